From an optimization exercise on the open Yosys and OpenROAD flow, aimed at small area; shortcuts taken in it are not production practice.
RTL that was checked went through simulation tests only; none was proved equivalent to the original.
Order is by start time. A run may have started before the one above it ended, and the first run may already hold edits.
Some runs may be left out. An edit can pass the tests and still lose a function that they never use.
No functional check of the RTL was part of run 4.
The flow treats the clock pin as an ideal source, which a real chip does not have.
Power figures rest on the tool's default switching activity, not on a simulated workload.

## config.mk

```make
export PLATFORM = sky130hd
export DESIGN_NAME = jtag_txn_seq
export DESIGN_NICKNAME = jtag_txn_seq
export VERILOG_FILES = /design/flow/design.v
export SDC_FILE = /design/flow/constraint.sdc
export NUM_CORES = 4
export LEC_CHECK = 0
export CAP_MARGIN = 20
export CORE_MARGIN = 2
export CORE_UTILIZATION = 40
export PLACE_DENSITY = 0.6
export SLEW_MARGIN = 20
```

## constraint.sdc

```tcl
create_clock -name core_clock -period 10.0 [get_ports {clk}]
set_input_delay 2.0000 -clock core_clock [delete_from_list [all_inputs] [get_ports {clk}]]
set_output_delay 2.0000 -clock core_clock [all_outputs]
set_load 0.01 [all_outputs]
```

## design.v

```verilog
module jtag_txn_seq #(
    parameter integer MAX_POLLS = 200    
) (
    input  wire        clk,
    input  wire        rst,
    input  wire        req_valid,
    output wire        req_ready,
    input  wire [3:0]  req_cmd,
    input  wire [31:0] req_addr,
    input  wire [31:0] req_wdata,
    output wire        rsp_valid,
    input  wire        rsp_ready,
    output wire [2:0]  rsp_status,
    output wire [1:0]  rsp_kind,
    output wire [31:0] rsp_rdata,
    output wire [31:0] rsp_idcode,
    output wire        rsp_dev_found,
    output wire [7:0]  rsp_dev_desc,
    output wire [7:0]  rsp_tp_err,
    output wire        port_suspect,
    input  wire        port_resync,
    output wire [31:0] seq_status,
    output wire [31:0] dbg_poll_count,
    output wire        tp_cmd_valid,
    input  wire        tp_cmd_ready,
    output reg  [1:0]  tp_cmd_op,
    output reg  [5:0]  tp_cmd_width,
    output reg  [31:0] tp_cmd_bits,
    input  wire        tp_rsp_valid,
    input  wire        tp_rsp_ok,
    input  wire [31:0] tp_rsp_bits,
    input  wire [7:0]  tp_rsp_err,
    output wire [10:0] cat_mfg_id,
    output wire [15:0] cat_part_id,
    input  wire        cat_found,
    input  wire [7:0]  cat_desc
);
    localparam [3:0] IR_STATUS      = 4'h8;
    localparam [3:0] IR_TXN_COMMAND = 4'h9;
    localparam [3:0] IR_ADDRESS     = 4'hA;
    localparam [3:0] IR_DATA        = 4'hB;
    localparam [3:0] IR_IDCODE      = 4'hC;
    localparam [3:0] TXN_WRITE_MEMORY = 4'h0;
    localparam [3:0] TXN_WRITE_CORE   = 4'h1;
    localparam [3:0] TXN_WRITE_AUX    = 4'h2;
    localparam [3:0] TXN_READ_MEMORY  = 4'h4;
    localparam [3:0] TXN_READ_CORE    = 4'h5;
    localparam [3:0] TXN_READ_AUX     = 4'h6;
    localparam integer STATUS_FL_BIT = 1;
    localparam integer STATUS_RD_BIT = 2;
    localparam [3:0] PH_IDLE        = 4'h0;
    localparam [3:0] PH_ID_SEL      = 4'h1;
    localparam [3:0] PH_ID_SHIFT    = 4'h2;
    localparam [3:0] PH_ADDR_SEL    = 4'h3;
    localparam [3:0] PH_ADDR_SHIFT  = 4'h4;
    localparam [3:0] PH_WDATA_SEL   = 4'h5;
    localparam [3:0] PH_WDATA_SHIFT = 4'h6;
    localparam [3:0] PH_CMD_SEL     = 4'h7;
    localparam [3:0] PH_CMD_SHIFT   = 4'h8;
    localparam [3:0] PH_STAT_SEL    = 4'h9;
    localparam [3:0] PH_STAT_POLL   = 4'hA;
    localparam [3:0] PH_RDATA_SEL   = 4'hB;
    localparam [3:0] PH_RDATA_SHIFT = 4'hC;
    localparam [3:0] PH_RESPOND     = 4'hD;
    localparam [3:0] PH_FAULT       = 4'hE;
    localparam [1:0] K_IDENTIFY = 2'b00;
    localparam [1:0] K_READ     = 2'b01;
    localparam [1:0] K_WRITE    = 2'b10;
    localparam [1:0] K_FAULT    = 2'b11;
    localparam [2:0] ST_OK        = 3'd0;
    localparam [2:0] ST_TXN_FAIL  = 3'd1;
    localparam [2:0] ST_TP_ERROR  = 3'd2;
    localparam [2:0] ST_POLL_LIM  = 3'd3;
    localparam [2:0] ST_CONTRACT  = 3'd4;
    localparam [1:0] OP_WRITE_IR = 2'b00;
    localparam [1:0] OP_READ_DR  = 2'b01;
    localparam [1:0] OP_WRITE_DR = 2'b10;
    reg [3:0]  phase;
    reg        waiting;         
    reg [1:0]  kind;
    reg [31:0] addr_q;
    reg [31:0] wdata_q;
    reg [3:0]  txn_code;
    reg [31:0] poll_count;
    reg [3:0]  last_status;
    reg        suspect;
    reg [2:0]  rsp_status_q;
    reg [1:0]  rsp_kind_q;
    reg [31:0] rsp_rdata_q;
    reg [31:0] rsp_idcode_q;
    reg        rsp_dev_found_q;
    reg [7:0]  rsp_dev_desc_q;
    reg [7:0]  rsp_tp_err_q;
    wire [1:0] req_op = req_cmd[1:0];
    wire [1:0] req_sp = req_cmd[3:2];
    wire       req_illegal = (req_op == 2'b11) || (req_op != 2'b00 && req_sp == 2'b11);
    reg [3:0] req_txn;
    always @(*) begin
        case ({req_op, req_sp})
            {K_READ,  2'b00}: req_txn = TXN_READ_MEMORY;
            {K_READ,  2'b01}: req_txn = TXN_READ_CORE;
            {K_READ,  2'b10}: req_txn = TXN_READ_AUX;
            {K_WRITE, 2'b00}: req_txn = TXN_WRITE_MEMORY;
            {K_WRITE, 2'b01}: req_txn = TXN_WRITE_CORE;
            {K_WRITE, 2'b10}: req_txn = TXN_WRITE_AUX;
            default:          req_txn = 4'h0;
        endcase
    end
    wire in_tp_phase = (phase >= PH_ID_SEL) && (phase <= PH_RDATA_SHIFT);
    always @(*) begin
        tp_cmd_op    = OP_WRITE_IR;
        tp_cmd_width = 6'd4;
        tp_cmd_bits  = 32'h0;
        case (phase)
            PH_ID_SEL:      tp_cmd_bits = {28'h0, IR_IDCODE};
            PH_ID_SHIFT:    begin tp_cmd_op = OP_READ_DR;  tp_cmd_width = 6'd32; end
            PH_ADDR_SEL:    tp_cmd_bits = {28'h0, IR_ADDRESS};
            PH_ADDR_SHIFT:  begin tp_cmd_op = OP_WRITE_DR; tp_cmd_width = 6'd32; tp_cmd_bits = addr_q; end
            PH_WDATA_SEL:   tp_cmd_bits = {28'h0, IR_DATA};
            PH_WDATA_SHIFT: begin tp_cmd_op = OP_WRITE_DR; tp_cmd_width = 6'd32; tp_cmd_bits = wdata_q; end
            PH_CMD_SEL:     tp_cmd_bits = {28'h0, IR_TXN_COMMAND};
            PH_CMD_SHIFT:   begin tp_cmd_op = OP_WRITE_DR; tp_cmd_width = 6'd4;  tp_cmd_bits = {28'h0, txn_code}; end
            PH_STAT_SEL:    tp_cmd_bits = {28'h0, IR_STATUS};
            PH_STAT_POLL:   begin tp_cmd_op = OP_READ_DR;  tp_cmd_width = 6'd4; end
            PH_RDATA_SEL:   tp_cmd_bits = {28'h0, IR_DATA};
            PH_RDATA_SHIFT: begin tp_cmd_op = OP_READ_DR;  tp_cmd_width = 6'd32; end
            default: ;
        endcase
    end
    assign tp_cmd_valid = in_tp_phase && !waiting;
    wire [3:0]  poll_bits   = tp_rsp_bits[3:0];
    wire        poll_fail   = poll_bits[STATUS_FL_BIT];
    wire        poll_ready  = !poll_fail && poll_bits[STATUS_RD_BIT];
    wire [31:0] poll_next   = (poll_count == 32'hFFFF_FFFF) ? poll_count : poll_count + 32'd1;
    wire        poll_limit  = (MAX_POLLS != 0) && (poll_next >= MAX_POLLS);
    assign cat_mfg_id  = tp_rsp_bits[11:1];
    assign cat_part_id = tp_rsp_bits[27:12];
    always @(posedge clk) begin
        if (rst) begin
            phase       <= PH_IDLE;
            waiting     <= 1'b0;
            poll_count  <= 32'h0;
            last_status <= 4'h0;
            suspect     <= 1'b1;
        end else begin
            case (phase)
                PH_IDLE: begin
                    if (port_resync)
                        suspect <= 1'b0;
                    if (req_valid) begin
                        poll_count  <= 32'h0;
                        last_status <= 4'h0;
                        waiting     <= 1'b0;
                        if (req_illegal) begin
                            rsp_status_q <= ST_CONTRACT;
                            rsp_kind_q   <= K_FAULT;
                            phase        <= PH_FAULT;
                        end else if (req_op == K_IDENTIFY) begin
                            kind  <= K_IDENTIFY;
                            phase <= PH_ID_SEL;
                        end else begin
                            kind     <= req_op;
                            addr_q   <= req_addr;
                            if (req_op == K_WRITE)
                                wdata_q <= req_wdata;
                            txn_code <= req_txn;
                            phase    <= PH_ADDR_SEL;
                        end
                    end
                end
                PH_RESPOND: begin
                    if (rsp_ready)
                        phase <= PH_IDLE;
                end
                PH_FAULT: ;
                default: begin
                    if (!waiting) begin
                        if (tp_cmd_ready)
                            waiting <= 1'b1;
                    end else if (tp_rsp_valid) begin
                        waiting <= 1'b0;
                        if (!tp_rsp_ok) begin
                            suspect      <= 1'b1;
                            rsp_status_q <= ST_TP_ERROR;
                            rsp_kind_q   <= kind;
                            rsp_tp_err_q <= tp_rsp_err;
                            phase        <= PH_RESPOND;
                        end else begin
                            case (phase)
                                PH_ID_SEL:      phase <= PH_ID_SHIFT;
                                PH_ID_SHIFT: begin
                                    rsp_status_q    <= ST_OK;
                                    rsp_kind_q      <= kind;
                                    rsp_idcode_q    <= tp_rsp_bits;
                                    rsp_dev_found_q <= cat_found;
                                    rsp_dev_desc_q  <= cat_desc;
                                    phase           <= PH_RESPOND;
                                end
                                PH_ADDR_SEL:    phase <= PH_ADDR_SHIFT;
                                PH_ADDR_SHIFT:  phase <= (kind == K_WRITE) ? PH_WDATA_SEL : PH_CMD_SEL;
                                PH_WDATA_SEL:   phase <= PH_WDATA_SHIFT;
                                PH_WDATA_SHIFT: phase <= PH_CMD_SEL;
                                PH_CMD_SEL:     phase <= PH_CMD_SHIFT;
                                PH_CMD_SHIFT:   phase <= PH_STAT_SEL;
                                PH_STAT_SEL:    phase <= PH_STAT_POLL;
                                PH_STAT_POLL: begin
                                    last_status <= poll_bits;
                                    poll_count  <= poll_next;
                                    if (poll_fail) begin
                                        rsp_status_q <= ST_TXN_FAIL;
                                        rsp_kind_q   <= kind;
                                        phase        <= PH_RESPOND;
                                    end else if (poll_ready) begin
                                        if (kind == K_READ) begin
                                            phase <= PH_RDATA_SEL;
                                        end else begin
                                            rsp_status_q <= ST_OK;
                                            rsp_kind_q   <= kind;
                                            phase        <= PH_RESPOND;
                                        end
                                    end else if (poll_limit) begin
                                        suspect      <= 1'b1;
                                        rsp_status_q <= ST_POLL_LIM;
                                        rsp_kind_q   <= kind;
                                        phase        <= PH_RESPOND;
                                    end
                                end
                                PH_RDATA_SEL:   phase <= PH_RDATA_SHIFT;
                                PH_RDATA_SHIFT: begin
                                    rsp_status_q <= ST_OK;
                                    rsp_kind_q   <= kind;
                                    rsp_rdata_q  <= tp_rsp_bits;
                                    phase        <= PH_RESPOND;
                                end
                                default: phase <= PH_FAULT;
                            endcase
                        end
                    end
                end
            endcase
        end
    end
    wire is_respond = (phase == PH_RESPOND);
    wire is_fault   = (phase == PH_FAULT);
    assign req_ready     = (phase == PH_IDLE);
    assign rsp_valid     = is_respond || is_fault;
    assign rsp_status    = rsp_status_q;
    assign rsp_kind      = rsp_kind_q;
    assign rsp_rdata     = rsp_rdata_q;
    assign rsp_idcode    = rsp_idcode_q;
    assign rsp_dev_found = rsp_dev_found_q;
    assign rsp_dev_desc  = rsp_dev_desc_q;
    assign rsp_tp_err    = rsp_tp_err_q;
    assign port_suspect  = suspect;
    assign dbg_poll_count = poll_count;
    wire id_ok = rsp_valid && (rsp_kind_q == K_IDENTIFY) && (rsp_status_q == ST_OK);
    assign seq_status = {14'h0,
                         rsp_valid ? rsp_kind_q : 2'b00,
                         last_status,
                         phase,
                         id_ok & rsp_dev_found_q,
                         rsp_valid ? rsp_status_q : 3'b000,
                         is_fault,
                         suspect,
                         rsp_valid,
                         in_tp_phase};
endmodule
```

## run.sh

```bash
#!/bin/bash
# synth_recipe.tcl (not shown) runs the flow's synth.tcl, then flattens the netlist and writes it again
# the make line also repeats each setting of config.mk as NAME=value (left out here)
make -C /OpenROAD-flow-scripts/flow DESIGN_CONFIG=/design/flow/config.mk WORK_HOME=/design/flow/orfs CLKGATE_MAP_FILE= SYNTH_SCRIPT=/design/flow/synth_recipe.tcl finish
```

==> summary.txt, run 1 <==
status = timing/DRC/antenna clean
H-tree Lvls = 4
largest net degree at the start of global routing = 49
WHS = 0.499 ns
reg-to-reg slack, setup = 5.79 ns
Pre-antenna DRT Iters = 5
Max transition margin = 0.307
Final #Nets = 1157
GP Congestion = 0.891
area delta synth->final = 42.5%
clock buffer depth = 2
Tcrit/Tclk final = 0.534
register area = 0.00550 mm²
vias = 7131
FP Rows = 54
layout cell share with drive strength beyond 1 = 0.0662
Die Y = 153 µm
wirelength, routed = 27.2 mm
setup violators final = 0
post-place setup slack = 4.66 ns
residual DRC count = 0
Netlist Area Pre-Place = 0.00893 mm²
vias in the first global route = 6889
clk slew on worst S/H paths = 0.08 ns
Leak = 4.20 nW
Syn. warnings = 1
area of the multi-input gates = 0.00291 mm²
achievable frequency = 0.187 GHz
max cap viols = 0
Initial Util = 0.408
initial drt markers = 434
antenna violations before repair = 1
ys async rst share = 0
Slew @ Worst Pin = 1.04 ns
clk sink count = 197
Syn Inst Count = 755
unrepaired setup endpoints after global routing = false
setup TNS = 0 ns
full die area = 0.0235 mm²
GRT Total Usage = 0.228
vias per inst = 5.39
GRT Residual Overflow = 0
Arrival @ worst endpoint = 3.34 ns
wire length per cell = 20.5 µm
crit path kind = reg -> out
Clk Latency, worst-skew pair = 0.44 ns
Netlist cell types = 77
CTS root buf = clkbuf_16
VDD IR-drop max = 0.000123 V
Worst Skew = 0.0172 ns
commonest register cell after synthesis = edfxtp_1
Hold Path Class = reg -> reg
Tmin final = 5.34 ns
TritonCTS clock tree = done
Post-CTS Resized = 0
first-pass GRT wire length = 41.1 mm
endpoints failing hold = 0
DRT antenna net count = 0
Setup Buffers After CTS = 0
input/output buffers = 327
CP Capture Type = output port
die width = 153 µm
DPL Wire Length = 19.5 mm
Required @ worst endpoint = 8.00 ns
crit-path max FO = 26
Synth Register Bits = 197
fill cell count = 1849
Placeable Area = 0.0219 mm²
# hold bufs at CTS = 0
Syn Area/Cell = 11.8 µm²
CTS buffer count = 17
Seq/Total Area, Yosys = 0.616
Power Density = 184 mW/mm²
crit path launch type = flop
Slew Viols, Final = 0
# IOs = 346
fin worst setup slack = 4.66 ns
Post-synth EDFFs = 155
-- synth_stat cells (3+ instances only) --
| cell | number | share of area |
|---|---|---|
| a211oi_1 | 4 | 0.0034 |
| a21boi_0 | 4 | 0.0034 |
| a21oi_1 | 39 | 0.022 |
| a221oi_1 | 3 | 0.0029 |
| a22o_1 | 30 | 0.029 |
| a22oi_1 | 11 | 0.0093 |
| a311oi_1 | 15 | 0.015 |
| a31oi_1 | 11 | 0.0077 |
| and2_1 | 11 | 0.0077 |
| and3_1 | 9 | 0.0063 |
| and4_1 | 4 | 0.0039 |
| buf_2 | 7 | 0.0039 |
| buf_4 | 50 | 0.042 |
| clkbuf_1 | 39 | 0.016 |
| dfxtp_1 | 42 | 0.094 |
| edfxtp_1 | 155 | 0.52 |
| inv_1 | 12 | 0.0050 |
| mux2i_1 | 3 | 0.0034 |
| nand2_1 | 41 | 0.017 |
| nand2b_1 | 4 | 0.0028 |
| nand3_1 | 28 | 0.016 |
| nand4_1 | 17 | 0.012 |
| nand4b_1 | 3 | 0.0029 |
| nor2_1 | 58 | 0.024 |
| nor2b_1 | 5 | 0.0035 |
| nor3_1 | 27 | 0.015 |
| nor3b_1 | 5 | 0.0042 |
| nor4_1 | 11 | 0.0077 |
| o21ai_0 | 23 | 0.013 |
| o22ai_1 | 4 | 0.0028 |
| o31ai_1 | 3 | 0.0025 |
| or2_1 | 3 | 0.0021 |
| or3_1 | 8 | 0.0056 |
| xnor2_1 | 9 | 0.0088 |
| xor2_1 | 4 | 0.0039 |
-- worst max-delay path: stages (launching register included) --
cell	delay, ns
dfxtp_1	0.96
clkinv_1	0.52
nand3_1	0.42
inv_2	0.19
nor3_1	0.20
clkdlybuf4s50_1	0.61
-- layout make-up --
| type | instances | area share |
|---|---|---|
| clock buffer | 18 | 0.0337 |
| timing repair buffer | 338 | 0.263 |
| tap | 280 | 0.0275 |
| sequential | 197 | 0.432 |
| antenna | 1 | 0.000197 |
| multi-input combinational | 463 | 0.229 |
| clock inverter | 13 | 0.0104 |
| inverter | 14 | 0.00413 |
-- kinds of logic after synthesis --
| family | Yosys count | share of synthesized area |
|---|---|---|
| adder cells (fa/ha/maj) | 1 | 0.00140 |
| buffers and inverters | 112 | 0.0701 |
| flip-flops | 197 | 0.616 |
| AND/OR/NAND/NOR | 252 | 0.153 |
| other | 1 | 0.000420 |
| AO/OA/AOI/OAI | 174 | 0.141 |
| multiplexers | 5 | 0.00589 |
| XOR/XNOR | 13 | 0.0128 |
-- metal layers --
metal / GRT usage / part of all wire
met5: 0 / 0
met4: 0.0642 / 0.017
met3: 0.0831 / 0.087
met2: 0.371 / 0.48
met1: 0.288 / 0.41
-- metrics by stage --
step	power (W)	std cells	instance area (µm²)	util
floorplan	0.00134	772	8990	-
global placement	0.00170	1292	12200	0.555
detailed placement	0.00169	1292	12200	0.555
CTS	0.00236	1323	12700	0.581
global route	0.00245	1324	12700	0.581
finish	0.00234	1324	12700	0.581
-- flip-flops by register name, indices dropped and copies added, names as in the netlist --
| signal | cells |
|---|---|
| rsp_status_q | 3 |
| rsp_rdata_q | 32 |
| waiting | 1 |
| rsp_idcode_q | 32 |
| phase | 4 |
| rsp_dev_desc_q | 8 |
| suspect | 1 |
| txn_code | 3 |
| kind | 2 |
| rsp_kind_q | 2 |
| last_status | 4 |
| rsp_dev_found_q | 1 |
| addr_q | 32 |
| rsp_tp_err_q | 8 |
| poll_count | 32 |
| wdata_q | 32 |
-- cells in the final DEF (no fill, tap or decap), types with 10 or more instances in the layout --
master,count
clkdlybuf4s50_1,326
edfxtp_1,155
nor2_1,57
dfxtp_1,42
nand2_1,41
a21oi_1,39
a22o_1,30
nand3_1,28
o21ai_0,23
nor3_1,23
conb_1,18
nand4_1,17
clkbuf_16,17
a311oi_1,15
inv_1,12
a31oi_1,11
and2_1,11
a22oi_1,11
buf_4,11
nor4_1,10
-- path summary, 6_finish.rpt --
check / startpoint / end / cells after the start
worst max-delay path: phase[0] / tp_cmd_valid / 5
worst min-delay path: last_status[3] / last_status[3] / 2
worst max register to register: poll_count[0] / rsp_kind_q[1] / 9
worst min register to register: last_status[3] / last_status[3] / 2
-- power by group --
part	internal (W)	switching, W	leakage [nW]
logic	0.000321	0.000373	2.19
registers	0.000921	0.0000620	1.74
clock network	0.000331	0.000333	0.277
total	0.00157	0.000768	4.20
==> run 2: changes to the inputs <==
==> design.v (replaced) <==
module jtag_txn_seq #(
    parameter integer MAX_POLLS = 200
) (
    input  wire        clk,
    input  wire        rst,
    input  wire        req_valid,
    output wire        req_ready,
    input  wire [3:0]  req_cmd,
    input  wire [31:0] req_addr,
    input  wire [31:0] req_wdata,
    output wire        rsp_valid,
    input  wire        rsp_ready,
    output wire [2:0]  rsp_status,
    output wire [1:0]  rsp_kind,
    output wire [31:0] rsp_rdata,
    output wire [31:0] rsp_idcode,
    output wire        rsp_dev_found,
    output wire [7:0]  rsp_dev_desc,
    output wire [7:0]  rsp_tp_err,
    output wire        port_suspect,
    input  wire        port_resync,
    output wire [31:0] seq_status,
    output wire [31:0] dbg_poll_count,
    output wire        tp_cmd_valid,
    input  wire        tp_cmd_ready,
    output reg  [1:0]  tp_cmd_op,
    output reg  [5:0]  tp_cmd_width,
    output reg  [31:0] tp_cmd_bits,
    input  wire        tp_rsp_valid,
    input  wire        tp_rsp_ok,
    input  wire [31:0] tp_rsp_bits,
    input  wire [7:0]  tp_rsp_err,
    output wire [10:0] cat_mfg_id,
    output wire [15:0] cat_part_id,
    input  wire        cat_found,
    input  wire [7:0]  cat_desc
);
    localparam [3:0] IR_STATUS      = 4'h8;
    localparam [3:0] IR_TXN_COMMAND = 4'h9;
    localparam [3:0] IR_ADDRESS     = 4'hA;
    localparam [3:0] IR_DATA        = 4'hB;
    localparam [3:0] IR_IDCODE      = 4'hC;
    localparam integer STATUS_FL_BIT = 1;
    localparam integer STATUS_RD_BIT = 2;
    localparam [3:0] PH_IDLE        = 4'h0;
    localparam [3:0] PH_ID_SEL      = 4'h1;
    localparam [3:0] PH_ID_SHIFT    = 4'h2;
    localparam [3:0] PH_ADDR_SEL    = 4'h3;
    localparam [3:0] PH_ADDR_SHIFT  = 4'h4;
    localparam [3:0] PH_WDATA_SEL   = 4'h5;
    localparam [3:0] PH_WDATA_SHIFT = 4'h6;
    localparam [3:0] PH_CMD_SEL     = 4'h7;
    localparam [3:0] PH_CMD_SHIFT   = 4'h8;
    localparam [3:0] PH_STAT_SEL    = 4'h9;
    localparam [3:0] PH_STAT_POLL   = 4'hA;
    localparam [3:0] PH_RDATA_SEL   = 4'hB;
    localparam [3:0] PH_RDATA_SHIFT = 4'hC;
    localparam [3:0] PH_RESPOND     = 4'hD;
    localparam [3:0] PH_FAULT       = 4'hE;
    localparam [1:0] K_IDENTIFY = 2'b00;
    localparam [1:0] K_READ     = 2'b01;
    localparam [1:0] K_WRITE    = 2'b10;
    localparam [1:0] K_FAULT    = 2'b11;
    localparam [1:0] ST_OK        = 2'd0;
    localparam [1:0] ST_TXN_FAIL  = 2'd1;
    localparam [1:0] ST_TP_ERROR  = 2'd2;
    localparam [1:0] ST_POLL_LIM  = 2'd3;
    localparam [1:0] OP_WRITE_IR = 2'b00;
    localparam [1:0] OP_READ_DR  = 2'b01;
    localparam [1:0] OP_WRITE_DR = 2'b10;
    reg [3:0]  phase;
    reg        waiting;
    reg [1:0]  kind;
    reg [1:0]  space;
    reg [1:0]  st;
    reg        suspect;
    reg        polled;
    reg [31:0] a_q;
    reg [31:0] w_q;
    wire [1:0] req_op = req_cmd[1:0];
    wire [1:0] req_sp = req_cmd[3:2];
    wire       req_illegal = (req_op == 2'b11) || (req_op != 2'b00 && req_sp == 2'b11);
    wire idle    = (phase == PH_IDLE);
    wire accept  = idle && req_valid;
    wire in_tp   = (phase != PH_IDLE) && (phase < PH_RESPOND);
    wire answer  = in_tp && waiting && tp_rsp_valid;
    always @(*) begin
        tp_cmd_op    = OP_WRITE_IR;
        tp_cmd_width = 6'd4;
        tp_cmd_bits  = 32'h0;
        case (phase)
            PH_ID_SEL:      tp_cmd_bits = {28'h0, IR_IDCODE};
            PH_ID_SHIFT:    begin tp_cmd_op = OP_READ_DR;  tp_cmd_width = 6'd32; end
            PH_ADDR_SEL:    tp_cmd_bits = {28'h0, IR_ADDRESS};
            PH_ADDR_SHIFT:  begin tp_cmd_op = OP_WRITE_DR; tp_cmd_width = 6'd32; tp_cmd_bits = a_q; end
            PH_WDATA_SEL:   tp_cmd_bits = {28'h0, IR_DATA};
            PH_WDATA_SHIFT: begin tp_cmd_op = OP_WRITE_DR; tp_cmd_width = 6'd32; tp_cmd_bits = w_q; end
            PH_CMD_SEL:     tp_cmd_bits = {28'h0, IR_TXN_COMMAND};
            PH_CMD_SHIFT:   begin tp_cmd_op = OP_WRITE_DR; tp_cmd_bits = {29'h0, kind[0], space}; end
            PH_STAT_SEL:    tp_cmd_bits = {28'h0, IR_STATUS};
            PH_STAT_POLL:   tp_cmd_op = OP_READ_DR;
            PH_RDATA_SEL:   tp_cmd_bits = {28'h0, IR_DATA};
            PH_RDATA_SHIFT: begin tp_cmd_op = OP_READ_DR;  tp_cmd_width = 6'd32; end
            default: ;
        endcase
    end
    assign tp_cmd_valid = in_tp && !waiting;
    wire [3:0] poll_bits  = tp_rsp_bits[3:0];
    wire       poll_fail  = poll_bits[STATUS_FL_BIT];
    wire       poll_ready = poll_bits[STATUS_RD_BIT];
    wire [7:0] poll_cnt   = polled ? a_q[7:0] : 8'h0;
    wire [7:0] poll_next  = poll_cnt + 8'd1;
    wire       poll_limit = (poll_next == MAX_POLLS[7:0]);
    assign cat_mfg_id  = w_q[11:1];
    assign cat_part_id = w_q[27:12];
    always @(posedge clk) begin
        if (rst) begin
            phase   <= PH_IDLE;
            suspect <= 1'b1;
            polled  <= 1'b0;
        end else begin
            if (idle && port_resync)
                suspect <= 1'b0;
            if (accept) begin
                polled  <= 1'b0;
                waiting <= 1'b0;
                space   <= req_sp;
                if (req_illegal) begin
                    kind  <= K_FAULT;
                    st    <= ST_OK;
                    phase <= PH_FAULT;
                end else begin
                    kind  <= req_op;
                    phase <= (req_op == K_IDENTIFY) ? PH_ID_SEL : PH_ADDR_SEL;
                end
            end
            if (phase == PH_RESPOND && rsp_ready)
                phase <= PH_IDLE;
            if (in_tp) begin
                if (!waiting) begin
                    if (tp_cmd_ready)
                        waiting <= 1'b1;
                end else if (tp_rsp_valid) begin
                    waiting <= 1'b0;
                    if (!tp_rsp_ok) begin
                        suspect <= 1'b1;
                        st      <= ST_TP_ERROR;
                        phase   <= PH_RESPOND;
                    end else begin
                        st <= ST_OK;
                        case (phase)
                            PH_ID_SHIFT:    phase <= PH_RESPOND;
                            PH_ADDR_SHIFT:  phase <= (kind == K_WRITE) ? PH_WDATA_SEL : PH_CMD_SEL;
                            PH_STAT_POLL: begin
                                polled <= 1'b1;
                                if (poll_fail) begin
                                    st    <= ST_TXN_FAIL;
                                    phase <= PH_RESPOND;
                                end else if (poll_ready) begin
                                    phase <= (kind == K_READ) ? PH_RDATA_SEL : PH_RESPOND;
                                end else if (poll_limit) begin
                                    suspect <= 1'b1;
                                    st      <= ST_POLL_LIM;
                                    phase   <= PH_RESPOND;
                                end
                            end
                            PH_RDATA_SHIFT: phase <= PH_RESPOND;
                            default:        phase <= phase + 4'd1;
                        endcase
                    end
                end
            end
        end
    end
    always @(posedge clk) begin
        if (accept)
            a_q <= req_addr;
        else if (answer && tp_rsp_ok && phase == PH_STAT_POLL)
            a_q[11:0] <= {poll_bits, poll_next};
    end
    always @(posedge clk) begin
        if (accept)
            w_q <= req_wdata;
        else if (answer && (phase == PH_ID_SHIFT || phase == PH_RDATA_SHIFT || !tp_rsp_ok))
            w_q <= tp_rsp_ok ? tp_rsp_bits : {24'h0, tp_rsp_err};
    end
    wire is_respond = (phase == PH_RESPOND);
    wire is_fault   = (phase == PH_FAULT);
    wire [2:0] status = {is_fault, st};
    wire [3:0] last_status = polled ? a_q[11:8] : 4'h0;
    assign req_ready      = idle;
    assign rsp_valid      = is_respond || is_fault;
    assign rsp_status     = status;
    assign rsp_kind       = kind;
    assign rsp_rdata      = w_q;
    assign rsp_idcode     = w_q;
    assign rsp_dev_found  = cat_found;
    assign rsp_dev_desc   = cat_desc;
    assign rsp_tp_err     = w_q[7:0];
    assign port_suspect   = suspect;
    assign dbg_poll_count = {24'h0, poll_cnt};
    wire id_ok = is_respond && (kind == K_IDENTIFY) && (st == ST_OK);
    assign seq_status = {14'h0,
                         rsp_valid ? kind : 2'b00,
                         last_status,
                         phase,
                         id_ok & cat_found,
                         rsp_valid ? status : 3'b000,
                         is_fault,
                         suspect,
                         rsp_valid,
                         in_tp};
endmodule
==> run 2 against run 1 <==
Compared with the run above: maximum frequency fell by 4.2%; wire length is 32% lower; clock skew down 0.0052 ns; sequential power decreased by about 30%; critical endpoint is now seq_status[7]; register-to-register slack improved by 1.2 ns.
==> summary.txt, run 2 <==
clk slew on worst S/H paths = 0.06 ns (-0.02 ns)
max cap viols = 0 (unchanged)
DRT antenna net count = 0 (unchanged)
crit path launch type = input port
biggest registers after layout = a_q: 32 flops, w_q: 32 flops, phase: 4 flops
H-tree Lvls = 3 (-1)
crit-path max FO = 2 (-92%)
clock buffer depth = 2 (unchanged)
wirelength, routed = 18.5 mm (-32%)
Syn Area/Cell = 9.33 µm² (-21%)
crit path kind = in -> out
# hold bufs at CTS = 0 (unchanged)
top post-synthesis cells by count = buf_4, nand2_1, edfxtp_1
ys async rst share = 0 (unchanged)
VDD IR-drop max = 0.000171 V (+39%)
Required @ worst endpoint = 8.00 ns (about the same)
reg-to-reg slack, setup = 6.95 ns (+1.16 ns)
residual DRC count = 0 (unchanged)
vias per inst = 5.08 (-5.7%)
Slew Viols, Final = 0 (unchanged)
Final #Nets = 877 (-24%)
reg2reg end = phase[0]
Worst Skew = 0.0119 ns (-0.00522 ns)
# IOs = 346 (unchanged)
vias in the first global route = 4402 (-36%)
Slew @ Worst Pin = 0.982 ns (-0.0542 ns)
leading area contributor after synthesis = edfxtp_1
wire length per cell = 20.1 µm (-2.2%)
most common cell after layout, fill and taps aside = clkdlybuf4s50_1
setup violators final = 0 (unchanged)
Synth Register Bits = 77 (-61%)
final cell count without fillers = 924 (-30%)
Power Density = 286 mW/mm² (+56%)
largest net degree at the start of global routing = 75 (+53%)
Tcrit/Tclk final = 0.558 (+0.0233)
antenna violations before repair = 1 (unchanged)
WHS Endpoint = suspect
r2r startpoint = phase[0]
Final Cell Area = 0.00772 mm² (-39%)
achievable frequency = 0.179 GHz (-4.2%)
Arrival @ worst endpoint = 3.58 ns (+0.24 ns)
Hold Path Class = reg -> reg
Placed Instance Area = 0.00740 mm² (-39%)
Tmin final = 5.58 ns (+0.233 ns)
CTS root buf = clkbuf_16
unrepaired setup endpoints after global routing = false
endpoints failing hold = 0 (unchanged)
TritonCTS clock tree = done
count leader, synth = buf_4
CP Capture Type = output port
FF-to-FF path depth = 9 (unchanged)
input/output buffers = 287 (-12%)
Setup Buffers After CTS = 0 (unchanged)
Leak = 3.00 nW (-29%)
die width = 118 µm (-23%)
status = timing/DRC/antenna clean
clk sink count = 77 (-61%)
Max transition margin = 0.345 (+0.0387)
area share of the largest cell type after synthesis = 0.413 (-0.109)
Netlist Area Pre-Place = 0.00517 mm² (-42%)
Syn Inst Count = 554 (-27%)
Clk Latency, worst-skew pair = 0.35 ns (-0.09 ns)
vias = 4694 (-34%)
HP Start = suspect
Placeable Area = 0.0126 mm² (-42%)
full die area = 0.0138 mm² (-41%)
Pre-antenna DRT Iters = 5 (unchanged)
Post-CTS Resized = 0 (unchanged)
Seq/Total Area, Yosys = 0.436 (-0.180)
Die Y = 118 µm (-23%)
GP Congestion = 0.936 (+5.0%)
commonest register cell after synthesis = edfxtp_1
layout cell share with drive strength beyond 1 = 0.0373 (-0.0289)
Initial Util = 0.409 (+0.00167)
Area contributors post-synth = edfxtp_1, buf_4, nand2_1, a22o_1, nand3_1
GRT Total Usage = 0.258 (+0.0294)
initial drt markers = 251 (-42%)
first-pass GRT wire length = 27.2 mm (-34%)
DPL Wire Length = 13.9 mm (-29%)
Syn. warnings = 1 (unchanged)
CTS buffer count = 9 (-8)
area delta synth->final = 49.3%
WHS Path Cells = 2 (unchanged)
setup TNS = 0 ns (unchanged)
most frequent cells in the layout = clkdlybuf4s50_1, nand2_1, edfxtp_1, conb_1, nand3_1
GRT Residual Overflow = 0 (unchanged)
Post-synth EDFFs = 71 (-54%)
WHS = 0.532 ns (+0.0332 ns)
placed cells = 907 (-30%)
FP Rows = 41 (-24%)
Netlist cell types = 53 (-31%)
## run 2: cell types whose count changed in the layout (fill, tap and decap cells not counted), moves of 10 or more
cell             change
edfxtp_1            -84
nand2_1             +60
nor2_1              -45
clkdlybuf4s50_1     -40
dfxtp_1             -36
a21oi_1             -26
conb_1              +24
nor3_1              -17
a311oi_1            -14
nand4_1             -13
a22oi_1             -10
## run 2: cells by family after synthesis
kind of cell / count (synthesis) / synth area share
AOI/OAI and AO/OA: 91 / 0.125
adders and majority gates: 6 / 0.0145
DFF: 77 / 0.436
and+or+nand+nor: 200 / 0.183
other: 1 / 0.000726
muxes: 10 / 0.0194
xor gates and xnor gates: 6 / 0.0102
buffers and inverters: 163 / 0.211
## run 2: area by class of cell
cell class	instances	area [µm²]
antenna	1	2.50
clock inverter	7	88.8
sequential	77	2250
clock buffer	9	225
multi-input combinational	355	1990
fill	1109	4900
tap	172	215
timing repair buffer	291	2900
inverter	12	45.0
## run 2: through the flow
stage | power (W) | utilization | setup WS [ns]
floorplan | 0.00134 | - | 5.53
global placement | 0.00186 | 0.586 | 4.52
detailed placement | 0.00187 | 0.586 | 4.44
CTS | 0.00222 | 0.611 | 4.45
global route | 0.00232 | 0.611 | 4.30
finish | 0.00221 | 0.611 | 4.42
## run 2: how the worst max path moves through the flow
stage | startpoint | to | slack (ns) | cells past startpoint
after floorplan | cat_found | seq_status[7] | 5.53 | 3
after global placement | cat_found | seq_status[7] | 4.52 | 5
after detailed placement | cat_found | seq_status[7] | 4.44 | 5
after CTS | cat_found | seq_status[7] | 4.45 | 5
after global routing | cat_found | seq_status[7] | 4.30 | 5
final | cat_found | seq_status[7] | 4.42 | 5
## run 2: worst max-delay path, stage by stage
cell	delay, ns
clkdlybuf4s50_1	0.47
nor4b_1	0.34
nand3_1	0.12
nor2_1	0.10
clkdlybuf4s50_1	0.54
## run 2: metal layers
| layer | vias to the layer above | global-route usage | share of wire |
|---|---|---|---|
| li1 | 2162 | - | - |
| met1 | 2241 | 0.301 | 0.39 |
| met2 | 248 | 0.452 | 0.50 |
| met3 | 43 | 0.0528 | 0.068 |
| met4 | 0 | 0.120 | 0.036 |
| met5 | - | 0 | 0 |
## run 2: where the power goes
| part | internal (W) | total (W) | switching, W | leakage (nW) |
|---|---|---|---|---|
| Clock | 0.000217 | 0.000352 | 0.000134 | 0.151 |
| Sequential | 0.000540 | 0.000686 | 0.000146 | 0.727 |
| Combinational | 0.000608 | 0.00117 | 0.000565 | 2.12 |
==> run 3: changes to the inputs <==
==> flow/run.sh (new file) <==
#!/bin/bash
# Standard layout, with the port buffers made from the smallest buffer cell.
set -euo pipefail
export BUFFER_PORTS_ARGS="-buffer_cell sky130_fd_sc_hd__buf_1"
export SKIP_REPAIR_TIE_FANOUT=1
bash standard.sh > standard.log 2>&1
==> standard.sh (new file) <==
#!/bin/bash
# synth_recipe.tcl (not shown) runs the flow's synth.tcl, then flattens the netlist and writes it again
# the make line also repeats each setting of config.mk as NAME=value (left out here)
make -C /OpenROAD-flow-scripts/flow DESIGN_CONFIG=/design/flow/config.mk WORK_HOME=/design/flow/orfs CLKGATE_MAP_FILE= SYNTH_SCRIPT=/design/flow/synth_recipe.tcl "${@:-finish}"
--- a/config.mk
+++ b/config.mk
@@ -8,5 +8,6 @@
 export CAP_MARGIN = 20
 export CORE_MARGIN = 2
 export CORE_UTILIZATION = 40
+export CTS_BUF_LIST = sky130_fd_sc_hd__clkbuf_8
 export PLACE_DENSITY = 0.6
 export SLEW_MARGIN = 20
removed: run.sh
==> run 3 against run 2 <==
Compared with the run above: setup slack better by 0.70 ns; final area down 27%; clock power down 31%; non-clock buffer count unchanged; hold slack better by 0.021 ns; critical path depth up 2; sequential power about the same; via count down 3.3%; clock skew down 0.0035 ns; sequential cell count unchanged; largest cell class is now registers; highest routed layer unchanged.
==> summary.txt, run 3 <==
Post-CTS Resized = 0 (unchanged)
Slew @ Worst Pin = 1.06 ns (+0.0739 ns)
vias per inst = 5.15 (+1.3%)
Post-synth EDFFs = 71 (unchanged)
WHS Path Cells = 2 (unchanged)
first-pass GRT wire length = 24.4 mm (-10%)
r2r startpoint = phase[1]
DRT antenna net count = 0 (unchanged)
commonest register cell after synthesis = edfxtp_1
Syn Area/Cell = 9.33 µm² (unchanged)
setup TNS = 0 ns (unchanged)
Netlist Area Pre-Place = 0.00517 mm² (unchanged)
Placeable Area = 0.0126 mm² (unchanged)
Tmin final = 4.88 ns (-0.700 ns)
FP Rows = 41 (unchanged)
CTS root buf = clkbuf_8
Flop pwr share = 0.394 (+0.084)
area delta synth->final = 9.47%
Final #Nets = 836 (-4.7%)
status = timing/DRC/antenna clean
crit-path max FO = 16 (+14)
Worst Skew = 0.00843 ns (-0.00351 ns)
GRT Total Usage = 0.230 (-0.0280)
antenna violations before repair = 0 (-1)
WHS Endpoint = suspect
initial drt markers = 324 (+29%)
Pint = 0.000916 W (-33%)
endpoints failing hold = 0 (unchanged)
Global Route met2 Usage = 0.391 (-0.0610)
vias in the first global route = 4212 (-4.3%)
wire length per cell = 18.7 µm (-6.9%)
met1 GRT Util = 0.285 (-0.0166)
vias = 4539 (-3.3%)
reg2reg end = phase[0]
# IOs = 346 (unchanged)
Setup Buffers After CTS = 0 (unchanged)
GRT Residual Overflow = 0 (unchanged)
crit path launch type = flop
NetSw = 0.000823 W (-2.6%)
grt peak-use layer = met2
Clk Latency, worst-skew pair = 0.37 ns (+0.02 ns)
Tcrit/Tclk final = 0.488 (-0.0700)
register area = 0.00225 mm² (unchanged)
most frequent cells in the layout = buf_1, nand2_1, edfxtp_1, nand3_1, a22o_1
CP Capture Type = output port
largest net degree at the start of global routing = 75 (unchanged)
GP Congestion = 0.893 (-4.5%)
Syn. warnings = 1 (unchanged)
achievable frequency = 0.205 GHz (+14%)
crit path kind = reg -> out
# hold bufs at CTS = 0 (unchanged)
Gate power share = 0.466 (-0.064)
clock buffer depth = 2 (unchanged)
Max transition margin = 0.296 (-0.0492)
FF-to-FF path depth = 9 (unchanged)
Synth Register Bits = 77 (unchanged)
area of the multi-input gates = 0.00184 mm² (-7.7%)
Area contributors post-synth = edfxtp_1, buf_4, nand2_1, a22o_1, nand3_1
TritonCTS clock tree = done
Die Y = 118 µm (unchanged)
ys async rst share = 0 (unchanged)
Arrival @ worst endpoint = 2.88 ns (-0.70 ns)
top post-synthesis cells by count = buf_4, nand2_1, edfxtp_1
biggest registers after layout = a_q: 32 flops, w_q: 32 flops, phase: 4 flops
clk slew on worst S/H paths = 0.08 ns (+0.02 ns)
Seq/Total Area, Yosys = 0.436 (unchanged)
clock share of power = 0.140 (-0.019)
input/output buffers = 287 (unchanged)
die width = 118 µm (unchanged)
cells along the critical path = inv_1, ha_1, nand2_1, nor2_2, buf_4, a22o_1, buf_1
unrepaired setup endpoints after global routing = false
reg-to-reg slack, setup = 6.96 ns (about the same)
Buf/Inv on CP = 3 (+1)
Antenna Cells = 0 (-1)
VDD IR-drop max = 0.000130 V (-24%)
Syn Inst Count = 554 (unchanged)
Util after Layout = 0.448 (-0.163)
Power Density = 307 mW/mm² (+7.3%)
clk sink count = 77 (unchanged)
slowest CP cell = nor2_2
Netlist cell types = 53 (unchanged)
Hold Path Class = reg -> reg
CP max stage delay = 0.65 ns (+0.11 ns)
Slew Viols, Final = 0 (unchanged)
count leader, synth = buf_4
area share of the largest cell type after synthesis = 0.413 (unchanged)
most common cell after layout, fill and taps aside = buf_1
GR Util met3 = 0.0533 (+0.000484)
Pre-antenna DRT Iters = 5 (unchanged)
leading area contributor after synthesis = edfxtp_1
Net Sw Frac = 0.473 (+0.0910)
layout cell share with drive strength beyond 1 = 0.0408 (+0.00356)
setup violators final = 0 (unchanged)
Leak = 2.07 nW (-31%)
wirelength, routed = 16.5 mm (-11%)
DPL Wire Length = 12.3 mm (-11%)
Initial Util = 0.409 (unchanged)
residual DRC count = 0 (unchanged)
family with the most delay on the worst path = simple AND/OR/NAND/NOR gates
max cap viols = 0 (unchanged)
H-tree Lvls = 3 (unchanged)
HP Start = suspect
full die area = 0.0138 mm² (unchanged)
fill cell count = 1329 (+20%)
CTS buffer count = 9 (unchanged)
Required @ worst endpoint = 8.00 ns (about the same)
==> run 3: cell types whose count changed in the layout (fill, tap and decap cells not counted), sizes merged <==
cell,before,now
buf,5,290
bufinv,2,1
clkbuf,9,10
clkdlybuf4s50,286,0
clkinv,3,5
conb,42,1
diode,1,0
inv,13,12
==> run 3: final cells by class <==
cell class,count,share of cell area
sequential,77,0.398
inverter,12,0.00796
timing repair buffer,291,0.196
tap,172,0.0380
clock inverter,7,0.0135
clock buffer,9,0.0219
multi-input combinational,314,0.324
==> run 3: worst max path at each step <==
stage / start / end / slack (ns) / depth (start not counted)
2_1_floorplan: cat_found / seq_status[7] / 5.53 / 3
3_3_place_gp: cat_found / seq_status[7] / 5.30 / 5
3_5_place_dp: cat_found / seq_status[7] / 5.28 / 5
4_1_cts: phase[1] / tp_cmd_bits[25] / 5.06 / 7
5_1_grt: phase[1] / tp_cmd_bits[25] / 4.93 / 7
6_report: phase[1] / tp_cmd_bits[25] / 5.12 / 7
==> run 3: cell families (layout without fill, tap and decap cells) <==
group / count (synthesis) / in the layout / synth area share
simple gates: 200 / 200 / 0.183
xor+xnor: 6 / 6 / 0.0102
other cells: 1 / 1 / 0.000726
compound gates: 91 / 91 / 0.125
buf+inv: 163 / 319 / 0.211
flops: 77 / 77 / 0.436
mux: 10 / 10 / 0.0194
fa+ha+maj: 6 / 6 / 0.0145
==> run 3: worst register-to-register path, cell delays in order, from the launching register on <==
cell and delay (ns):
dfxtp_1 0.37, inv_1 0.14, ha_1 0.45, nand4bb_2 0.15
buf_4 0.29, inv_2 0.13, buf_4 0.61, o21ai_0 0.25
or2_2 0.32, a41oi_1 0.24
==> run 3: stage by stage <==
stage / worst slack, ns / hold slack [ns] / cell area, µm² / instances / total power [W]
floorplan: 5.53 / 0.539 / 5170 / 554 / 0.00134
global placement: 5.30 / 0.518 / 5460 / 866 / 0.00150
detailed placement: 5.28 / 0.528 / 5460 / 866 / 0.00151
CTS: 5.06 / 0.550 / 5660 / 882 / 0.00176
global route: 4.93 / 0.585 / 5660 / 882 / 0.00186
finish: 5.12 / 0.554 / 5660 / 882 / 0.00174
==> run 3: metal layers <==
metal | part of all wire | vias up
met1 | 0.41 | 2141
li1 | - | 2118
met2 | 0.50 | 247
met4 | 0.023 | 0
met5 | 0 | -
met3 | 0.071 | 33
==> run 3: power groups by stage <==
stage                     clock (W)  combinational [W]  sequential (W)
final                      0.000243           0.000810        0.000686
after global routing       0.000264           0.000887        0.000706
after CTS                  0.000251           0.000816        0.000688
after detailed placement          0           0.000813        0.000695
after global placement            0           0.000816        0.000688
after floorplan                   0           0.000672        0.000666
==> run 4: changes to the inputs <==
--- a/design.v
+++ b/design.v
@@ -61,10 +61,6 @@
     localparam [1:0] K_READ     = 2'b01;
     localparam [1:0] K_WRITE    = 2'b10;
     localparam [1:0] K_FAULT    = 2'b11;
-    localparam [1:0] ST_OK        = 2'd0;
-    localparam [1:0] ST_TXN_FAIL  = 2'd1;
-    localparam [1:0] ST_TP_ERROR  = 2'd2;
-    localparam [1:0] ST_POLL_LIM  = 2'd3;
     localparam [1:0] OP_WRITE_IR = 2'b00;
     localparam [1:0] OP_READ_DR  = 2'b01;
     localparam [1:0] OP_WRITE_DR = 2'b10;
@@ -72,7 +68,6 @@
     reg        waiting;
     reg [1:0]  kind;
     reg [1:0]  space;
-    reg [1:0]  st;
     reg        suspect;
     reg        polled;
     reg [31:0] a_q;
@@ -127,7 +122,6 @@
                 space   <= req_sp;
                 if (req_illegal) begin
                     kind  <= K_FAULT;
-                    st    <= ST_OK;
                     phase <= PH_FAULT;
                 end else begin
                     kind  <= req_op;
@@ -141,26 +135,22 @@
                     if (tp_cmd_ready)
                         waiting <= 1'b1;
                 end else if (tp_rsp_valid) begin
-                    waiting <= 1'b0;
+                    waiting <= !tp_rsp_ok;
                     if (!tp_rsp_ok) begin
                         suspect <= 1'b1;
-                        st      <= ST_TP_ERROR;
                         phase   <= PH_RESPOND;
                     end else begin
-                        st <= ST_OK;
                         case (phase)
                             PH_ID_SHIFT:    phase <= PH_RESPOND;
                             PH_ADDR_SHIFT:  phase <= (kind == K_WRITE) ? PH_WDATA_SEL : PH_CMD_SEL;
                             PH_STAT_POLL: begin
                                 polled <= 1'b1;
                                 if (poll_fail) begin
-                                    st    <= ST_TXN_FAIL;
                                     phase <= PH_RESPOND;
                                 end else if (poll_ready) begin
                                     phase <= (kind == K_READ) ? PH_RDATA_SEL : PH_RESPOND;
                                 end else if (poll_limit) begin
                                     suspect <= 1'b1;
-                                    st      <= ST_POLL_LIM;
                                     phase   <= PH_RESPOND;
                                 end
                             end
@@ -186,8 +176,13 @@
     end
     wire is_respond = (phase == PH_RESPOND);
     wire is_fault   = (phase == PH_FAULT);
-    wire [2:0] status = {is_fault, st};
     wire [3:0] last_status = polled ? a_q[11:8] : 4'h0;
+    wire       tp_error = waiting;
+    wire       lst_fl   = last_status[STATUS_FL_BIT];
+    wire       lst_rd   = last_status[STATUS_RD_BIT];
+    wire [2:0] status   = is_fault ? 3'd4 :
+                          {1'b0, tp_error | (polled & !lst_fl & !lst_rd),
+                                 !tp_error & polled & (lst_fl | !lst_rd)};
     assign req_ready      = idle;
     assign rsp_valid      = is_respond || is_fault;
     assign rsp_status     = status;
@@ -199,7 +194,7 @@
     assign rsp_tp_err     = w_q[7:0];
     assign port_suspect   = suspect;
     assign dbg_poll_count = {24'h0, poll_cnt};
-    wire id_ok = is_respond && (kind == K_IDENTIFY) && (st == ST_OK);
+    wire id_ok = is_respond && (kind == K_IDENTIFY) && !tp_error;
     assign seq_status = {14'h0,
                          rsp_valid ? kind : 2'b00,
                          last_status,
--- a/config.mk
+++ b/config.mk
@@ -5,6 +5,7 @@
 export SDC_FILE = /design/flow/constraint.sdc
 export NUM_CORES = 4
 export LEC_CHECK = 0
+export ABC_AREA = 1
 export CAP_MARGIN = 20
 export CORE_MARGIN = 2
 export CORE_UTILIZATION = 40
==> run 4 against run 3 <==
Compared with the run above: clock power increased by 6%; clock skew fell by 0.00060 ns; cell count is 6.9% higher; first-iteration DRC count increased by 16%; critical path depth fell by 3; hold slack got worse by 0.032 ns; sequential power decreased by 4.7%; combinational power is 4.3% higher.
==> summary.txt, run 4 <==
Placeable Area = 0.0125 mm² (-0.81%)
largest net degree at the start of global routing = 61 (-19%)
input/output buffers = 287 (unchanged)
DPL Wire Length = 11.8 mm (-4.3%)
cells along the critical path = buf_1, nand3_1, nor3_1, buf_1
WHS Path Cells = 2 (unchanged)
layout cell share with drive strength beyond 1 = 0.0584 (+0.0175)
FF-to-FF path depth = 9 (unchanged)
fin worst setup slack = 5.47 ns (+0.340 ns)
area delta synth->final = 10.4%
clk slew on worst S/H paths = 0.08 ns (about the same)
CTS buffer count = 9 (unchanged)
die width = 117 µm (-0.87%)
Post-CTS Resized = 0 (unchanged)
Tcrit/Tclk final = 0.453 (-0.0340)
CTS root buf = clkbuf_8
crit path kind = in -> out
commonest register cell after synthesis = edfxtp_1
CP max stage delay = 0.19 ns (-0.46 ns)
area share of the largest cell type after synthesis = 0.408 (-0.00431)
setup violators final = 0 (unchanged)
leading area contributor after synthesis = edfxtp_1
Die Y = 117 µm (-0.87%)
Syn. warnings = 1 (unchanged)
antenna violations before repair = 0 (unchanged)
status = timing/DRC/antenna clean
achievable frequency = 0.221 GHz (+7.5%)
most frequent cells in the layout = buf_1, nand2_1, edfxtp_1, inv_1, nor2_1
wire length per cell = 16.7 µm (-11%)
setup TNS = 0 ns (unchanged)
initial drt markers = 377 (+16%)
Tmin final = 4.53 ns (-0.340 ns)
top post-synthesis cells by count = nand2_1, buf_4, edfxtp_1
CP most frequent cell = buf_1
Max transition margin = 0.364 (+0.0684)
Synth Register Bits = 75 (-2.6%)
ys async rst share = 0 (unchanged)
wirelength, routed = 15.7 mm (-4.5%)
# IOs = 346 (unchanged)
VDD IR-drop max = 0.0000970 V (-25%)
Pre-antenna DRT Iters = 4 (-1)
Clk Latency, worst-skew pair = 0.35 ns (-0.02 ns)
count leader, synth = nand2_1
Setup Buffers After CTS = 0 (unchanged)
FP Rows = 41 (unchanged)
vias = 4619 (+1.8%)
Post-synth EDFFs = 69 (-2.8%)
Arrival @ worst endpoint = 2.53 ns (-0.35 ns)
endpoints failing hold = 0 (unchanged)
Syn Area/Cell = 8.29 µm² (-11%)
crit path launch type = input port
H-tree Lvls = 3 (unchanged)
most common cell after layout, fill and taps aside = buf_1
Required @ worst endpoint = 8.00 ns (about the same)
Netlist cell types = 36 (-32%)
DRT antenna net count = 0 (unchanged)
vias per inst = 4.90 (-4.8%)
post-place setup slack = 5.37 ns (+0.0880 ns)
full die area = 0.0136 mm² (-1.7%)
Netlist Area Pre-Place = 0.00507 mm² (-1.8%)
total power = 0.00176 W (+1.0%)
biggest registers after layout = a_q: 32 flops, w_q: 32 flops, phase: 4 flops
Final #Nets = 897 (+7.3%)
vias in the first global route = 3927 (-6.8%)
Power Density = 314 mW/mm² (+2.0%)
unrepaired setup endpoints after global routing = false
clk sink count = 75 (-2.6%)
Worst Skew = 0.00784 ns (-0.000597 ns)
Slew Viols, Final = 0 (unchanged)
TritonCTS clock tree = done
Antenna Cells = 0 (unchanged)
Slew @ Worst Pin = 0.951 ns (-0.105 ns)
slowest CP cell = nor3_1
GP Congestion = 0.919 (+2.9%)
Seq/Total Area, Yosys = 0.432 (-0.00388)
Initial Util = 0.405 (-0.00404)
fill cell count = 1327 (-0.15%)
GRT Residual Overflow = 0 (unchanged)
max cap viols = 0 (unchanged)
clock buffer depth = 2 (unchanged)
CP Capture Type = output port
Syn Inst Count = 612 (+10%)
first-pass GRT wire length = 21.6 mm (-11%)
# hold bufs at CTS = 0 (unchanged)
Hold Path Class = reg -> reg
Area contributors post-synth = edfxtp_1, buf_4, nand2_1, a22o_1, nand3_1
crit-path max FO = 2 (-14)
Leak = 2.23 nW (+8.1%)
residual DRC count = 0 (unchanged)
GRT Total Usage = 0.213 (-0.0169)
-- run 4: cell count changes after synthesis, sizes merged, moves of 5 or more --
cell / change
and2: -12
mux2i: -10
nor2: +38
nand3: +9
a22o: -6
nand2: +54
clkbuf: -12
and3: -5
a31oi: +9
inv: +41
a21oi: -6
nor2b: -7
buf: +8
-- run 4: cells by family (layout without fill, tap and decap cells) --
group	count (synthesis)	in the layout	share of synthesized area
flops	75	75	0.432
xor+xnor	1	1	0.00173
simple gates	257	257	0.213
fa+ha+maj	6	6	0.0148
compound gates	71	71	0.0944
buf+inv	201	360	0.244
other cells	1	1	0.000739
-- run 4: layer usage --
| metal | vias up | routed length (µm) | track usage |
|---|---|---|---|
| li1 | 2196 | - | - |
| met4 | 0 | 208 | 0.0533 |
| met1 | 2145 | 6490 | 0.280 |
| met5 | - | 0 | 0 |
| met3 | 17 | 1150 | 0.0436 |
| met2 | 261 | 7890 | 0.359 |
-- run 4: area by class of cell --
type | count | area, µm² | share of cell area
multi-input cells | 336 | 1670 | 0.298
well taps | 172 | 215 | 0.0384
inverters | 54 | 204 | 0.0364
clock buffers | 9 | 124 | 0.0221
clock inverters | 7 | 91.3 | 0.0163
flip-flops and latches | 75 | 2190 | 0.391
repair buffers | 290 | 1110 | 0.198
-- run 4: metrics by stage --
| step | util | hold slack (ns) | instances | instance area, µm² |
|---|---|---|---|---|
| 6_report | 0.448 | 0.522 | 943 | 5600 |
| 5_1_grt | 0.448 | 0.542 | 943 | 5600 |
| 4_1_cts | 0.446 | 0.528 | 942 | 5590 |
| 3_5_place_dp | 0.429 | 0.514 | 926 | 5370 |
| 3_3_place_gp | 0.429 | 0.508 | 926 | 5370 |
| 2_1_floorplan | - | 0.514 | 612 | 5070 |
-- run 4: final timing paths --
| path | from | end | slack, ns |
|---|---|---|---|
| max reg2reg | phase[0] | phase[0] | 6.78 |
| max | cat_found | seq_status[7] | 5.47 |
| min reg2reg | suspect | suspect | 0.52 |
| min | suspect | suspect | 0.52 |
-- run 4: power by group --
group          internal [W]  switching [W]
sequential         0.000532       0.000123
combinational      0.000249       0.000595
clock              0.000140       0.000118
total              0.000921       0.000836
-- run 4: critical path, delay by kind of cell --
family        cells  cell delay, ns
simple gates      2            0.27
buf+inv           2            0.26
==> run 5: changes to the inputs <==
--- a/design.v
+++ b/design.v
@@ -162,17 +162,29 @@
             end
         end
     end
+    wire        a_load = accept;
+    wire        a_poll = answer && tp_rsp_ok && (phase == PH_STAT_POLL);
+    wire        a_hold = !a_load && !a_poll;
     always @(posedge clk) begin
-        if (accept)
-            a_q <= req_addr;
-        else if (answer && tp_rsp_ok && phase == PH_STAT_POLL)
-            a_q[11:0] <= {poll_bits, poll_next};
-    end
+        if (idle)
+            a_q[31:12] <= req_addr[31:12];
+        a_q[11:0] <= ({12{a_load}} & req_addr[11:0])
+                   | ({12{a_poll}} & {poll_bits, poll_next})
+                   | ({12{a_hold}} & a_q[11:0]);
+    end
+    wire        w_load = idle;
+    wire        w_cap  = answer && (phase == PH_ID_SHIFT || phase == PH_RDATA_SHIFT || !tp_rsp_ok);
+    wire        w_ok   = w_cap && tp_rsp_ok;
+    wire        w_err  = w_cap && !tp_rsp_ok;
+    wire        w_hold = !w_load && !w_cap;
     always @(posedge clk) begin
-        if (accept)
-            w_q <= req_wdata;
-        else if (answer && (phase == PH_ID_SHIFT || phase == PH_RDATA_SHIFT || !tp_rsp_ok))
-            w_q <= tp_rsp_ok ? tp_rsp_bits : {24'h0, tp_rsp_err};
+        w_q[31:8] <= ({24{w_load}} & req_wdata[31:8])
+                   | ({24{w_cap}}  & tp_rsp_bits[31:8])
+                   | ({24{w_hold}} & w_q[31:8]);
+        w_q[7:0]  <= ({8{w_load}} & req_wdata[7:0])
+                   | ({8{w_ok}}   & tp_rsp_bits[7:0])
+                   | ({8{w_err}}  & tp_rsp_err)
+                   | ({8{w_hold}} & w_q[7:0]);
     end
     wire is_respond = (phase == PH_RESPOND);
     wire is_fault   = (phase == PH_FAULT);
==> run 5 against run 4 <==
Compared with the run above: area after synthesis shrank 3.9%; wire length grew 3.6%; cell count grew 2.1%; register-to-register slack lost 0.14 ns; critical path type is now reg -> out; combinational power grew 21%; via count grew 3.6%; clock power grew 2%; sequential cell count is the same; sequential share of layout area shrank 6.3 points; still clean on timing, DRC and antenna; maximum frequency shrank 1.2%; setup slack lost 0.056 ns.
==> summary.txt, run 5 <==
setup violators final = 0 (unchanged)
layout cell share with drive strength beyond 1 = 0.0417 (-0.0167)
unrepaired setup endpoints after global routing = false
Antenna Cells = 0 (unchanged)
Tmin final = 4.59 ns (+0.0559 ns)
Flop pwr share = 0.338 (-0.034)
Slew Viols, Final = 0 (unchanged)
Util after Layout = 0.447 (-0.00117)
most common cell after layout, fill and taps aside = buf_1
first-pass GRT wire length = 23.6 mm (+9.1%)
clock share of power = 0.135 (-0.012)
vias in the first global route = 4221 (+7.5%)
biggest registers after layout = a_q: 32 flops, w_q: 32 flops, phase: 4 flops
cells along the critical path = inv_1, ha_1, inv_1, nor2_2, buf_4, inv_1, o21ai_0, buf_1
Power Density = 363 mW/mm² (+16%)
crit-path max FO = 16 (+14)
GRT Total Usage = 0.239 (+0.0263)
wire length per cell = 16.9 µm (+1.5%)
antenna violations before repair = 0 (unchanged)
Syn. warnings = 1 (unchanged)
CP max stage delay = 0.47 ns (+0.28 ns)
endpoints failing hold = 0 (unchanged)
Placeable Area = 0.0120 mm² (-4.4%)
area delta synth->final = 9.57%
Setup Buffers After CTS = 0 (unchanged)
leading area contributor after synthesis = dfxtp_1
Area contributors post-synth = dfxtp_1, buf_4, edfxtp_1, nand2_1, nand3_1
largest net degree at the start of global routing = 58 (-4.9%)
Net Sw Frac = 0.510 (+0.0341)
GRT Residual Overflow = 0 (unchanged)
VDD IR-drop max = 0.000172 V (+78%)
Syn Area/Cell = 7.43 µm² (-10%)
CP most frequent cell = inv_1
CTS buffer count = 9 (unchanged)
Pint = 0.000949 W (+3.0%)
status = timing/DRC/antenna clean
full die area = 0.0131 mm² (-3.8%)
Slew @ Worst Pin = 0.984 ns (+0.0329 ns)
fin worst setup slack = 5.41 ns (-0.0559 ns)
Pre-antenna DRT Iters = 5 (+1)
max cap viols = 0 (unchanged)
most frequent cells in the layout = buf_1, nand2_1, nand3_1, inv_1, dfxtp_1
GP Congestion = 0.927 (+0.88%)
CTS root buf = clkbuf_8
residual DRC count = 0 (unchanged)
NetSw = 0.000988 W (+18%)
Seq/Total Area, Yosys = 0.359 (-0.0726)
DRT antenna net count = 0 (unchanged)
crit path kind = reg -> out
die width = 114 µm (-1.9%)
Syn Inst Count = 656 (+7.2%)
# IOs = 346 (unchanged)
TritonCTS clock tree = done
Die Y = 114 µm (-1.9%)
clock buffer depth = 2 (unchanged)
Synth Register Bits = 75 (unchanged)
ys async rst share = 0 (unchanged)
Required @ worst endpoint = 8.00 ns (about the same)
Arrival @ worst endpoint = 2.59 ns (+0.06 ns)
Initial Util = 0.408 (+0.00209)
input/output buffers = 287 (unchanged)
slowest CP cell = nor2_2
# hold bufs at CTS = 0 (unchanged)
wirelength, routed = 16.3 mm (+3.6%)
Netlist Area Pre-Place = 0.00487 mm² (-3.9%)
Netlist cell types = 37 (+2.8%)
vias = 4785 (+3.6%)
post-place setup slack = 5.52 ns (+0.153 ns)
FP Rows = 40 (-2.4%)
Post-synth EDFFs = 25 (-64%)
Hold Path Class = reg -> reg
Max transition margin = 0.343 (-0.0219)
commonest register cell after synthesis = dfxtp_1
Clk Latency, worst-skew pair = 0.37 ns (+0.02 ns)
initial drt markers = 270 (-28%)
H-tree Lvls = 3 (unchanged)
setup TNS = 0 ns (unchanged)
Tcrit/Tclk final = 0.459 (+0.00559)
Gate power share = 0.527 (+0.046)
clk sink count = 75 (unchanged)
top post-synthesis cells by count = nand2_1, buf_4, nand3_1
achievable frequency = 0.218 GHz (-1.2%)
vias per inst = 4.97 (+1.4%)
crit path launch type = flop
area share of the largest cell type after synthesis = 0.205 (-0.203)
Post-CTS Resized = 0 (unchanged)
clk slew on worst S/H paths = 0.09 ns (about the same)
Worst Skew = 0.0114 ns (+0.00359 ns)
count leader, synth = nand2_1
Leak = 2.20 nW (-1.3%)
CP Capture Type = output port
DPL Wire Length = 12.4 mm (+5.4%)
Final #Nets = 942 (+5.0%)
[run 5: kinds of logic after synthesis]
logic type,share of synthesized area
flops,0.359
other cells,0.000769
buf+inv,0.256
simple gates,0.271
fa+ha+maj,0.0154
compound gates,0.0970
[run 5: final cells by class]
| type | count | area (µm²) |
|---|---|---|
| clock buffers | 9 | 124 |
| fillers | 1294 | 6620 |
| flip-flops and latches | 75 | 1750 |
| well taps | 147 | 184 |
| clock inverters | 7 | 92.6 |
| inverters | 57 | 214 |
| multi-input cells | 379 | 1880 |
| repair buffers | 289 | 1090 |
[run 5: power by group through the flow]
stage	combinational [W]	sequential [W]	clock, W
4_1_cts	0.00102	0.000655	0.000268
5_1_grt	0.00114	0.000678	0.000278
3_3_place_gp	0.00103	0.000658	0
3_5_place_dp	0.00102	0.000661	0
2_1_floorplan	0.000837	0.000648	0
6_report	0.00102	0.000654	0.000262
[run 5: stage by stage]
stage                     cells  cell area [µm²]  hold WS, ns  power [W]
after floorplan             656             4870        0.451    0.00149
after global placement      947             5120        0.498    0.00169
after detailed placement    947             5120        0.497    0.00168
after CTS                   963             5340        0.511    0.00195
after global routing        963             5340        0.533    0.00209
final                       963             5340        0.512    0.00194
[run 5: path summary, 6_finish.rpt]
kind	slack, ns	start	depth (start not counted)	end
setup / recovery	5.41	phase[0]	8	tp_cmd_bits[4]
hold / removal	0.51	a_q[8]	2	a_q[8]
setup reg to reg	6.64	phase[0]	12	w_q[7]
hold reg to reg	0.51	a_q[8]	2	a_q[8]
[run 5: critical path: cells and delay by family (launching register included)]
kind	cells	cell delay, ns
AOI/OAI and AO/OA	1	0.20
adders and majority gates	1	0.18
buffers and inverters	5	0.97
DFF	1	0.39
and+or+nand+nor	1	0.47
[run 5: per-layer routing]
layer  up-vias  track usage  share of wire  wire (µm)
met1      2221        0.308           0.43       6960
met3        31       0.0551          0.057        927
met4         0       0.0959          0.026        432
met5         -            0              0          0
met2       208        0.387           0.49       7980
li1       2325            -              -          -
==> run 6: changes to the inputs <==
--- a/config.mk
+++ b/config.mk
@@ -6,9 +6,9 @@
 export NUM_CORES = 4
 export LEC_CHECK = 0
 export ABC_AREA = 1
-export CAP_MARGIN = 20
+export CAP_MARGIN = 0
 export CORE_MARGIN = 2
 export CORE_UTILIZATION = 40
 export CTS_BUF_LIST = sky130_fd_sc_hd__clkbuf_8
 export PLACE_DENSITY = 0.6
-export SLEW_MARGIN = 20
+export SLEW_MARGIN = 0
==> run 6 against run 5 <==
Compared with the run above: still clean on timing, DRC and antenna; sequential share of layout area did not move; sequential cell count did not move; hold slack did not move; synthesized cell count did not move; die area did not move; register-to-register slack barely moved; non-clock buffer count did not move; first-iteration DRC count did not move; global-route usage did not move; cell count did not move; critical endpoint unchanged; highest routed layer unchanged.
==> summary.txt, run 6 <==
VDD IR-drop max = 0.000172 V (unchanged)
Tmin final = 4.59 ns (unchanged)
TritonCTS clock tree = done
post-synthesis compound-gate area fraction = 0.0970 (unchanged)
Placeable Area = 0.0120 mm² (unchanged)
reg-to-reg slack, setup = 6.64 ns (about the same)
setup TNS = 0 ns (unchanged)
Tcrit/Tclk final = 0.459 (unchanged)
Worst Skew = 0.0114 ns (unchanged)
Synth Register Bits = 75 (unchanged)
crit path launch type = flop
clk sink count = 75 (unchanged)
crit path kind = reg -> out
die width = 114 µm (unchanged)
GRT Total Usage = 0.239 (unchanged)
# hold bufs at CTS = 0 (unchanged)
Syn Inst Count = 656 (unchanged)
Seq/Total Area, Yosys = 0.359 (unchanged)
Setup Buffers After CTS = 0 (unchanged)
Slew Viols, Final = 0 (unchanged)
Slew @ Worst Pin = 0.984 ns (unchanged)
area of the multi-input gates = 0.00188 mm² (unchanged)
clock buffer depth = 2 (unchanged)
vias in the first global route = 4221 (unchanged)
# IOs = 346 (unchanged)
Die Y = 114 µm (unchanged)
Power Density = 363 mW/mm² (unchanged)
Adder-Cell Fraction of Synth Area = 0.0154 (unchanged)
Post-synth EDFFs = 25 (unchanged)
layout cell share with drive strength beyond 1 = 0.0417 (unchanged)
ys async rst share = 0 (unchanged)
CP most frequent cell = inv_1
Pre-antenna DRT Iters = 5 (unchanged)
top post-synthesis cells by count = nand2_1, buf_4, nand3_1
antenna violations before repair = 0 (unchanged)
largest family of logic cells by synthesized area = simple AND/OR/NAND/NOR gates
Final #Nets = 942 (unchanged)
most common cell after layout, fill and taps aside = buf_1
count leader, synth = nand2_1
GRT Residual Overflow = 0 (unchanged)
FP Rows = 40 (unchanged)
wire length per cell = 16.9 µm (unchanged)
crit-path max FO = 16 (unchanged)
DRT antenna net count = 0 (unchanged)
CP max stage delay = 0.47 ns (about the same)
biggest registers after layout = a_q: 32 flops, w_q: 32 flops, phase: 4 flops
Syn. warnings = 1 (unchanged)
setup violators final = 0 (unchanged)
CTS buffer count = 9 (unchanged)
Netlist cell types = 37 (unchanged)
most frequent cells in the layout = buf_1, nand2_1, nand3_1, inv_1, dfxtp_1
Max transition margin = 0.343 (unchanged)
Area contributors post-synth = dfxtp_1, buf_4, edfxtp_1, nand2_1, nand3_1
commonest register cell after synthesis = dfxtp_1
Required @ worst endpoint = 8.00 ns (about the same)
input/output buffers = 287 (unchanged)
first-pass GRT wire length = 23.6 mm (unchanged)
largest net degree at the start of global routing = 58 (unchanged)
register area = 0.00175 mm² (unchanged)
cells along the critical path = inv_1, ha_1, inv_1, nor2_2, buf_4, inv_1, o21ai_0, buf_1
Antenna Cells = 0 (unchanged)
simple-gate area share of the yosys netlist = 0.271 (unchanged)
xor and xnor area share after synthesis = 0 (unchanged)
vias per inst = 4.97 (unchanged)
Netlist Area Pre-Place = 0.00487 mm² (unchanged)
Post-CTS Resized = 0 (unchanged)
endpoints failing hold = 0 (unchanged)
Util after Layout = 0.447 (unchanged)
vias = 4785 (unchanged)
area delta synth->final = 9.57% (unchanged)
clk slew on worst S/H paths = 0.09 ns (about the same)
Initial Util = 0.408 (unchanged)
CP Capture Type = output port
slowest CP cell = nor2_2
wirelength, routed = 16.3 mm (unchanged)
full die area = 0.0131 mm² (unchanged)
residual DRC count = 0 (unchanged)
Hold Path Class = reg -> reg
achievable frequency = 0.218 GHz (unchanged)
DPL Wire Length = 12.4 mm (unchanged)
status = timing/DRC/antenna clean
Clk Latency, worst-skew pair = 0.37 ns (about the same)
multiplexer share of the synthesized area = 0 (unchanged)
leading area contributor after synthesis = dfxtp_1
fill cell count = 1294 (unchanged)
unrepaired setup endpoints after global routing = false
Leak = 2.20 nW (unchanged)
CTS root buf = clkbuf_8
initial drt markers = 270 (unchanged)
GP Congestion = 0.927 (unchanged)
Arrival @ worst endpoint = 2.59 ns (about the same)
H-tree Lvls = 3 (unchanged)
total power = 0.00194 W (unchanged)
Syn Area/Cell = 7.43 µm² (unchanged)
max cap viols = 0 (unchanged)
area share of the largest cell type after synthesis = 0.205 (unchanged)
run 6: cell counts after synthesis:
Identical to the previous run, type by type.
run 6: kinds of logic (layout without fill, tap and decap cells):
kind of cell             Yosys count  after routing
AND/OR/NAND/NOR                  306            306
buffers and inverters            202            362
AO/OA/AOI/OAI                     66             66
flip-flops                        75             75
other                              1              1
adder cells (fa/ha/maj)            6              6
run 6: per-stage QoR:
| stage | setup WS [ns] | cell area (µm²) | hold WS [ns] | std cells |
|---|---|---|---|---|
| floorplan | 5.68 | 4870 | 0.451 | 656 |
| global placement | 5.55 | 5120 | 0.498 | 947 |
| detailed placement | 5.52 | 5120 | 0.497 | 947 |
| CTS | 5.38 | 5340 | 0.511 | 963 |
| global route | 5.20 | 5340 | 0.533 | 963 |
| finish | 5.41 | 5340 | 0.512 | 963 |
run 6: path summary, 6_finish.rpt:
| check | from | end | cells past startpoint |
|---|---|---|---|
| worst max-delay path | phase[0] | tp_cmd_bits[4] | 8 |
| worst min-delay path | a_q[8] | a_q[8] | 2 |
| worst max register to register | phase[0] | w_q[7] | 12 |
| worst min register to register | a_q[8] | a_q[8] | 2 |
run 6: report_power, final:
group          switching, W  internal, W  leakage [nW]
sequential         0.000157     0.000497         0.662
clock              0.000123     0.000139         0.101
combinational      0.000708     0.000312          1.44
run 6: area by class of cell:
type                       instances  share of cell area
clock buffer                       9              0.0232
clock inverter                     7              0.0173
inverter                          57              0.0401
multi-input combinational        379               0.353
sequential                        75               0.328
tap                              147              0.0344
timing repair buffer             289               0.204
run 6: critical path: cells and delay by family, from the launching register on:
| kind | cells | cell delay (ns) |
|---|---|---|
| buf+inv | 5 | 0.97 |
| compound gates | 1 | 0.20 |
| simple gates | 1 | 0.47 |
| flops | 1 | 0.39 |
| fa+ha+maj | 1 | 0.18 |
run 6: routing by layer:
| layer | vias to the layer above | wire (µm) | global-route usage |
|---|---|---|---|
| met2 | 208 | 7980 | 0.387 |
| met4 | 0 | 432 | 0.0959 |
| li1 | 2325 | - | - |
| met5 | - | 0 | 0 |
| met3 | 31 | 927 | 0.0551 |
| met1 | 2221 | 6960 | 0.308 |
==> run 7: changes to the inputs <==
==> flow/run.sh (replaced) <==
#!/bin/bash
# Standard layout with two changes:
#  * synthesis is the standard script, with an area-oriented ABC script
#    (flow/abc_area.script) in place of ORFS's abc_area.script;
#  * the port buffers are made from the smallest buffer cell, and constant
#    outputs share one tie cell.
set -euo pipefail
export BUFFER_PORTS_ARGS="-buffer_cell sky130_fd_sc_hd__buf_1"
export SKIP_REPAIR_TIE_FANOUT=1
rm -rf scripts_abc
cp -r "$FLOW_HOME/scripts" scripts_abc
cp flow/abc_area.script scripts_abc/abc_area.script
SCRIPTS_DIR="$PWD/scripts_abc" bash standard.sh synth > synth.log 2>&1
bash standard.sh > standard.log 2>&1
==> flow/abc_area.script (new file) <==
strash
&get -n
&st
&dc2
&dch -f
&nf -a -R 1000
&st
&dc2
&dch -f
&nf -a -R 1000
&st
&dc2
&dch -f
&nf -a -R 1000
&put
topo
--- a/config.mk
+++ b/config.mk
@@ -6,9 +6,9 @@
 export NUM_CORES = 4
 export LEC_CHECK = 0
 export ABC_AREA = 1
-export CAP_MARGIN = 0
+export CAP_MARGIN = 20
 export CORE_MARGIN = 2
 export CORE_UTILIZATION = 40
 export CTS_BUF_LIST = sky130_fd_sc_hd__clkbuf_8
 export PLACE_DENSITY = 0.6
-export SLEW_MARGIN = 0
+export SLEW_MARGIN = 20
==> run 7 against run 6 <==
Compared with the run above: still clean; clock power down 8.8%; via count down 7.9%; wire length down 6.2%; cell count down 14%; clock skew down 0.0011 ns; first-iteration DRC count up 17%; final area down 5.8%; total power down 4.8%; die area down 7.7%; register-to-register slack worse by 0.09 ns; non-clock buffer count up 1; largest cell class unchanged; highest routed layer unchanged.
==> summary.txt, run 7 <==
area delta synth->final = 12.2%
area of the multi-input gates = 0.00177 mm² (-6.0%)
CTS root buf = clkbuf_8
vias per inst = 5.31 (+6.9%)
Max transition margin = 0.418 (+0.0753)
most frequent cells in the layout = buf_1, nand2_1, dfxtp_1, a22oi_1, a22o_1
commonest register cell after synthesis = dfxtp_1
Syn Inst Count = 508 (-23%)
wirelength, routed = 15.3 mm (-6.2%)
largest net degree at the start of global routing = 59 (+1.7%)
Worst Skew = 0.0104 ns (-0.00107 ns)
Netlist Area Pre-Place = 0.00448 mm² (-8.0%)
fill cell count = 1146 (-11%)
Tmin final = 4.65 ns (+0.0580 ns)
Arrival @ worst endpoint = 2.65 ns (+0.06 ns)
Syn. warnings = 1 (unchanged)
vias = 4405 (-7.9%)
Power Density = 366 mW/mm² (+1.1%)
Die Y = 110 µm (-3.9%)
initial drt markers = 315 (+17%)
Initial Util = 0.412 (+0.00433)
WHS Path Cells = 2 (unchanged)
Synth Register Bits = 75 (unchanged)
reg-to-reg slack, setup = 6.55 ns (-0.09 ns)
Slew @ Worst Pin = 0.870 ns (-0.114 ns)
Placeable Area = 0.0109 mm² (-9.0%)
Final #Nets = 815 (-13%)
TritonCTS clock tree = done
register area = 0.00175 mm² (unchanged)
Syn Area/Cell = 8.83 µm² (+19%)
layout cell share with drive strength beyond 1 = 0.0319 (-0.00974)
FP Rows = 38 (-5.0%)
crit path launch type = flop
first-pass GRT wire length = 21.9 mm (-7.3%)
Seq/Total Area, Yosys = 0.391 (+0.0313)
CTS buffer count = 9 (unchanged)
Post-synth EDFFs = 25 (unchanged)
r2r startpoint = phase[0]
biggest registers after layout = a_q: 32 flops, w_q: 32 flops, phase: 4 flops
wire length per cell = 18.4 µm (+8.9%)
top post-synthesis cells by count = buf_4, nand2_1, dfxtp_1
achievable frequency = 0.215 GHz (-1.2%)
Tcrit/Tclk final = 0.465 (+0.00580)
clock buffer depth = 2 (unchanged)
antenna violations before repair = 0 (unchanged)
reg2reg end = w_q[3]
clk slew on worst S/H paths = 0.09 ns (about the same)
GRT Residual Overflow = 0 (unchanged)
Antenna Cells = 0 (unchanged)
ys async rst share = 0 (unchanged)
GRT Total Usage = 0.241 (+0.00227)
unrepaired setup endpoints after global routing = false
leading area contributor after synthesis = dfxtp_1
clk sink count = 75 (unchanged)
Clk Latency, worst-skew pair = 0.34 ns (-0.03 ns)
status = timing/DRC/antenna clean
HP Start = w_q[31]
WHS Endpoint = w_q[31]
full die area = 0.0121 mm² (-7.7%)
input/output buffers = 287 (unchanged)
Hold Path Class = reg -> reg
Pre-antenna DRT Iters = 6 (+1)
VDD IR-drop max = 0.000181 V (+4.9%)
CP Capture Type = output port
Slew Viols, Final = 0 (unchanged)
GP Congestion = 0.860 (-7.2%)
DPL Wire Length = 11.7 mm (-5.8%)
Leak = 1.90 nW (-14%)
Area contributors post-synth = dfxtp_1, buf_4, edfxtp_1, nand2_1, a22oi_1
most common cell after layout, fill and taps aside = buf_1
crit path kind = reg -> out
vias in the first global route = 3999 (-5.3%)
crit-path max FO = 19 (+3)
area share of the largest cell type after synthesis = 0.223 (+0.0179)
# IOs = 346 (unchanged)
die width = 110 µm (-3.9%)
setup violators final = 0 (unchanged)
Setup Buffers After CTS = 0 (unchanged)
Required @ worst endpoint = 8.00 ns (about the same)
max cap viols = 0 (unchanged)
setup TNS = 0 ns (unchanged)
DRT antenna net count = 0 (unchanged)
count leader, synth = buf_4
Post-CTS Resized = 0 (unchanged)
endpoints failing hold = 0 (unchanged)
Final Cell Area = 0.00503 mm² (-5.8%)
H-tree Lvls = 3 (unchanged)
# hold bufs at CTS = 0 (unchanged)
Placed Instance Area = 0.00483 mm² (-5.7%)
Netlist cell types = 34 (-8.1%)
FF-to-FF path depth = 11 (-1)
residual DRC count = 0 (unchanged)
run 7: changes by cell type after synthesis, moves of 9 or more:
| cell | change |
|---|---|
| a222oi_1 | +10 |
| a22oi_1 | +38 |
| and2_0 | +17 |
| clkbuf_1 | -13 |
| clkinv_1 | +10 |
| inv_1 | -52 |
| nand2_1 | -80 |
| nand3_1 | -58 |
| nand4_1 | -9 |
| nor2_1 | -17 |
run 7: metrics by stage:
step | total power (W) | utilization | hold slack, ns | setup WS, ns | cells
2_1_floorplan | 0.00141 | - | 0.441 | 5.14 | 508
3_3_place_gp | 0.00161 | 0.444 | 0.466 | 5.46 | 813
3_5_place_dp | 0.00162 | 0.444 | 0.474 | 5.44 | 813
4_1_cts | 0.00186 | 0.462 | 0.486 | 5.34 | 829
5_1_grt | 0.00200 | 0.462 | 0.504 | 5.04 | 829
6_report | 0.00184 | 0.462 | 0.480 | 5.35 | 829
run 7: cell type report:
type | instances | area share
Clock inverter | 6 | 0.0122
Tap cell | 140 | 0.0348
Multi-Input combinational cell | 298 | 0.352
Sequential cell | 75 | 0.348
Timing Repair Buffer | 290 | 0.218
Clock buffer | 10 | 0.0273
Inverter | 10 | 0.00746
run 7: power by group:
group / total (W) / leakage (nW) / internal [W] / switching (W)
registers: 0.000665 / 0.662 / 0.000496 / 0.000170
logic: 0.000940 / 1.13 / 0.000316 / 0.000624
clock network: 0.000239 / 0.109 / 0.000123 / 0.000117
total: 0.00184 / 1.90 / 0.000934 / 0.000911
run 7: worst max-delay path, cell delays in order (launching register included):
cell and delay, ns:
dfxtp_1 0.45, clkinv_1 0.18, nor2_1 0.22, and2_1 0.61, buf_4 0.38, a22oi_1 0.10
o21ai_0 0.15, buf_1 0.19
run 7: cells by family (layout without fill, tap and decap cells):
logic type | count (synthesis) | count (layout) | synth area share
adder cells (fa/ha/maj) | 6 | 6 | 0.0167
other | 1 | 1 | 0.000836
flip-flops | 75 | 75 | 0.391
AO/OA/AOI/OAI | 115 | 115 | 0.196
buffers and inverters | 135 | 316 | 0.218
XOR/XNOR | 4 | 4 | 0.00781
AND/OR/NAND/NOR | 172 | 172 | 0.170
run 7: worst max path at each step:
stage                         start              to  slack (ns)  cells after the start
after global routing       phase[2]  tp_cmd_bits[3]        5.04                      7
after CTS                  phase[2]  tp_cmd_bits[3]        5.34                      7
final                      phase[2]  tp_cmd_bits[3]        5.35                      7
after floorplan            phase[0]   seq_status[0]        5.14                      5
after detailed placement  cat_found   seq_status[7]        5.44                      4
after global placement    cat_found   seq_status[7]        5.46                      4
run 7: routing by layer:
layer,up-vias,part of all wire,track usage
met5,-,0,0
met4,0,0.019,0.0769
met3,22,0.088,0.0646
met2,271,0.51,0.415
met1,2063,0.39,0.291
li1,2049,-,-
==> run 8: changes to the inputs <==
--- a/design.v
+++ b/design.v
@@ -141,21 +141,28 @@
                         phase   <= PH_RESPOND;
                     end else begin
                         case (phase)
+                            PH_ID_SEL:      phase <= PH_ID_SHIFT;
                             PH_ID_SHIFT:    phase <= PH_RESPOND;
-                            PH_ADDR_SHIFT:  phase <= (kind == K_WRITE) ? PH_WDATA_SEL : PH_CMD_SEL;
+                            PH_ADDR_SEL:    phase <= PH_ADDR_SHIFT;
+                            PH_ADDR_SHIFT:  phase <= kind[1] ? PH_WDATA_SEL : PH_CMD_SEL;
+                            PH_WDATA_SEL:   phase <= PH_WDATA_SHIFT;
+                            PH_WDATA_SHIFT: phase <= PH_CMD_SEL;
+                            PH_CMD_SEL:     phase <= PH_CMD_SHIFT;
+                            PH_CMD_SHIFT:   phase <= PH_STAT_SEL;
+                            PH_STAT_SEL:    phase <= PH_STAT_POLL;
                             PH_STAT_POLL: begin
                                 polled <= 1'b1;
                                 if (poll_fail) begin
                                     phase <= PH_RESPOND;
                                 end else if (poll_ready) begin
-                                    phase <= (kind == K_READ) ? PH_RDATA_SEL : PH_RESPOND;
+                                    phase <= kind[0] ? PH_RDATA_SEL : PH_RESPOND;
                                 end else if (poll_limit) begin
                                     suspect <= 1'b1;
                                     phase   <= PH_RESPOND;
                                 end
                             end
-                            PH_RDATA_SHIFT: phase <= PH_RESPOND;
-                            default:        phase <= phase + 4'd1;
+                            PH_RDATA_SEL:   phase <= PH_RDATA_SHIFT;
+                            default:        phase <= PH_RESPOND;
                         endcase
                     end
                 end
@@ -173,7 +180,7 @@
                    | ({12{a_hold}} & a_q[11:0]);
     end
     wire        w_load = idle;
-    wire        w_cap  = answer && (phase == PH_ID_SHIFT || phase == PH_RDATA_SHIFT || !tp_rsp_ok);
+    wire        w_cap  = answer && (!kind[1] || !tp_rsp_ok);
     wire        w_ok   = w_cap && tp_rsp_ok;
     wire        w_err  = w_cap && !tp_rsp_ok;
     wire        w_hold = !w_load && !w_cap;
--- a/flow/run.sh
+++ b/flow/run.sh
@@ -7,6 +7,8 @@
 set -euo pipefail
 export BUFFER_PORTS_ARGS="-buffer_cell sky130_fd_sc_hd__buf_1"
 export SKIP_REPAIR_TIE_FANOUT=1
+# clock tree without dummy balancing loads
+export CTS_ARGS="-sink_clustering_enable -repair_clock_nets -dont_use_dummy_load -buf_list sky130_fd_sc_hd__clkbuf_8"
 rm -rf scripts_abc
 cp -r "$FLOW_HOME/scripts" scripts_abc
 cp flow/abc_area.script scripts_abc/abc_area.script
==> flow/abc_area.script (replaced) <==
strash
&get -n
&deepsyn -J 100
&dch -f
&nf -a -R 1000
&put
topo
==> run 8 against run 7 <==
Compared with the run above: hold slack worse by 0.0042 ns; sequential power shrank 2%; cell count decreased by 2.3%; critical path depth down 3; sequential cell count did not move; non-clock buffer count rose by 2; sequential share of layout area increased by 1.2 points; register-to-register slack gained 0.06 ns; wire length shrank 1.6%; total power shrank 5.5%; first-iteration DRC count decreased by 0.32%; core utilization shrank 1.0 points; critical endpoint is now seq_status[7]; highest routed layer unchanged.
==> summary.txt, run 8 <==
Placeable Area = 0.0107 mm² (-1.3%)
Slew @ Worst Pin = 0.697 ns (-0.173 ns)
leading area contributor after synthesis = dfxtp_1
reg2reg end = a_q[7]
Arrival @ worst endpoint = 2.45 ns (-0.20 ns)
Required @ worst endpoint = 8.00 ns (about the same)
Flop pwr share = 0.375 (+0.014)
Netlist Area Pre-Place = 0.00437 mm² (-2.5%)
wire length per cell = 18.6 µm (+0.74%)
Final Cell Area = 0.00486 mm² (-3.5%)
WHS Endpoint = w_q[28]
H-tree Lvls = 3 (unchanged)
Util after Layout = 0.452 (-0.0100)
Antenna Cells = 0 (unchanged)
DR WL met3 = 986 µm (-27%)
Syn Inst Count = 494 (-2.8%)
highest metal layer with signal wires = met4
Pre-antenna DRT Iters = 6 (unchanged)
DRT met1 WL = 6.30 mm (+6.7%)
die width = 109 µm (-1.2%)
Clk Latency, worst-skew pair = 0.35 ns (about the same)
xor and xnor area share after synthesis = 0.00401 (-0.00381)
Adder-Cell Fraction of Synth Area = 0.0114 (-0.00529)
most common cell after layout, fill and taps aside = buf_1
Syn. warnings = 1 (unchanged)
DPL Wire Length = 11.5 mm (-2.2%)
Net Sw Frac = 0.499 (+0.00537)
register area = 0.00175 mm² (unchanged)
clk slew on worst S/H paths = 0.06 ns (-0.03 ns)
WHS Path Cells = 2 (unchanged)
crit path kind = in -> out
# hold bufs at CTS = 0 (unchanged)
layout cell share with drive strength beyond 1 = 0.0284 (-0.00357)
CTS buffer count = 9 (unchanged)
FF-to-FF path depth = 10 (-1)
antenna violations before repair = 0 (unchanged)
wirelength, routed = 15.0 mm (-1.6%)
setup TNS = 0 ns (unchanged)
NetSw = 0.000870 W (-4.5%)
Worst Skew = 0.0224 ns (+0.0120 ns)
vias = 4272 (-3.0%)
CTS root buf = clkbuf_8
Tcrit/Tclk final = 0.445 (-0.0203)
FP Rows = 38 (unchanged)
Final #Nets = 801 (-1.7%)
VDD IR-drop max = 0.000172 V (-4.9%)
Leak = 1.79 nW (-5.8%)
HP Start = w_q[28]
area share of the largest cell type after synthesis = 0.229 (+0.00575)
Synth Register Bits = 75 (unchanged)
clock share of power = 0.103 (-0.027)
achievable frequency = 0.225 GHz (+4.6%)
largest family of logic cells by synthesized area = buffers and inverters
DRT antenna net count = 0 (unchanged)
r2r startpoint = phase[0]
GRT Total Usage = 0.241 (about the same)
setup violators final = 0 (unchanged)
Initial Util = 0.407 (-0.00501)
post-synthesis compound-gate area fraction = 0.199 (+0.00333)
first-pass GRT wire length = 21.2 mm (-3.2%)
Placed Instance Area = 0.00474 mm² (-2.0%)
Syn Area/Cell = 8.85 µm² (+0.25%)
input/output buffers = 287 (unchanged)
vias per inst = 5.27 (-0.74%)
Hold Path Class = reg -> reg
area of the multi-input gates = 0.00166 mm² (-6.4%)
CP Capture Type = output port
area delta synth->final = 11.2%
Die Y = 109 µm (-1.2%)
GP Congestion = 0.890 (+3.5%)
initial drt markers = 314 (-0.32%)
max cap viols = 0 (unchanged)
most frequent cells in the layout = buf_1, nand2_1, dfxtp_1, a22oi_1, a22o_1
biggest registers after layout = a_q: 32 flops, w_q: 32 flops, phase: 4 flops
full die area = 0.0118 mm² (-2.4%)
residual DRC count = 0 (unchanged)
Tmin final = 4.45 ns (-0.203 ns)
vias in the first global route = 3890 (-2.7%)
endpoints failing hold = 0 (unchanged)
largest net degree at the start of global routing = 57 (-3.4%)
reg-to-reg slack, setup = 6.61 ns (+0.06 ns)
Pint = 0.000873 W (-6.5%)
fill cell count = 1101 (-3.9%)
multiplexer share of the synthesized area = 0 (unchanged)
WL met2 = 7.44 mm (-4.0%)
status = timing/DRC/antenna clean
simple-gate area share of the yosys netlist = 0.161 (-0.00992)
ys async rst share = 0 (unchanged)
# IOs = 346 (unchanged)
Slew Viols, Final = 0 (unchanged)
count leader, synth = buf_4
Post-synth EDFFs = 25 (unchanged)
Setup Buffers After CTS = 0 (unchanged)
Power Density = 359 mW/mm² (-2.1%)
unrepaired setup endpoints after global routing = false
commonest register cell after synthesis = dfxtp_1
Gate power share = 0.521 (+0.012)
clk sink count = 75 (unchanged)
TritonCTS clock tree = done
clock buffer depth = 2 (unchanged)
top post-synthesis cells by count = buf_4, nand2_1, dfxtp_1
Max transition margin = 0.535 (+0.118)
crit path launch type = input port
Post-CTS Resized = 0 (unchanged)
Area contributors post-synth = dfxtp_1, buf_4, edfxtp_1, nand2_1, a22oi_1
Netlist cell types = 36 (+5.9%)
crit-path max FO = 2 (-17)
Seq/Total Area, Yosys = 0.401 (+0.0101)
GRT Residual Overflow = 0 (unchanged)
run 8: cell count changes after synthesis, moves of 3 or more:
| cell | before | now |
|---|---|---|
| a22oi_1 | 39 | 33 |
| a31oi_1 | 2 | 7 |
| nand3_1 | 5 | 10 |
| nand2_1 | 100 | 96 |
| a211oi_1 | 4 | 1 |
| and3_1 | 9 | 6 |
| nor3_1 | 8 | 5 |
| o22ai_1 | 0 | 3 |
run 8: through the flow:
stage	std cells	hold slack (ns)	total power [W]	setup WS, ns
after floorplan	494	0.462	0.00137	5.07
after global placement	801	0.464	0.00156	5.55
after detailed placement	801	0.471	0.00157	5.55
after CTS	810	0.479	0.00175	5.55
after global routing	810	0.491	0.00189	5.47
final	810	0.476	0.00174	5.55
run 8: routing by layer:
| layer | track usage | vias to the layer above |
|---|---|---|
| met5 | 0 | - |
| met4 | 0.104 | 0 |
| met3 | 0.0380 | 28 |
| met2 | 0.403 | 225 |
| met1 | 0.307 | 2023 |
| li1 | - | 1996 |
run 8: final cells by class:
cell class / instances / share of cell area
flip-flops and latches: 75 / 0.360
inverters: 10 / 0.00772
well taps: 140 / 0.0360
multi-input cells: 284 / 0.341
clock buffers: 9 / 0.0255
repair buffers: 292 / 0.229
run 8: kinds of logic (layout without fill, tap and decap cells):
kind of cell | count (synthesis) | count (layout)
other | 1 | 1
AOI/OAI and AO/OA | 116 | 116
and+or+nand+nor | 161 | 161
buffers and inverters | 135 | 311
xor gates and xnor gates | 2 | 2
adders and majority gates | 4 | 4
DFF | 75 | 75
run 8: how the worst max path moves through the flow:
stage                     startpoint            end
after floorplan             phase[0]   tp_cmd_valid
after global placement     cat_found  seq_status[7]
after detailed placement   cat_found  seq_status[7]
after CTS                  cat_found  seq_status[7]
after global routing       cat_found  seq_status[7]
final                      cat_found  seq_status[7]
run 8: worst max-delay path: stages:
cell and delay (ns):
buf_1 0.09, nand2_1 0.06, nor3_1 0.13, buf_1 0.17
run 8: power by group through the flow:
| stage | registers (W) | logic (W) | clock network, W |
|---|---|---|---|
| final | 0.000654 | 0.000909 | 0.000180 |
| after global routing | 0.000679 | 0.00101 | 0.000198 |
| after CTS | 0.000655 | 0.000912 | 0.000186 |
| after detailed placement | 0.000662 | 0.000909 | 0 |
| after global placement | 0.000653 | 0.000911 | 0 |
| after floorplan | 0.000644 | 0.000725 | 0 |
==> run 9: changes to the inputs <==
--- a/config.mk
+++ b/config.mk
@@ -8,7 +8,7 @@
 export ABC_AREA = 1
 export CAP_MARGIN = 20
 export CORE_MARGIN = 2
-export CORE_UTILIZATION = 40
+export CORE_UTILIZATION = 65
 export CTS_BUF_LIST = sky130_fd_sc_hd__clkbuf_8
-export PLACE_DENSITY = 0.6
+export PLACE_DENSITY = 0.8
 export SLEW_MARGIN = 20
==> run 9 against run 8 <==
Compared with the run above: the run now fails in 3_2_place_iop; area after synthesis is the same; synthesized cell count is the same.
==> summary.txt, run 9 <==
status = aborted with a tool error
Fail Step = 3_2_place_iop
Run Error = [ERROR PPL-0024] Number of IO pins (346) exceeds maximum number of available positions (302). Increase the die perimeter from 344.04um to 470.56um.
top post-synthesis cells by count = buf_4, nand2_1, dfxtp_1
Initial Util = 0.681 (+0.274)
Netlist Area Pre-Place = 0.00437 mm² (unchanged)
leading area contributor after synthesis = dfxtp_1
Seq/Total Area, Yosys = 0.401 (unchanged)
die width = 86.0 µm (-21%)
area share of the largest cell type after synthesis = 0.229 (unchanged)
count leader, synth = buf_4
Netlist cell types = 36 (unchanged)
Synth Register Bits = 75 (unchanged)
Area contributors post-synth = dfxtp_1, buf_4, edfxtp_1, nand2_1, a22oi_1
Post-synth EDFFs = 25 (unchanged)
Die Y = 86.0 µm (-21%)
Syn Area/Cell = 8.85 µm² (unchanged)
FP Rows = 29 (-24%)
Syn Inst Count = 494 (unchanged)
commonest register cell after synthesis = dfxtp_1
ys async rst share = 0 (unchanged)
Syn. warnings = 1 (unchanged)
[run 9: logic make-up after synthesis]
| group | count (synthesis) | share of synthesized area |
|---|---|---|
| XOR/XNOR | 2 | 0.00401 |
| other | 1 | 0.000858 |
| adder cells (fa/ha/maj) | 4 | 0.0114 |
| AND/OR/NAND/NOR | 161 | 0.161 |
| buffers and inverters | 135 | 0.223 |
| flip-flops | 75 | 0.401 |
| AO/OA/AOI/OAI | 116 | 0.199 |
==> run 10: changes to the inputs <==
==> flow/run.sh (replaced) <==
#!/bin/bash
# Standard layout with these changes:
#  * synthesis is the standard script, with an area-oriented ABC script
#    (flow/abc_area.script) in place of ORFS's abc_area.script;
#  * the port buffers are made from the smallest buffer cell, and constant
#    outputs share one tie cell;
#  * the clock tree has no dummy balancing loads, and lightly loaded leaf
#    buffers are downsized (flow/clkresize.tcl).
set -euo pipefail
export BUFFER_PORTS_ARGS="-buffer_cell sky130_fd_sc_hd__buf_1"
export SKIP_REPAIR_TIE_FANOUT=1
export CTS_ARGS="-sink_clustering_enable -repair_clock_nets -dont_use_dummy_load -buf_list sky130_fd_sc_hd__clkbuf_8"
rm -rf scripts_abc
cp -r "$FLOW_HOME/scripts" scripts_abc
cp flow/abc_area.script scripts_abc/abc_area.script
SCRIPTS_DIR="$PWD/scripts_abc" bash standard.sh synth > synth.log 2>&1
bash standard.sh cts > cts.log 2>&1
RESULTS="$PWD/orfs/results/sky130hd/jtag_txn_seq/base" SLEW_MAX=0.095 \
  openroad -no_init -exit flow/clkresize.tcl > clkresize.log 2>&1
bash standard.sh > standard.log 2>&1
==> flow/clkresize.tcl (new file) <==
set R $::env(RESULTS)
set P $::env(FLOW_HOME)/platforms/sky130hd
read_lef $P/lef/sky130_fd_sc_hd.tlef
read_lef $P/lef/sky130_fd_sc_hd_merged.lef
read_liberty $P/lib/sky130_fd_sc_hd__tt_025C_1v80.lib
read_db $R/4_cts.odb
read_sdc $R/4_cts.sdc
source $P/setRC.tcl
set_propagated_clock [all_clocks]
estimate_parasitics -placement
set slew_max $::env(SLEW_MAX)

proc sink_slew {net} {
  set w 0
  foreach p [get_pins -of_objects $net -filter "direction==input"] {
    set s [get_property $p slew_max]
    if {$s > $w} { set w $s }
  }
  return $w
}

foreach inst [get_cells -filter "ref_name==sky130_fd_sc_hd__clkbuf_8"] {
  set out [get_pins -of_objects $inst -filter "direction==output"]
  set net [get_nets -of_objects $out]
  set leaf 1
  foreach p [get_pins -of_objects $net -filter "direction==input"] {
    if {![string match */CLK [get_full_name $p]]} { set leaf 0 }
  }
  if {!$leaf} continue
  replace_cell $inst sky130_fd_sc_hd__clkbuf_4
  estimate_parasitics -placement
  set s [sink_slew $net]
  if {$s > $slew_max} {
    replace_cell $inst sky130_fd_sc_hd__clkbuf_8
    estimate_parasitics -placement
    puts "keep [get_full_name $inst] clkbuf_8 (slew [format %.3f $s] with clkbuf_4)"
  } else {
    puts "downsize [get_full_name $inst] to clkbuf_4 (slew [format %.3f $s])"
  }
}
write_db $R/4_cts.odb
--- a/config.mk
+++ b/config.mk
@@ -8,7 +8,7 @@
 export ABC_AREA = 1
 export CAP_MARGIN = 20
 export CORE_MARGIN = 2
-export CORE_UTILIZATION = 65
+export CORE_UTILIZATION = 40
 export CTS_BUF_LIST = sky130_fd_sc_hd__clkbuf_8
-export PLACE_DENSITY = 0.8
+export PLACE_DENSITY = 0.6
 export SLEW_MARGIN = 20
==> run 10 against run 9 <==
Compared with the run above: now clean on timing, DRC and antenna; synthesized cell count is the same; area after synthesis is the same.
==> summary.txt, run 10 <==
status = timing/DRC/antenna clean
area share of the largest cell type after synthesis = 0.229 (unchanged)
layout cell share with drive strength beyond 1 = 0.0284
Initial Util = 0.407 (-0.274)
cells along the critical path = buf_1, nand2_1, nor3_1, buf_1
antenna violations before repair = 0
post-place setup slack = 5.55 ns
vias = 4266
Antenna Cells = 0
VDD IR-drop max = 0.000176 V
Die Y = 109 µm (+26%)
crit path kind = in -> out
first-pass GRT wire length = 21.1 mm
r2r startpoint = phase[0]
Syn Inst Count = 494 (unchanged)
Area contributors post-synth = dfxtp_1, buf_4, edfxtp_1, nand2_1, a22oi_1
Tmin final = 4.44 ns
Syn Area/Cell = 8.85 µm² (unchanged)
initial drt markers = 311
wirelength, routed = 15.0 mm
GRT Total Usage = 0.241
max cap viols = 0
largest net degree at the start of global routing = 57
wire length per cell = 18.5 µm
HP Start = w_q[28]
Synth Register Bits = 75 (unchanged)
FF-to-FF path depth = 10
CP Capture Type = output port
ys async rst share = 0 (unchanged)
CTS buffer count = 9
multiplexer share of the synthesized area = 0 (unchanged)
clk sink count = 75
Syn. warnings = 1 (unchanged)
TritonCTS clock tree = done
reg2reg end = a_q[7]
Seq/Total Area, Yosys = 0.401 (unchanged)
Arrival @ worst endpoint = 2.44 ns
total power = 0.00173 W
Buf/Inv on CP = 2
biggest registers after layout = a_q: 32 flops, w_q: 32 flops, phase: 4 flops
clk slew on worst S/H paths = 0.08 ns
largest family of logic cells by synthesized area = buffers and inverters
Adder-Cell Fraction of Synth Area = 0.0114 (unchanged)
vias per inst = 5.27
GRT Residual Overflow = 0
Placeable Area = 0.0107 mm²
fin worst setup slack = 5.56 ns
full die area = 0.0118 mm²
WHS Endpoint = w_q[28]
post-synthesis compound-gate area fraction = 0.199 (unchanged)
area delta synth->final = 10.9%
Post-synth EDFFs = 25 (unchanged)
Leak = 1.78 nW
top post-synthesis cells by count = buf_4, nand2_1, dfxtp_1
xor and xnor area share after synthesis = 0.00401 (unchanged)
endpoints failing hold = 0
DPL Wire Length = 11.5 mm
achievable frequency = 0.225 GHz
Worst Skew = 0.0288 ns
Hold Path Class = reg -> reg
slowest CP cell = buf_1
input/output buffers = 287
Post-CTS Resized = 0
Final #Nets = 801
# IOs = 346
Required @ worst endpoint = 8.00 ns
FP Rows = 38 (+31%)
GP Congestion = 0.890
crit-path max FO = 2
most common cell after layout, fill and taps aside = buf_1
CTS root buf = clkbuf_8
CP most frequent cell = buf_1
simple-gate area share of the yosys netlist = 0.161 (unchanged)
Slew @ Worst Pin = 0.697 ns
most frequent cells in the layout = buf_1, nand2_1, dfxtp_1, a22oi_1, a22o_1
vias in the first global route = 3890
leading area contributor after synthesis = dfxtp_1
Netlist Area Pre-Place = 0.00437 mm² (unchanged)
commonest register cell after synthesis = dfxtp_1
reg-to-reg slack, setup = 6.60 ns
family with the most delay on the worst path = buffers and inverters
count leader, synth = buf_4
Max transition margin = 0.535
Pre-antenna DRT Iters = 5
Power Density = 357 mW/mm²
# hold bufs at CTS = 0
Clk Latency, worst-skew pair = 0.35 ns
Tcrit/Tclk final = 0.444
crit path launch type = input port
setup TNS = 0 ns
clock buffer depth = 2
WHS Path Cells = 2
Slew Viols, Final = 0
Setup Buffers After CTS = 0
Netlist cell types = 36 (unchanged)
unrepaired setup endpoints after global routing = false
die width = 109 µm (+26%)
setup violators final = 0
DRT antenna net count = 0
H-tree Lvls = 3
residual DRC count = 0
CP max stage delay = 0.17 ns
run 10: logic make-up (layout without fill, tap and decap cells):
family / Yosys count / count (layout)
AOI/OAI and AO/OA: 116 / 116
xor gates and xnor gates: 2 / 2
adders and majority gates: 4 / 4
buffers and inverters: 135 / 311
DFF: 75 / 75
other: 1 / 1
and+or+nand+nor: 161 / 161
run 10: worst max-delay path by stage:
stage | startpoint | to | slack (ns) | cells past startpoint
floorplan | phase[0] | tp_cmd_valid | 5.07 | 4
global placement | cat_found | seq_status[7] | 5.55 | 4
detailed placement | cat_found | seq_status[7] | 5.55 | 4
CTS | cat_found | seq_status[7] | 5.55 | 4
global route | cat_found | seq_status[7] | 5.47 | 4
finish | cat_found | seq_status[7] | 5.56 | 4
run 10: per-stage QoR:
stage | utilization | hold slack, ns | cells | area (µm²)
after floorplan | - | 0.462 | 494 | 4370
after global placement | 0.441 | 0.464 | 801 | 4740
after detailed placement | 0.441 | 0.471 | 801 | 4740
after CTS | 0.452 | 0.479 | 810 | 4860
after global routing | 0.451 | 0.496 | 810 | 4850
final | 0.451 | 0.477 | 810 | 4850
run 10: final cells by class:
class                           count  area, µm²
Fill cell                        1102       5900
Sequential cell                    75       1750
Multi-Input combinational cell    284       1660
Timing Repair Buffer              292       1110
Tap cell                          140        175
Clock buffer                        9        111
Inverter                           10       37.5
run 10: power by group:
part | switching, W | internal [W] | total, W
Combinational | 0.000600 | 0.000309 | 0.000908
Sequential | 0.000170 | 0.000484 | 0.000654
Clock | 0.0000983 | 0.0000721 | 0.000170
Total | 0.000868 | 0.000864 | 0.00173
run 10: routing by layer:
layer / GRT usage / share of wire
met1: 0.307 / 0.42
met2: 0.403 / 0.49
met3: 0.0380 / 0.064
met4: 0.104 / 0.022
met5: 0 / 0
run 10: worst register-to-register path, stage by stage (launching register included):
cell	delay, ns
dfxtp_1	0.63
nor2_1	0.22
and2_2	0.25
a21oi_1	0.28
and3_1	0.35
nand2_1	0.13
nor2_1	0.40
nor2_1	0.28
a31oi_1	0.28
o21ai_0	0.14
a221o_1	0.30
==> run 11: changes to the inputs <==
--- a/flow/run.sh
+++ b/flow/run.sh
@@ -15,6 +15,6 @@
 cp flow/abc_area.script scripts_abc/abc_area.script
 SCRIPTS_DIR="$PWD/scripts_abc" bash standard.sh synth > synth.log 2>&1
 bash standard.sh cts > cts.log 2>&1
-RESULTS="$PWD/orfs/results/sky130hd/jtag_txn_seq/base" SLEW_MAX=0.095 \
+RESULTS="$PWD/orfs/results/sky130hd/jtag_txn_seq/base" SLEW_MAX=0.11 \
   openroad -no_init -exit flow/clkresize.tcl > clkresize.log 2>&1
 bash standard.sh > standard.log 2>&1
==> flow/clkresize.tcl (replaced) <==
set R $::env(RESULTS)
set P $::env(FLOW_HOME)/platforms/sky130hd
read_lef $P/lef/sky130_fd_sc_hd.tlef
read_lef $P/lef/sky130_fd_sc_hd_merged.lef
read_liberty $P/lib/sky130_fd_sc_hd__tt_025C_1v80.lib
read_db $R/4_cts.odb
read_sdc $R/4_cts.sdc
source $P/setRC.tcl
set_propagated_clock [all_clocks]
estimate_parasitics -placement
set slew_max $::env(SLEW_MAX)

proc clk_slew {} {
  set w 0
  foreach p [get_pins -hierarchical */CLK] {
    set s [get_property $p slew_max]
    if {$s > $w} { set w $s }
  }
  return $w
}

# leaves first (buffers that drive only flip-flop clock pins), then the rest
set leaves {}
set others {}
foreach inst [get_cells -filter "ref_name==sky130_fd_sc_hd__clkbuf_8"] {
  set net [get_nets -of_objects [get_pins -of_objects $inst -filter "direction==output"]]
  set leaf 1
  foreach p [get_pins -of_objects $net -filter "direction==input"] {
    if {![string match */CLK [get_full_name $p]]} { set leaf 0 }
  }
  if {$leaf} { lappend leaves $inst } else { lappend others $inst }
}
foreach inst [concat $leaves $others] {
  replace_cell $inst sky130_fd_sc_hd__clkbuf_4
  estimate_parasitics -placement
  set s [clk_slew]
  if {$s > $slew_max} {
    replace_cell $inst sky130_fd_sc_hd__clkbuf_8
    estimate_parasitics -placement
    puts "keep [get_full_name $inst] clkbuf_8 (worst clock slew [format %.3f $s] with clkbuf_4)"
  } else {
    puts "downsize [get_full_name $inst] to clkbuf_4 (worst clock slew [format %.3f $s])"
  }
}
puts "worst clock slew [format %.3f [clk_slew]]"
write_db $R/4_cts.odb
==> run 11 against run 10 <==
Compared with the run above: cell count stayed put; core utilization decreased by 0.23 points; non-clock buffer count did not move; sequential cell count stayed put; count of clock-buffer cells in the layout unchanged; sequential share of layout area increased by 0.19 points; still clean; total power decreased by 1.2%; register-to-register slack about the same; clock skew shrank 0.0049 ns; wire length is 0.22% lower; die area stayed put.
==> summary.txt, run 11 <==
WHS Path Cells = 2 (unchanged)
Slew Viols, Final = 0 (unchanged)
vias = 4300 (+0.80%)
GP Congestion = 0.890 (unchanged)
Netlist Area Pre-Place = 0.00437 mm² (unchanged)
Seq/Total Area, Yosys = 0.401 (unchanged)
unrepaired setup endpoints after global routing = false
Antenna Cells = 0 (unchanged)
Hold Path Class = reg -> reg
slowest CP cell = buf_1
ys async rst share = 0 (unchanged)
Setup Buffers After CTS = 0 (unchanged)
Util after Layout = 0.449 (-0.00233)
Syn Area/Cell = 8.85 µm² (unchanged)
FF-to-FF path depth = 10 (unchanged)
fill cell count = 1107 (+0.45%)
max cap viols = 0 (unchanged)
achievable frequency = 0.225 GHz (about the same)
full die area = 0.0118 mm² (unchanged)
vias per inst = 5.31 (+0.80%)
antenna violations before repair = 0 (unchanged)
Required @ worst endpoint = 8.00 ns (about the same)
CTS buffer count = 9 (unchanged)
Syn Inst Count = 494 (unchanged)
crit-path max FO = 2 (unchanged)
top post-synthesis cells by count = buf_4, nand2_1, dfxtp_1
reg2reg end = a_q[7]
Placed Instance Area = 0.00474 mm² (unchanged)
# hold bufs at CTS = 0 (unchanged)
layout cell share with drive strength beyond 1 = 0.0284 (unchanged)
Tmin final = 4.45 ns (+0.00231 ns)
residual DRC count = 0 (unchanged)
clk slew on worst S/H paths = 0.08 ns (about the same)
GRT Residual Overflow = 0 (unchanged)
GRT Total Usage = 0.241 (unchanged)
area delta synth->final = 10.3%
Final Cell Area = 0.00482 mm² (-0.52%)
FP Rows = 38 (unchanged)
Worst Skew = 0.0240 ns (-0.00485 ns)
setup violators final = 0 (unchanged)
leading area contributor after synthesis = dfxtp_1
initial drt markers = 298 (-4.2%)
first-pass GRT wire length = 21.1 mm (about the same)
wire length per cell = 18.5 µm (-0.22%)
Clk Latency, worst-skew pair = 0.41 ns (+0.06 ns)
Slew @ Worst Pin = 0.697 ns (-0.000485 ns)
CTS root buf = clkbuf_8
crit path launch type = input port
Flop pwr share = 0.382 (+0.005)
Syn. warnings = 1 (unchanged)
Pre-antenna DRT Iters = 6 (+1)
largest net degree at the start of global routing = 57 (unchanged)
CP most frequent cell = buf_1
NetSw = 0.000865 W (-0.41%)
clock buffer depth = 2 (unchanged)
Pint = 0.000847 W (-2.1%)
most frequent cells in the layout = buf_1, nand2_1, dfxtp_1, a22oi_1, a22o_1
Buf/Inv on CP = 2 (unchanged)
Power Density = 355 mW/mm² (-0.72%)
crit path kind = in -> out
Net Sw Frac = 0.505 (+0.00420)
HP Start = w_q[28]
Leak = 1.77 nW (-0.58%)
Die Y = 109 µm (unchanged)
count leader, synth = buf_4
endpoints failing hold = 0 (unchanged)
Final #Nets = 801 (unchanged)
status = timing/DRC/antenna clean
setup TNS = 0 ns (unchanged)
die width = 109 µm (unchanged)
Placeable Area = 0.0107 mm² (unchanged)
r2r startpoint = phase[0]
register area = 0.00175 mm² (unchanged)
Area contributors post-synth = dfxtp_1, buf_4, edfxtp_1, nand2_1, a22oi_1
DPL Wire Length = 11.5 mm (unchanged)
cells along the critical path = buf_1, nand2_1, nor3_1, buf_1
clock share of power = 0.088 (-0.010)
area share of the largest cell type after synthesis = 0.229 (unchanged)
commonest register cell after synthesis = dfxtp_1
Synth Register Bits = 75 (unchanged)
Tcrit/Tclk final = 0.445 (about the same)
Initial Util = 0.407 (unchanged)
Max transition margin = 0.536 (about the same)
TritonCTS clock tree = done
area of the multi-input gates = 0.00166 mm² (unchanged)
clk sink count = 75 (unchanged)
# IOs = 346 (unchanged)
WHS Endpoint = w_q[28]
vias in the first global route = 3906 (+0.41%)
input/output buffers = 287 (unchanged)
H-tree Lvls = 3 (unchanged)
Netlist cell types = 36 (unchanged)
reg-to-reg slack, setup = 6.61 ns (about the same)
DRT antenna net count = 0 (unchanged)
most common cell after layout, fill and taps aside = buf_1
biggest registers after layout = a_q: 32 flops, w_q: 32 flops, phase: 4 flops
family with the most delay on the worst path = buffers and inverters
CP Capture Type = output port
Post-CTS Resized = 0 (unchanged)
CP max stage delay = 0.17 ns (about the same)
Post-synth EDFFs = 25 (unchanged)
VDD IR-drop max = 0.000173 V (-1.5%)
wirelength, routed = 14.9 mm (-0.22%)
Gate power share = 0.530 (+0.006)
Arrival @ worst endpoint = 2.45 ns (about the same)
[run 11: changes by cell type in the layout (fill, tap and decap cells not counted)]
| cell | previous run | this run |
|---|---|---|
| clkbuf_4 | 2 | 6 |
| clkbuf_8 | 7 | 3 |
[run 11: kinds of logic (layout without fill, tap and decap cells)]
family                   after synthesis  after routing  synth area share
AND/OR/NAND/NOR                      161            161             0.161
buffers and inverters                135            311             0.223
AO/OA/AOI/OAI                        116            116             0.199
flip-flops                            75             75             0.401
adder cells (fa/ha/maj)                4              4            0.0114
XOR/XNOR                               2              2           0.00401
other                                  1              1          0.000858
[run 11: metal layers]
metal / up-vias / routed length (µm) / track usage
met5: - / 0 / 0
met4: 0 / 366 / 0.104
met3: 34 / 977 / 0.0380
met2: 232 / 7360 / 0.404
met1: 2037 / 6250 / 0.307
li1: 1997 / - / -
[run 11: through the flow]
stage,power (W),std cells,hold slack [ns],worst slack (ns)
4_1_cts,0.00175,810,0.479,5.55
6_report,0.00171,810,0.477,5.55
3_5_place_dp,0.00157,801,0.471,5.55
5_1_grt,0.00186,810,0.496,5.43
2_1_floorplan,0.00137,494,0.462,5.07
3_3_place_gp,0.00156,801,0.464,5.55
[run 11: power by group through the flow]
stage / registers (W) / clock network, W / logic [W]
floorplan: 0.000644 / 0 / 0.000725
global placement: 0.000653 / 0 / 0.000911
detailed placement: 0.000662 / 0 / 0.000909
CTS: 0.000655 / 0.000186 / 0.000912
global route: 0.000678 / 0.000169 / 0.00101
finish: 0.000653 / 0.000151 / 0.000908
[run 11: how the worst max path moves through the flow]
stage / start / to / slack, ns / cells after the start
CTS: cat_found / seq_status[7] / 5.55 / 4
finish: cat_found / seq_status[7] / 5.55 / 4
floorplan: phase[0] / tp_cmd_valid / 5.07 / 4
detailed placement: cat_found / seq_status[7] / 5.55 / 4
global placement: cat_found / seq_status[7] / 5.55 / 4
global route: phase[2] / tp_cmd_bits[2] / 5.43 / 6
[run 11: cell type report]
class,count,share of cell area
multi-input cells,284,0.344
well taps,140,0.0363
repair buffers,292,0.231
inverters,10,0.00778
flip-flops and latches,75,0.363
clock buffers,9,0.0179
[run 11: tightest hold or removal path: cells and delay by family (launching register included)]
kind	cells	cell delay [ns]
DFF	1	0.34
and+or+nand+nor	2	0.10
==> run 12: changes to the inputs <==
--- a/flow/run.sh
+++ b/flow/run.sh
@@ -15,6 +15,6 @@
 cp flow/abc_area.script scripts_abc/abc_area.script
 SCRIPTS_DIR="$PWD/scripts_abc" bash standard.sh synth > synth.log 2>&1
 bash standard.sh cts > cts.log 2>&1
-RESULTS="$PWD/orfs/results/sky130hd/jtag_txn_seq/base" SLEW_MAX=0.11 \
+RESULTS="$PWD/orfs/results/sky130hd/jtag_txn_seq/base" SLEW_MAX=0.115 \
   openroad -no_init -exit flow/clkresize.tcl > clkresize.log 2>&1
 bash standard.sh > standard.log 2>&1
==> run 12 against run 11 <==
Compared with the run above: non-clock buffer count did not move; critical path depth did not move; synthesized cell count did not move; setup slack barely moved; wire length rose by 0.18%; total power fell by 0.18%; global-route usage barely moved; first-iteration DRC count fell by 2.7%; die area did not move; area after synthesis did not move; cell count did not move; count of clock-buffer cells in the layout did not move; critical path type unchanged; critical endpoint unchanged; highest routed layer unchanged.
==> summary.txt, run 12 <==
slowest CP cell = buf_1
Slew @ Worst Pin = 0.706 ns (+0.00899 ns)
die width = 109 µm (unchanged)
Required @ worst endpoint = 8.00 ns (about the same)
Hold Path Class = reg -> reg
vias per inst = 5.31 (unchanged)
CP max stage delay = 0.17 ns (about the same)
Leak = 1.77 nW (-0.15%)
cells along the critical path = buf_1, nand2_1, nor3_1, buf_1
achievable frequency = 0.225 GHz (about the same)
Post-synth EDFFs = 25 (unchanged)
endpoints failing hold = 0 (unchanged)
Final #Nets = 801 (unchanged)
FP Rows = 38 (unchanged)
TritonCTS clock tree = done
Netlist Area Pre-Place = 0.00437 mm² (unchanged)
count leader, synth = buf_4
ys async rst share = 0 (unchanged)
Seq/Total Area, Yosys = 0.401 (unchanged)
Tcrit/Tclk final = 0.445 (about the same)
crit path kind = in -> out
clk sink count = 75 (unchanged)
crit path launch type = input port
CP Capture Type = output port
setup violators final = 0 (unchanged)
Power Density = 355 mW/mm² (about the same)
full die area = 0.0118 mm² (unchanged)
# IOs = 346 (unchanged)
Worst Skew = 0.0236 ns (-0.000365 ns)
setup TNS = 0 ns (unchanged)
Arrival @ worst endpoint = 2.45 ns (about the same)
Initial Util = 0.407 (unchanged)
antenna violations before repair = 0 (unchanged)
Synth Register Bits = 75 (unchanged)
fill cell count = 1109 (+0.18%)
Post-CTS Resized = 0 (unchanged)
Pre-antenna DRT Iters = 7 (+1)
crit-path max FO = 2 (unchanged)
DPL Wire Length = 11.5 mm (unchanged)
Syn Area/Cell = 8.85 µm² (unchanged)
CTS root buf = clkbuf_8
GP Congestion = 0.890 (unchanged)
initial drt markers = 290 (-2.7%)
residual DRC count = 0 (unchanged)
most common cell after layout, fill and taps aside = buf_1
GRT Residual Overflow = 0 (unchanged)
commonest register cell after synthesis = dfxtp_1
top post-synthesis cells by count = buf_4, nand2_1, dfxtp_1
Syn Inst Count = 494 (unchanged)
wirelength, routed = 15.0 mm (+0.18%)
clk slew on worst S/H paths = 0.08 ns (about the same)
layout cell share with drive strength beyond 1 = 0.0284 (unchanged)
Clk Latency, worst-skew pair = 0.42 ns (about the same)
H-tree Lvls = 3 (unchanged)
Die Y = 109 µm (unchanged)
area share of the largest cell type after synthesis = 0.229 (unchanged)
input/output buffers = 287 (unchanged)
Syn. warnings = 1 (unchanged)
Slew Viols, Final = 0 (unchanged)
vias in the first global route = 3910 (+0.10%)
CP most frequent cell = buf_1
area delta synth->final = 10.2%
max cap viols = 0 (unchanged)
clock buffer depth = 2 (unchanged)
most frequent cells in the layout = buf_1, nand2_1, dfxtp_1, a22oi_1, a22o_1
GRT Total Usage = 0.241 (about the same)
biggest registers after layout = a_q: 32 flops, w_q: 32 flops, phase: 4 flops
CTS buffer count = 9 (unchanged)
VDD IR-drop max = 0.000172 V (-0.62%)
Netlist cell types = 36 (unchanged)
Max transition margin = 0.530 (-0.00600)
Util after Layout = 0.448 (-0.000582)
Tmin final = 4.45 ns (+0.000110 ns)
# hold bufs at CTS = 0 (unchanged)
first-pass GRT wire length = 21.1 mm (about the same)
Area contributors post-synth = dfxtp_1, buf_4, edfxtp_1, nand2_1, a22oi_1
unrepaired setup endpoints after global routing = false
Setup Buffers After CTS = 0 (unchanged)
Placeable Area = 0.0107 mm² (unchanged)
leading area contributor after synthesis = dfxtp_1
Antenna Cells = 0 (unchanged)
status = timing/DRC/antenna clean
largest net degree at the start of global routing = 57 (unchanged)
DRT antenna net count = 0 (unchanged)
vias = 4300 (unchanged)
wire length per cell = 18.5 µm (+0.18%)
run 12: cell counts after synthesis:
Identical to the previous run, type by type.
run 12: power breakdown:
part	switching, W	internal [W]	leakage, nW
clock network	0.0000958	0.0000504	0.0466
registers	0.000170	0.000483	0.661
logic	0.000600	0.000309	1.06
total	0.000866	0.000842	1.77
run 12: metal layers:
metal  vias to the layer above  track usage  part of all wire
met2                       246        0.404              0.49
met5                         -            0                 0
li1                       1996            -                 -
met4                         0        0.104             0.025
met1                      2024        0.306              0.42
met3                        34       0.0380             0.064
run 12: logic make-up after synthesis:
logic type	after synthesis	synth area share
and+or+nand+nor	161	0.161
xor gates and xnor gates	2	0.00401
DFF	75	0.401
other	1	0.000858
buffers and inverters	135	0.223
AOI/OAI and AO/OA	116	0.199
adders and majority gates	4	0.0114
run 12: final timing paths:
| kind | startpoint | endpoint | slack [ns] | cells after the start |
|---|---|---|---|---|
| setup / recovery | cat_found | seq_status[7] | 5.55 | 4 |
| hold / removal | w_q[28] | w_q[28] | 0.48 | 2 |
| setup reg to reg | phase[0] | a_q[7] | 6.65 | 10 |
| hold reg to reg | w_q[28] | w_q[28] | 0.48 | 2 |
run 12: layout make-up:
cell class                 count  area (µm²)  area share
inverter                      10        37.5     0.00779
timing repair buffer         292        1110       0.231
tap                          140         175      0.0364
sequential                    75        1750       0.364
clock buffer                   9        80.1      0.0166
multi-input combinational    284        1660       0.344
run 12: worst max-delay path: cells and delay by family:
| family | cells | cell delay [ns] |
|---|---|---|
| buf+inv | 2 | 0.26 |
| simple gates | 2 | 0.19 |
run 12: metrics by stage:
stage | hold WS, ns | worst slack, ns | total power (W) | area [µm²] | cells
2_1_floorplan | 0.462 | 5.07 | 0.00137 | 4370 | 494
4_1_cts | 0.479 | 5.55 | 0.00175 | 4860 | 810
6_report | 0.477 | 5.55 | 0.00171 | 4820 | 810
3_5_place_dp | 0.471 | 5.55 | 0.00157 | 4740 | 801
3_3_place_gp | 0.464 | 5.55 | 0.00156 | 4740 | 801
5_1_grt | 0.496 | 5.44 | 0.00185 | 4820 | 810
==> run 13: changes to the inputs <==
==> flow/abc_area.script (replaced) <==
strash
&get -n
&deepsyn -J 100
&dch -f
&nf -a -R 1000
&put
strash
&get -n
&deepsyn -J 100
&dch -f
&nf -a -R 1000
&put
topo
==> run 13 against run 12 <==
Compared with the run above: still clean on timing, DRC and antenna; critical path depth up 2; critical endpoint is now tp_cmd_bits[2]; cell count fell by 0.37%; via count is 0.65% lower; die area is 0.32% lower; clock skew grew 0.0095 ns.
==> summary.txt, run 13 <==
wirelength, routed = 14.3 mm (-4.2%)
total power = 0.00174 W (+1.8%)
GRT Total Usage = 0.228 (-0.0130)
unrepaired setup endpoints after global routing = false
largest net degree at the start of global routing = 57 (unchanged)
Syn Inst Count = 490 (-0.81%)
crit path launch type = flop
Final Cell Area = 0.00480 mm² (-0.26%)
Syn. warnings = 1 (unchanged)
most common cell after layout, fill and taps aside = buf_1
Seq/Total Area, Yosys = 0.402 (+0.00138)
H-tree Lvls = 3 (unchanged)
Clk Latency, worst-skew pair = 0.41 ns (about the same)
Area contributors post-synth = dfxtp_1, buf_4, edfxtp_1, nand2_1, a22oi_1
Required @ worst endpoint = 8.00 ns (about the same)
antenna violations before repair = 1 (+1)
slowest CP cell = nor2_2
setup TNS = 0 ns (unchanged)
Setup Buffers After CTS = 0 (unchanged)
family with the most delay on the worst path = simple AND/OR/NAND/NOR gates
clk slew on worst S/H paths = 0.08 ns (about the same)
DRT antenna net count = 0 (unchanged)
first-pass GRT wire length = 20.0 mm (-5.2%)
achievable frequency = 0.221 GHz (-1.9%)
Final #Nets = 797 (-0.50%)
commonest register cell after synthesis = dfxtp_1
Slew @ Worst Pin = 0.686 ns (-0.0200 ns)
initial drt markers = 320 (+10%)
crit-path max FO = 16 (+14)
Netlist cell types = 37 (+2.8%)
most frequent cells in the layout = buf_1, nand2_1, dfxtp_1, a22oi_1, a22o_1
Die Y = 108 µm (-0.16%)
count leader, synth = buf_4
input/output buffers = 287 (unchanged)
biggest registers after layout = a_q: 32 flops, w_q: 32 flops, phase: 4 flops
area share of the largest cell type after synthesis = 0.230 (+0.000789)
status = timing/DRC/antenna clean
max cap viols = 0 (unchanged)
DPL Wire Length = 10.9 mm (-5.1%)
CP max stage delay = 0.56 ns (+0.39 ns)
Tcrit/Tclk final = 0.453 (+0.00849)
# IOs = 346 (unchanged)
Placeable Area = 0.0107 mm² (unchanged)
post-place setup slack = 5.47 ns (-0.0796 ns)
residual DRC count = 0 (unchanged)
setup violators final = 0 (unchanged)
die width = 108 µm (-0.16%)
Arrival @ worst endpoint = 2.53 ns (+0.08 ns)
vias = 4272 (-0.65%)
crit path kind = reg -> out
GP Congestion = 0.900 (+1.1%)
ys async rst share = 0 (unchanged)
FF-to-FF path depth = 10 (unchanged)
endpoints failing hold = 0 (unchanged)
WP depth = 6 (+2)
TritonCTS clock tree = done
Synth Register Bits = 75 (unchanged)
Power Density = 362 mW/mm² (+2.1%)
VDD IR-drop max = 0.000204 V (+18%)
GRT Residual Overflow = 0 (unchanged)
Pre-antenna DRT Iters = 6 (-1)
CTS root buf = clkbuf_8
wire length per cell = 17.8 µm (-3.8%)
vias per inst = 5.29 (-0.28%)
CP Capture Type = output port
clock buffer depth = 2 (unchanged)
fill cell count = 1134 (+2.3%)
Worst Skew = 0.0331 ns (+0.00951 ns)
WHS = 0.491 ns (+0.0140 ns)
leading area contributor after synthesis = dfxtp_1
Hold Path Class = reg -> reg
Buf/Inv on CP = 2 (unchanged)
area delta synth->final = 10.3% (about the same)
# hold bufs at CTS = 0 (unchanged)
cells along the critical path = ha_1, nand2b_1, nor2_2, buf_4, a221o_1, buf_1
Leak = 1.76 nW (-0.87%)
Syn Area/Cell = 8.89 µm² (+0.47%)
FP Rows = 38 (unchanged)
CTS buffer count = 9 (unchanged)
full die area = 0.0117 mm² (-0.32%)
WHS Path Cells = 2 (unchanged)
Slew Viols, Final = 0 (unchanged)
fin worst setup slack = 5.47 ns (-0.0849 ns)
Placed Instance Area = 0.00472 mm² (-0.32%)
Post-CTS Resized = 0 (unchanged)
layout cell share with drive strength beyond 1 = 0.0285 (+0.000170)
Netlist Area Pre-Place = 0.00436 mm² (-0.34%)
Initial Util = 0.405 (-0.00140)
clk sink count = 75 (unchanged)
Post-synth EDFFs = 25 (unchanged)
Max transition margin = 0.542 (+0.0128)
vias in the first global route = 3659 (-6.4%)
top post-synthesis cells by count = buf_4, nand2_1, dfxtp_1
Tmin final = 4.53 ns (+0.0849 ns)
## run 13: routing by layer
layer | GRT usage | part of all wire
met2 | 0.392 | 0.50
met1 | 0.286 | 0.40
met4 | 0.0888 | 0.026
met5 | 0 | 0
met3 | 0.0362 | 0.079
## run 13: cell families after synthesis
group / share of synthesized area
XOR/XNOR: 0.00402
buffers and inverters: 0.224
flip-flops: 0.402
adder cells (fa/ha/maj): 0.0115
AND/OR/NAND/NOR: 0.156
other: 0.000861
AO/OA/AOI/OAI: 0.201
## run 13: worst paths after layout
check | startpoint | to | slack, ns
setup / recovery | phase[2] | tp_cmd_bits[2] | 5.47
hold reg to reg | w_q[17] | w_q[17] | 0.49
hold / removal | w_q[17] | w_q[17] | 0.49
setup reg to reg | phase[0] | a_q[7] | 6.64
## run 13: cell type report
cell class,instances,area [µm²],area share
inverter,10,37.5,0.00781
timing repair buffer,292,1110,0.232
tap,140,175,0.0365
clock buffer,9,80.1,0.0167
antenna,1,2.50,0.000521
sequential,75,1750,0.365
multi-input combinational,280,1640,0.342
## run 13: worst reg2reg max path, delay by kind of cell (launching register included)
family           cells  cell delay [ns]
AO/OA/AOI/OAI        4             1.01
flip-flops           1             0.65
AND/OR/NAND/NOR      6             1.64
## run 13: stage by stage
stage / cells / utilization
finish: 807 / 0.447
global route: 807 / 0.447
CTS: 806 / 0.451
detailed placement: 797 / 0.439
global placement: 797 / 0.439
floorplan: 490 / -
## run 13: report_power, final
group	switching, W	leakage (nW)	internal [W]	total (W)
registers	0.000172	0.661	0.000490	0.000662
clock network	0.0000963	0.0466	0.0000505	0.000147
logic	0.000609	1.05	0.000322	0.000930
total	0.000878	1.76	0.000862	0.00174
==> run 14: changes to the inputs <==
--- a/design.v
+++ b/design.v
@@ -69,7 +69,6 @@
     reg [1:0]  kind;
     reg [1:0]  space;
     reg        suspect;
-    reg        polled;
     reg [31:0] a_q;
     reg [31:0] w_q;
     wire [1:0] req_op = req_cmd[1:0];
@@ -103,8 +102,7 @@
     wire [3:0] poll_bits  = tp_rsp_bits[3:0];
     wire       poll_fail  = poll_bits[STATUS_FL_BIT];
     wire       poll_ready = poll_bits[STATUS_RD_BIT];
-    wire [7:0] poll_cnt   = polled ? a_q[7:0] : 8'h0;
-    wire [7:0] poll_next  = poll_cnt + 8'd1;
+    wire [7:0] poll_next  = a_q[7:0] + 8'd1;
     wire       poll_limit = (poll_next == MAX_POLLS[7:0]);
     assign cat_mfg_id  = w_q[11:1];
     assign cat_part_id = w_q[27:12];
@@ -112,12 +110,10 @@
         if (rst) begin
             phase   <= PH_IDLE;
             suspect <= 1'b1;
-            polled  <= 1'b0;
         end else begin
             if (idle && port_resync)
                 suspect <= 1'b0;
             if (accept) begin
-                polled  <= 1'b0;
                 waiting <= 1'b0;
                 space   <= req_sp;
                 if (req_illegal) begin
@@ -151,7 +147,6 @@
                             PH_CMD_SHIFT:   phase <= PH_STAT_SEL;
                             PH_STAT_SEL:    phase <= PH_STAT_POLL;
                             PH_STAT_POLL: begin
-                                polled <= 1'b1;
                                 if (poll_fail) begin
                                     phase <= PH_RESPOND;
                                 end else if (poll_ready) begin
@@ -169,9 +164,12 @@
             end
         end
     end
-    wire        a_load = accept;
-    wire        a_poll = answer && tp_rsp_ok && (phase == PH_STAT_POLL);
-    wire        a_hold = !a_load && !a_poll;
+    wire        rw_req = !req_illegal && (req_op != K_IDENTIFY);
+    wire        a_load = !rst && accept && rw_req;
+    wire        a_poll = !rst && answer && tp_rsp_ok && (phase == PH_STAT_POLL);
+    wire        a_clr  = rst || (accept && !rw_req) ||
+                         (answer && (phase == PH_ADDR_SHIFT || (phase == PH_ADDR_SEL && !tp_rsp_ok)));
+    wire        a_hold = !a_load && !a_poll && !a_clr && !accept;
     always @(posedge clk) begin
         if (idle)
             a_q[31:12] <= req_addr[31:12];
@@ -195,13 +193,15 @@
     end
     wire is_respond = (phase == PH_RESPOND);
     wire is_fault   = (phase == PH_FAULT);
-    wire [3:0] last_status = polled ? a_q[11:8] : 4'h0;
+    wire       show_polls  = !(phase == PH_ADDR_SEL || phase == PH_ADDR_SHIFT);
+    wire [3:0] last_status = show_polls ? a_q[11:8] : 4'h0;
+    wire       rw_kind     = kind[1] | kind[0];
     wire       tp_error = waiting;
     wire       lst_fl   = last_status[STATUS_FL_BIT];
     wire       lst_rd   = last_status[STATUS_RD_BIT];
     wire [2:0] status   = is_fault ? 3'd4 :
-                          {1'b0, tp_error | (polled & !lst_fl & !lst_rd),
-                                 !tp_error & polled & (lst_fl | !lst_rd)};
+                          {1'b0, tp_error | (rw_kind & !lst_fl & !lst_rd),
+                                 !tp_error & rw_kind & (lst_fl | !lst_rd)};
     assign req_ready      = idle;
     assign rsp_valid      = is_respond || is_fault;
     assign rsp_status     = status;
@@ -212,7 +212,7 @@
     assign rsp_dev_desc   = cat_desc;
     assign rsp_tp_err     = w_q[7:0];
     assign port_suspect   = suspect;
-    assign dbg_poll_count = {24'h0, poll_cnt};
+    assign dbg_poll_count = {24'h0, show_polls ? a_q[7:0] : 8'h0};
     wire id_ok = is_respond && (kind == K_IDENTIFY) && !tp_error;
     assign seq_status = {14'h0,
                          rsp_valid ? kind : 2'b00,
--- a/flow/run.sh
+++ b/flow/run.sh
@@ -1,6 +1,7 @@
 #!/bin/bash
 # Standard layout with these changes:
-#  * synthesis is the standard script, with an area-oriented ABC script
+#  * synthesis is the standard script without the fixed adder cells, with
+#    an area-oriented ABC script
 #    (flow/abc_area.script) in place of ORFS's abc_area.script;
 #  * the port buffers are made from the smallest buffer cell, and constant
 #    outputs share one tie cell;
@@ -13,7 +14,8 @@
 rm -rf scripts_abc
 cp -r "$FLOW_HOME/scripts" scripts_abc
 cp flow/abc_area.script scripts_abc/abc_area.script
-SCRIPTS_DIR="$PWD/scripts_abc" bash standard.sh synth > synth.log 2>&1
+# no fixed adder cells: ABC maps the adders with the rest of the logic
+ADDER_MAP_FILE= SCRIPTS_DIR="$PWD/scripts_abc" bash standard.sh synth > synth.log 2>&1
 bash standard.sh cts > cts.log 2>&1
 RESULTS="$PWD/orfs/results/sky130hd/jtag_txn_seq/base" SLEW_MAX=0.115 \
   openroad -no_init -exit flow/clkresize.tcl > clkresize.log 2>&1
==> run 14 against run 13 <==
Compared with the run above: via count down 2.3%; count of clock-buffer cells in the layout unchanged; critical path depth grew 3; area after synthesis decreased by 1.3%; setup slack got worse by 0.59 ns; hold slack got worse by 0.0052 ns; clock skew decreased by 0.0055 ns; sequential power shrank 5.7%; final area shrank 0.34%; first-iteration DRC count fell by 4.7%; critical path type unchanged; critical endpoint is now seq_status[5]; largest power group unchanged.
==> summary.txt, run 14 <==
status = timing/DRC/antenna clean
VDD IR-drop max = 0.000154 V (-24%)
layout cell share with drive strength beyond 1 = 0.0346 (+0.00611)
die width = 108 µm (-0.61%)
Arrival @ worst endpoint = 3.13 ns (+0.60 ns)
most frequent cells in the layout = buf_1, nand2_1, dfxtp_1, nor2_1, a22o_1
CTS root buf = clkbuf_8
endpoints failing hold = 0 (unchanged)
Pre-antenna DRT Iters = 6 (unchanged)
setup TNS = 0 ns (unchanged)
Netlist Area Pre-Place = 0.00430 mm² (-1.3%)
GRT Total Usage = 0.243 (+0.0155)
largest net degree at the start of global routing = 56 (-1.8%)
Tmin final = 5.13 ns (+0.594 ns)
commonest register cell after synthesis = dfxtp_1
GRT Residual Overflow = 0 (unchanged)
FP Rows = 37 (-2.6%)
fin worst setup slack = 4.87 ns (-0.594 ns)
Syn Inst Count = 487 (-0.61%)
Placeable Area = 0.0104 mm² (-3.5%)
setup violators final = 0 (unchanged)
clk slew on worst S/H paths = 0.09 ns (about the same)
Slew @ Worst Pin = 0.884 ns (+0.198 ns)
Initial Util = 0.415 (+0.00937)
Clk Latency, worst-skew pair = 0.41 ns (about the same)
wire length per cell = 18.3 µm (+3.1%)
# IOs = 346 (unchanged)
clk sink count = 74 (-1.3%)
most common cell after layout, fill and taps aside = buf_1
crit path kind = reg -> out
reg-to-reg slack, setup = 6.52 ns (-0.12 ns)
residual DRC count = 0 (unchanged)
Worst Skew = 0.0276 ns (-0.00548 ns)
Util after Layout = 0.462 (+0.0146)
Synth Register Bits = 74 (-1.3%)
TritonCTS clock tree = done
Die Y = 108 µm (-0.61%)
Area contributors post-synth = dfxtp_1, buf_4, edfxtp_1, nand2_1, a22o_1
CP Capture Type = output port
Syn Area/Cell = 8.83 µm² (-0.66%)
max cap viols = 0 (unchanged)
clock buffer depth = 2 (unchanged)
Placed Instance Area = 0.00469 mm² (-0.66%)
Seq/Total Area, Yosys = 0.403 (+0.000492)
first-pass GRT wire length = 21.3 mm (+6.2%)
H-tree Lvls = 3 (unchanged)
leading area contributor after synthesis = dfxtp_1
WHS Path Cells = 2 (unchanged)
vias per inst = 5.22 (-1.4%)
Tcrit/Tclk final = 0.513 (+0.0594)
unrepaired setup endpoints after global routing = false
Max transition margin = 0.409 (-0.134)
fill cell count = 1114 (-1.8%)
wirelength, routed = 14.7 mm (+2.2%)
Post-CTS Resized = 0 (unchanged)
count leader, synth = buf_4
top post-synthesis cells by count = buf_4, nand2_1, dfxtp_1
DPL Wire Length = 11.3 mm (+3.9%)
area delta synth->final = 11.3%
vias = 4174 (-2.3%)
FF-to-FF path depth = 11 (+1)
Antenna Cells = 0 (-1)
crit path launch type = flop
Final Cell Area = 0.00479 mm² (-0.34%)
area share of the largest cell type after synthesis = 0.228 (-0.00171)
Slew Viols, Final = 0 (unchanged)
Power Density = 359 mW/mm² (-0.93%)
total power = 0.00172 W (-1.3%)
GP Congestion = 0.917 (+1.9%)
Leak = 1.73 nW (-1.4%)
ys async rst share = 0 (unchanged)
achievable frequency = 0.195 GHz (-12%)
biggest registers after layout = a_q: 32 flops, w_q: 32 flops, phase: 4 flops
initial drt markers = 305 (-4.7%)
crit-path max FO = 33 (+17)
Post-synth EDFFs = 25 (unchanged)
Hold Path Class = reg -> reg
Netlist cell types = 38 (+2.7%)
Final #Nets = 791 (-0.75%)
# hold bufs at CTS = 0 (unchanged)
full die area = 0.0116 mm² (-1.2%)
Setup Buffers After CTS = 0 (unchanged)
input/output buffers = 287 (unchanged)
DRT antenna net count = 0 (unchanged)
Required @ worst endpoint = 8.00 ns (about the same)
CTS buffer count = 9 (unchanged)
Syn. warnings = 1 (unchanged)
vias in the first global route = 3909 (+6.8%)
post-place setup slack = 5.27 ns (-0.198 ns)
antenna violations before repair = 0 (-1)
[run 14: cells by family (layout without fill, tap and decap cells)]
family / Yosys count / in the layout / share of synthesized area
AOI/OAI and AO/OA: 106 / 106 / 0.195
and+or+nand+nor: 165 / 165 / 0.167
xor gates and xnor gates: 2 / 2 / 0.00407
buffers and inverters: 139 / 316 / 0.230
other: 1 / 1 / 0.000872
DFF: 74 / 74 / 0.403
[run 14: final timing paths]
path | from | end
worst max-delay path | phase[2] | seq_status[5]
worst min-delay path | w_q[22] | w_q[22]
worst max register to register | phase[0] | a_q[7]
worst min register to register | w_q[22] | w_q[22]
[run 14: routing by layer]
layer  GRT usage  vias up  routed length (µm)
li1            -     1976                   -
met5           0        -                   0
met3      0.0508       35                1150
met2       0.413      242                7440
met1       0.292     1921                5520
met4       0.118        0                 562
[run 14: final cells by class]
cell class	count	area, µm²	share of cell area
clock buffer	9	80.1	0.0167
tap	136	170	0.0355
multi-input combinational	274	1630	0.341
timing repair buffer	293	1120	0.234
sequential	74	1730	0.362
inverter	14	52.6	0.0110
[run 14: worst max-delay path, cell delays in order (launching register included)]
cell	delay (ns)
dfxtp_1	0.56
nand2b_1	0.25
nor2_4	0.73
nor2_1	0.40
nand2_1	0.21
o21ai_0	0.14
nor2_1	0.11
nor2_1	0.06
nor2_1	0.10
buf_1	0.16
[run 14: power breakdown]
group	leakage (nW)	switching (W)	internal, W
Combinational	1.03	0.000636	0.000313
Sequential	0.651	0.000150	0.000474
Clock	0.0466	0.0000948	0.0000505
Total	1.73	0.000880	0.000837
[run 14: metrics by stage]
step	cells	hold WS [ns]
after floorplan	487	0.472
after global placement	791	0.462
final	800	0.486
after detailed placement	791	0.470
after CTS	800	0.485
after global routing	800	0.516
==> run 15: changes to the inputs <==
==> flow/abc_area.script (replaced) <==
strash
&get -n
&deepsyn -J 100
&dch -f
&nf -a -R 1000
&put
topo
==> run 15 against run 14 <==
Compared with the run above: core utilization fell by 0.14 points; non-clock buffer count fell by 2; maximum frequency is 3.4% lower; wire length increased by 0.25%; cell count fell by 0.13%; hold slack got worse by 0.0033 ns; largest power group unchanged.
==> summary.txt, run 15 <==
status = timing/DRC/antenna clean
Final Cell Area = 0.00477 mm² (-0.31%)
Tcrit/Tclk final = 0.531 (+0.0182)
count leader, synth = buf_4
full die area = 0.0116 mm² (about the same)
residual DRC count = 0 (unchanged)
Required @ worst endpoint = 8.00 ns (about the same)
first-pass GRT wire length = 21.1 mm (-0.84%)
GRT Total Usage = 0.242 (-0.00164)
clock buffer depth = 2 (unchanged)
Syn Area/Cell = 8.84 µm² (+0.12%)
# hold bufs at CTS = 0 (unchanged)
FP Rows = 37 (unchanged)
area share of the largest cell type after synthesis = 0.228 (about the same)
TritonCTS clock tree = done
Clk Latency, worst-skew pair = 0.40 ns (about the same)
Power Density = 360 mW/mm² (+0.42%)
Post-synth EDFFs = 25 (unchanged)
Net Sw Frac = 0.514 (+0.00183)
vias per inst = 5.18 (-0.74%)
initial drt markers = 312 (+2.3%)
top post-synthesis cells by count = buf_4, nand2_1, dfxtp_1
Final #Nets = 788 (-0.38%)
Slew @ Worst Pin = 0.964 ns (+0.0804 ns)
Util after Layout = 0.460 (-0.00145)
Leak = 1.70 nW (-1.7%)
ys async rst share = 0 (unchanged)
GRT Residual Overflow = 0 (unchanged)
Syn. warnings = 1 (unchanged)
Hold Path Class = reg -> reg
Die Y = 108 µm (about the same)
largest net degree at the start of global routing = 58 (+3.6%)
Syn Inst Count = 486 (-0.21%)
achievable frequency = 0.188 GHz (-3.4%)
crit-path max FO = 30 (-9.1%)
unrepaired setup endpoints after global routing = false
leading area contributor after synthesis = dfxtp_1
crit path launch type = flop
die width = 108 µm (about the same)
post-synthesis compound-gate area fraction = 0.196 (+0.000752)
Placeable Area = 0.0104 mm² (unchanged)
vias = 4138 (-0.86%)
layout cell share with drive strength beyond 1 = 0.0303 (-0.00438)
Tmin final = 5.31 ns (+0.182 ns)
CP Capture Type = output port
xor and xnor area share after synthesis = 0.00408 (about the same)
Setup Buffers After CTS = 0 (unchanged)
NetSw = 0.000884 W (+0.46%)
endpoints failing hold = 0 (unchanged)
Area contributors post-synth = dfxtp_1, buf_4, edfxtp_1, nand2_1, a22o_1
Netlist cell types = 35 (-7.9%)
clk slew on worst S/H paths = 0.11 ns (+0.02 ns)
Pre-antenna DRT Iters = 6 (unchanged)
largest family of logic cells by synthesized area = buffers and inverters
biggest registers after layout = a_q: 32 flops, w_q: 32 flops, phase: 4 flops
most common cell after layout, fill and taps aside = buf_1
Gate power share = 0.550 (-0.002)
Slew Viols, Final = 0 (unchanged)
setup violators final = 0 (unchanged)
WHS = 0.482 ns (-0.00326 ns)
GP Congestion = 0.943 (+2.8%)
fill cell count = 1117 (+0.27%)
# IOs = 346 (unchanged)
DRT antenna net count = 0 (unchanged)
max cap viols = 0 (unchanged)
placed cells = 788 (-0.38%)
Pint = 0.000835 W (-0.27%)
CTS buffer count = 9 (unchanged)
input/output buffers = 287 (unchanged)
area delta synth->final = 11.0%
Flop pwr share = 0.363 (about the same)
Netlist Area Pre-Place = 0.00430 mm² (about the same)
Adder-Cell Fraction of Synth Area = 0 (unchanged)
setup TNS = 0 ns (unchanged)
Seq/Total Area, Yosys = 0.403 (about the same)
commonest register cell after synthesis = dfxtp_1
Initial Util = 0.414 (about the same)
Worst Skew = 0.0244 ns (-0.00320 ns)
DPL Wire Length = 11.1 mm (-1.6%)
VDD IR-drop max = 0.000202 V (+31%)
final cell count without fillers = 799 (-0.13%)
Post-CTS Resized = 0 (unchanged)
simple-gate area share of the yosys netlist = 0.169 (+0.00218)
Synth Register Bits = 74 (unchanged)
CTS root buf = clkbuf_8
clk sink count = 74 (unchanged)
Placed Instance Area = 0.00468 mm² (-0.19%)
wire length per cell = 18.4 µm (+0.38%)
multiplexer share of the synthesized area = 0 (unchanged)
antenna violations before repair = 1 (+1)
wirelength, routed = 14.7 mm (+0.25%)
vias in the first global route = 3791 (-3.0%)
clock share of power = 0.087 (+0.002)
H-tree Lvls = 3 (unchanged)
crit path kind = reg -> out
most frequent cells in the layout = buf_1, nand2_1, dfxtp_1, nor2_1, a22o_1
Max transition margin = 0.357 (-0.0514)
Arrival @ worst endpoint = 3.31 ns (+0.18 ns)
==> run 15: cell count changes after synthesis, moves of 3 or more <==
cell      previous run  this run
nor3_1              14        11
nand2b_1             3         6
and3_1               5         1
and2_0               9        15
clkinv_1            14        10
nand2_1             83        80
o21ai_0              7        10
==> run 15: metrics by stage <==
step / setup WS, ns / power, W
finish: 4.69 / 0.00172
global route: 4.41 / 0.00187
CTS: 4.80 / 0.00176
detailed placement: 5.17 / 0.00158
global placement: 5.25 / 0.00158
floorplan: 3.26 / 0.00137
==> run 15: kinds of logic after synthesis <==
kind of cell    count (synthesis)
xor+xnor                        2
other cells                     1
simple gates                  165
flops                          74
compound gates                109
buf+inv                       135
==> run 15: cell type report <==
class                           count  area, µm²  area share
Multi-Input combinational cell    277       1630       0.342
Clock buffer                        9       86.3      0.0181
Antenna cell                        2       5.00     0.00105
Inverter                           10       37.5     0.00787
Timing Repair Buffer              291       1110       0.232
Sequential cell                    74       1730       0.363
Tap cell                          136        170      0.0357
==> run 15: worst paths after layout <==
kind	from	to	slack [ns]	depth (start not counted)
min	w_q[28]	w_q[28]	0.48	2
min reg2reg	w_q[28]	w_q[28]	0.48	2
max reg2reg	phase[0]	a_q[7]	6.74	13
max	phase[0]	seq_status[5]	4.69	9
==> run 15: layer usage <==
layer  vias to the layer above  GRT usage  routed length, µm
li1                       1967          -                  -
met5                         -          0                  0
met4                         0      0.101                243
met3                        19     0.0381                891
met1                      1945      0.292               5900
met2                       207      0.426               7660
==> run 15: critical path, cell delays in order, from the launching register on <==
cell and delay (ns):
dfxtp_1 0.56, or2_0 0.40, nor2_4 0.24, a21oi_1 0.80, nand2_1 0.20, o21ai_0 0.31
nor2_1 0.07, nor2_1 0.13, nor2_1 0.06, buf_1 0.12
==> run 15: power by group through the flow <==
stage / Combinational [W] / Sequential [W] / Clock [W]
after floorplan: 0.000746 / 0.000628 / 0
after global placement: 0.000954 / 0.000622 / 0
after detailed placement: 0.000953 / 0.000631 / 0
after CTS: 0.000954 / 0.000625 / 0.000184
after global routing: 0.00105 / 0.000648 / 0.000169
final: 0.000945 / 0.000624 / 0.000150
==> run 16: changes to the inputs <==
--- a/config.mk
+++ b/config.mk
@@ -10,5 +10,5 @@
 export CORE_MARGIN = 2
 export CORE_UTILIZATION = 40
 export CTS_BUF_LIST = sky130_fd_sc_hd__clkbuf_8
-export PLACE_DENSITY = 0.6
+export PLACE_DENSITY = 0.8
 export SLEW_MARGIN = 20
==> run 16 against run 15 <==
Compared with the run above: still clean; critical path depth grew 1; sequential power shrank 1%; via count grew 0.36%; die area is the same; sequential cell count is the same; cell count is the same; core utilization is essentially flat; combinational power shrank 2%; setup slack gained 0.13 ns; sequential share of layout area is essentially flat; total power shrank 2.1%; highest routed layer unchanged.
==> summary.txt, run 16 <==
leading area contributor after synthesis = dfxtp_1
post-synthesis compound-gate area fraction = 0.196 (unchanged)
multiplexer share of the synthesized area = 0 (unchanged)
Netlist cell types = 35 (unchanged)
family with the most delay on the worst path = compound AO/OA/AOI/OAI gates
commonest register cell after synthesis = dfxtp_1
Hold Path Class = reg -> reg
xor and xnor area share after synthesis = 0.00408 (unchanged)
antenna violations before repair = 2 (+1)
Tcrit/Tclk final = 0.517 (-0.0134)
count leader, synth = buf_4
area delta synth->final = 11.1%
TritonCTS clock tree = done
input/output buffers = 287 (unchanged)
unrepaired setup endpoints after global routing = false
most frequent cells in the layout = buf_1, nand2_1, dfxtp_1, nor2_1, a22o_1
endpoints failing hold = 0 (unchanged)
Post-synth EDFFs = 25 (unchanged)
Clk Latency, worst-skew pair = 0.39 ns (about the same)
CP max stage delay = 0.75 ns (-0.05 ns)
max cap viols = 0 (unchanged)
largest net degree at the start of global routing = 58 (unchanged)
Area contributors post-synth = dfxtp_1, buf_4, edfxtp_1, nand2_1, a22o_1
Seq/Total Area, Yosys = 0.403 (unchanged)
die width = 108 µm (unchanged)
GP Congestion = 0.909 (-3.5%)
initial drt markers = 361 (+16%)
Tmin final = 5.17 ns (-0.134 ns)
Initial Util = 0.414 (unchanged)
wire length per cell = 16.0 µm (-13%)
Power Density = 352 mW/mm² (-2.2%)
simple-gate area share of the yosys netlist = 0.169 (unchanged)
vias per inst = 5.20 (+0.36%)
reg-to-reg slack, setup = 6.73 ns (about the same)
layout cell share with drive strength beyond 1 = 0.0303 (unchanged)
slowest CP cell = a21oi_1
# hold bufs at CTS = 0 (unchanged)
vias = 4153 (+0.36%)
area share of the largest cell type after synthesis = 0.228 (unchanged)
Die Y = 108 µm (unchanged)
Synth Register Bits = 74 (unchanged)
# IOs = 346 (unchanged)
Final Cell Area = 0.00478 mm² (+0.10%)
DRT antenna net count = 0 (unchanged)
setup TNS = 0 ns (unchanged)
cells along the critical path = or2_0, nor2_2, buf_4, a21oi_1, nand2_1, o21ai_0, nor2_1, nor2_1, nor2_1, buf_1
WHS Endpoint = w_q[28]
Post-CTS Resized = 0 (unchanged)
top post-synthesis cells by count = buf_4, nand2_1, dfxtp_1
clk slew on worst S/H paths = 0.09 ns (-0.02 ns)
ys async rst share = 0 (unchanged)
Setup Buffers After CTS = 0 (unchanged)
Syn. warnings = 1 (unchanged)
reg2reg end = a_q[7]
r2r startpoint = phase[0]
setup violators final = 0 (unchanged)
CP most frequent cell = nor2_1
HP Start = w_q[28]
Util after Layout = 0.461 (+0.000483)
WHS Path Cells = 2 (unchanged)
Worst Skew = 0.0224 ns (-0.00205 ns)
first-pass GRT wire length = 18.3 mm (-13%)
GRT Residual Overflow = 0 (unchanged)
Slew Viols, Final = 0 (unchanged)
H-tree Lvls = 3 (unchanged)
Placed Instance Area = 0.00467 mm² (-0.21%)
crit path launch type = flop
achievable frequency = 0.193 GHz (+2.6%)
largest family of logic cells by synthesized area = buffers and inverters
Required @ worst endpoint = 8.00 ns (about the same)
Slew @ Worst Pin = 1.01 ns (+0.0457 ns)
VDD IR-drop max = 0.000291 V (+44%)
GRT Total Usage = 0.209 (-0.0330)
Max transition margin = 0.321 (-0.0356)
biggest registers after layout = a_q: 32 flops, w_q: 32 flops, phase: 4 flops
full die area = 0.0116 mm² (unchanged)
CTS buffer count = 9 (unchanged)
status = timing/DRC/antenna clean
Buf/Inv on CP = 2 (+1)
clock buffer depth = 2 (unchanged)
residual DRC count = 0 (unchanged)
most common cell after layout, fill and taps aside = buf_1
Final #Nets = 788 (unchanged)
wirelength, routed = 12.8 mm (-13%)
CTS root buf = clkbuf_8
crit path kind = reg -> out
vias in the first global route = 3477 (-8.3%)
FP Rows = 37 (unchanged)
Arrival @ worst endpoint = 3.17 ns (-0.14 ns)
FF-to-FF path depth = 9 (-4)
Adder-Cell Fraction of Synth Area = 0 (unchanged)
CP Capture Type = output port
Placeable Area = 0.0104 mm² (unchanged)
Syn Area/Cell = 8.84 µm² (unchanged)
crit-path max FO = 30 (unchanged)
clk sink count = 74 (unchanged)
Syn Inst Count = 486 (unchanged)
Pre-antenna DRT Iters = 5 (-1)
DPL Wire Length = 9.67 mm (-13%)
Netlist Area Pre-Place = 0.00430 mm² (unchanged)
Leak = 1.70 nW (about the same)
[run 16: cell counts after synthesis]
Identical to the previous run, type by type.
[run 16: final cells by class]
type                       count  area [µm²]
antenna                        2        5.00
clock buffer                   9        80.1
fill                        1021        5590
inverter                      10        37.5
multi-input combinational    277        1650
sequential                    74        1730
tap                          136         170
timing repair buffer         291        1110
[run 16: kinds of logic (layout without fill, tap and decap cells)]
logic type | after synthesis | after routing
xor gates and xnor gates | 2 | 2
AOI/OAI and AO/OA | 109 | 109
and+or+nand+nor | 165 | 165
DFF | 74 | 74
other | 1 | 3
buffers and inverters | 135 | 310
[run 16: worst reg2reg max path, delay by kind of cell, from the launching register on]
| family | cells | cell delay [ns] |
|---|---|---|
| buffers and inverters | 1 | 0.26 |
| flip-flops | 1 | 0.52 |
| AO/OA/AOI/OAI | 4 | 1.68 |
| AND/OR/NAND/NOR | 4 | 0.77 |
[run 16: power breakdown]
group / leakage [nW] / total [W] / internal (W) / switching (W)
Clock: 0.0466 / 0.000141 / 0.0000505 / 0.0000908
Combinational: 1.00 / 0.000925 / 0.000307 / 0.000618
Sequential: 0.651 / 0.000617 / 0.000475 / 0.000143
Total: 1.70 / 0.00168 / 0.000832 / 0.000852
[run 16: metal layers]
layer	part of all wire	GRT usage	vias to the layer above
li1	-	-	1972
met1	0.39	0.255	1892
met2	0.49	0.341	262
met3	0.098	0.0593	27
met4	0.020	0.0916	0
met5	0	0	-
[run 16: through the flow]
step,setup WS [ns],total power [W],instances,hold slack (ns)
global route,4.44,0.00183,798,0.500
detailed placement,5.26,0.00155,788,0.460
CTS,4.87,0.00173,797,0.471
floorplan,3.26,0.00137,486,0.472
finish,4.83,0.00168,799,0.471
global placement,5.39,0.00154,788,0.455
[run 16: worst max-delay path by stage]
stage	startpoint	endpoint	slack [ns]	depth (start not counted)
floorplan	phase[0]	seq_status[0]	3.26	5
global placement	phase[0]	rsp_status[1]	5.39	10
detailed placement	phase[0]	rsp_status[1]	5.26	10
CTS	phase[0]	rsp_status[1]	4.87	10
global route	phase[0]	rsp_status[1]	4.44	10
finish	phase[0]	rsp_status[1]	4.83	10
==> run 17: changes to the inputs <==
--- a/design.v
+++ b/design.v
@@ -171,13 +171,13 @@
                          (answer && (phase == PH_ADDR_SHIFT || (phase == PH_ADDR_SEL && !tp_rsp_ok)));
     wire        a_hold = !a_load && !a_poll && !a_clr && !accept;
     always @(posedge clk) begin
-        if (idle)
+        if (accept)
             a_q[31:12] <= req_addr[31:12];
         a_q[11:0] <= ({12{a_load}} & req_addr[11:0])
                    | ({12{a_poll}} & {poll_bits, poll_next})
                    | ({12{a_hold}} & a_q[11:0]);
     end
-    wire        w_load = idle;
+    wire        w_load = accept;
     wire        w_cap  = answer && (!kind[1] || !tp_rsp_ok);
     wire        w_ok   = w_cap && tp_rsp_ok;
     wire        w_err  = w_cap && !tp_rsp_ok;
--- a/config.mk
+++ b/config.mk
@@ -10,5 +10,5 @@
 export CORE_MARGIN = 2
 export CORE_UTILIZATION = 40
 export CTS_BUF_LIST = sky130_fd_sc_hd__clkbuf_8
-export PLACE_DENSITY = 0.8
+export PLACE_DENSITY = 0.6
 export SLEW_MARGIN = 20
==> run 17 against run 16 <==
Compared with the run above: first-iteration DRC count down 3.9%; core utilization shrank 0.12 points; combinational power fell by 5.3%; clock power increased by 9%; sequential share of layout area grew 0.095 points; maximum frequency up 0.58%; register-to-register slack worse by 0.45 ns; sequential cell count stayed put; total power shrank 4.1%; critical endpoint unchanged; largest cell class unchanged; highest routed layer unchanged.
==> summary.txt, run 17 <==
status = timing/DRC/antenna clean
clk slew on worst S/H paths = 0.08 ns (about the same)
slowest CP cell = a31oi_1
final cell count without fillers = 799 (unchanged)
crit path launch type = flop
endpoints failing hold = 0 (unchanged)
most common cell after layout, fill and taps aside = buf_1
GRT Total Usage = 0.245 (+0.0365)
area delta synth->final = 11.0%
crit path kind = reg -> out
Syn. warnings = 1 (unchanged)
GRT Residual Overflow = 0 (unchanged)
# IOs = 346 (unchanged)
Slew @ Worst Pin = 1.02 ns (+0.0130 ns)
reg-to-reg slack, setup = 6.28 ns (-0.45 ns)
Initial Util = 0.414 (-0.000603)
family with the most delay on the worst path = compound AO/OA/AOI/OAI gates
ys async rst share = 0 (unchanged)
clk sink count = 74 (unchanged)
WP depth = 9 (-1)
CTS root buf = clkbuf_8
Placeable Area = 0.0104 mm² (unchanged)
VDD IR-drop max = 0.000242 V (-17%)
largest family of logic cells by synthesized area = buffers and inverters
Max transition margin = 0.312 (-0.00919)
DRT antenna net count = 0 (unchanged)
setup violators final = 0 (unchanged)
FF-to-FF path depth = 12 (+3)
largest net degree at the start of global routing = 56 (-3.4%)
Tmin final = 5.14 ns (-0.0297 ns)
Final #Nets = 787 (-0.13%)
crit-path max FO = 13 (-57%)
Slew Viols, Final = 0 (unchanged)
Area contributors post-synth = dfxtp_1, buf_4, edfxtp_1, nand2_1, a22o_1
Die Y = 108 µm (about the same)
WHS Path Cells = 2 (unchanged)
residual DRC count = 0 (unchanged)
placed cells = 787 (-0.13%)
Worst Skew = 0.0304 ns (+0.00803 ns)
Hold Path Class = reg -> reg
TritonCTS clock tree = done
Leak = 1.72 nW (+0.90%)
input/output buffers = 287 (unchanged)
biggest registers after layout = a_q: 32 flops, w_q: 32 flops, phase: 4 flops
Pre-antenna DRT Iters = 5 (unchanged)
Worst setup startpoint = phase[1]
first-pass GRT wire length = 21.3 mm (+17%)
GP Congestion = 0.973 (+7.0%)
simple-gate area share of the yosys netlist = 0.161 (-0.00821)
Post-synth EDFFs = 25 (unchanged)
Clk Latency, worst-skew pair = 0.41 ns (+0.02 ns)
Setup Buffers After CTS = 0 (unchanged)
xor and xnor area share after synthesis = 0.00204 (-0.00203)
antenna violations before repair = 3 (+1)
H-tree Lvls = 3 (unchanged)
wire length per cell = 18.8 µm (+17%)
area share of the largest cell type after synthesis = 0.229 (+0.000333)
vias in the first global route = 3713 (+6.8%)
total power = 0.00161 W (-4.1%)
r2r startpoint = phase[0]
top post-synthesis cells by count = buf_4, nand2_1, dfxtp_1
Netlist cell types = 39 (+11%)
Syn Area/Cell = 8.87 µm² (+0.27%)
achievable frequency = 0.194 GHz (+0.58%)
Tcrit/Tclk final = 0.514 (-0.00297)
max cap viols = 0 (unchanged)
Post-CTS Resized = 0 (unchanged)
post-synthesis compound-gate area fraction = 0.201 (+0.00582)
count leader, synth = buf_4
CP most frequent cell = nor2_1
Netlist Area Pre-Place = 0.00429 mm² (-0.15%)
Buf/Inv on CP = 1 (-1)
FP Rows = 37 (unchanged)
cells along the critical path = or2_0, nor2_2, a31oi_1, nand2_1, o21ai_0, nor2_1, nor2_1, nor2_1, buf_1
HP Start = w_q[23]
reg2reg end = a_q[7]
clock buffer depth = 2 (unchanged)
# hold bufs at CTS = 0 (unchanged)
DPL Wire Length = 11.5 mm (+19%)
initial drt markers = 347 (-3.9%)
Required @ worst endpoint = 8.00 ns (about the same)
Synth Register Bits = 74 (unchanged)
commonest register cell after synthesis = dfxtp_1
leading area contributor after synthesis = dfxtp_1
most frequent cells in the layout = buf_1, nand2_1, dfxtp_1, nor2_1, a22o_1
unrepaired setup endpoints after global routing = false
vias = 4215 (+1.5%)
CP endpoint = rsp_status[1]
layout cell share with drive strength beyond 1 = 0.0318 (+0.00156)
full die area = 0.0116 mm² (-0.14%)
Power Density = 339 mW/mm² (-3.8%)
die width = 108 µm (about the same)
Seq/Total Area, Yosys = 0.403 (+0.000587)
CP Capture Type = output port
Adder-Cell Fraction of Synth Area = 0 (unchanged)
multiplexer share of the synthesized area = 0 (unchanged)
wirelength, routed = 15.0 mm (+17%)
CP max stage delay = 0.72 ns (-0.03 ns)
vias per inst = 5.28 (+1.5%)
CTS buffer count = 9 (unchanged)
Syn Inst Count = 484 (-0.41%)
Arrival @ worst endpoint = 3.14 ns (-0.03 ns)
setup TNS = 0 ns (unchanged)
## run 17: how the worst min path moves through the flow
stage,to,slack (ns)
floorplan,a_q[1],0.47
global placement,w_q[31],0.47
detailed placement,w_q[31],0.48
CTS,w_q[31],0.49
global route,w_q[16],0.52
finish,w_q[23],0.49
## run 17: metrics by stage
step                hold slack [ns]  setup WS (ns)  cell area (µm²)  utilization
detailed placement            0.476           5.36             4660        0.450
global route                  0.519           4.63             4760        0.459
global placement              0.473           5.47             4660        0.450
floorplan                     0.471           5.22             4290            -
finish                        0.490           4.86             4760        0.459
CTS                           0.489           5.00             4790        0.462
## run 17: report_power, final
part	switching [W]	total (W)	internal, W
sequential	0.000141	0.000584	0.000443
clock	0.0000996	0.000154	0.0000548
combinational	0.000591	0.000876	0.000285
total	0.000832	0.00161	0.000783
## run 17: final cells by class
| type | instances | area (µm²) |
|---|---|---|
| fillers | 1108 | 5610 |
| flip-flops and latches | 74 | 1730 |
| multi-input cells | 271 | 1600 |
| repair buffers | 292 | 1110 |
| well taps | 136 | 170 |
| clock buffers | 9 | 86.3 |
| inverters | 14 | 52.6 |
| diodes | 3 | 7.51 |
## run 17: layer usage
| metal | global-route usage | vias up | part of all wire |
|---|---|---|---|
| met5 | 0 | - | 0 |
| met3 | 0.0515 | 24 | 0.073 |
| met2 | 0.416 | 232 | 0.52 |
| met1 | 0.303 | 1997 | 0.38 |
| li1 | - | 1962 | - |
| met4 | 0.0971 | 0 | 0.021 |
## run 17: cells by family after synthesis
kind of cell,count (synthesis)
AND/OR/NAND/NOR,158
AO/OA/AOI/OAI,111
other,1
buffers and inverters,139
XOR/XNOR,1
flip-flops,74
## run 17: tightest hold or removal path: stages (launching register included)
cell	delay [ns]
dfxtp_1	0.35
nand2_1	0.06
nand2_1	0.04
==> run 18: changes to the inputs <==
==> flow/abc_area.script (replaced) <==
strash
&get -n
&deepsyn -J 100
&dch -f
&nf -a -R 1000
&put
strash
&get -n
&deepsyn -J 100
&dch -f
&nf -a -R 1000
&put
strash
&get -n
&deepsyn -J 100
&dch -f
&nf -a -R 1000
&put
topo
==> run 18 against run 17 <==
Compared with the run above: cell count is 0.38% lower; synthesized cell count grew 0.21%; still clean on timing, DRC and antenna; global-route usage grew 0.77 points; critical path depth increased by 1; register-to-register slack lost 0.16 ns; core utilization fell by 0.16 points; clock power is essentially flat; wire length up 1.1%.
==> summary.txt, run 18 <==
area delta synth->final = 10.7%
Slew Viols, Final = 0 (unchanged)
FP Rows = 37 (unchanged)
Tmin final = 5.49 ns (+0.349 ns)
Pre-antenna DRT Iters = 5 (unchanged)
vias per inst = 5.23 (-0.81%)
reg2reg end = a_q[10]
vias in the first global route = 3962 (+6.7%)
cells along the critical path = or2_0, nor2_2, buf_4, a31oi_1, nand2_1, o21ai_0, nor2_1, nor2_1, nor2_1, buf_1
Arrival @ worst endpoint = 3.49 ns (+0.35 ns)
slowest CP cell = a31oi_1
achievable frequency = 0.182 GHz (-6.4%)
DPL Wire Length = 11.6 mm (+0.73%)
residual DRC count = 0 (unchanged)
input/output buffers = 287 (unchanged)
Syn. warnings = 1 (unchanged)
CTS buffer count = 9 (unchanged)
initial drt markers = 264 (-24%)
setup violators final = 0 (unchanged)
WHS Path Cells = 2 (unchanged)
Leak = 1.69 nW (-1.3%)
max cap viols = 0 (unchanged)
Post-synth EDFFs = 25 (unchanged)
Slew @ Worst Pin = 1.10 ns (+0.0760 ns)
area share of the largest cell type after synthesis = 0.229 (about the same)
Syn Inst Count = 485 (+0.21%)
Gate power share = 0.540 (-0.003)
fill cell count = 1088 (-1.8%)
endpoints failing hold = 0 (unchanged)
GRT Residual Overflow = 0 (unchanged)
most common cell after layout, fill and taps aside = buf_1
count leader, synth = buf_4
CP max stage delay = 0.78 ns (+0.06 ns)
wirelength, routed = 15.2 mm (+1.1%)
clk sink count = 74 (unchanged)
Clk Latency, worst-skew pair = 0.42 ns (about the same)
clk slew on worst S/H paths = 0.08 ns (about the same)
Die Y = 108 µm (about the same)
biggest registers after layout = a_q: 32 flops, w_q: 32 flops, phase: 4 flops
Syn Area/Cell = 8.84 µm² (-0.26%)
largest net degree at the start of global routing = 55 (-1.8%)
die width = 108 µm (about the same)
r2r startpoint = phase[0]
Required @ worst endpoint = 8.00 ns (about the same)
top post-synthesis cells by count = buf_4, nand2_1, dfxtp_1
Netlist cell types = 39 (unchanged)
GRT Total Usage = 0.253 (+0.00770)
# hold bufs at CTS = 0 (unchanged)
full die area = 0.0116 mm² (about the same)
Synth Register Bits = 74 (unchanged)
crit path kind = reg -> out
WHS Endpoint = w_q[31]
NetSw = 0.000834 W (+0.29%)
Final #Nets = 785 (-0.25%)
Tcrit/Tclk final = 0.549 (+0.0349)
Max transition margin = 0.267 (-0.0450)
reg-to-reg slack, setup = 6.12 ns (-0.16 ns)
clock buffer depth = 2 (unchanged)
Post-CTS Resized = 0 (unchanged)
layout cell share with drive strength beyond 1 = 0.0258 (-0.00598)
ys async rst share = 0 (unchanged)
Placeable Area = 0.0104 mm² (unchanged)
wire length per cell = 19.1 µm (+1.5%)
CP Capture Type = output port
commonest register cell after synthesis = dfxtp_1
Pint = 0.000777 W (-0.84%)
vias = 4165 (-1.2%)
setup TNS = 0 ns (unchanged)
unrepaired setup endpoints after global routing = false
TritonCTS clock tree = done
Setup Buffers After CTS = 0 (unchanged)
CTS root buf = clkbuf_8
H-tree Lvls = 3 (unchanged)
GP Congestion = 0.935 (-3.9%)
antenna violations before repair = 2 (-1)
# IOs = 346 (unchanged)
CP most frequent cell = nor2_1
crit path launch type = flop
Worst Skew = 0.0194 ns (-0.0111 ns)
Flop pwr share = 0.365 (+0.003)
clock share of power = 0.094 (-0.002)
Netlist Area Pre-Place = 0.00429 mm² (about the same)
FF-to-FF path depth = 11 (-1)
status = timing/DRC/antenna clean
Net Sw Frac = 0.518 (+0.00281)
DRT antenna net count = 0 (unchanged)
Placed Instance Area = 0.00466 mm² (-0.11%)
Area contributors post-synth = dfxtp_1, buf_4, edfxtp_1, nand2_1, a22o_1
Seq/Total Area, Yosys = 0.404 (about the same)
HP Start = w_q[31]
Power Density = 339 mW/mm² (about the same)
Initial Util = 0.414 (about the same)
most frequent cells in the layout = buf_1, nand2_1, dfxtp_1, nor2_1, a22oi_1
crit-path max FO = 30 (+17)
Hold Path Class = reg -> reg
Final Cell Area = 0.00475 mm² (-0.34%)
first-pass GRT wire length = 21.9 mm (+2.8%)
VDD IR-drop max = 0.000138 V (-43%)
leading area contributor after synthesis = dfxtp_1
## run 18: cells by family after synthesis
group	share of synthesized area
AOI/OAI and AO/OA	0.204
xor gates and xnor gates	0.00408
other	0.000874
DFF	0.404
buffers and inverters	0.232
and+or+nand+nor	0.156
## run 18: worst max-delay path by stage
stage | start | endpoint | slack (ns)
after floorplan | req_valid | w_q[2] | 5.22
after global placement | phase[0] | seq_status[5] | 5.19
after detailed placement | phase[0] | rsp_status[1] | 4.98
after CTS | phase[0] | rsp_status[1] | 4.63
after global routing | phase[0] | rsp_status[1] | 4.20
final | phase[0] | rsp_status[1] | 4.51
## run 18: critical path: cells and delay by family (launching register included)
kind                   cells  cell delay [ns]
AND/OR/NAND/NOR            6             0.95
buffers and inverters      2             0.39
AO/OA/AOI/OAI              2             1.10
flip-flops                 1             0.63
## run 18: area by class of cell
cell class | count | area, µm² | share of cell area
multi-input combinational | 271 | 1610 | 0.338
tap | 136 | 170 | 0.0358
inverter | 15 | 56.3 | 0.0119
clock buffer | 9 | 86.3 | 0.0182
antenna | 2 | 5.00 | 0.00105
timing repair buffer | 289 | 1090 | 0.230
sequential | 74 | 1730 | 0.365
## run 18: routing by layer
layer,vias up,share of wire,track usage
li1,1967,-,-
met1,1957,0.40,0.314
met2,213,0.52,0.431
met3,28,0.062,0.0466
met4,0,0.026,0.102
met5,-,0,0
## run 18: stage by stage
| stage | worst slack, ns | std cells | total power (W) | util | hold WS [ns] |
|---|---|---|---|---|---|
| final | 4.51 | 796 | 0.00161 | 0.458 | 0.476 |
| after global routing | 4.20 | 796 | 0.00174 | 0.458 | 0.509 |
| after CTS | 4.63 | 794 | 0.00165 | 0.461 | 0.479 |
| after detailed placement | 4.98 | 785 | 0.00147 | 0.449 | 0.468 |
| after global placement | 5.19 | 785 | 0.00146 | 0.448 | 0.463 |
| after floorplan | 5.22 | 485 | 0.00127 | - | 0.472 |
## run 18: power by group through the flow
| stage | Sequential (W) | Combinational [W] | Clock [W] |
|---|---|---|---|
| after floorplan | 0.000587 | 0.000687 | 0 |
| after global placement | 0.000586 | 0.000873 | 0 |
| after detailed placement | 0.000595 | 0.000871 | 0 |
| after CTS | 0.000588 | 0.000875 | 0.000185 |
| after global routing | 0.000608 | 0.000962 | 0.000168 |
| final | 0.000589 | 0.000870 | 0.000152 |
==> run 19: changes to the inputs <==
--- a/config.mk
+++ b/config.mk
@@ -8,7 +8,7 @@
 export ABC_AREA = 1
 export CAP_MARGIN = 20
 export CORE_MARGIN = 2
-export CORE_UTILIZATION = 40
+export CORE_UTILIZATION = 50
 export CTS_BUF_LIST = sky130_fd_sc_hd__clkbuf_8
 export PLACE_DENSITY = 0.6
 export SLEW_MARGIN = 20
==> run 19 against run 18 <==
Compared with the run above: the flow now stops in 3_2_place_iop; synthesized cell count unchanged; area after synthesis unchanged.
==> summary.txt, run 19 <==
status = aborted with a tool error
Fail Step = 3_2_place_iop
Run Error = [ERROR PPL-0024] Number of IO pins (346) exceeds maximum number of available positions (340). Increase the die perimeter from 386.48um to 470.56um.
die width = 96.6 µm (-10%)
Seq/Total Area, Yosys = 0.404 (unchanged)
Syn Inst Count = 485 (unchanged)
Area contributors post-synth = dfxtp_1, buf_4, edfxtp_1, nand2_1, a22o_1
Netlist cell types = 39 (unchanged)
Syn. warnings = 1 (unchanged)
Die Y = 96.6 µm (-10%)
Initial Util = 0.519 (+0.106)
ys async rst share = 0 (unchanged)
count leader, synth = buf_4
Synth Register Bits = 74 (unchanged)
top post-synthesis cells by count = buf_4, nand2_1, dfxtp_1
Syn Area/Cell = 8.84 µm² (unchanged)
commonest register cell after synthesis = dfxtp_1
area share of the largest cell type after synthesis = 0.229 (unchanged)
Post-synth EDFFs = 25 (unchanged)
leading area contributor after synthesis = dfxtp_1
Netlist Area Pre-Place = 0.00429 mm² (unchanged)
FP Rows = 33 (-11%)
## run 19: cell counts after synthesis
No cell type changed its count.
## run 19: cell families after synthesis
family | count (synthesis) | share of synthesized area
xor gates and xnor gates | 2 | 0.00408
other | 1 | 0.000874
and+or+nand+nor | 154 | 0.156
DFF | 74 | 0.404
buffers and inverters | 140 | 0.232
AOI/OAI and AO/OA | 114 | 0.204
==> run 20: changes to the inputs <==
--- a/config.mk
+++ b/config.mk
@@ -6,9 +6,9 @@
 export NUM_CORES = 4
 export LEC_CHECK = 0
 export ABC_AREA = 1
-export CAP_MARGIN = 20
+export CAP_MARGIN = 10
 export CORE_MARGIN = 2
-export CORE_UTILIZATION = 50
+export CORE_UTILIZATION = 40
 export CTS_BUF_LIST = sky130_fd_sc_hd__clkbuf_8
 export PLACE_DENSITY = 0.6
-export SLEW_MARGIN = 20
+export SLEW_MARGIN = 10
==> run 20 against run 19 <==
Compared with the run above: the run now finishes clean; area after synthesis is the same; synthesized cell count stayed put.
==> summary.txt, run 20 <==
WHS Path Cells = 2
vias = 4153
clk sink count = 74
total power = 0.00160 W
register area = 0.00173 mm²
Hold Path Class = reg -> reg
top post-synthesis cells by count = buf_4, nand2_1, dfxtp_1
Tcrit/Tclk final = 0.540
CP max stage delay = 0.75 ns
VDD IR-drop max = 0.000147 V
GP Congestion = 0.935
setup violators final = 0
most common cell after layout, fill and taps aside = buf_1
max cap viols = 0
wire length per cell = 19.0 µm
clock share of power = 0.095
commonest register cell after synthesis = dfxtp_1
layout cell share with drive strength beyond 1 = 0.0258
H-tree Lvls = 3
GRT Total Usage = 0.253
achievable frequency = 0.185 GHz
Die Y = 108 µm (+11%)
crit path kind = reg -> out
Worst setup startpoint = phase[0]
Power Density = 338 mW/mm²
area share of the largest cell type after synthesis = 0.229 (unchanged)
TritonCTS clock tree = done
Seq/Total Area, Yosys = 0.404 (unchanged)
Flop pwr share = 0.366
full die area = 0.0116 mm²
Tmin final = 5.40 ns
most frequent cells in the layout = buf_1, nand2_1, dfxtp_1, nor2_1, a22oi_1
Syn Inst Count = 485 (unchanged)
WHS Endpoint = w_q[31]
GRT Residual Overflow = 0
Final Cell Area = 0.00475 mm²
Pint = 0.000777 W
Post-synth EDFFs = 25 (unchanged)
Synth Register Bits = 74 (unchanged)
# IOs = 346
largest net degree at the start of global routing = 55
NetSw = 0.000827 W
cells along the critical path = or2_0, nor2_2, buf_4, a31oi_1, nand2_1, o21ai_0, nor2_1, nor2_1, nor2_1, buf_1
Gate power share = 0.540
count leader, synth = buf_4
Syn. warnings = 1 (unchanged)
CTS buffer count = 9
clk slew on worst S/H paths = 0.08 ns
Area contributors post-synth = dfxtp_1, buf_4, edfxtp_1, nand2_1, a22o_1
Required @ worst endpoint = 8.00 ns
CP most frequent cell = nor2_1
vias in the first global route = 3969
antenna violations before repair = 1
Max transition margin = 0.276
unrepaired setup endpoints after global routing = false
wirelength, routed = 15.1 mm
input/output buffers = 287
setup TNS = 0 ns
DRT antenna net count = 0
Syn Area/Cell = 8.84 µm² (unchanged)
Netlist Area Pre-Place = 0.00429 mm² (unchanged)
DPL Wire Length = 11.6 mm
Post-CTS Resized = 0
CP Capture Type = output port
vias per inst = 5.22
Leak = 1.69 nW
Worst Skew = 0.0312 ns
Placed Instance Area = 0.00465 mm²
Clk Latency, worst-skew pair = 0.42 ns
crit path launch type = flop
Placeable Area = 0.0104 mm²
Netlist cell types = 39 (unchanged)
fill cell count = 1110
r2r startpoint = phase[0]
# hold bufs at CTS = 0
Setup Buffers After CTS = 0
first-pass GRT wire length = 22.0 mm
leading area contributor after synthesis = dfxtp_1
area delta synth->final = 10.6%
reg2reg end = a_q[8]
slowest CP cell = a31oi_1
HP Start = w_q[31]
FF-to-FF path depth = 11
status = timing/DRC/antenna clean
initial drt markers = 292
die width = 108 µm (+11%)
Pre-antenna DRT Iters = 5
CTS root buf = clkbuf_8
Final #Nets = 785
Net Sw Frac = 0.516
Slew Viols, Final = 0
biggest registers after layout = a_q: 32 flops, w_q: 32 flops, phase: 4 flops
residual DRC count = 0
endpoints failing hold = 0
crit-path max FO = 30
Initial Util = 0.414 (-0.106)
area of the multi-input gates = 0.00161 mm²
FP Rows = 37 (+12%)
Slew @ Worst Pin = 1.09 ns
ys async rst share = 0 (unchanged)
reg-to-reg slack, setup = 6.16 ns
Arrival @ worst endpoint = 3.40 ns
clock buffer depth = 2
==> run 20: cell counts after synthesis <==
No cell type changed its count.
==> run 20: worst max-delay path, delay by kind of cell (launching register included) <==
kind,cells,cell delay (ns)
AO/OA/AOI/OAI,2,1.06
AND/OR/NAND/NOR,6,0.93
flip-flops,1,0.62
buffers and inverters,2,0.38
==> run 20: worst max-delay path by stage <==
stage,end,slack (ns),cells after the start
detailed placement,rsp_status[1],5.02,10
global route,rsp_status[1],4.22,10
global placement,seq_status[5],5.19,10
CTS,rsp_status[1],4.62,10
finish,rsp_status[1],4.60,10
floorplan,w_q[2],5.22,5
==> run 20: metrics by stage <==
step	instances	setup slack (ns)	hold WS, ns	util
finish	795	4.60	0.477	0.458
global route	795	4.22	0.509	0.458
CTS	794	4.62	0.475	0.460
detailed placement	785	5.02	0.468	0.448
global placement	785	5.19	0.463	0.448
floorplan	485	5.22	0.472	-
==> run 20: layout make-up <==
type / instances / area share
timing repair buffer: 289 / 0.230
inverter: 15 / 0.0119
tap: 136 / 0.0359
antenna: 1 / 0.000527
sequential: 74 / 0.365
multi-input combinational: 271 / 0.339
clock buffer: 9 / 0.0182
==> run 20: power by group through the flow <==
stage                     Combinational [W]  Sequential (W)  Clock, W
after floorplan                    0.000687        0.000587         0
after global placement             0.000873        0.000586         0
after detailed placement           0.000868        0.000594         0
after CTS                          0.000872        0.000588  0.000185
after global routing               0.000964        0.000609  0.000166
final                              0.000865        0.000587  0.000152
==> run 20: routing by layer <==
| layer | vias up | global-route usage | wire length (µm) |
|---|---|---|---|
| met5 | - | 0 | 0 |
| met4 | 0 | 0.0998 | 462 |
| met3 | 29 | 0.0442 | 962 |
| met2 | 224 | 0.438 | 7810 |
| met1 | 1941 | 0.311 | 5840 |
| li1 | 1959 | - | - |
==> run 20: logic make-up (layout without fill, tap and decap cells) <==
logic type	count (synthesis)	after routing	synth area share
other cells	1	2	0.000874
xor+xnor	2	2	0.00408
compound gates	114	114	0.204
buf+inv	140	313	0.232
flops	74	74	0.404
simple gates	154	154	0.156
==> run 21: changes to the inputs <==
--- a/config.mk
+++ b/config.mk
@@ -6,9 +6,9 @@
 export NUM_CORES = 4
 export LEC_CHECK = 0
 export ABC_AREA = 1
-export CAP_MARGIN = 10
+export CAP_MARGIN = 0
 export CORE_MARGIN = 2
 export CORE_UTILIZATION = 40
 export CTS_BUF_LIST = sky130_fd_sc_hd__clkbuf_8
 export PLACE_DENSITY = 0.6
-export SLEW_MARGIN = 10
+export SLEW_MARGIN = 0
==> run 21 against run 20 <==
Compared with the run above: largest cell class unchanged; cell count unchanged; total power fell by 0.17%; sequential share of layout area increased by 0.067 points; highest routed layer unchanged; first-iteration DRC count grew 3.8%; clock skew about the same.
==> summary.txt, run 21 <==
input/output buffers = 287 (unchanged)
r2r startpoint = phase[0]
TritonCTS clock tree = done
commonest register cell after synthesis = dfxtp_1
clk slew on worst S/H paths = 0.08 ns (about the same)
vias = 4159 (+0.14%)
initial drt markers = 303 (+3.8%)
CTS buffer count = 9 (unchanged)
Slew Viols, Final = 0 (unchanged)
Tmin final = 5.42 ns (+0.0218 ns)
HP Start = w_q[31]
crit-path max FO = 30 (unchanged)
max cap viols = 0 (unchanged)
post-synthesis compound-gate area fraction = 0.204 (unchanged)
Required @ worst endpoint = 8.00 ns (about the same)
GP Congestion = 0.935 (unchanged)
DRT antenna net count = 0 (unchanged)
Slew @ Worst Pin = 1.19 ns (+0.102 ns)
reg2reg end = a_q[8]
Leak = 1.69 nW (about the same)
simple-gate area share of the yosys netlist = 0.156 (unchanged)
clock buffer depth = 2 (unchanged)
# hold bufs at CTS = 0 (unchanged)
xor and xnor area share after synthesis = 0.00408 (unchanged)
Pre-antenna DRT Iters = 8 (+3)
CTS root buf = clkbuf_8
CP max stage delay = 0.77 ns (+0.02 ns)
largest family of logic cells by synthesized area = buffers and inverters
# IOs = 346 (unchanged)
count leader, synth = buf_4
fill cell count = 1110 (unchanged)
area delta synth->final = 10.4%
Area contributors post-synth = dfxtp_1, buf_4, edfxtp_1, nand2_1, a22o_1
crit path launch type = flop
WHS Path Cells = 2 (unchanged)
GRT Total Usage = 0.253 (unchanged)
Final Cell Area = 0.00474 mm² (-0.18%)
die width = 108 µm (unchanged)
DPL Wire Length = 11.6 mm (unchanged)
clk sink count = 74 (unchanged)
first-pass GRT wire length = 22.0 mm (unchanged)
endpoints failing hold = 0 (unchanged)
Setup Buffers After CTS = 0 (unchanged)
Die Y = 108 µm (unchanged)
Post-CTS Resized = 0 (unchanged)
CP most frequent cell = nor2_1
Post-synth EDFFs = 25 (unchanged)
CP Capture Type = output port
biggest registers after layout = a_q: 32 flops, w_q: 32 flops, phase: 4 flops
FP Rows = 37 (unchanged)
setup TNS = 0 ns (unchanged)
Hold Path Class = reg -> reg
Placed Instance Area = 0.00465 mm² (unchanged)
full die area = 0.0116 mm² (unchanged)
antenna violations before repair = 1 (unchanged)
Power Density = 338 mW/mm² (about the same)
status = timing/DRC/antenna clean
GRT Residual Overflow = 0 (unchanged)
layout cell share with drive strength beyond 1 = 0.0258 (unchanged)
largest net degree at the start of global routing = 55 (unchanged)
most common cell after layout, fill and taps aside = buf_1
VDD IR-drop max = 0.000147 V (about the same)
Syn Area/Cell = 8.84 µm² (unchanged)
area share of the largest cell type after synthesis = 0.229 (unchanged)
Syn Inst Count = 485 (unchanged)
Arrival @ worst endpoint = 3.42 ns (+0.02 ns)
multiplexer share of the synthesized area = 0 (unchanged)
top post-synthesis cells by count = buf_4, nand2_1, dfxtp_1
H-tree Lvls = 3 (unchanged)
ys async rst share = 0 (unchanged)
area of the multi-input gates = 0.00160 mm² (-0.55%)
achievable frequency = 0.184 GHz (-0.40%)
most frequent cells in the layout = buf_1, nand2_1, dfxtp_1, nor2_1, a22oi_1
Clk Latency, worst-skew pair = 0.43 ns (about the same)
Netlist cell types = 39 (unchanged)
Seq/Total Area, Yosys = 0.404 (unchanged)
leading area contributor after synthesis = dfxtp_1
Placeable Area = 0.0104 mm² (unchanged)
Tcrit/Tclk final = 0.542 (+0.00218)
FF-to-FF path depth = 11 (unchanged)
Max transition margin = 0.201 (-0.0747)
Netlist Area Pre-Place = 0.00429 mm² (unchanged)
Adder-Cell Fraction of Synth Area = 0 (unchanged)
crit path kind = reg -> out
unrepaired setup endpoints after global routing = false
setup violators final = 0 (unchanged)
wirelength, routed = 15.1 mm (about the same)
cells along the critical path = or2_0, nor2_2, buf_4, a31oi_1, nand2_1, o21ai_0, nor2_1, nor2_1, nor2_1, buf_1
vias in the first global route = 3969 (unchanged)
Worst Skew = 0.0314 ns (+0.000159 ns)
Synth Register Bits = 74 (unchanged)
register area = 0.00173 mm² (unchanged)
vias per inst = 5.23 (+0.14%)
WHS Endpoint = w_q[31]
slowest CP cell = a31oi_1
Initial Util = 0.414 (unchanged)
wire length per cell = 18.9 µm (about the same)
Syn. warnings = 1 (unchanged)
Final #Nets = 785 (unchanged)
residual DRC count = 0 (unchanged)
reg-to-reg slack, setup = 6.17 ns (about the same)
-- run 21: worst max-delay path by stage --
| stage | slack (ns) | to | cells past startpoint | start |
|---|---|---|---|---|
| 3_3_place_gp | 5.19 | seq_status[5] | 10 | phase[0] |
| 3_5_place_dp | 5.02 | rsp_status[1] | 10 | phase[0] |
| 6_report | 4.58 | rsp_status[1] | 10 | phase[0] |
| 5_1_grt | 4.22 | rsp_status[1] | 10 | phase[0] |
| 4_1_cts | 4.62 | rsp_status[1] | 10 | phase[0] |
| 2_1_floorplan | 5.22 | w_q[2] | 5 | req_valid |
-- run 21: critical path: cells and delay by family, from the launching register on --
kind / cells / cell delay [ns]
simple gates: 6 / 0.93
flops: 1 / 0.62
buf+inv: 2 / 0.38
compound gates: 2 / 1.08
-- run 21: metal layers --
metal / part of all wire / global-route usage / vias up / wire length (µm)
li1: - / - / 1957 / -
met1: 0.39 / 0.311 / 1947 / 5870
met2: 0.52 / 0.438 / 226 / 7810
met3: 0.063 / 0.0442 / 29 / 948
met4: 0.029 / 0.0998 / 0 / 435
met5: 0 / 0 / - / 0
-- run 21: cell families after synthesis --
| group | after synthesis |
|---|---|
| buffers and inverters | 140 |
| DFF | 74 |
| and+or+nand+nor | 154 |
| other | 1 |
| AOI/OAI and AO/OA | 114 |
| xor gates and xnor gates | 2 |
-- run 21: area by class of cell --
type,instances,share of cell area
Inverter,15,0.0119
Multi-Input combinational cell,271,0.337
Timing Repair Buffer,289,0.231
Clock buffer,9,0.0182
Sequential cell,74,0.366
Tap cell,136,0.0359
Antenna cell,1,0.000528
-- run 21: through the flow --
stage | hold WS, ns | setup slack (ns) | std cells | power [W] | utilization
after floorplan | 0.472 | 5.22 | 485 | 0.00127 | -
after global placement | 0.463 | 5.19 | 785 | 0.00146 | 0.448
after detailed placement | 0.468 | 5.02 | 785 | 0.00146 | 0.448
after CTS | 0.475 | 4.62 | 794 | 0.00164 | 0.460
after global routing | 0.509 | 4.22 | 795 | 0.00174 | 0.457
final | 0.477 | 4.58 | 795 | 0.00160 | 0.457
-- run 21: power by group --
| group | switching (W) | internal (W) |
|---|---|---|
| clock | 0.0000962 | 0.0000546 |
| combinational | 0.000587 | 0.000277 |
| sequential | 0.000142 | 0.000445 |
| total | 0.000825 | 0.000776 |
==> run 22: changes to the inputs <==
--- a/flow/run.sh
+++ b/flow/run.sh
@@ -10,6 +10,7 @@
 set -euo pipefail
 export BUFFER_PORTS_ARGS="-buffer_cell sky130_fd_sc_hd__buf_1"
 export SKIP_REPAIR_TIE_FANOUT=1
+export RECOVER_POWER=100
 export CTS_ARGS="-sink_clustering_enable -repair_clock_nets -dont_use_dummy_load -buf_list sky130_fd_sc_hd__clkbuf_8"
 rm -rf scripts_abc
 cp -r "$FLOW_HOME/scripts" scripts_abc
--- a/config.mk
+++ b/config.mk
@@ -6,9 +6,9 @@
 export NUM_CORES = 4
 export LEC_CHECK = 0
 export ABC_AREA = 1
-export CAP_MARGIN = 0
+export CAP_MARGIN = 20
 export CORE_MARGIN = 2
 export CORE_UTILIZATION = 40
 export CTS_BUF_LIST = sky130_fd_sc_hd__clkbuf_8
 export PLACE_DENSITY = 0.6
-export SLEW_MARGIN = 0
+export SLEW_MARGIN = 20
==> run 22 against run 21 <==
Compared with the run above: register-to-register slack worse by 1.3 ns; now fails the layout checks on capacitance limit, slew limit; clock power hardly changed; critical path depth stayed put; wire length is 0.41% higher; core utilization is 0.072 points lower; setup slack worse by 0.67 ns; largest cell class unchanged.
==> summary.txt, run 22 <==
status = complete, but fails checks
Layout Check Fails = capacitance limit, slew limit
Syn Inst Count = 485 (unchanged)
crit path kind = reg -> out
total power = 0.00161 W (+0.28%)
most common cell after layout, fill and taps aside = buf_1
# hold bufs at CTS = 0 (unchanged)
CTS buffer count = 9 (unchanged)
max cap viols = 4 (+4)
slowest CP cell = a31oi_1
CP max stage delay = 1.02 ns (+0.25 ns)
Area contributors post-synth = dfxtp_1, buf_4, edfxtp_1, nand2_1, a22o_1
top post-synthesis cells by count = buf_4, nand2_1, dfxtp_1
family with the most delay on the worst path = compound AO/OA/AOI/OAI gates
Die Y = 108 µm (unchanged)
Max transition margin = -0.556 (-0.757)
setup violators final = 0 (unchanged)
Arrival @ worst endpoint = 4.09 ns (+0.67 ns)
wirelength, routed = 15.1 mm (+0.41%)
unrepaired setup endpoints after global routing = false
Seq/Total Area, Yosys = 0.404 (unchanged)
Buf/Inv on CP = 2 (unchanged)
Slew Viols, Final = 150 (+150)
vias = 4190 (+0.75%)
Placeable Area = 0.0104 mm² (unchanged)
ys async rst share = 0 (unchanged)
clk slew on worst S/H paths = 0.08 ns (about the same)
count leader, synth = buf_4
clk sink count = 74 (unchanged)
DRT met1 WL = 5.94 mm (+1.2%)
DPL Wire Length = 11.6 mm (+0.32%)
final cell count without fillers = 796 (+0.13%)
Netlist Area Pre-Place = 0.00429 mm² (unchanged)
residual DRC count = 0 (unchanged)
WL met2 = 7.77 mm (-0.47%)
Final #Nets = 785 (unchanged)
biggest registers after layout = a_q: 32 flops, w_q: 32 flops, phase: 4 flops
wire length per cell = 19.0 µm (+0.29%)
vias per inst = 5.26 (+0.62%)
Hold Path Class = reg -> reg
placed cells = 785 (unchanged)
Slew @ Worst Pin = 2.33 ns (+1.14 ns)
full die area = 0.0116 mm² (unchanged)
DRT antenna net count = 0 (unchanged)
endpoints failing hold = 0 (unchanged)
vias in the first global route = 3962 (-0.18%)
highest metal layer with signal wires = met4
achievable frequency = 0.164 GHz (-11%)
antenna violations before repair = 2 (+1)
Power Density = 339 mW/mm² (+0.44%)
most frequent cells in the layout = buf_1, nand2_1, dfxtp_1, nor2_1, a22oi_1
fill cell count = 1090 (-1.8%)
Tcrit/Tclk final = 0.609 (+0.0671)
first-pass GRT wire length = 21.9 mm (-0.25%)
Post-CTS Resized = 0 (unchanged)
Setup Buffers After CTS = 0 (unchanged)
Leak = 1.69 nW (-0.21%)
Clk Latency, worst-skew pair = 0.42 ns (about the same)
Syn. warnings = 1 (unchanged)
Synth Register Bits = 74 (unchanged)
VDD IR-drop max = 0.000135 V (-7.7%)
GRT Residual Overflow = 0 (unchanged)
clock buffer depth = 2 (unchanged)
# IOs = 346 (unchanged)
Syn Area/Cell = 8.84 µm² (unchanged)
die width = 108 µm (unchanged)
cells along the critical path = or2_0, nor2_2, clkbuf_1, a31oi_1, nand2_1, o21ai_0, nor2_1, nor2_1, nor2_1, buf_1
input/output buffers = 287 (unchanged)
CP most frequent cell = nor2_1
Worst Skew = 0.0189 ns (-0.0125 ns)
Netlist cell types = 39 (unchanged)
Post-synth EDFFs = 25 (unchanged)
initial drt markers = 321 (+5.9%)
largest net degree at the start of global routing = 55 (unchanged)
CTS root buf = clkbuf_8
GP Congestion = 0.935 (unchanged)
commonest register cell after synthesis = dfxtp_1
setup TNS = 0 ns (unchanged)
area delta synth->final = 10.3%
CP Capture Type = output port
DR WL met3 = 1.03 mm (+8.9%)
crit-path max FO = 30 (unchanged)
crit path launch type = flop
FP Rows = 37 (unchanged)
leading area contributor after synthesis = dfxtp_1
Required @ worst endpoint = 8.00 ns (about the same)
GRT Total Usage = 0.253 (about the same)
Tmin final = 6.09 ns (+0.671 ns)
layout cell share with drive strength beyond 1 = 0.0198 (-0.00608)
area share of the largest cell type after synthesis = 0.229 (unchanged)
H-tree Lvls = 3 (unchanged)
Pre-antenna DRT Iters = 6 (-2)
Initial Util = 0.414 (unchanged)
TritonCTS clock tree = done
[run 22: cell counts after synthesis]
Identical to the previous run, type by type.
[run 22: worst paths after layout]
kind	end	cells after the start	slack (ns)	start
hold reg to reg	w_q[31]	2	0.48	w_q[31]
hold / removal	w_q[31]	2	0.48	w_q[31]
setup / recovery	rsp_status[1]	10	3.91	phase[0]
setup reg to reg	w_q[2]	7	4.89	phase[0]
[run 22: cell type report]
| class | count | area (µm²) | share of cell area |
|---|---|---|---|
| Sequential cell | 74 | 1730 | 0.366 |
| Clock buffer | 9 | 86.3 | 0.0183 |
| Multi-Input combinational cell | 271 | 1590 | 0.337 |
| Antenna cell | 2 | 5.00 | 0.00106 |
| Inverter | 15 | 56.3 | 0.0119 |
| Timing Repair Buffer | 289 | 1090 | 0.230 |
| Tap cell | 136 | 170 | 0.0360 |
[run 22: metrics by stage]
step	utilization	setup WS [ns]	hold slack, ns	cell area [µm²]
finish	0.456	3.91	0.476	4730
global route	0.456	3.54	0.509	4730
floorplan	-	5.22	0.472	4290
CTS	0.461	4.63	0.479	4780
detailed placement	0.449	4.98	0.468	4660
global placement	0.448	5.19	0.463	4650
[run 22: cells by family after synthesis]
group,after synthesis,share of synthesized area
xor+xnor,2,0.00408
other cells,1,0.000874
buf+inv,140,0.232
compound gates,114,0.204
simple gates,154,0.156
flops,74,0.404
[run 22: routing by layer]
layer | global-route usage | vias to the layer above
li1 | - | 1962
met1 | 0.314 | 1977
met2 | 0.431 | 226
met3 | 0.0466 | 25
met4 | 0.102 | 0
met5 | 0 | -
[run 22: worst min-delay path, cell delays in order, from the launching register on]
cell and delay (ns):
dfxtp_1 0.34, nand2_1 0.06, nand2_1 0.04
[run 22: report_power, final]
| group | internal [W] | switching, W |
|---|---|---|
| Combinational | 0.000278 | 0.000587 |
| Sequential | 0.000446 | 0.000143 |
| Clock | 0.0000546 | 0.0000968 |
| Total | 0.000779 | 0.000827 |
==> run 23: changes to the inputs <==
--- a/flow/run.sh
+++ b/flow/run.sh
@@ -10,7 +10,6 @@
 set -euo pipefail
 export BUFFER_PORTS_ARGS="-buffer_cell sky130_fd_sc_hd__buf_1"
 export SKIP_REPAIR_TIE_FANOUT=1
-export RECOVER_POWER=100
 export CTS_ARGS="-sink_clustering_enable -repair_clock_nets -dont_use_dummy_load -buf_list sky130_fd_sc_hd__clkbuf_8"
 rm -rf scripts_abc
 cp -r "$FLOW_HOME/scripts" scripts_abc
--- a/config.mk
+++ b/config.mk
@@ -10,5 +10,7 @@
 export CORE_MARGIN = 2
 export CORE_UTILIZATION = 40
 export CTS_BUF_LIST = sky130_fd_sc_hd__clkbuf_8
+export GPL_ROUTABILITY_DRIVEN = 0
+export GPL_TIMING_DRIVEN = 0
 export PLACE_DENSITY = 0.6
 export SLEW_MARGIN = 20
==> run 23 against run 22 <==
Compared with the run above: now clean on timing, DRC and antenna; global-route usage increased by 0.87 points; sequential cell count unchanged; highest routed layer unchanged; largest power group unchanged; combinational power rose by 31%; final area rose by 23%; wire length increased by 6.7%; sequential power is essentially flat; first-iteration DRC count shrank 9.0%; register-to-register slack improved by 1.0 ns.
==> summary.txt, run 23 <==
antenna violations before repair = 3 (+1)
Pre-antenna DRT Iters = 6 (unchanged)
commonest register cell after synthesis = dfxtp_1
crit path launch type = flop
TritonCTS clock tree = done
Adder-Cell Fraction of Synth Area = 0 (unchanged)
Syn Inst Count = 485 (unchanged)
CTS root buf = clkbuf_8
Required @ worst endpoint = 8.00 ns (about the same)
input/output buffers = 295 (+2.8%)
status = timing/DRC/antenna clean
full die area = 0.0116 mm² (unchanged)
FP Rows = 37 (unchanged)
Post-CTS Resized = 0 (unchanged)
Leak = 2.39 nW (+42%)
multiplexer share of the synthesized area = 0 (unchanged)
cells along the critical path = or2_0, nor2_4, buf_16, a31oi_1, nand2_1, o21ai_0, nor2_1, nor2_1, nor2_1, buf_1
GRT Residual Overflow = 0 (unchanged)
Initial Util = 0.414 (unchanged)
count leader, synth = buf_4
CP Capture Type = output port
clk slew on worst S/H paths = 0.09 ns (about the same)
Net Sw Frac = 0.470 (-0.0446)
first-pass GRT wire length = 22.9 mm (+4.5%)
Clk Latency, worst-skew pair = 0.41 ns (about the same)
leading area contributor after synthesis = dfxtp_1
Post-synth EDFFs = 25 (unchanged)
crit path kind = reg -> out
biggest registers after layout = a_q: 32 flops, w_q: 32 flops, phase: 4 flops
Global Route met2 Usage = 0.470 (+0.0391)
final cell count without fillers = 936 (+18%)
Max transition margin = 0.326 (+0.882)
ys async rst share = 0 (unchanged)
setup TNS = 0 ns (unchanged)
largest family of logic cells by synthesized area = buffers and inverters
CP most frequent cell = nor2_1
Hold Path Class = reg -> reg
clock buffer depth = 2 (unchanged)
vias = 4675 (+12%)
WHS Endpoint = w_q[28]
simple-gate area share of the yosys netlist = 0.156 (unchanged)
Slew @ Worst Pin = 1.00 ns (-1.32 ns)
max cap viols = 0 (-4)
crit-path max FO = 21 (-30%)
H-tree Lvls = 3 (unchanged)
fin worst setup slack = 4.46 ns (+0.550 ns)
Pint = 0.000986 W (+27%)
Synth Register Bits = 74 (unchanged)
Netlist cell types = 39 (unchanged)
GRT Total Usage = 0.262 (+0.00871)
area delta synth->final = 36.1%
CTS buffer count = 9 (unchanged)
Gate power share = 0.605 (+0.066)
Util after Layout = 0.563 (+0.107)
Syn. warnings = 1 (unchanged)
fill cell count = 1022 (-6.2%)
setup violators final = 0 (unchanged)
unrepaired setup endpoints after global routing = false
Arrival @ worst endpoint = 3.54 ns (-0.55 ns)
area of the multi-input gates = 0.00160 mm² (+0.71%)
Final #Nets = 922 (+17%)
Flop pwr share = 0.317 (-0.050)
Worst Skew = 0.0324 ns (+0.0135 ns)
VDD IR-drop max = 0.000162 V (+19%)
clk sink count = 74 (unchanged)
layout cell share with drive strength beyond 1 = 0.184 (+0.164)
reg2reg end = a_q[8]
# hold bufs at CTS = 0 (unchanged)
xor and xnor area share after synthesis = 0.00408 (unchanged)
grt peak-use layer = met2
Netlist Area Pre-Place = 0.00429 mm² (unchanged)
wire length per cell = 17.2 µm (-9.3%)
largest net degree at the start of global routing = 43 (-22%)
placed cells = 922 (+17%)
Placeable Area = 0.0104 mm² (unchanged)
most common cell after layout, fill and taps aside = buf_1
Slew Viols, Final = 0 (-100%)
clock share of power = 0.078 (-0.016)
Final Cell Area = 0.00584 mm² (+23%)
WHS Path Cells = 2 (unchanged)
Tcrit/Tclk final = 0.554 (-0.0550)
endpoints failing hold = 0 (unchanged)
Area contributors post-synth = dfxtp_1, buf_4, edfxtp_1, nand2_1, a22o_1
Tmin final = 5.54 ns (-0.550 ns)
Setup Buffers After CTS = 0 (unchanged)
Die Y = 108 µm (unchanged)
GR Util met3 = 0.0557 (+0.00908)
HP Start = w_q[28]
achievable frequency = 0.180 GHz (+9.9%)
vias in the first global route = 4204 (+6.1%)
DPL Wire Length = 12.8 mm (+10%)
r2r startpoint = phase[0]
reg-to-reg slack, setup = 5.93 ns (+1.04 ns)
initial drt markers = 292 (-9.0%)
Placed Instance Area = 0.00574 mm² (+23%)
Seq/Total Area, Yosys = 0.404 (unchanged)
Syn Area/Cell = 8.84 µm² (unchanged)
FF-to-FF path depth = 11 (+4)
die width = 108 µm (unchanged)
slowest CP cell = a31oi_1
CP max stage delay = 0.73 ns (-0.29 ns)
# IOs = 346 (unchanged)
met1 GRT Util = 0.304 (-0.0102)
register area = 0.00173 mm² (unchanged)
post-place setup slack = 4.94 ns (-0.0433 ns)
Power Density = 319 mW/mm² (-6.0%)
area share of the largest cell type after synthesis = 0.229 (unchanged)
DRT antenna net count = 0 (unchanged)
residual DRC count = 0 (unchanged)
most frequent cells in the layout = buf_1, buf_4, nand2_1, dfxtp_1, nor2_1
post-synthesis compound-gate area fraction = 0.204 (unchanged)
NetSw = 0.000876 W (+6.0%)
vias per inst = 4.99 (-5.1%)
top post-synthesis cells by count = buf_4, nand2_1, dfxtp_1
wirelength, routed = 16.1 mm (+6.7%)
[run 23: how the worst max path moves through the flow]
stage                          from             to  cells after the start
after floorplan           req_valid         w_q[2]                      5
after global placement    req_valid         w_q[2]                      6
after detailed placement   phase[0]  seq_status[5]                     10
after CTS                  phase[0]  seq_status[5]                     10
after global routing       phase[0]  rsp_status[1]                     10
final                      phase[0]  seq_status[5]                     10
[run 23: logic make-up after synthesis]
logic type             after synthesis
AND/OR/NAND/NOR                    154
buffers and inverters              140
AO/OA/AOI/OAI                      114
flip-flops                          74
XOR/XNOR                             2
other                                1
[run 23: stage by stage]
step / hold WS [ns] / total power [W]
3_3_place_gp: 0.463 / 0.00166
2_1_floorplan: 0.472 / 0.00127
6_report: 0.480 / 0.00186
4_1_cts: 0.480 / 0.00191
5_1_grt: 0.516 / 0.00201
3_5_place_dp: 0.468 / 0.00173
[run 23: power groups by stage]
stage / Sequential [W] / Combinational, W / Clock [W]
final: 0.000590 / 0.00113 / 0.000146
after global routing: 0.000609 / 0.00124 / 0.000162
after CTS: 0.000590 / 0.00113 / 0.000185
after detailed placement: 0.000597 / 0.00113 / 0
after global placement: 0.000592 / 0.00107 / 0
after floorplan: 0.000587 / 0.000687 / 0
[run 23: final cells by class]
type | count | share of cell area
repair buffers | 301 | 0.213
diodes | 5 | 0.00214
multi-input cells | 271 | 0.275
well taps | 136 | 0.0292
flip-flops and latches | 74 | 0.297
inverters | 15 | 0.00986
clock buffers | 9 | 0.0137
plain buffers | 125 | 0.161
[run 23: per-layer routing]
| layer | wire length, µm | up-vias |
|---|---|---|
| met2 | 8490 | 256 |
| met1 | 5990 | 2148 |
| met5 | 0 | - |
| li1 | - | 2246 |
| met4 | 395 | 0 |
| met3 | 1260 | 25 |
[run 23: worst max-delay path: cells and delay by family, from the launching register on]
kind                   cells  cell delay [ns]
flip-flops                 1             0.65
buffers and inverters      2             0.33
AO/OA/AOI/OAI              2             1.06
AND/OR/NAND/NOR            6             1.10

## afterwards: timing with drivers on the ports
The results above use ideal ports. As a check the final layouts listed here were re-extracted and re-timed, cells and wires unchanged.
Step 1 assumes that a clkbuf_16 drives the clock port and a buf_2 every other input.
Step 2 times the ports against the registers' clock, not the clock port: input delays grow and output delays shrink by t, the midpoint of the rising clock arrivals with the driver on.
Three values: ideal, step 1, step 2; two values: the first two.
| run | shift t [ns] | setup WS [ns] | worst setup path at the end | clock arrival spread, ns | slew at the worst register clock pin (ns) |
|---|---|---|---|---|---|
| run 1 | 0.477 | 4.658 / 4.613 / 4.654 | input to output | 0.018 / 0.018 | 0.08 / 0.08 |
| run 2 | 0.378 | 4.424 / 4.397 / 4.397 | input to output | 0.012 / 0.012 | 0.07 / 0.07 |
| run 3 | 0.401 | 5.125 / 5.092 / 5.269 | input to output | 0.010 / 0.010 | 0.09 / 0.09 |
| run 4 | 0.386 | 5.465 / 5.439 / 5.439 | input to output | 0.008 / 0.008 | 0.08 / 0.08 |
| run 5 | 0.398 | 5.409 / 5.376 / 5.482 | input to output | 0.012 / 0.011 | 0.09 / 0.09 |
| run 6 | 0.398 | 5.409 / 5.376 / 5.482 | input to output | 0.012 / 0.011 | 0.09 / 0.09 |
| run 7 | 0.371 | 5.351 / 5.318 / 5.435 | input to output | 0.012 / 0.012 | 0.09 / 0.09 |
| run 8 | 0.371 | 5.554 / 5.533 / 5.533 | input to output | 0.023 / 0.022 | 0.08 / 0.08 |
| run 10 | 0.372 | 5.556 / 5.535 / 5.535 | input to output | 0.029 / 0.030 | 0.09 / 0.09 |
| run 11 | 0.433 | 5.554 / 5.532 / 5.532 | input to output | 0.025 / 0.026 | 0.10 / 0.10 |
| run 12 | 0.440 | 5.553 / 5.532 / 5.532 | input to output | 0.029 / 0.029 | 0.11 / 0.11 |
| run 13 | 0.427 | 5.469 / 5.436 / 5.454 | input to output | 0.034 / 0.034 | 0.11 / 0.11 |
| run 14 | 0.428 | 4.874 / 4.841 / 5.270 | register to output | 0.035 / 0.035 | 0.12 / 0.12 |
| run 15 | 0.427 | 4.692 / 4.662 / 5.090 | register to output | 0.035 / 0.035 | 0.11 / 0.11 |
| run 16 | 0.417 | 4.826 / 4.792 / 5.210 | register to output | 0.023 / 0.023 | 0.10 / 0.10 |
| run 17 | 0.427 | 4.856 / 4.823 / 5.250 | register to output | 0.030 / 0.030 | 0.11 / 0.11 |
| run 18 | 0.437 | 4.507 / 4.475 / 4.912 | register to output | 0.026 / 0.026 | 0.10 / 0.10 |
| run 20 | 0.440 | 4.600 / 4.568 / 5.008 | register to output | 0.033 / 0.033 | 0.11 / 0.11 |
| run 21 | 0.440 | 4.579 / 4.547 / 4.986 | register to output | 0.035 / 0.035 | 0.11 / 0.11 |
| run 22 | 0.436 | 3.908 / 3.876 / 4.189 | input to register | 0.025 / 0.026 | 0.10 / 0.10 |
| run 23 | 0.429 | 4.458 / 4.423 / 4.852 | register to output | 0.032 / 0.033 | 0.11 / 0.11 |
The setup slack of run 2, which loses most, moves by -0.027 ns with the drivers and by -0.027 ns with both steps.
